Context: an optimization exercise on an open-source flow, tuned for small area, a short achievable clock period and few clock cycles. The choices shown serve that exercise and are no tape-out recipe.
The RTL was checked by simulation tests, not by an equivalence proof against the original design.
Order is by start time. A run may have started before the one above it ended, and the first run may already hold edits.
Not every run is shown, and edits may drop behaviour that the tests do not exercise.
Power figures rest on the tool's default switching activity, not on a simulated workload.

### design/flow/config.mk
export PLATFORM = sky130hd
export DESIGN_NAME = mscc
export DESIGN_NICKNAME = mscc
export VERILOG_FILES = /design/flow/design.v
export SDC_FILE = /design/flow/constraint.sdc
export NUM_CORES = 4
export LEC_CHECK = 0
export CAP_MARGIN = 20
export CORE_MARGIN = 2
export CORE_UTILIZATION = 40
export PLACE_DENSITY = 0.6
export SLEW_MARGIN = 20
### design/flow/constraint.sdc
create_clock -name core_clock -period 12.0 [get_ports {clk}]
set_input_delay 2.4000 -clock core_clock [delete_from_list [all_inputs] [get_ports {clk}]]
set_output_delay 2.4000 -clock core_clock [all_outputs]
set_load 0.01 [all_outputs]
### design/flow/design.v
module mscc_debounce #(
    parameter [31:0] T = 32'd0
) (
    input  wire        clk,
    input  wire        clear,      
    input  wire        update,     
    input  wire        raw,
    input  wire [31:0] now,
    output reg         level,      
    output wire        level_n,    
    output wire        rise        
);
    reg        pend;
    reg [31:0] since;
    wire [31:0] since_eff = pend ? since : now;
    wire        expired   = (now - since_eff) >= T;
    assign level_n = (raw != level && expired) ? raw : level;
    assign rise    = !level && level_n;
    always @(posedge clk) begin
        if (clear) begin
            level <= 1'b0;
            pend  <= 1'b0;
            since <= 32'd0;
        end else if (update) begin
            if (raw == level) begin
                pend <= 1'b0;
            end else if (expired) begin
                level <= raw;
                pend  <= 1'b0;
            end else if (!pend) begin
                pend  <= 1'b1;
                since <= now;
            end
        end
    end
endmodule
module mscc_unit (
    input  wire        clk,
    input  wire        rst,            
    input  wire [31:0] now,
    input  wire        do_init,
    input  wire        do_estop,
    input  wire        do_start,       
    input  wire        do_stop,        
    input  wire        do_reset_req,   
    input  wire        do_clear_req,   
    input  wire        do_set_amp,
    input  wire [6:0]  amp_val,
    input  wire        do_set_sim,
    input  wire        sim_val,
    input  wire        do_inject,
    input  wire [4:0]  inj_val,
    input  wire        do_force,
    input  wire [2:0]  force_val,      
    input  wire        do_update,      
    input  wire        comm_lost,      
    input  wire        freq_we,        
    input  wire [31:0] freq_val,
    input  wire [3:0]  phys_bits,
    input  wire [15:0] phys_power,
    input  wire [3:0]  sim_bits,
    input  wire [15:0] sim_power,
    output reg  [2:0]  state,
    output reg  [4:0]  faults,
    output reg  [2:0]  pending,
    output reg         pulse,
    output reg         running,
    output reg         locked,
    output reg         comm_ok,
    output reg         sim,
    output reg         start_out,
    output reg         reset_out,
    output reg  [6:0]  amp,
    output reg  [15:0] power,
    output reg  [31:0] freq,
    output reg  [15:0] start_count,
    output reg  [15:0] fault_count,
    output wire        start_ok,       
    output wire        stop_ok,        
    output wire        reset_ok,       
    output wire        clear_ok,       
    output wire        safe,
    output wire [15:0] status_word
);
    localparam [2:0] U_IDLE = 3'd0, U_STARTING = 3'd1, U_RUNNING = 3'd2,
                     U_STOPPING = 3'd3, U_FAULT = 3'd4, U_UNKNOWN = 3'd5;
    localparam [2:0] P_NONE = 3'd0, P_START = 3'd1, P_STOP = 3'd2,
                     P_RESET = 3'd3, P_CLEAR = 3'd4;
    localparam [31:0] T_START_DELAY = 32'd100;
    localparam [31:0] T_STOP_SETTLE = 32'd100;
    localparam [31:0] T_RESET_PULSE = 32'd50;
    localparam [6:0]  AMP_RESET     = 7'd20;
    reg [31:0] t_state;
    reg [4:0]  inj;
    assign start_ok = (state == U_IDLE) && (faults == 5'd0) &&
                      (pending == P_NONE || pending == P_START);
    assign stop_ok  = ((state == U_STARTING || state == U_RUNNING) &&
                       (pending == P_NONE || pending == P_STOP)) ||
                      (state == U_IDLE && pending == P_START);
    wire [4:0] lvl;       
    wire [4:0] lvl_n;     
    wire [4:0] rise;
    assign reset_ok = (state == U_FAULT) && (faults == 5'b00001) && !lvl[0] &&
                      !pulse && (pending == P_NONE || pending == P_RESET);
    assign clear_ok = (state == U_FAULT) && !pulse &&
                      (pending == P_NONE || pending == P_CLEAR) &&
                      (faults == 5'd0 || (faults & 5'b11110) != 5'd0) &&
                      ((faults & lvl) == 5'd0);
    assign safe = (state == U_IDLE || state == U_FAULT) && !start_out && !reset_out;
    assign status_word = {(pending != P_NONE) || pulse, safe, reset_out, start_out,
                          sim, comm_ok, locked, running, faults, state};
    wire [3:0]  s_bits  = sim ? sim_bits  : phys_bits;
    wire [15:0] s_power = sim ? sim_power : phys_power;
    wire s_ovl  = s_bits[0];
    wire s_lock = s_bits[1];
    wire s_hw   = s_bits[2];
    wire s_wd   = s_bits[3];
    wire [4:0] raw = {s_wd, s_hw, comm_lost, (state == U_RUNNING) && !s_lock, s_ovl};
    wire       deb_clear = rst || do_init;
    mscc_debounce #(.T(32'd50)) deb_ovl (.clk(clk), .clear(deb_clear), .update(do_update),
        .raw(raw[0]), .now(now), .level(lvl[0]), .level_n(lvl_n[0]), .rise(rise[0]));
    mscc_debounce #(.T(32'd50)) deb_ful (.clk(clk), .clear(deb_clear), .update(do_update),
        .raw(raw[1]), .now(now), .level(lvl[1]), .level_n(lvl_n[1]), .rise(rise[1]));
    mscc_debounce #(.T(32'd0))  deb_comm (.clk(clk), .clear(deb_clear), .update(do_update),
        .raw(raw[2]), .now(now), .level(lvl[2]), .level_n(lvl_n[2]), .rise(rise[2]));
    mscc_debounce #(.T(32'd0))  deb_hw (.clk(clk), .clear(deb_clear), .update(do_update),
        .raw(raw[3]), .now(now), .level(lvl[3]), .level_n(lvl_n[3]), .rise(rise[3]));
    mscc_debounce #(.T(32'd0))  deb_wd (.clk(clk), .clear(deb_clear), .update(do_update),
        .raw(raw[4]), .now(now), .level(lvl[4]), .level_n(lvl_n[4]), .rise(rise[4]));
    wire [4:0]  new_f   = (rise | inj) & ~faults;
    wire [4:0]  faults1 = faults | new_f;
    wire [2:0]  new_cnt = {2'b00, new_f[0]} + {2'b00, new_f[1]} + {2'b00, new_f[2]} +
                          {2'b00, new_f[3]} + {2'b00, new_f[4]};
    wire [31:0] elapsed = now - t_state;
    wire        all_clear = (faults1 & lvl_n) == 5'd0;
    reg [2:0]  n_state;
    reg [4:0]  n_faults;
    reg [2:0]  n_pending;
    reg        n_pulse, n_running, n_start_out, n_reset_out;
    reg [31:0] n_t_state;
    reg [15:0] n_start_count;
    always @* begin
        n_state       = state;
        n_faults      = faults1;
        n_pending     = pending;
        n_pulse       = pulse;
        n_running     = running;
        n_start_out   = start_out;
        n_reset_out   = reset_out;
        n_t_state     = t_state;
        n_start_count = start_count;
        if (state == U_UNKNOWN || (faults1 != 5'd0 && state != U_FAULT)) begin
            n_state     = U_FAULT;
            n_start_out = 1'b0;
            n_reset_out = 1'b0;
            n_pulse     = 1'b0;
            n_running   = 1'b0;
            n_pending   = P_NONE;
            n_t_state   = now;
        end else begin
            case (state)
                U_FAULT: begin
                    if (pulse) begin
                        if (elapsed >= T_RESET_PULSE) begin
                            n_pulse     = 1'b0;
                            n_reset_out = 1'b0;
                            if (faults1 == 5'b00001 && !lvl_n[0]) begin
                                n_faults  = 5'd0;
                                n_state   = U_IDLE;
                                n_t_state = now;
                            end
                        end
                    end else if (pending == P_RESET) begin
                        n_pending = P_NONE;
                        if (faults1 == 5'b00001 && !lvl_n[0]) begin
                            n_pulse     = 1'b1;
                            n_reset_out = 1'b1;
                            n_t_state   = now;
                        end
                    end else if (pending == P_CLEAR) begin
                        n_pending = P_NONE;
                        if (all_clear) begin
                            n_faults = faults1 & 5'b00001;
                            if ((faults1 & 5'b00001) == 5'd0) begin
                                n_state   = U_IDLE;
                                n_t_state = now;
                            end
                        end
                    end
                end
                U_IDLE: begin
                    if (pending == P_START) begin
                        n_pending     = P_NONE;
                        n_state       = U_STARTING;
                        n_start_out   = 1'b1;
                        n_t_state     = now;
                        n_start_count = start_count + 16'd1;
                    end
                end
                U_STARTING: begin
                    if (pending == P_STOP) begin
                        n_pending   = P_NONE;
                        n_state     = U_STOPPING;
                        n_start_out = 1'b0;
                        n_t_state   = now;
                    end else if (elapsed >= T_START_DELAY) begin
                        n_state   = U_RUNNING;
                        n_running = 1'b1;
                    end
                end
                U_RUNNING: begin
                    if (pending == P_STOP) begin
                        n_pending   = P_NONE;
                        n_state     = U_STOPPING;
                        n_start_out = 1'b0;
                        n_t_state   = now;
                    end
                end
                U_STOPPING: begin
                    if (elapsed >= T_STOP_SETTLE) begin
                        n_state   = U_IDLE;
                        n_running = 1'b0;
                    end
                end
                default: ;
            endcase
        end
    end
    always @(posedge clk) begin
        if (rst || do_init) begin
            state       <= rst ? U_UNKNOWN : U_IDLE;
            faults      <= 5'd0;
            pending     <= P_NONE;
            pulse       <= 1'b0;
            running     <= 1'b0;
            locked      <= 1'b0;
            comm_ok     <= !rst;
            sim         <= 1'b0;
            start_out   <= 1'b0;
            reset_out   <= 1'b0;
            amp         <= AMP_RESET;
            power       <= 16'd0;
            freq        <= 32'd0;
            start_count <= 16'd0;
            fault_count <= 16'd0;
            t_state     <= rst ? 32'd0 : now;
            inj         <= 5'd0;
        end else begin
            if (do_estop) begin
                start_out <= 1'b0;
                reset_out <= 1'b0;
                pulse     <= 1'b0;
                running   <= 1'b0;
                pending   <= P_NONE;
                state     <= (state == U_FAULT || state == U_UNKNOWN) ? U_FAULT : U_IDLE;
                t_state   <= now;
            end
            if (do_start)
                pending <= P_START;
            if (do_stop && stop_ok)
                pending <= (state == U_IDLE) ? P_NONE : P_STOP;
            if (do_reset_req)
                pending <= P_RESET;
            if (do_clear_req)
                pending <= P_CLEAR;
            if (do_set_amp)
                amp <= amp_val;
            if (do_set_sim)
                sim <= sim_val;
            if (do_inject)
                inj <= inj | inj_val;
            if (do_force) begin
                state     <= force_val;
                pending   <= P_NONE;
                pulse     <= 1'b0;
                reset_out <= 1'b0;
                start_out <= (force_val == U_STARTING || force_val == U_RUNNING);
                running   <= (force_val == U_RUNNING || force_val == U_STOPPING);
                t_state   <= now;
            end
            if (freq_we)
                freq <= freq_val;
            if (do_update) begin
                power       <= s_power;
                locked      <= s_lock;
                comm_ok     <= !comm_lost;
                inj         <= 5'd0;
                fault_count <= fault_count + {13'd0, new_cnt};
                state       <= n_state;
                faults      <= n_faults;
                pending     <= n_pending;
                pulse       <= n_pulse;
                running     <= n_running;
                start_out   <= n_start_out;
                reset_out   <= n_reset_out;
                t_state     <= n_t_state;
                start_count <= n_start_count;
            end
        end
    end
endmodule
module mscc (
    input  wire        clk,
    input  wire        rst_n,             
    input  wire        cmd_valid,
    input  wire [31:0] cmd_word,
    input  wire [31:0] cmd_now,
    input  wire        comm_seen,
    input  wire [3:0]  phys_overload,
    input  wire [3:0]  phys_lock,
    input  wire [3:0]  phys_hw_fault,
    input  wire [3:0]  phys_wd_fault,
    input  wire [63:0] phys_power_raw,
    input  wire [63:0] phys_pulse_count,
    input  wire [63:0] phys_window_ms,
    input  wire [3:0]  sim_overload,
    input  wire [3:0]  sim_lock,
    input  wire [3:0]  sim_hw_fault,
    input  wire [3:0]  sim_wd_fault,
    input  wire [63:0] sim_power_raw,
    input  wire [63:0] sim_pulse_count,
    input  wire [63:0] sim_window_ms,
    output wire        res_valid,
    output wire [31:0] res_word,
    output wire [3:0]  start_out,
    output wire [3:0]  reset_out,
    output wire [7:0]  duty
);
    localparam [7:0] OP_NOP = 8'h00, OP_INIT = 8'h01, OP_TICK = 8'h02, OP_READ_REG = 8'h03,
                     OP_START = 8'h10, OP_STOP = 8'h11, OP_SET_AMP = 8'h12, OP_RESET_OVL = 8'h13,
                     OP_CLEAR_FAULTS = 8'h14, OP_GET_STATUS = 8'h15, OP_IS_SAFE = 8'h16,
                     OP_AMP_BCAST = 8'h17, OP_COORD_START = 8'h20, OP_CONFIRM = 8'h21,
                     OP_COORD_STOP = 8'h22, OP_UNIT_START = 8'h23, OP_UNIT_STOP = 8'h24,
                     OP_REPORT_FAULT = 8'h25, OP_ESTOP = 8'h26, OP_SET_INHIBIT = 8'h27,
                     OP_REARM = 8'h28, OP_SET_SIM = 8'h30, OP_INJECT_FAULT = 8'h31,
                     OP_FORCE_STATE = 8'h32;
    localparam [3:0] R_OK = 4'd0, R_ILLEGAL_OPCODE = 4'd1, R_RESERVED_FIELD = 4'd2,
                     R_BAD_INDEX = 4'd3, R_BAD_VALUE = 4'd4, R_BAD_STATE = 4'd5,
                     R_INHIBITED = 4'd6, R_NOT_INIT = 4'd7, R_LOCKED_OUT = 4'd8;
    localparam [2:0] M_IDLE = 3'd0, M_COORD_START = 3'd1, M_RUNNING = 3'd2,
                     M_ESTOP = 3'd3, M_FAULT_ISO = 3'd4;
    localparam [2:0] U_IDLE = 3'd0, U_STARTING = 3'd1, U_RUNNING = 3'd2,
                     U_STOPPING = 3'd3, U_FAULT = 3'd4, U_UNKNOWN = 3'd5;
    localparam [2:0] P_NONE = 3'd0, P_START = 3'd1, P_STOP = 3'd2,
                     P_RESET = 3'd3, P_CLEAR = 3'd4;
    localparam [31:0] T_COMM_TIMEOUT = 32'd1000;
    localparam [31:0] T_SEQ_TIMEOUT  = 32'd500;
    localparam [2:0] S_IDLE = 3'd0, S_DIV = 3'd1, S_UNIT = 3'd2, S_MC = 3'd3, S_RESP = 3'd4;
    wire rst = !rst_n;
    reg [2:0]  fsm;
    reg [31:0] res_r;
    reg        initialized;
    reg [31:0] last_comm;
    reg        comm_lost;
    reg [7:0]  duty_r;
    reg [7:0]  order;         
    reg [6:0]  bcast;
    reg [2:0]  m_state;
    reg        inhibit;
    reg [3:0]  active, confirmed, faulted, stop_wait;
    reg [31:0] t_start_seq, t_stop_seq;
    reg        lf_valid, lf_timeout;
    reg [1:0]  lf_ch;
    reg [4:0]  lf_mask;
    assign res_valid = (fsm == S_RESP);
    assign res_word  = res_r;
    assign duty      = duty_r;
    wire [11:0]  u_state;
    wire [19:0]  u_faults;
    wire [11:0]  u_pending;
    wire [3:0]   u_pulse, u_running, u_locked, u_comm_ok, u_sim;
    wire [27:0]  u_amp;
    wire [63:0]  u_power;
    wire [127:0] u_freq;
    wire [63:0]  u_start_count, u_fault_count;
    wire [3:0]   u_start_ok, u_stop_ok, u_reset_ok, u_clear_ok, u_safe;
    wire [63:0]  u_status;
    reg        c_init, c_estop, c_update;
    reg [3:0]  c_start, c_stop, c_reset_req, c_clear_req, c_set_amp, c_set_sim, c_inject, c_force;
    reg [6:0]  c_amp;
    reg [2:0]  c_force_state;
    reg [3:0]  c_freq_we;
    reg [31:0] c_freq;
    reg        comm_lost_n;
    genvar gi;
    generate
        for (gi = 0; gi < 4; gi = gi + 1) begin : unit
            mscc_unit u (
                .clk(clk), .rst(rst), .now(cmd_now),
                .do_init(c_init), .do_estop(c_estop),
                .do_start(c_start[gi]), .do_stop(c_stop[gi]),
                .do_reset_req(c_reset_req[gi]), .do_clear_req(c_clear_req[gi]),
                .do_set_amp(c_set_amp[gi]), .amp_val(c_amp),
                .do_set_sim(c_set_sim[gi]), .sim_val(cmd_word[0]),
                .do_inject(c_inject[gi]), .inj_val(cmd_word[4:0]),
                .do_force(c_force[gi]), .force_val(c_force_state),
                .do_update(c_update), .comm_lost(comm_lost_n),
                .freq_we(c_freq_we[gi]), .freq_val(c_freq),
                .phys_bits({phys_wd_fault[gi], phys_hw_fault[gi], phys_lock[gi], phys_overload[gi]}),
                .phys_power(phys_power_raw[16*gi +: 16]),
                .sim_bits({sim_wd_fault[gi], sim_hw_fault[gi], sim_lock[gi], sim_overload[gi]}),
                .sim_power(sim_power_raw[16*gi +: 16]),
                .state(u_state[3*gi +: 3]), .faults(u_faults[5*gi +: 5]),
                .pending(u_pending[3*gi +: 3]), .pulse(u_pulse[gi]),
                .running(u_running[gi]), .locked(u_locked[gi]), .comm_ok(u_comm_ok[gi]),
                .sim(u_sim[gi]), .start_out(start_out[gi]), .reset_out(reset_out[gi]),
                .amp(u_amp[7*gi +: 7]), .power(u_power[16*gi +: 16]),
                .freq(u_freq[32*gi +: 32]),
                .start_count(u_start_count[16*gi +: 16]),
                .fault_count(u_fault_count[16*gi +: 16]),
                .start_ok(u_start_ok[gi]), .stop_ok(u_stop_ok[gi]),
                .reset_ok(u_reset_ok[gi]), .clear_ok(u_clear_ok[gi]),
                .safe(u_safe[gi]), .status_word(u_status[16*gi +: 16])
            );
        end
    endgenerate
    reg [1:0]  div_ch;
    reg        div_busy;
    reg [4:0]  div_cnt;
    reg [29:0] div_n;
    reg [29:0] div_q;
    reg [15:0] div_r;
    wire        sel_sim    = u_sim[div_ch];
    wire [15:0] sel_pulses = sel_sim ? sim_pulse_count[16*div_ch +: 16] : phys_pulse_count[16*div_ch +: 16];
    wire [15:0] sel_window = sel_sim ? sim_window_ms[16*div_ch +: 16]   : phys_window_ms[16*div_ch +: 16];
    wire [16:0] div_shift  = {div_r, div_n[29]};
    wire        div_ge     = div_shift >= {1'b0, sel_window};
    wire [16:0] div_sub    = div_shift - {1'b0, sel_window};
    wire [29:0] div_q_n    = {div_q[28:0], div_ge};
    wire [7:0]  op  = cmd_word[31:24];
    wire [3:0]  idx = cmd_word[23:20];
    wire [3:0]  msk = cmd_word[19:16];
    wire [15:0] dat = cmd_word[15:0];
    wire [1:0]  ch  = idx[1:0];
    wire [6:0] amp_clamped = ($signed(dat) < 16'sd20)  ? 7'd20 :
                             ($signed(dat) > 16'sd100) ? 7'd100 : dat[6:0];
    wire fmask_ok = (dat[15:5] == 11'd0) && (dat[4:0] != 5'd0);
    wire [3:0] gate_code = (m_state == M_ESTOP || m_state == M_FAULT_ISO) ? R_LOCKED_OUT :
                           inhibit ? R_INHIBITED : R_OK;
    reg [3:0] is_idle, is_run, is_fault, is_active_state, rearm_ok;
    integer k;
    always @* begin
        for (k = 0; k < 4; k = k + 1) begin
            is_idle[k]         = u_state[3*k +: 3] == U_IDLE;
            is_run[k]          = u_state[3*k +: 3] == U_RUNNING;
            is_fault[k]        = u_state[3*k +: 3] == U_FAULT;
            is_active_state[k] = u_state[3*k +: 3] == U_STARTING ||
                                 u_state[3*k +: 3] == U_RUNNING ||
                                 u_state[3*k +: 3] == U_STOPPING;
            rearm_ok[k]        = is_idle[k] && u_faults[5*k +: 5] == 5'd0 &&
                                 u_pending[3*k +: 3] == P_NONE;
        end
    end
    wire [3:0]  run_mask  = u_running;
    wire [2:0]  run_count = {2'b00, run_mask[0]} + {2'b00, run_mask[1]} +
                            {2'b00, run_mask[2]} + {2'b00, run_mask[3]};
    wire [2:0]  blk_off   = dat[6:4] - 3'd2;
    wire        ch_block  = (dat[15:7] == 9'd0) && (dat[6:4] >= 3'd2) && (dat[6:4] <= 3'd5);
    wire [1:0]  rch       = blk_off[1:0];
    wire [2:0]  rpend     = u_pending[3*rch +: 3];
    wire [31:0] rfreq     = u_freq[32*rch +: 32];
    reg         reg_hit;
    reg  [15:0] reg_val;
    always @* begin
        reg_hit = 1'b1;
        reg_val = 16'd0;
        if (dat[15:4] == 12'h000) begin
            case (dat[3:0])
                4'h0: reg_val = {13'd0, run_count};
                4'h1: reg_val = {12'd0, run_mask};
                4'h2: reg_val = {13'd0, m_state};
                4'h3: reg_val = {stop_wait, faulted, confirmed, active};
                4'h4: reg_val = {8'd0, duty_r};
                4'h5: reg_val = {lf_valid, lf_timeout, 5'd0, lf_mask, 2'd0, lf_ch};
                4'h6: reg_val = {12'd0, stop_wait != 4'd0, m_state == M_COORD_START,
                                 comm_lost, initialized};
                default: reg_hit = 1'b0;
            endcase
        end else if (dat == 16'h0010) begin
            reg_val = {15'd0, inhibit};
        end else if (dat == 16'h0011) begin
            reg_val = {9'd0, bcast};
        end else if (ch_block) begin
            case (dat[3:0])
                4'h0: reg_val = {12'd0, rpend == P_CLEAR, rpend == P_RESET || u_pulse[rch],
                                 rpend == P_STOP, rpend == P_START};
                4'h1: reg_val = {9'd0, u_amp[7*rch +: 7]};
                4'h2: reg_val = u_power[16*rch +: 16];
                4'h3: reg_val = (rfreq > 32'd65535) ? 16'hFFFF : rfreq[15:0];
                4'h4: reg_val = {11'd0, u_faults[5*rch +: 5]};
                4'h5: reg_val = {6'd0, rch, u_pulse[rch], u_safe[rch], reset_out[rch],
                                 start_out[rch], u_sim[rch], u_comm_ok[rch], u_locked[rch],
                                 u_running[rch]};
                4'h6: reg_val = {13'd0, u_state[3*rch +: 3]};
                4'h7: reg_val = u_start_count[16*rch +: 16];
                4'h8: reg_val = u_fault_count[16*rch +: 16];
                4'h9: reg_val = u_status[16*rch +: 16];
                default: reg_hit = 1'b0;
            endcase
        end else begin
            reg_hit = 1'b0;
        end
    end
    reg [1:0]  win_ch;
    reg        any_run;
    integer    j;
    always @* begin
        win_ch  = 2'd0;
        any_run = 1'b0;
        for (j = 3; j >= 0; j = j - 1) begin
            if (u_running[order[2*j +: 2]]) begin
                win_ch  = order[2*j +: 2];
                any_run = 1'b1;
            end
        end
    end
    wire [6:0]  win_amp   = u_amp[7*win_ch +: 7];
    wire [14:0] duty_prod = win_amp * 8'd255;
    wire [14:0] duty_quo  = duty_prod / 15'd100;
    wire [7:0]  duty_arb  = any_run ? duty_quo[7:0] : 8'd0;
    function [7:0] order_front(input [7:0] ord, input [1:0] c);
        reg [1:0] p;
        integer q;
        begin
            p = 2'd0;
            for (q = 0; q < 4; q = q + 1)
                if (ord[2*q +: 2] == c) p = q[1:0];
            order_front[1:0] = c;
            order_front[3:2] = (p >= 2'd1) ? ord[1:0] : ord[3:2];
            order_front[5:4] = (p >= 2'd2) ? ord[3:2] : ord[5:4];
            order_front[7:6] = (p == 2'd3) ? ord[5:4] : ord[7:6];
        end
    endfunction
    reg [2:0]  n_fsm;
    reg [3:0]  r_code;
    reg [15:0] r_val;
    reg        n_initialized, n_comm_lost;
    reg [31:0] n_last_comm;
    reg [7:0]  n_duty, n_order;
    reg [6:0]  n_bcast;
    reg [2:0]  n_m_state;
    reg        n_inhibit;
    reg [3:0]  n_active, n_confirmed, n_faulted, n_stop_wait;
    reg [31:0] n_t_start_seq, n_t_stop_seq;
    reg        n_lf_valid, n_lf_timeout;
    reg [1:0]  n_lf_ch;
    reg [4:0]  n_lf_mask;
    reg        respond;
    reg        iso, iso_to;
    reg [3:0]  iso_ch_mask;
    reg [1:0]  iso_ch;
    reg [4:0]  iso_mask;
    reg        op_known, use_idx, use_msk, use_dat, pre_init_ok;
    reg [3:0]  added;
    reg [3:0]  poll, conf1, sw1, stop_msk;
    reg [2:0]  st1;
    reg [2:0]  fs;
    integer    i;
    always @* begin
        n_fsm         = fsm;
        r_code        = R_OK;
        r_val         = 16'd0;
        respond       = 1'b0;
        n_initialized = initialized;
        n_comm_lost   = comm_lost;
        n_last_comm   = last_comm;
        n_duty        = duty_r;
        n_order       = order;
        n_bcast       = bcast;
        n_m_state     = m_state;
        n_inhibit     = inhibit;
        n_active      = active;
        n_confirmed   = confirmed;
        n_faulted     = faulted;
        n_stop_wait   = stop_wait;
        n_t_start_seq = t_start_seq;
        n_t_stop_seq  = t_stop_seq;
        n_lf_valid    = lf_valid;
        n_lf_timeout  = lf_timeout;
        n_lf_ch       = lf_ch;
        n_lf_mask     = lf_mask;
        c_init = 1'b0; c_estop = 1'b0; c_update = 1'b0;
        c_start = 4'd0; c_stop = 4'd0; c_reset_req = 4'd0; c_clear_req = 4'd0;
        c_set_amp = 4'd0; c_set_sim = 4'd0; c_inject = 4'd0; c_force = 4'd0;
        c_amp = amp_clamped;
        c_force_state = (dat[2:0] >= 3'd6) ? U_UNKNOWN : dat[2:0];
        c_freq_we = 4'd0;
        c_freq = {2'b00, div_q_n};
        comm_lost_n = comm_lost;
        iso = 1'b0; iso_to = 1'b0; iso_ch_mask = 4'd0; iso_ch = 2'd0; iso_mask = 5'd0;
        added = 4'd0; poll = 4'd0; conf1 = confirmed; sw1 = stop_wait; st1 = m_state;
        stop_msk = 4'd0; fs = 3'd0;
        op_known = 1'b1; use_idx = 1'b0; use_msk = 1'b0; use_dat = 1'b0;
        case (op)
            OP_NOP, OP_INIT, OP_TICK, OP_ESTOP, OP_REARM: ;
            OP_READ_REG, OP_AMP_BCAST, OP_SET_INHIBIT: use_dat = 1'b1;
            OP_START, OP_STOP, OP_RESET_OVL, OP_CLEAR_FAULTS, OP_GET_STATUS, OP_IS_SAFE,
            OP_CONFIRM, OP_UNIT_START, OP_UNIT_STOP: use_idx = 1'b1;
            OP_SET_AMP, OP_REPORT_FAULT, OP_SET_SIM, OP_INJECT_FAULT, OP_FORCE_STATE: begin
                use_idx = 1'b1;
                use_dat = 1'b1;
            end
            OP_COORD_START, OP_COORD_STOP: use_msk = 1'b1;
            default: op_known = 1'b0;
        endcase
        pre_init_ok = (op == OP_NOP || op == OP_INIT || op == OP_READ_REG ||
                       op == OP_GET_STATUS || op == OP_IS_SAFE);
        case (fsm)
            S_IDLE: if (cmd_valid) begin
                respond = 1'b1;
                if (!op_known)
                    r_code = R_ILLEGAL_OPCODE;
                else if ((!use_idx && idx != 4'd0) || (!use_msk && msk != 4'd0) ||
                         (!use_dat && dat != 16'd0))
                    r_code = R_RESERVED_FIELD;
                else if (!initialized && !pre_init_ok)
                    r_code = R_NOT_INIT;
                else if (use_idx && idx > 4'd3)
                    r_code = R_BAD_INDEX;
                else begin
                    case (op)
                        OP_NOP: ;
                        OP_INIT: begin
                            c_init        = 1'b1;
                            n_initialized = 1'b1;
                            n_last_comm   = cmd_now;
                            n_comm_lost   = 1'b0;
                            n_duty        = 8'd0;
                            n_order       = 8'b11_10_01_00;
                            n_bcast       = 7'd0;
                            n_m_state     = M_IDLE;
                            n_inhibit     = 1'b0;
                            n_active      = 4'd0;
                            n_confirmed   = 4'd0;
                            n_faulted     = 4'd0;
                            n_stop_wait   = 4'd0;
                            n_t_start_seq = cmd_now;
                            n_t_stop_seq  = cmd_now;
                            n_lf_valid    = 1'b0;
                            n_lf_timeout  = 1'b0;
                            n_lf_ch       = 2'd0;
                            n_lf_mask     = 5'd0;
                        end
                        OP_TICK: begin
                            respond = 1'b0;
                            n_fsm   = S_DIV;
                        end
                        OP_READ_REG: begin
                            if (!reg_hit) r_code = R_BAD_VALUE;
                            else          r_val  = reg_val;
                        end
                        OP_START: begin
                            if (gate_code != R_OK)   r_code = gate_code;
                            else if (!u_start_ok[ch]) r_code = R_BAD_STATE;
                            else                     c_start[ch] = 1'b1;
                        end
                        OP_STOP: begin
                            if (!u_stop_ok[ch]) r_code = R_BAD_STATE;
                            else                c_stop[ch] = 1'b1;
                        end
                        OP_SET_AMP: begin
                            c_set_amp[ch] = 1'b1;
                            n_order       = order_front(order, ch);
                        end
                        OP_RESET_OVL: begin
                            if (!u_reset_ok[ch]) r_code = R_BAD_STATE;
                            else                 c_reset_req[ch] = 1'b1;
                        end
                        OP_CLEAR_FAULTS: begin
                            if (!u_clear_ok[ch]) r_code = R_BAD_STATE;
                            else                 c_clear_req[ch] = 1'b1;
                        end
                        OP_GET_STATUS: r_val = u_status[16*ch +: 16];
                        OP_IS_SAFE:    r_val = {15'd0, u_safe[ch]};
                        OP_AMP_BCAST: begin
                            c_set_amp = 4'b1111;
                            n_order   = 8'b00_01_10_11;
                            n_bcast   = amp_clamped;
                        end
                        OP_COORD_START: begin
                            if (msk == 4'd0)                         r_code = R_BAD_VALUE;
                            else if (gate_code != R_OK)              r_code = gate_code;
                            else if (m_state != M_IDLE)              r_code = R_BAD_STATE;
                            else if ((msk & ~u_start_ok) != 4'd0)    r_code = R_BAD_STATE;
                            else begin
                                c_start       = msk;
                                n_m_state     = M_COORD_START;
                                n_active      = msk;
                                n_confirmed   = 4'd0;
                                n_t_start_seq = cmd_now;
                            end
                        end
                        OP_CONFIRM: begin
                            if (m_state != M_COORD_START || !active[ch] || !is_run[ch])
                                r_code = R_BAD_STATE;
                            else
                                n_confirmed[ch] = 1'b1;
                        end
                        OP_COORD_STOP, OP_UNIT_STOP: begin
                            stop_msk = (op == OP_COORD_STOP) ? msk : (4'b0001 << ch);
                            if (op == OP_COORD_STOP && msk == 4'd0)
                                r_code = R_BAD_VALUE;
                            else if (op == OP_COORD_STOP &&
                                     !(m_state == M_RUNNING || m_state == M_COORD_START))
                                r_code = R_BAD_STATE;
                            else if (op == OP_UNIT_STOP && m_state != M_RUNNING)
                                r_code = R_BAD_STATE;
                            else begin
                                c_stop = stop_msk;
                                added  = stop_msk & is_active_state & ~stop_wait;
                                n_stop_wait = stop_wait | added;
                                n_active    = active & ~stop_msk;
                                n_confirmed = confirmed & ~stop_msk;
                                if (added != 4'd0) n_t_stop_seq = cmd_now;
                            end
                        end
                        OP_UNIT_START: begin
                            if (gate_code != R_OK)          r_code = gate_code;
                            else if (m_state != M_RUNNING)  r_code = R_BAD_STATE;
                            else if (!u_start_ok[ch])       r_code = R_BAD_STATE;
                            else begin
                                c_start[ch]  = 1'b1;
                                n_active[ch] = 1'b1;
                            end
                        end
                        OP_REPORT_FAULT: begin
                            if (!fmask_ok)
                                r_code = R_BAD_VALUE;
                            else if (m_state == M_ESTOP) begin
                                n_faulted[ch] = 1'b1;
                                n_lf_valid    = 1'b1;
                                n_lf_timeout  = 1'b0;
                                n_lf_ch       = ch;
                                n_lf_mask     = dat[4:0];
                            end else begin
                                iso         = 1'b1;
                                iso_ch_mask = 4'b0001 << ch;
                                iso_ch      = ch;
                                iso_mask    = dat[4:0];
                            end
                        end
                        OP_ESTOP: begin
                            c_estop     = 1'b1;
                            n_duty      = 8'd0;
                            n_m_state   = M_ESTOP;
                            n_active    = 4'd0;
                            n_confirmed = 4'd0;
                            n_stop_wait = 4'd0;
                        end
                        OP_SET_INHIBIT: begin
                            if (dat > 16'd1) r_code = R_BAD_VALUE;
                            else             n_inhibit = dat[0];
                        end
                        OP_REARM: begin
                            if (m_state != M_FAULT_ISO || rearm_ok != 4'b1111)
                                r_code = R_BAD_STATE;
                            else begin
                                n_m_state = M_IDLE;
                                n_faulted = 4'd0;
                            end
                        end
                        OP_SET_SIM: begin
                            if (dat > 16'd1) r_code = R_BAD_VALUE;
                            else             c_set_sim[ch] = 1'b1;
                        end
                        OP_INJECT_FAULT: begin
                            if (!fmask_ok) r_code = R_BAD_VALUE;
                            else           c_inject[ch] = 1'b1;
                        end
                        OP_FORCE_STATE: begin
                            fs = c_force_state;
                            if (dat > 16'd7)
                                r_code = R_BAD_VALUE;
                            else if ((fs == U_STARTING || fs == U_RUNNING || fs == U_STOPPING) &&
                                     gate_code != R_OK)
                                r_code = gate_code;
                            else
                                c_force[ch] = 1'b1;
                        end
                        default: ;
                    endcase
                end
            end
            S_DIV: begin
                if (div_busy && div_cnt == 5'd0) begin
                    c_freq_we[div_ch] = (sel_window != 16'd0);
                    if (div_ch == 2'd3) n_fsm = S_UNIT;
                end
            end
            S_UNIT: begin
                if (comm_seen) n_last_comm = cmd_now;
                comm_lost_n = (cmd_now - (comm_seen ? cmd_now : last_comm)) >= T_COMM_TIMEOUT;
                n_comm_lost = comm_lost_n;
                c_update    = 1'b1;
                n_fsm       = S_MC;
            end
            S_MC: begin
                respond = 1'b1;
                n_duty  = duty_arb;
                if (m_state != M_ESTOP) begin
                    poll = is_fault & ~faulted;
                    if (poll != 4'd0) begin
                        iso         = 1'b1;
                        iso_ch_mask = poll;
                        for (i = 0; i < 4; i = i + 1)
                            if (poll[i]) iso_ch = i[1:0];
                        iso_mask = u_faults[5*iso_ch +: 5];
                    end else if (m_state != M_FAULT_ISO) begin
                        conf1 = confirmed | (active & is_run);
                        sw1   = stop_wait & ~is_idle;
                        n_confirmed = conf1;
                        n_stop_wait = sw1;
                        if ((m_state == M_COORD_START || m_state == M_RUNNING) &&
                            active == 4'd0 && sw1 == 4'd0) begin
                            n_m_state = M_IDLE;
                        end else begin
                            st1 = (m_state == M_COORD_START && conf1 == active) ? M_RUNNING : m_state;
                            n_m_state = st1;
                            if (st1 == M_COORD_START && (cmd_now - t_start_seq) >= T_SEQ_TIMEOUT) begin
                                iso    = 1'b1;
                                iso_to = 1'b1;
                            end else if (sw1 != 4'd0 && (cmd_now - t_stop_seq) >= T_SEQ_TIMEOUT) begin
                                iso    = 1'b1;
                                iso_to = 1'b1;
                            end
                        end
                    end
                end
            end
            default: n_fsm = S_IDLE;    
        endcase
        if (iso) begin
            n_m_state    = M_FAULT_ISO;
            n_faulted    = faulted | iso_ch_mask;
            n_lf_valid   = 1'b1;
            n_lf_timeout = iso_to;
            n_lf_ch      = iso_ch;
            n_lf_mask    = iso_mask;
            c_stop       = 4'b1111;     
            n_active     = 4'd0;
            n_confirmed  = 4'd0;
            n_stop_wait  = 4'd0;
        end
        if (respond) begin
            n_fsm = S_RESP;
            if (fsm == S_MC)
                r_val = {1'b0, n_m_state, u_state[11:9], u_state[8:6], u_state[5:3], u_state[2:0]};
            if (r_code != R_OK) begin
                r_val = 16'd0;
            end
        end
    end
    always @(posedge clk) begin
        if (rst) begin
            fsm         <= S_IDLE;
            res_r       <= 32'd0;
            initialized <= 1'b0;
            last_comm   <= 32'd0;
            comm_lost   <= 1'b0;
            duty_r      <= 8'd0;
            order       <= 8'b11_10_01_00;
            bcast       <= 7'd0;
            m_state     <= M_IDLE;
            inhibit     <= 1'b0;
            active      <= 4'd0;
            confirmed   <= 4'd0;
            faulted     <= 4'd0;
            stop_wait   <= 4'd0;
            t_start_seq <= 32'd0;
            t_stop_seq  <= 32'd0;
            lf_valid    <= 1'b0;
            lf_timeout  <= 1'b0;
            lf_ch       <= 2'd0;
            lf_mask     <= 5'd0;
            div_ch      <= 2'd0;
            div_busy    <= 1'b0;
        end else begin
            fsm         <= n_fsm;
            if (n_fsm == S_RESP)
                res_r <= {r_val, 12'd0, r_code};
            initialized <= n_initialized;
            last_comm   <= n_last_comm;
            comm_lost   <= n_comm_lost;
            duty_r      <= n_duty;
            order       <= n_order;
            bcast       <= n_bcast;
            m_state     <= n_m_state;
            inhibit     <= n_inhibit;
            active      <= n_active;
            confirmed   <= n_confirmed;
            faulted     <= n_faulted;
            stop_wait   <= n_stop_wait;
            t_start_seq <= n_t_start_seq;
            t_stop_seq  <= n_t_stop_seq;
            lf_valid    <= n_lf_valid;
            lf_timeout  <= n_lf_timeout;
            lf_ch       <= n_lf_ch;
            lf_mask     <= n_lf_mask;
            if (fsm == S_DIV) begin
                if (!div_busy) begin
                    div_busy <= 1'b1;
                    div_cnt  <= 5'd29;
                    div_n    <= sel_pulses * 14'd10000;
                    div_q    <= 30'd0;
                    div_r    <= 16'd0;
                end else begin
                    div_n <= {div_n[28:0], 1'b0};
                    div_q <= div_q_n;
                    div_r <= div_ge ? div_sub[15:0] : div_shift[15:0];
                    if (div_cnt == 5'd0) begin
                        div_busy <= 1'b0;
                        div_ch   <= div_ch + 2'd1;
                    end else begin
                        div_cnt <= div_cnt - 5'd1;
                    end
                end
            end
        end
    end
endmodule
### design/flow/run.sh
#!/bin/bash
# synth_recipe.tcl (not shown) runs the flow's synth.tcl, then flattens the netlist and writes it again
# the make line also repeats each setting of config.mk as NAME=value (left out here)
make -C /OpenROAD-flow-scripts/flow DESIGN_CONFIG=/design/flow/config.mk WORK_HOME=/design/flow/orfs CLKGATE_MAP_FILE= SYNTH_SCRIPT=/design/flow/synth_recipe.tcl finish
==> results of run 1 <==
-- worst paths after layout --
kind,end,cells past startpoint
worst min-delay path,unit[1].u.deb_ovl.since[5]$_SDFFE_PN0P_,2
worst max-delay path,unit[0].u.fault_count[14]$_SDFFE_PN0P_,40
worst max register to register,duty_r[0]$_SDFFE_PN0P_,38
worst min register to register,unit[1].u.deb_ovl.since[5]$_SDFFE_PN0P_,2
-- Yosys cell counts, types with 82 or more instances --
library cell / instances / share of area (%)
a22o_1: 144 / 1.4
nor2b_1: 149 / 1.0
edfxtp_1: 217 / 7.3
nor4_1: 114 / 0.79
nand2_1: 821 / 3.4
a221oi_1: 86 / 0.84
mux4_2: 135 / 3.4
nand2b_1: 122 / 0.85
nor2_1: 1158 / 4.8
o21a_1: 116 / 0.97
and2_1: 214 / 1.5
dfxtp_1: 876 / 20
ha_1: 652 / 9.1
inv_1: 815 / 3.4
a211oi_1: 233 / 1.9
a21boi_0: 82 / 0.69
a21oi_1: 713 / 4.0
or2_2: 101 / 0.70
o21ai_0: 539 / 3.0
clkbuf_1: 469 / 2.0
xnor2_1: 212 / 2.1
mux2i_1: 749 / 8.4
nand3_1: 192 / 1.1
a31oi_1: 104 / 0.72
nand4_1: 102 / 0.71
nor3_1: 257 / 1.4
a21o_1: 118 / 0.99
fa_1: 83 / 1.9
xor2_1: 122 / 1.2
and3_1: 87 / 0.61
-- through the flow --
| step | cells | worst slack [ns] | cell area [um2] | utilization, % |
|---|---|---|---|---|
| floorplan | 10953 | 0.370 | 89800 | - |
| global placement | 14108 | 0.0694 | 98400 | 44.2 |
| detailed placement | 14108 | -0.114 | 98400 | 44.2 |
| CTS | 14364 | 0.613 | 103000 | 46.4 |
| global route | 14376 | 0.0449 | 103000 | 46.4 |
| finish | 14382 | 0.671 | 103000 | 46.4 |
-- critical path, delay by kind of cell --
family / cells / cell delay [ns]
AO/OA/AOI/OAI: 20 / 4.76
AND/OR/NAND/NOR: 6 / 0.89
XOR/XNOR: 1 / 0.14
buffers and inverters: 6 / 1.11
adder cells (fa/ha/maj): 7 / 2.71
-- kinds of logic after synthesis --
logic type	after synthesis
compound gates	2889
xor+xnor	335
fa+ha+maj	736
buf+inv	1410
flops	1093
mux	928
other cells	1
simple gates	3550
-- registers in the layout, summed over array words and instances (netlist names), 20 cells and up --
| signal | count |
|---|---|
| unit.u.deb_ful.since | 128 |
| unit.u.deb_ovl.since | 128 |
| unit.u.t_state | 128 |
| unit.u.freq | 120 |
| unit.u.fault_count | 64 |
| unit.u.power | 64 |
| unit.u.start_count | 64 |
| last_comm | 32 |
| t_start_seq | 32 |
| t_stop_seq | 32 |
| div_q | 29 |
| unit.u.amp | 28 |
| div_n | 26 |
| res_r | 20 |
| unit.u.faults | 20 |
| unit.u.inj | 20 |
-- layout make-up --
cell class                 instances  area (um2)  share of cell area [%]
sequential                      1093       24100                    23.3
tap                             2975        3720                    3.60
multi-input combinational       8450       60600                    58.6
inverter                         819        3070                    2.97
timing repair buffer             772        7020                    6.79
clock inverter                    59         892                   0.862
clock buffer                     197        4030                    3.90
antenna                           17        42.5                  0.0411
-- repair_timing --
| item | CTS | global route |
|---|---|---|
| setup endpoints to repair | 0 | 4 |
| resized for setup | 0 | 6 |
| setup buffers | 0 | 0 |
-- report_power, final --
group	internal, mW	leakage, nW	switching [mW]
logic	1.07	28.4	1.56
clock network	2.60	2.38	1.91
registers	3.82	9.19	0.0343
total	7.49	40.0	3.50
-- layer usage --
| metal | wire (um) | GRT usage (%) | vias up |
|---|---|---|---|
| met1 | 153000 | 39.4 | 42260 |
| met3 | 26300 | 5.43 | 681 |
| li1 | - | - | 40374 |
| met2 | 160000 | 48.0 | 3300 |
| met4 | 17700 | 13.2 | 20 |
| met5 | 132 | 0 | - |
==> results.ini, run 1 <==
[status]
status=no timing/DRC/antenna violations

[drt]
drtIter0Drc=8101
viasPerCell=6.02
first_pass_iters=27
ant_nets=0
dr_total_vias=86635
drc=0
finalWirelength_mm=357
wl_per_cell_um=24.8

[sta]
worst_pin_slew_ns=1.17
fin_crit_sh_pct=94.4
rsz0062_at_grt=false
hold_viol=0
setup_tns_ns=0
final-max-slew-violation-count=0
fmax_ghz=0.0883
relSlewSlack_pct=21.9
period_minus_slack_ns=11.33
whs_ns=0.449
finClkSkew_ns=0.0849
setup_violations=0

[worst_setup_path]
timing.rr.start=order[5]$_SDFFE_PN1P_
crit_path_start_kind=input pin
crit_type=input pin to flop
cp_max_fo=6
worst_ep_arrival_time_ns=12.03
startpoint=cmd_now[0]
required_ns=12.70
reg2reg_slack_ns=0.77
max_stage_delay_ns=0.58
worst_setup_path_end_kind=flop
critPathSlowestCell=fa_1

[cells_and_area]
drive_gt1_share_pct=8.15
nFillCells=21494
mostFrequentLayoutCells=1153 x nor2_1, 862 x dfxtp_1, 819 x nand2_1, 815 x inv_1, 749 x mux2i_1
syn2layout_area_growth_pct=15.3
final_common_cell=nor2_1
final_nets=12497

[logic_synthesis]
ys_warn_count=4
synth_adder_area_share_pct=11.0
synth_xor_xnor_area_share_pct=3.29
synth_area_um2=89800
synth_compound_area_share_pct=21.6
syn-mean-instance-area_um2=8.20
synth_comb_area_leader=compound AO/OA/AOI/OAI gates
async_reset_ff_share_pct=0
synth_flop_cell=dfxtp_1
seq_area_frac_synth_pct=26.8
syn_inst=10942
synth_cell_types=119
ys_ff_latch=1093
synth-simple-area-share_pct=19.0
synthMuxAreaShare_pct=12.3
synth_edf_count=217

[clocking]
clk_latency_ns=0.87
cts_made_buffers=142
clockBufferDepth=3
cts_root_buf=clkbuf_16
clk_pin_slew_ns=0.06
htree_levels=4
clock_sinks=1093
cts_tree=done
cts-hold-fix-buffers=0

[flow_run]
maxCapViolations=0

[global_route]
antenna_found_initial=37
grt_pass1_wl_mm=526
grt_use_total_pct=30.0
gr-total-overflow=0
grt_max_degree=221
grt_pass1_vias=81872

[floorplanning]
dieArea_um2=228000
fp.dieW_um=478
die_h_um=478
core_um2=223000
initial_core_util_pct=40.3
boundaryPins=533
rows=173

[power]
power_mw=11.0
ir_worst_vdd_mv=0.154
powerDensity_nw_per_um2=106
leakagePower_nw=40.0

[placement]
dp_hpwl_mm=269
io_buffer_count=520
gp_congestion=1.01

[hold_path]
worstHoldStart=unit[1].u.deb_ovl.since[5]$_SDFFE_PN0P_
min_path_type=flop to flop

Testbench counts, summed over its fixed seeds: cycles 972,840.
==> inputs of run 2 (changes only) <==
--- a/design/flow/design.v
+++ b/design/flow/design.v
@@ -56,4 +56,6 @@
     input  wire        comm_lost,      
+    input  wire        iso_stop,       
     input  wire        freq_we,        
-    input  wire [31:0] freq_val,
+    input  wire [15:0] freq_pulses,
+    input  wire [15:0] freq_window,
     input  wire [3:0]  phys_bits,
@@ -74,3 +76,4 @@
     output reg  [15:0] power,
-    output reg  [31:0] freq,
+    output reg  [15:0] fq_pulses,      
+    output reg  [15:0] fq_window,
     output reg  [15:0] start_count,
@@ -82,3 +85,6 @@
     output wire        safe,
-    output wire [15:0] status_word
+    output wire [15:0] status_word,
+    output wire [2:0]  upd_state,
+    output wire [4:0]  upd_faults,
+    output wire        upd_running
 );
@@ -228,2 +234,8 @@
     end
+    assign upd_state   = n_state;
+    assign upd_faults  = n_faults;
+    assign upd_running = n_running;
+    wire stop_ok_n = ((n_state == U_STARTING || n_state == U_RUNNING) &&
+                      (n_pending == P_NONE || n_pending == P_STOP)) ||
+                     (n_state == U_IDLE && n_pending == P_START);
     always @(posedge clk) begin
@@ -242,3 +254,4 @@
             power       <= 16'd0;
-            freq        <= 32'd0;
+            fq_pulses   <= 16'd0;
+            fq_window   <= 16'd1;
             start_count <= 16'd0;
@@ -280,4 +293,6 @@
             end
-            if (freq_we)
-                freq <= freq_val;
+            if (freq_we) begin
+                fq_pulses <= freq_pulses;
+                fq_window <= freq_window;
+            end
             if (do_update) begin
@@ -290,3 +305,4 @@
                 faults      <= n_faults;
-                pending     <= n_pending;
+                pending     <= (iso_stop && stop_ok_n) ?
+                               ((n_state == U_IDLE) ? P_NONE : P_STOP) : n_pending;
                 pulse       <= n_pulse;
@@ -347,6 +363,7 @@
     localparam [31:0] T_SEQ_TIMEOUT  = 32'd500;
-    localparam [2:0] S_IDLE = 3'd0, S_DIV = 3'd1, S_UNIT = 3'd2, S_MC = 3'd3, S_RESP = 3'd4;
+    localparam       S_IDLE = 1'b0, S_DIV = 1'b1;
+    localparam integer DK = 4;
+    localparam integer DSTEPS = 16 / DK;
     wire rst = !rst_n;
-    reg [2:0]  fsm;
-    reg [31:0] res_r;
+    reg        fsm;
     reg        initialized;
@@ -364,4 +381,7 @@
     reg [4:0]  lf_mask;
-    assign res_valid = (fsm == S_RESP);
-    assign res_word  = res_r;
+    reg        respond;
+    reg [3:0]  r_code;
+    reg [15:0] r_val;
+    assign res_valid = cmd_valid && respond;
+    assign res_word  = {r_val, 12'd0, r_code};
     assign duty      = duty_r;
@@ -373,3 +393,6 @@
     wire [63:0]  u_power;
-    wire [127:0] u_freq;
+    wire [63:0]  u_fq_pulses, u_fq_window;
+    wire [11:0]  upd_state;
+    wire [19:0]  upd_faults;
+    wire [3:0]   upd_running;
     wire [63:0]  u_start_count, u_fault_count;
@@ -382,3 +405,3 @@
     reg [3:0]  c_freq_we;
-    reg [31:0] c_freq;
+    reg        c_iso_stop;
     reg        comm_lost_n;
@@ -397,3 +420,6 @@
                 .do_update(c_update), .comm_lost(comm_lost_n),
-                .freq_we(c_freq_we[gi]), .freq_val(c_freq),
+                .iso_stop(c_iso_stop),
+                .freq_we(c_freq_we[gi]),
+                .freq_pulses(u_sim[gi] ? sim_pulse_count[16*gi +: 16] : phys_pulse_count[16*gi +: 16]),
+                .freq_window(u_sim[gi] ? sim_window_ms[16*gi +: 16] : phys_window_ms[16*gi +: 16]),
                 .phys_bits({phys_wd_fault[gi], phys_hw_fault[gi], phys_lock[gi], phys_overload[gi]}),
@@ -407,3 +433,3 @@
                 .amp(u_amp[7*gi +: 7]), .power(u_power[16*gi +: 16]),
-                .freq(u_freq[32*gi +: 32]),
+                .fq_pulses(u_fq_pulses[16*gi +: 16]), .fq_window(u_fq_window[16*gi +: 16]),
                 .start_count(u_start_count[16*gi +: 16]),
@@ -412,3 +438,5 @@
                 .reset_ok(u_reset_ok[gi]), .clear_ok(u_clear_ok[gi]),
-                .safe(u_safe[gi]), .status_word(u_status[16*gi +: 16])
+                .safe(u_safe[gi]), .status_word(u_status[16*gi +: 16]),
+                .upd_state(upd_state[3*gi +: 3]), .upd_faults(upd_faults[5*gi +: 5]),
+                .upd_running(upd_running[gi])
             );
@@ -416,15 +444,24 @@
     endgenerate
-    reg [1:0]  div_ch;
-    reg        div_busy;
-    reg [4:0]  div_cnt;
-    reg [29:0] div_n;
-    reg [29:0] div_q;
-    reg [15:0] div_r;
-    wire        sel_sim    = u_sim[div_ch];
-    wire [15:0] sel_pulses = sel_sim ? sim_pulse_count[16*div_ch +: 16] : phys_pulse_count[16*div_ch +: 16];
-    wire [15:0] sel_window = sel_sim ? sim_window_ms[16*div_ch +: 16]   : phys_window_ms[16*div_ch +: 16];
-    wire [16:0] div_shift  = {div_r, div_n[29]};
-    wire        div_ge     = div_shift >= {1'b0, sel_window};
-    wire [16:0] div_sub    = div_shift - {1'b0, sel_window};
-    wire [29:0] div_q_n    = {div_q[28:0], div_ge};
+    reg [15:0] dv_r;           
+    reg [15:0] dv_nq;          
+    reg [15:0] dv_w;           
+    reg        dv_sat;
+    reg [1:0]  dv_cnt;
+    reg [15:0] dv_r_n, dv_nq_n;
+    reg [16:0] dv_shift;
+    integer    di;
+    always @* begin
+        dv_r_n  = dv_r;
+        dv_nq_n = dv_nq;
+        for (di = 0; di < DK; di = di + 1) begin
+            dv_shift = {dv_r_n, dv_nq_n[15]};
+            if (dv_shift >= {1'b0, dv_w}) begin
+                dv_r_n  = dv_shift[15:0] - dv_w;
+                dv_nq_n = {dv_nq_n[14:0], 1'b1};
+            end else begin
+                dv_r_n  = dv_shift[15:0];
+                dv_nq_n = {dv_nq_n[14:0], 1'b0};
+            end
+        end
+    end
     wire [7:0]  op  = cmd_word[31:24];
@@ -460,3 +497,5 @@
     wire [2:0]  rpend     = u_pending[3*rch +: 3];
-    wire [31:0] rfreq     = u_freq[32*rch +: 32];
+    wire [15:0] rpulses   = u_fq_pulses[16*rch +: 16];
+    wire [15:0] rwindow   = u_fq_window[16*rch +: 16];
+    wire [29:0] rprod     = rpulses * 14'd10000;
     reg         reg_hit;
@@ -488,3 +527,3 @@
                 4'h2: reg_val = u_power[16*rch +: 16];
-                4'h3: reg_val = (rfreq > 32'd65535) ? 16'hFFFF : rfreq[15:0];
+                4'h3: reg_val = 16'd0;      
                 4'h4: reg_val = {11'd0, u_faults[5*rch +: 5]};
@@ -510,3 +549,3 @@
         for (j = 3; j >= 0; j = j - 1) begin
-            if (u_running[order[2*j +: 2]]) begin
+            if (upd_running[order[2*j +: 2]]) begin
                 win_ch  = order[2*j +: 2];
@@ -533,5 +572,3 @@
     endfunction
-    reg [2:0]  n_fsm;
-    reg [3:0]  r_code;
-    reg [15:0] r_val;
+    reg        n_fsm;
     reg        n_initialized, n_comm_lost;
@@ -547,3 +584,2 @@
     reg [4:0]  n_lf_mask;
-    reg        respond;
     reg        iso, iso_to;
@@ -554,3 +590,3 @@
     reg [3:0]  added;
-    reg [3:0]  poll, conf1, sw1, stop_msk;
+    reg [3:0]  poll, conf1, sw1, stop_msk, up_idle, up_run, up_fault;
     reg [2:0]  st1;
@@ -587,4 +623,9 @@
         c_freq_we = 4'd0;
-        c_freq = {2'b00, div_q_n};
+        c_iso_stop = 1'b0;
         comm_lost_n = comm_lost;
+        for (i = 0; i < 4; i = i + 1) begin
+            up_idle[i]  = upd_state[3*i +: 3] == U_IDLE;
+            up_run[i]   = upd_state[3*i +: 3] == U_RUNNING;
+            up_fault[i] = upd_state[3*i +: 3] == U_FAULT;
+        end
         iso = 1'b0; iso_to = 1'b0; iso_ch_mask = 4'd0; iso_ch = 2'd0; iso_mask = 5'd0;
@@ -644,4 +685,39 @@
                         OP_TICK: begin
-                            respond = 1'b0;
-                            n_fsm   = S_DIV;
+                            for (i = 0; i < 4; i = i + 1)
+                                c_freq_we[i] = (u_sim[i] ? sim_window_ms[16*i +: 16]
+                                                         : phys_window_ms[16*i +: 16]) != 16'd0;
+                            if (comm_seen) n_last_comm = cmd_now;
+                            comm_lost_n = !comm_seen && (cmd_now - last_comm) >= T_COMM_TIMEOUT;
+                            n_comm_lost = comm_lost_n;
+                            c_update    = 1'b1;
+                            n_duty  = duty_arb;
+                            if (m_state != M_ESTOP) begin
+                                poll = up_fault & ~faulted;
+                                if (poll != 4'd0) begin
+                                    iso         = 1'b1;
+                                    iso_ch_mask = poll;
+                                    for (i = 0; i < 4; i = i + 1)
+                                        if (poll[i]) iso_ch = i[1:0];
+                                    iso_mask = upd_faults[5*iso_ch +: 5];
+                                end else if (m_state != M_FAULT_ISO) begin
+                                    conf1 = confirmed | (active & up_run);
+                                    sw1   = stop_wait & ~up_idle;
+                                    n_confirmed = conf1;
+                                    n_stop_wait = sw1;
+                                    if ((m_state == M_COORD_START || m_state == M_RUNNING) &&
+                                        active == 4'd0 && sw1 == 4'd0) begin
+                                        n_m_state = M_IDLE;
+                                    end else begin
+                                        st1 = (m_state == M_COORD_START && conf1 == active) ? M_RUNNING : m_state;
+                                        n_m_state = st1;
+                                        if (st1 == M_COORD_START && (cmd_now - t_start_seq) >= T_SEQ_TIMEOUT) begin
+                                            iso    = 1'b1;
+                                            iso_to = 1'b1;
+                                        end else if (sw1 != 4'd0 && (cmd_now - t_stop_seq) >= T_SEQ_TIMEOUT) begin
+                                            iso    = 1'b1;
+                                            iso_to = 1'b1;
+                                        end
+                                    end
+                                end
+                            end
                         end
@@ -649,3 +725,7 @@
                             if (!reg_hit) r_code = R_BAD_VALUE;
-                            else          r_val  = reg_val;
+                            else if (ch_block && dat[3:0] == 4'h3) begin
+                                respond = 1'b0;
+                                n_fsm   = S_DIV;
+                            end else
+                                r_val  = reg_val;
                         end
@@ -784,50 +864,13 @@
             S_DIV: begin
-                if (div_busy && div_cnt == 5'd0) begin
-                    c_freq_we[div_ch] = (sel_window != 16'd0);
-                    if (div_ch == 2'd3) n_fsm = S_UNIT;
+                if (dv_sat) begin
+                    respond = 1'b1;
+                    r_val   = 16'hFFFF;
+                end else if (dv_cnt == 2'd0) begin
+                    respond = 1'b1;
+                    r_val   = dv_nq_n;
                 end
             end
-            S_UNIT: begin
-                if (comm_seen) n_last_comm = cmd_now;
-                comm_lost_n = (cmd_now - (comm_seen ? cmd_now : last_comm)) >= T_COMM_TIMEOUT;
-                n_comm_lost = comm_lost_n;
-                c_update    = 1'b1;
-                n_fsm       = S_MC;
-            end
-            S_MC: begin
-                respond = 1'b1;
-                n_duty  = duty_arb;
-                if (m_state != M_ESTOP) begin
-                    poll = is_fault & ~faulted;
-                    if (poll != 4'd0) begin
-                        iso         = 1'b1;
-                        iso_ch_mask = poll;
-                        for (i = 0; i < 4; i = i + 1)
-                            if (poll[i]) iso_ch = i[1:0];
-                        iso_mask = u_faults[5*iso_ch +: 5];
-                    end else if (m_state != M_FAULT_ISO) begin
-                        conf1 = confirmed | (active & is_run);
-                        sw1   = stop_wait & ~is_idle;
-                        n_confirmed = conf1;
-                        n_stop_wait = sw1;
-                        if ((m_state == M_COORD_START || m_state == M_RUNNING) &&
-                            active == 4'd0 && sw1 == 4'd0) begin
-                            n_m_state = M_IDLE;
-                        end else begin
-                            st1 = (m_state == M_COORD_START && conf1 == active) ? M_RUNNING : m_state;
-                            n_m_state = st1;
-                            if (st1 == M_COORD_START && (cmd_now - t_start_seq) >= T_SEQ_TIMEOUT) begin
-                                iso    = 1'b1;
-                                iso_to = 1'b1;
-                            end else if (sw1 != 4'd0 && (cmd_now - t_stop_seq) >= T_SEQ_TIMEOUT) begin
-                                iso    = 1'b1;
-                                iso_to = 1'b1;
-                            end
-                        end
-                    end
-                end
-            end
-            default: n_fsm = S_IDLE;    
         endcase
         if (iso) begin
+            c_iso_stop   = c_update;
             n_m_state    = M_FAULT_ISO;
@@ -838,3 +881,3 @@
             n_lf_mask    = iso_mask;
-            c_stop       = 4'b1111;     
+            c_stop       = c_update ? 4'b0000 : 4'b1111;    
             n_active     = 4'd0;
@@ -844,5 +887,5 @@
         if (respond) begin
-            n_fsm = S_RESP;
-            if (fsm == S_MC)
-                r_val = {1'b0, n_m_state, u_state[11:9], u_state[8:6], u_state[5:3], u_state[2:0]};
+            n_fsm = S_IDLE;
+            if (c_update)
+                r_val = {1'b0, n_m_state, upd_state};
             if (r_code != R_OK) begin
@@ -855,3 +898,2 @@
             fsm         <= S_IDLE;
-            res_r       <= 32'd0;
             initialized <= 1'b0;
@@ -874,8 +916,4 @@
             lf_mask     <= 5'd0;
-            div_ch      <= 2'd0;
-            div_busy    <= 1'b0;
         end else begin
             fsm         <= n_fsm;
-            if (n_fsm == S_RESP)
-                res_r <= {r_val, 12'd0, r_code};
             initialized <= n_initialized;
@@ -898,20 +936,12 @@
             lf_mask     <= n_lf_mask;
-            if (fsm == S_DIV) begin
-                if (!div_busy) begin
-                    div_busy <= 1'b1;
-                    div_cnt  <= 5'd29;
-                    div_n    <= sel_pulses * 14'd10000;
-                    div_q    <= 30'd0;
-                    div_r    <= 16'd0;
-                end else begin
-                    div_n <= {div_n[28:0], 1'b0};
-                    div_q <= div_q_n;
-                    div_r <= div_ge ? div_sub[15:0] : div_shift[15:0];
-                    if (div_cnt == 5'd0) begin
-                        div_busy <= 1'b0;
-                        div_ch   <= div_ch + 2'd1;
-                    end else begin
-                        div_cnt <= div_cnt - 5'd1;
-                    end
-                end
+            if (fsm == S_IDLE) begin
+                dv_r   <= {2'b00, rprod[29:16]};
+                dv_nq  <= rprod[15:0];
+                dv_w   <= rwindow;
+                dv_sat <= {2'b00, rprod[29:16]} >= rwindow;
+                dv_cnt <= DSTEPS - 1;
+            end else begin
+                dv_r   <= dv_r_n;
+                dv_nq  <= dv_nq_n;
+                dv_cnt <= dv_cnt - 2'd1;
             end
==> run 2 against run 1 <==
Net effect:
- hold slack gained 0.0045 ns
- combinational power up 72%
- first-iteration DRC count grew 4.5%
- sequential power decreased by 5.2%
- largest cell class unchanged
- the layout now fails its checks (setup timing)
- area after synthesis grew 2.4%
- utilization grew 8.8 points
- critical path depth is 36 higher
- non-clock buffer count rose by 2389
- design area is 22% higher
- global-route usage grew 4.1 points
==> results.ini, run 2 <==
[worst_setup_path]
worst_ep_arrival_time_ns=17.24
max_stage_delay_ns=0.56
crit_type=input pin to flop
critPathSlowestCell=or4b_4
required_ns=12.73
worst_setup_path_end_kind=flop
reg2reg_slack_ns=-3.19
crit_top_cell=buf_6
cp_max_fo=6
crit_path_start_kind=input pin

[sta]
relSlewSlack_pct=22.2
setup_tns_ns=-52.96
fmax_ghz=0.0606
setup_violations=30
rsz0062_at_grt=true
final-max-slew-violation-count=0
hold_viol=0
layout_setup_ws_ns=-4.51
finClkSkew_ns=0.0415
period_minus_slack_ns=16.51
worst_pin_slew_ns=1.16
fin_crit_sh_pct=138
whs_ns=0.454

[floorplanning]
boundaryPins=533
core_um2=228000
dieArea_um2=234000
initial_core_util_pct=40.3
fp.dieW_um=483
die_h_um=483
rows=175

[logic_synthesis]
ys_ff_latch=1051
ys_warn_count=4
synthTopCellsByArea=dfxtp_1 19%, ha_1 9.6%, mux2i_1 6.8%
synth_edf_count=192
synth_area_um2=91900
synth_flop_cell=dfxtp_1
async_reset_ff_share_pct=0
seq_area_frac_synth_pct=25.0
syn_inst=11604
yosysTopAreaCellShare_pct=18.7
synth_cell_types=136
synth.most_common_cell=nor2_1
syn-mean-instance-area_um2=7.92
synth_area_leader_cell=dfxtp_1
ys_top_cells_by_count=1514 x nor2_1, 882 x a21oi_1, 859 x dfxtp_1

[power]
ir_worst_vdd_mv=0.135
p_switching_mw=4.14
powerDensity_nw_per_um2=100
clockPowerShare_pct=35.3
cell_internal_pwr_mw=8.49
pwr-share-seq_pct=29.0
netSwitchingFraction_pct=32.8
p_comb_share_pct=35.7
power_mw=12.6
leakagePower_nw=52.5

[drt]
drtIter0Drc=8464
ant_nets=0
first_pass_iters=8
finalWirelength_mm=415
viasPerCell=5.81
drc=0
dr_total_vias=101382
wl_per_cell_um=23.8

[hold_path]
min_path_type=flop to flop

[placement]
gp_congestion=1.04
placed_area_um2=118000
dp_hpwl_mm=323
io_buffer_count=520

[cells_and_area]
fin_util_pct=55.2
syn2layout_area_growth_pct=37.0
final_nets=15590
drive_gt1_share_pct=24.3
nFillCells=21267
reg.largest.list=unit.u.deb_ful.since: 128 flops, unit.u.deb_ovl.since: 128 flops, unit.u.t_state: 128 flops
design_area_um2=126000
final_common_cell=buf_4
mostFrequentLayoutCells=2560 x buf_4, 1478 x nor2_1, 856 x a21oi_1, 846 x dfxtp_1, 773 x nand2_1

[clocking]
cts-hold-fix-buffers=0
cts_root_buf=clkbuf_16
cts_tree=done
clk_pin_slew_ns=0.06
clockBufferDepth=3
cts_made_buffers=139
htree_levels=4
clk_latency_ns=0.84
clock_sinks=1051

[global_route]
grt_util_met2_pct=55.8
grt_util_met1_pct=44.9
gr-max-usage-layer=met2
gr-total-overflow=0
grt_max_degree=168
grt_pass1_vias=98669
antenna_found_initial=11
grt_pass1_wl_mm=618
grt_use_total_pct=34.1
met3_usage_pct=5.05

[status]
status=complete, but fails checks
violatedChecks=setup timing

[flow_run]
maxCapViolations=0

-- run 2: cell type report --
type	instances	area (um2)	area share (%)
Multi-Input combinational cell	9196	65700	52.2
Antenna cell	7	17.5	0.0139
Sequential cell	1051	23000	18.3
Clock buffer	193	3960	3.14
Clock inverter	61	883	0.702
Timing Repair Buffer	3161	25600	20.4
Inverter	767	2920	2.32
Tap cell	3009	3760	2.99
-- run 2: logic make-up (layout without fill, tap and decap cells) --
logic type | Yosys count | count (layout) | share of synthesized area (%)
DFF | 1051 | 1051 | 25.0
buffers and inverters | 1369 | 4182 | 5.70
muxes | 770 | 770 | 9.59
other | 1 | 19 | 0.00408
and+or+nand+nor | 3844 | 3845 | 19.7
AOI/OAI and AO/OA | 3381 | 3381 | 24.7
adders and majority gates | 794 | 794 | 11.5
xor gates and xnor gates | 394 | 394 | 3.80
-- run 2: power groups by stage --
stage / clock network, mW / registers [mW] / logic, mW
floorplan: 0 / 3.73 / 2.12
global placement: 0 / 3.74 / 4.02
detailed placement: 0 / 3.74 / 4.08
CTS: 4.53 / 3.66 / 4.36
global route: 4.66 / 3.67 / 4.85
finish: 4.46 / 3.66 / 4.51
-- run 2: metal layers --
metal / wire [um] / share of wire [%] / up-vias
met2: 189000 / 46 / 3418
met5: 152 / 0.037 / -
met1: 180000 / 43 / 49221
li1: - / - / 48004
met4: 19800 / 4.8 / 4
met3: 26400 / 6.4 / 735
-- run 2: worst max-delay path: cells and delay by family --
family / cells / cell delay (ns)
AOI/OAI and AO/OA: 28 / 5.46
adders and majority gates: 8 / 2.94
buffers and inverters: 14 / 1.63
muxes: 7 / 1.35
and+or+nand+nor: 19 / 3.39
-- run 2: timing repair --
action | in CTS | in global routing
setup buffers | 137 | 52
resized for setup | 223 | 150
cloned | 5 | 0
setup endpoints to repair | 37 | 39
pin swaps | 139 | 96
-- run 2: path summary, 6_finish.rpt --
check | depth (start not counted) | endpoint | start
hold / removal | 2 | last_comm[6]$_SDFFE_PN0P_ | last_comm[6]$_SDFFE_PN0P_
hold reg to reg | 2 | last_comm[6]$_SDFFE_PN0P_ | last_comm[6]$_SDFFE_PN0P_
setup / recovery | 76 | duty_r[0]$_SDFFE_PN0P_ | cmd_now[1]
setup reg to reg | 76 | duty_r[0]$_SDFFE_PN0P_ | last_comm[1]$_SDFFE_PN0P_
-- run 2: per-stage QoR --
step	setup slack (ns)	std cells
finish	-4.51	17445
global route	-5.16	17440
CTS	-4.49	17390
detailed placement	-6.20	16996
global placement	-6.05	16995
floorplan	-4.25	11615
Testbench counts for the RTL of run 2, summed over its fixed seeds: cycles 24,728.
==> inputs of run 3 (changes only) <==
--- a/design/flow/design.v
+++ b/design/flow/design.v
@@ -8,2 +8,3 @@
     input  wire [31:0] now,
+    input  wire [31:7] now_hm1,    
     output reg         level,      
@@ -14,4 +15,10 @@
     reg [31:0] since;
-    wire [31:0] since_eff = pend ? since : now;
-    wire        expired   = (now - since_eff) >= T;
+    wire       el_in;
+    wire [6:0] el_lo;
+    mscc_elapsed #(.K(7)) el (.now(now), .now_hm1(now_hm1), .t(since),
+        .in_range(el_in), .lo(el_lo));
+    reg         exp_r;
+    always @(posedge clk)
+        exp_r <= pend && !(el_in && el_lo < T[6:0]);
+    wire        expired   = (T == 32'd0) || exp_r;
     assign level_n = (raw != level && expired) ? raw : level;
@@ -36,2 +43,15 @@
 endmodule
+module mscc_elapsed #(
+    parameter integer K = 7
+) (
+    input  wire [31:0]  now,
+    input  wire [31:K]  now_hm1,
+    input  wire [31:0]  t,
+    output wire         in_range,
+    output wire [K-1:0] lo
+);
+    wire [K:0] d_lo = {1'b0, now[K-1:0]} - {1'b0, t[K-1:0]};
+    assign lo     = d_lo[K-1:0];
+    assign in_range = d_lo[K] ? (now_hm1 == t[31:K]) : (now[31:K] == t[31:K]);
+endmodule
 module mscc_unit (
@@ -40,2 +60,3 @@
     input  wire [31:0] now,
+    input  wire [31:7] now_hm1,        
     input  wire        do_init,
@@ -117,3 +138,5 @@
                           sim, comm_ok, locked, running, faults, state};
-    wire [3:0]  s_bits  = sim ? sim_bits  : phys_bits;
+    reg  [3:0]  s_bits;
+    always @(posedge clk)
+        s_bits <= sim ? sim_bits : phys_bits;
     wire [15:0] s_power = sim ? sim_power : phys_power;
@@ -126,11 +149,11 @@
     mscc_debounce #(.T(32'd50)) deb_ovl (.clk(clk), .clear(deb_clear), .update(do_update),
-        .raw(raw[0]), .now(now), .level(lvl[0]), .level_n(lvl_n[0]), .rise(rise[0]));
+        .raw(raw[0]), .now(now), .now_hm1(now_hm1), .level(lvl[0]), .level_n(lvl_n[0]), .rise(rise[0]));
     mscc_debounce #(.T(32'd50)) deb_ful (.clk(clk), .clear(deb_clear), .update(do_update),
-        .raw(raw[1]), .now(now), .level(lvl[1]), .level_n(lvl_n[1]), .rise(rise[1]));
+        .raw(raw[1]), .now(now), .now_hm1(now_hm1), .level(lvl[1]), .level_n(lvl_n[1]), .rise(rise[1]));
     mscc_debounce #(.T(32'd0))  deb_comm (.clk(clk), .clear(deb_clear), .update(do_update),
-        .raw(raw[2]), .now(now), .level(lvl[2]), .level_n(lvl_n[2]), .rise(rise[2]));
+        .raw(raw[2]), .now(now), .now_hm1(now_hm1), .level(lvl[2]), .level_n(lvl_n[2]), .rise(rise[2]));
     mscc_debounce #(.T(32'd0))  deb_hw (.clk(clk), .clear(deb_clear), .update(do_update),
-        .raw(raw[3]), .now(now), .level(lvl[3]), .level_n(lvl_n[3]), .rise(rise[3]));
+        .raw(raw[3]), .now(now), .now_hm1(now_hm1), .level(lvl[3]), .level_n(lvl_n[3]), .rise(rise[3]));
     mscc_debounce #(.T(32'd0))  deb_wd (.clk(clk), .clear(deb_clear), .update(do_update),
-        .raw(raw[4]), .now(now), .level(lvl[4]), .level_n(lvl_n[4]), .rise(rise[4]));
+        .raw(raw[4]), .now(now), .now_hm1(now_hm1), .level(lvl[4]), .level_n(lvl_n[4]), .rise(rise[4]));
     wire [4:0]  new_f   = (rise | inj) & ~faults;
@@ -139,3 +162,13 @@
                           {2'b00, new_f[3]} + {2'b00, new_f[4]};
-    wire [31:0] elapsed = now - t_state;
+    wire        el_in;
+    wire [6:0]  el_lo;
+    mscc_elapsed #(.K(7)) el (.now(now), .now_hm1(now_hm1), .t(t_state),
+        .in_range(el_in), .lo(el_lo));
+    reg         el_ge_pulse, el_ge_100;
+    always @(posedge clk) begin
+        el_ge_pulse <= !(el_in && el_lo < T_RESET_PULSE[6:0]);
+        el_ge_100   <= !(el_in && el_lo < T_START_DELAY[6:0]);
+    end
+    wire        el_ge_start = el_ge_100;
+    wire        el_ge_stop  = el_ge_100;
     wire        all_clear = (faults1 & lvl_n) == 5'd0;
@@ -169,3 +202,3 @@
                     if (pulse) begin
-                        if (elapsed >= T_RESET_PULSE) begin
+                        if (el_ge_pulse) begin
                             n_pulse     = 1'b0;
@@ -211,3 +244,3 @@
                         n_t_state   = now;
-                    end else if (elapsed >= T_START_DELAY) begin
+                    end else if (el_ge_start) begin
                         n_state   = U_RUNNING;
@@ -225,3 +258,3 @@
                 U_STOPPING: begin
-                    if (elapsed >= T_STOP_SETTLE) begin
+                    if (el_ge_stop) begin
                         n_state   = U_IDLE;
@@ -363,7 +396,7 @@
     localparam [31:0] T_SEQ_TIMEOUT  = 32'd500;
-    localparam       S_IDLE = 1'b0, S_DIV = 1'b1;
-    localparam integer DK = 4;
+    localparam [1:0] S_IDLE = 2'd0, S_TICK = 2'd1, S_DIV = 2'd2, S_DRESP = 2'd3;
+    localparam integer DK = 2;
     localparam integer DSTEPS = 16 / DK;
     wire rst = !rst_n;
-    reg        fsm;
+    reg [1:0]  fsm;
     reg        initialized;
@@ -387,2 +420,21 @@
     assign duty      = duty_r;
+    wire [31:7]  now_hm7  = cmd_now[31:7] - 25'd1;
+    wire [31:10] now_hm10 = cmd_now[31:10] - 22'd1;
+    wire       lc_in, ss_in, sp_in;
+    wire [9:0] lc_lo, ss_lo, sp_lo;
+    mscc_elapsed #(.K(10)) el_lc (.now(cmd_now), .now_hm1(now_hm10), .t(last_comm),
+        .in_range(lc_in), .lo(lc_lo));
+    mscc_elapsed #(.K(10)) el_ss (.now(cmd_now), .now_hm1(now_hm10), .t(t_start_seq),
+        .in_range(ss_in), .lo(ss_lo));
+    mscc_elapsed #(.K(10)) el_sp (.now(cmd_now), .now_hm1(now_hm10), .t(t_stop_seq),
+        .in_range(sp_in), .lo(sp_lo));
+    wire comm_timeout = !(lc_in && lc_lo < T_COMM_TIMEOUT[9:0]);
+    wire start_seq_to = !(ss_in && ss_lo < T_SEQ_TIMEOUT[9:0]);
+    wire stop_seq_to  = !(sp_in && sp_lo < T_SEQ_TIMEOUT[9:0]);
+    reg  comm_lost_r, start_seq_to_r, stop_seq_to_r;
+    always @(posedge clk) begin
+        comm_lost_r    <= !comm_seen && comm_timeout;
+        start_seq_to_r <= start_seq_to;
+        stop_seq_to_r  <= stop_seq_to;
+    end
     wire [11:0]  u_state;
@@ -411,3 +463,3 @@
             mscc_unit u (
-                .clk(clk), .rst(rst), .now(cmd_now),
+                .clk(clk), .rst(rst), .now(cmd_now), .now_hm1(now_hm7),
                 .do_init(c_init), .do_estop(c_estop),
@@ -444,2 +496,3 @@
     endgenerate
+    reg        dv_first;
     reg [15:0] dv_r;           
@@ -447,6 +500,7 @@
     reg [15:0] dv_w;           
-    reg        dv_sat;
-    reg [1:0]  dv_cnt;
+    wire       dv_sat_n = dv_r >= dv_w;    
+    reg [2:0]  dv_cnt;
     reg [15:0] dv_r_n, dv_nq_n;
     reg [16:0] dv_shift;
+    reg [17:0] dv_diff;
     integer    di;
@@ -457,4 +511,5 @@
             dv_shift = {dv_r_n, dv_nq_n[15]};
-            if (dv_shift >= {1'b0, dv_w}) begin
-                dv_r_n  = dv_shift[15:0] - dv_w;
+            dv_diff  = {1'b0, dv_shift} - {2'b00, dv_w};
+            if (!dv_diff[17]) begin
+                dv_r_n  = dv_diff[15:0];
                 dv_nq_n = {dv_nq_n[14:0], 1'b1};
@@ -499,3 +554,5 @@
     wire [15:0] rwindow   = u_fq_window[16*rch +: 16];
-    wire [29:0] rprod     = rpulses * 14'd10000;
+    wire [25:0] rp625     = {rpulses, 9'd0} + {3'd0, rpulses, 7'd0} - {6'd0, rpulses, 4'd0} +
+                            {10'd0, rpulses};
+    wire [29:0] rprod     = {rp625, 4'd0};
     reg         reg_hit;
@@ -556,5 +613,136 @@
     wire [6:0]  win_amp   = u_amp[7*win_ch +: 7];
-    wire [14:0] duty_prod = win_amp * 8'd255;
-    wire [14:0] duty_quo  = duty_prod / 15'd100;
-    wire [7:0]  duty_arb  = any_run ? duty_quo[7:0] : 8'd0;
+    function [7:0] duty_of(input [6:0] a);
+        case (a)
+            7'd0: duty_of = 8'd0;
+            7'd1: duty_of = 8'd2;
+            7'd2: duty_of = 8'd5;
+            7'd3: duty_of = 8'd7;
+            7'd4: duty_of = 8'd10;
+            7'd5: duty_of = 8'd12;
+            7'd6: duty_of = 8'd15;
+            7'd7: duty_of = 8'd17;
+            7'd8: duty_of = 8'd20;
+            7'd9: duty_of = 8'd22;
+            7'd10: duty_of = 8'd25;
+            7'd11: duty_of = 8'd28;
+            7'd12: duty_of = 8'd30;
+            7'd13: duty_of = 8'd33;
+            7'd14: duty_of = 8'd35;
+            7'd15: duty_of = 8'd38;
+            7'd16: duty_of = 8'd40;
+            7'd17: duty_of = 8'd43;
+            7'd18: duty_of = 8'd45;
+            7'd19: duty_of = 8'd48;
+            7'd20: duty_of = 8'd51;
+            7'd21: duty_of = 8'd53;
+            7'd22: duty_of = 8'd56;
+            7'd23: duty_of = 8'd58;
+            7'd24: duty_of = 8'd61;
+            7'd25: duty_of = 8'd63;
+            7'd26: duty_of = 8'd66;
+            7'd27: duty_of = 8'd68;
+            7'd28: duty_of = 8'd71;
+            7'd29: duty_of = 8'd73;
+            7'd30: duty_of = 8'd76;
+            7'd31: duty_of = 8'd79;
+            7'd32: duty_of = 8'd81;
+            7'd33: duty_of = 8'd84;
+            7'd34: duty_of = 8'd86;
+            7'd35: duty_of = 8'd89;
+            7'd36: duty_of = 8'd91;
+            7'd37: duty_of = 8'd94;
+            7'd38: duty_of = 8'd96;
+            7'd39: duty_of = 8'd99;
+            7'd40: duty_of = 8'd102;
+            7'd41: duty_of = 8'd104;
+            7'd42: duty_of = 8'd107;
+            7'd43: duty_of = 8'd109;
+            7'd44: duty_of = 8'd112;
+            7'd45: duty_of = 8'd114;
+            7'd46: duty_of = 8'd117;
+            7'd47: duty_of = 8'd119;
+            7'd48: duty_of = 8'd122;
+            7'd49: duty_of = 8'd124;
+            7'd50: duty_of = 8'd127;
+            7'd51: duty_of = 8'd130;
+            7'd52: duty_of = 8'd132;
+            7'd53: duty_of = 8'd135;
+            7'd54: duty_of = 8'd137;
+            7'd55: duty_of = 8'd140;
+            7'd56: duty_of = 8'd142;
+            7'd57: duty_of = 8'd145;
+            7'd58: duty_of = 8'd147;
+            7'd59: duty_of = 8'd150;
+            7'd60: duty_of = 8'd153;
+            7'd61: duty_of = 8'd155;
+            7'd62: duty_of = 8'd158;
+            7'd63: duty_of = 8'd160;
+            7'd64: duty_of = 8'd163;
+            7'd65: duty_of = 8'd165;
+            7'd66: duty_of = 8'd168;
+            7'd67: duty_of = 8'd170;
+            7'd68: duty_of = 8'd173;
+            7'd69: duty_of = 8'd175;
+            7'd70: duty_of = 8'd178;
+            7'd71: duty_of = 8'd181;
+            7'd72: duty_of = 8'd183;
+            7'd73: duty_of = 8'd186;
+            7'd74: duty_of = 8'd188;
+            7'd75: duty_of = 8'd191;
+            7'd76: duty_of = 8'd193;
+            7'd77: duty_of = 8'd196;
+            7'd78: duty_of = 8'd198;
+            7'd79: duty_of = 8'd201;
+            7'd80: duty_of = 8'd204;
+            7'd81: duty_of = 8'd206;
+            7'd82: duty_of = 8'd209;
+            7'd83: duty_of = 8'd211;
+            7'd84: duty_of = 8'd214;
+            7'd85: duty_of = 8'd216;
+            7'd86: duty_of = 8'd219;
+            7'd87: duty_of = 8'd221;
+            7'd88: duty_of = 8'd224;
+            7'd89: duty_of = 8'd226;
+            7'd90: duty_of = 8'd229;
+            7'd91: duty_of = 8'd232;
+            7'd92: duty_of = 8'd234;
+            7'd93: duty_of = 8'd237;
+            7'd94: duty_of = 8'd239;
+            7'd95: duty_of = 8'd242;
+            7'd96: duty_of = 8'd244;
+            7'd97: duty_of = 8'd247;
+            7'd98: duty_of = 8'd249;
+            7'd99: duty_of = 8'd252;
+            7'd100: duty_of = 8'd255;
+            7'd101: duty_of = 8'd1;
+            7'd102: duty_of = 8'd4;
+            7'd103: duty_of = 8'd6;
+            7'd104: duty_of = 8'd9;
+            7'd105: duty_of = 8'd11;
+            7'd106: duty_of = 8'd14;
+            7'd107: duty_of = 8'd16;
+            7'd108: duty_of = 8'd19;
+            7'd109: duty_of = 8'd21;
+            7'd110: duty_of = 8'd24;
+            7'd111: duty_of = 8'd27;
+            7'd112: duty_of = 8'd29;
+            7'd113: duty_of = 8'd32;
+            7'd114: duty_of = 8'd34;
+            7'd115: duty_of = 8'd37;
+            7'd116: duty_of = 8'd39;
+            7'd117: duty_of = 8'd42;
+            7'd118: duty_of = 8'd44;
+            7'd119: duty_of = 8'd47;
+            7'd120: duty_of = 8'd50;
+            7'd121: duty_of = 8'd52;
+            7'd122: duty_of = 8'd55;
+            7'd123: duty_of = 8'd57;
+            7'd124: duty_of = 8'd60;
+            7'd125: duty_of = 8'd62;
+            7'd126: duty_of = 8'd65;
+            7'd127: duty_of = 8'd67;
+            default: duty_of = 8'd0;
+        endcase
+    endfunction
+    wire [7:0]  duty_arb  = any_run ? duty_of(win_amp) : 8'd0;
     function [7:0] order_front(input [7:0] ord, input [1:0] c);
@@ -572,3 +760,3 @@
     endfunction
-    reg        n_fsm;
+    reg [1:0]  n_fsm;
     reg        n_initialized, n_comm_lost;
@@ -685,39 +873,4 @@
                         OP_TICK: begin
-                            for (i = 0; i < 4; i = i + 1)
-                                c_freq_we[i] = (u_sim[i] ? sim_window_ms[16*i +: 16]
-                                                         : phys_window_ms[16*i +: 16]) != 16'd0;
-                            if (comm_seen) n_last_comm = cmd_now;
-                            comm_lost_n = !comm_seen && (cmd_now - last_comm) >= T_COMM_TIMEOUT;
-                            n_comm_lost = comm_lost_n;
-                            c_update    = 1'b1;
-                            n_duty  = duty_arb;
-                            if (m_state != M_ESTOP) begin
-                                poll = up_fault & ~faulted;
-                                if (poll != 4'd0) begin
-                                    iso         = 1'b1;
-                                    iso_ch_mask = poll;
-                                    for (i = 0; i < 4; i = i + 1)
-                                        if (poll[i]) iso_ch = i[1:0];
-                                    iso_mask = upd_faults[5*iso_ch +: 5];
-                                end else if (m_state != M_FAULT_ISO) begin
-                                    conf1 = confirmed | (active & up_run);
-                                    sw1   = stop_wait & ~up_idle;
-                                    n_confirmed = conf1;
-                                    n_stop_wait = sw1;
-                                    if ((m_state == M_COORD_START || m_state == M_RUNNING) &&
-                                        active == 4'd0 && sw1 == 4'd0) begin
-                                        n_m_state = M_IDLE;
-                                    end else begin
-                                        st1 = (m_state == M_COORD_START && conf1 == active) ? M_RUNNING : m_state;
-                                        n_m_state = st1;
-                                        if (st1 == M_COORD_START && (cmd_now - t_start_seq) >= T_SEQ_TIMEOUT) begin
-                                            iso    = 1'b1;
-                                            iso_to = 1'b1;
-                                        end else if (sw1 != 4'd0 && (cmd_now - t_stop_seq) >= T_SEQ_TIMEOUT) begin
-                                            iso    = 1'b1;
-                                            iso_to = 1'b1;
-                                        end
-                                    end
-                                end
-                            end
+                            respond = 1'b0;
+                            n_fsm   = S_TICK;
                         end
@@ -863,10 +1016,52 @@
             end
+            S_TICK: begin
+                respond = 1'b1;
+                for (i = 0; i < 4; i = i + 1)
+                    c_freq_we[i] = (u_sim[i] ? sim_window_ms[16*i +: 16]
+                                             : phys_window_ms[16*i +: 16]) != 16'd0;
+                if (comm_seen) n_last_comm = cmd_now;
+                comm_lost_n = comm_lost_r;
+                n_comm_lost = comm_lost_n;
+                c_update    = 1'b1;
+                n_duty  = duty_arb;
+                if (m_state != M_ESTOP) begin
+                    poll = up_fault & ~faulted;
+                    if (poll != 4'd0) begin
+                        iso         = 1'b1;
+                        iso_ch_mask = poll;
+                        for (i = 0; i < 4; i = i + 1)
+                            if (poll[i]) iso_ch = i[1:0];
+                        iso_mask = upd_faults[5*iso_ch +: 5];
+                    end else if (m_state != M_FAULT_ISO) begin
+                        conf1 = confirmed | (active & up_run);
+                        sw1   = stop_wait & ~up_idle;
+                        n_confirmed = conf1;
+                        n_stop_wait = sw1;
+                        if ((m_state == M_COORD_START || m_state == M_RUNNING) &&
+                            active == 4'd0 && sw1 == 4'd0) begin
+                            n_m_state = M_IDLE;
+                        end else begin
+                            st1 = (m_state == M_COORD_START && conf1 == active) ? M_RUNNING : m_state;
+                            n_m_state = st1;
+                            if (st1 == M_COORD_START && start_seq_to_r) begin
+                                iso    = 1'b1;
+                                iso_to = 1'b1;
+                            end else if (sw1 != 4'd0 && stop_seq_to_r) begin
+                                iso    = 1'b1;
+                                iso_to = 1'b1;
+                            end
+                        end
+                    end
+                end
+            end
             S_DIV: begin
-                if (dv_sat) begin
+                if (dv_first && dv_sat_n) begin
                     respond = 1'b1;
                     r_val   = 16'hFFFF;
-                end else if (dv_cnt == 2'd0) begin
-                    respond = 1'b1;
-                    r_val   = dv_nq_n;
-                end
+                end else if (dv_cnt == 3'd0)
+                    n_fsm   = S_DRESP;
+            end
+            S_DRESP: begin
+                respond = 1'b1;
+                r_val   = dv_nq;
             end
@@ -937,11 +1132,12 @@
             if (fsm == S_IDLE) begin
-                dv_r   <= {2'b00, rprod[29:16]};
-                dv_nq  <= rprod[15:0];
-                dv_w   <= rwindow;
-                dv_sat <= {2'b00, rprod[29:16]} >= rwindow;
-                dv_cnt <= DSTEPS - 1;
-            end else begin
-                dv_r   <= dv_r_n;
-                dv_nq  <= dv_nq_n;
-                dv_cnt <= dv_cnt - 2'd1;
+                dv_first <= 1'b1;
+                dv_r     <= {2'b00, rprod[29:16]};
+                dv_nq    <= rprod[15:0];
+                dv_w     <= rwindow;
+                dv_cnt   <= DSTEPS - 1;
+            end else if (fsm == S_DIV) begin
+                dv_first <= 1'b0;
+                dv_r     <= dv_r_n;
+                dv_nq    <= dv_nq_n;
+                dv_cnt   <= dv_cnt - 3'd1;
             end
==> run 3 against run 2 <==
Net effect:
- now clean on timing, DRC and antenna
- hold slack worse by 0.0020 ns
- synthesized cell count is 19% lower
- routed wire length is 12% lower
- clock-buffer cell count is 1 higher
- sequential share of layout area is 8.7 points higher
- critical path depth is 63 lower
- area after synthesis is 18% lower
- highest routed layer unchanged
==> results.ini, run 3 <==
[status]
status=no timing/DRC/antenna violations

[sta]
rsz0062_at_grt=false
finClkSkew_ns=0.0432
period_minus_slack_ns=10.50
fin_crit_sh_pct=87.5
relSlewSlack_pct=7.39
setup_violations=0
setup_tns_ns=0
worst_pin_slew_ns=1.39
final-max-slew-violation-count=0
fmax_ghz=0.0953
hold_viol=0

[power]
leakagePower_nw=31.1
clockPowerShare_pct=44.5
p_comb_share_pct=14.6
netSwitchingFraction_pct=28.9
p_switching_mw=2.68
power_mw=9.29
powerDensity_nw_per_um2=106
cell_internal_pwr_mw=6.60
ir_worst_vdd_mv=0.109
pwr-share-seq_pct=40.8

[clocking]
cts_tree=done
htree_levels=4
clock_sinks=1088
clk_latency_ns=0.82
cts_made_buffers=134
cts_root_buf=clkbuf_16
clockBufferDepth=3
clk_pin_slew_ns=0.05
cts_setup_buffers=0
cts_resized=0
cts-hold-fix-buffers=0

[logic_synthesis]
synth.most_common_cell=nand2_1
async_reset_ff_share_pct=0
synth_flop_cell=dfxtp_1
seq_area_frac_synth_pct=31.3
yosysTopAreaCellShare_pct=23.7
synth_cell_types=105
synth_area_um2=75700
syn-mean-instance-area_um2=8.03
syn_inst=9436
ys_ff_latch=1088
synth_area_leader_cell=dfxtp_1
ys_warn_count=4
ys_top_cells_by_count=1098 x nand2_1, 1026 x nor2_1, 895 x dfxtp_1
synthTopCellsByArea=dfxtp_1 24%, edfxtp_1 7.7%, mux2i_1 5.5%
synth_edf_count=193

[worst_setup_path]
cp_top_family=compound AO/OA/AOI/OAI gates
worstPathCellList=clkdlybuf4s50_1 > nor4_1 > nand4_1 > buf_4 > nor2_1 > a222oi_1 > a2111oi_0 > a21oi_1 > o21a_1 > nor4_1 > o21ai_0 > a21oi_1 > clkdlybuf4s50_1
worst_ep_arrival_time_ns=8.10
crit_type=input pin to output port
crit_path_start_kind=input pin
max_stage_delay_ns=0.68
worst_setup_path_end_kind=output port
cp_max_fo=11
critPathSlowestCell=clkdlybuf4s50_1
crit_buf_inv=3
required_ns=9.60
timing.rr.start=dv_w[1]$_DFFE_PP_
startpoint=cmd_word[15]

[floorplanning]
core_um2=188000
initial_core_util_pct=40.3
fp.dieW_um=439
boundaryPins=533
dieArea_um2=193000
rows=159
die_h_um=439

[flow_run]
maxCapViolations=0

[cells_and_area]
mostFrequentLayoutCells=1096 x nand2_1, 1009 x nor2_1, 891 x dfxtp_1, 814 x a21oi_1, 484 x clkdlybuf4s50_1
syn2layout_area_growth_pct=16.0
final_nets=10436
drive_gt1_share_pct=7.94
reg.largest.list=unit.u.deb_ful.since: 128 flops, unit.u.deb_ovl.since: 128 flops, unit.u.t_state: 128 flops
fin_util_pct=46.7
design_area_um2=87900
final_common_cell=nand2_1
stdcell_count=12260

[global_route]
grt_use_total_pct=36.3
grt_pass1_wl_mm=512
grt_max_degree=179
grt_pass1_vias=69738
antenna_found_initial=32
gr-total-overflow=0

[drt]
viasPerCell=6.24
drc=0
dr_total_vias=76458
wl_per_cell_um=29.6
first_pass_iters=9
drtIter0Drc=9812
finalWirelength_mm=363
ant_nets=0

[placement]
gp_congestion=1.01
placed_area_um2=83400
io_buffer_count=520
dp_hpwl_mm=273
dp.cells=11996

[hold_path]
worstHoldStart=unit[2].u.deb_ovl.since[3]$_SDFFE_PN0P_
min_path_type=flop to flop

## run 3: cell types whose count changed after synthesis, sizes merged, moves of 152 or more
cell,delta
a211oi,-207
mux2i,-203
nand2,+310
xnor2,+201
o21ai,-166
inv,-386
nor2,-489
ha,-440
xor2,+152
## run 3: worst paths after layout
check        depth (start not counted)  slack [ns]                                 endpoint
min                                  2        0.45  unit[2].u.deb_ovl.since[3]$_SDFFE_PN0P_
max reg2reg                         29        4.40                        dv_r[1]$_DFFE_PP_
max                                 13        1.50                             res_word[27]
min reg2reg                          2        0.45  unit[2].u.deb_ovl.since[3]$_SDFFE_PN0P_
## run 3: power groups by stage
| stage | Clock, mW | Combinational (mW) | Sequential, mW |
|---|---|---|---|
| floorplan | 0 | 0.780 | 3.86 |
| global placement | 0 | 1.30 | 3.87 |
| detailed placement | 0 | 1.32 | 3.87 |
| CTS | 4.18 | 1.33 | 3.79 |
| global route | 4.32 | 1.44 | 3.79 |
| finish | 4.14 | 1.36 | 3.79 |
## run 3: kinds of logic after synthesis
kind of cell,synth area share (%)
compound gates,20.3
xor+xnor,8.63
fa+ha+maj,5.62
buf+inv,5.67
flops,31.3
mux,8.72
other cells,0.00495
simple gates,19.8
## run 3: layer usage
metal  part of all wire [%]  up-vias  track usage [%]
met5                  0.017        -                0
met4                    5.4       10             17.2
met3                    9.5      817             7.27
met2                     43     4038             54.2
met1                     42    37437             50.1
li1                       -    34156                -
## run 3: worst register-to-register path: cells and delay by family (launching register included)
family                   cells  cell delay (ns)
AO/OA/AOI/OAI               18             4.58
adder cells (fa/ha/maj)      2             0.47
buffers and inverters        4             0.93
flip-flops                   1             0.45
multiplexers                 1             0.41
AND/OR/NAND/NOR              4             0.44
## run 3: layout make-up
class / instances / area (um2)
inverter: 379 / 1430
sequential: 1088 / 23700
clock inverter: 49 / 509
antenna: 17 / 42.5
fill: 18431 / 100000
multi-input combinational: 7258 / 48100
timing repair buffer: 780 / 7090
clock buffer: 194 / 3850
tap: 2495 / 3120
## run 3: per-stage QoR
| stage | worst slack, ns | hold WS [ns] |
|---|---|---|
| floorplan | 2.93 | 0.422 |
| global placement | 1.73 | 0.440 |
| detailed placement | 1.79 | 0.446 |
| CTS | 1.76 | 0.453 |
| global route | 1.49 | 0.467 |
| finish | 1.50 | 0.452 |
Testbench counts for the RTL of run 3, summed over its fixed seeds: cycles 32,823.
==> inputs of run 4 (changes only) <==
--- a/design/flow/config.mk
+++ b/design/flow/config.mk
@@ -11,2 +11,3 @@
 export PLACE_DENSITY = 0.6
+export SETUP_SLACK_MARGIN = 4
 export SLEW_MARGIN = 20
==> run 4 against run 3 <==
Net effect:
- still clean
- synthesized cell count did not move
- register-to-register slack improved by 0.32 ns
- setup slack gained 2.4 ns
- first-iteration DRC count fell by 8.6%
- hold slack better by 0.0014 ns
- power is 2.5% higher
- clock skew is 0.0059 ns higher
- clock-buffer cell count is 4 lower
- largest cell class unchanged
- largest power group unchanged
- highest routed layer unchanged
==> results.ini, run 4 <==
[logic_synthesis]
yosysTopAreaCellShare_pct=23.7
syn_inst=9436
ys_top_cells_by_count=1098 x nand2_1, 1026 x nor2_1, 895 x dfxtp_1
synth.most_common_cell=nand2_1
synthTopCellsByArea=dfxtp_1 24%, edfxtp_1 7.7%, mux2i_1 5.5%
ys_ff_latch=1088
synth_cell_types=105
synth_area_leader_cell=dfxtp_1
ys_warn_count=4
syn-mean-instance-area_um2=8.03
async_reset_ff_share_pct=0
synth_flop_cell=dfxtp_1
synth_edf_count=193
seq_area_frac_synth_pct=31.3
synth_area_um2=75700

[placement]
io_buffer_count=520
dp_hpwl_mm=275
pre_cts_ws_ns=1.52
gp_congestion=1.04

[worst_setup_path]
worst_ep_arrival_time_ns=5.66
required_ns=9.60
cp_max_fo=11
crit_type=input pin to output port
crit_path_start_kind=input pin
worst_setup_path_end_kind=output port

[global_route]
grt_max_degree=175
gr-total-overflow=0
antenna_found_initial=31
grt_use_total_pct=36.9
grt_pass1_vias=71221
grt_pass1_wl_mm=520

[clocking]
cts_tree=done
htree_levels=4
clk_latency_ns=0.83
clk_pin_slew_ns=0.06
cts-hold-fix-buffers=0
cts_root_buf=clkbuf_16
clockBufferDepth=3
cts_made_buffers=137
clock_sinks=1088

[power]
powerDensity_nw_per_um2=106
leakagePower_nw=32.2
ir_worst_vdd_mv=0.116

[floorplanning]
initial_core_util_pct=40.3
core_um2=188000
fp.dieW_um=439
boundaryPins=533
rows=159
dieArea_um2=193000
die_h_um=439

[sta]
hold_viol=0
rsz0062_at_grt=true
finClkSkew_ns=0.0492
setup_tns_ns=0
setup_violations=0
final-max-slew-violation-count=0
fin_crit_sh_pct=67.1
relSlewSlack_pct=15.8
period_minus_slack_ns=8.06
layout_setup_ws_ns=3.94
worst_pin_slew_ns=1.25
fmax_ghz=0.124

[drt]
wl_per_cell_um=29.9
drtIter0Drc=8973
dr_total_vias=77004
ant_nets=0
finalWirelength_mm=369
first_pass_iters=12
viasPerCell=6.23
drc=0

[status]
status=no timing/DRC/antenna violations

[cells_and_area]
reg.largest.list=unit.u.deb_ful.since: 128 flops, unit.u.deb_ovl.since: 128 flops, unit.u.t_state: 128 flops
drive_gt1_share_pct=10.8
syn2layout_area_growth_pct=19.0
final_nets=10535
final_common_cell=nand2_1
fin_util_pct=47.9
nFillCells=18287
mostFrequentLayoutCells=1080 x nand2_1, 990 x nor2_1, 889 x dfxtp_1, 802 x a21oi_1, 445 x clkdlybuf4s50_1

[hold_path]
min_path_type=flop to flop

[flow_run]
maxCapViolations=0

-- run 4: cell counts after synthesis --
Identical to the previous run, type by type.
-- run 4: power by group --
group / switching [mW] / internal (mW) / total (mW)
logic: 0.869 / 0.533 / 1.40
clock network: 1.86 / 2.46 / 4.33
registers: 0.0333 / 3.75 / 3.79
total: 2.76 / 6.75 / 9.52
-- run 4: worst paths after layout --
path / startpoint / end / slack, ns / cells past startpoint
worst max-delay path: cmd_word[5] / res_word[27] / 3.94 / 14
worst min-delay path: t_start_seq[2]$_SDFFE_PN0P_ / t_start_seq[2]$_SDFFE_PN0P_ / 0.45 / 2
worst max register to register: dv_w[1]$_DFFE_PP_ / dv_r[8]$_DFFE_PP_ / 4.72 / 29
worst min register to register: t_start_seq[2]$_SDFFE_PN0P_ / t_start_seq[2]$_SDFFE_PN0P_ / 0.45 / 2
-- run 4: worst max-delay path, cell delays in order --
cell and delay (ns):
buf_16 0.13, nor3_4 0.27, nand4_1 0.35, buf_6 0.26, nor2_4 0.13, a222oi_1 0.18, buf_4 0.21, a2111oi_4 0.36
a21oi_2 0.11, o21a_1 0.22, nor4_4 0.37, o21ai_1 0.15, a21oi_2 0.30, buf_6 0.17
-- run 4: layout make-up --
class                   count  area (um2)  area share [%]
clock buffers             190        3940            4.37
flip-flops and latches   1088       23700            26.3
well taps                2495        3120            3.46
repair buffers            874        8070            8.96
diodes                      6        15.0          0.0167
multi-input cells        7260       49100            54.5
inverters                 379        1440            1.59
clock inverters            62         711           0.789
-- run 4: what timing repair did --
action                                  4_1_cts  5_1_grt
gates cloned                                  3        3
resized for setup                           290      108
endpoints found under the setup margin       21       26
setup buffers                                46       36
pin swaps                                    32       41
-- run 4: logic make-up (layout without fill, tap and decap cells) --
family	after synthesis	after routing	synth area share, %
compound gates	2380	2380	20.3
xor+xnor	746	746	8.63
fa+ha+maj	312	312	5.62
buf+inv	1101	1505	5.67
flops	1088	1088	31.3
mux	548	548	8.72
other cells	1	18	0.00495
simple gates	3260	3262	19.8
-- run 4: stage by stage --
stage / instances / power, mW / instance area [um2] / hold WS [ns]
2_1_floorplan: 9447 / 4.64 / 75800 / 0.422
5_1_grt: 12352 / 9.80 / 90100 / 0.466
3_5_place_dp: 12005 / 5.19 / 83400 / 0.446
4_1_cts: 12306 / 9.52 / 89300 / 0.454
6_report: 12354 / 9.52 / 90100 / 0.453
3_3_place_gp: 12004 / 5.17 / 83400 / 0.437
-- run 4: metal layers --
layer,vias to the layer above,share of wire (%),GRT usage (%)
met5,-,0.015,0
met4,8,5.8,18.2
met3,849,9.4,7.03
met2,3994,43,55.6
met1,37757,42,50.3
li1,34396,-,-
==> inputs of run 5 (changes only) <==
--- a/design/flow/design.v
+++ b/design/flow/design.v
@@ -1,3 +1,4 @@
 module mscc_debounce #(
-    parameter [31:0] T = 32'd0
+    parameter [31:0] T = 32'd0,
+    parameter        TICK2 = 1'b0     
 ) (
@@ -19,6 +20,7 @@
         .in_range(el_in), .lo(el_lo));
+    wire        exp_c = pend && !(el_in && el_lo < T[6:0]);
     reg         exp_r;
     always @(posedge clk)
-        exp_r <= pend && !(el_in && el_lo < T[6:0]);
-    wire        expired   = (T == 32'd0) || exp_r;
+        exp_r <= exp_c;
+    wire        expired   = (T == 32'd0) || (TICK2 ? exp_r : exp_c);
     assign level_n = (raw != level && expired) ? raw : level;
@@ -28,4 +30,3 @@
             level <= 1'b0;
-            pend  <= 1'b0;
-            since <= 32'd0;
+            pend  <= 1'b0;      
         end else if (update) begin
@@ -56,3 +57,22 @@
 endmodule
-module mscc_unit (
+module mscc_dec #(
+    parameter integer W = 8
+) (
+    input  wire [W-1:0] a,
+    output wire [W-1:0] y
+);
+    genvar i;
+    generate
+        for (i = 0; i < W; i = i + 1) begin : b
+            if (i == 0) begin : lsb
+                assign y[i] = !a[i];
+            end else begin : upper
+                assign y[i] = a[i] ^ !(|a[i-1:0]);
+            end
+        end
+    endgenerate
+endmodule
+module mscc_unit #(
+    parameter TICK2 = 1'b0          
+) (
     input  wire        clk,
@@ -138,5 +158,7 @@
                           sim, comm_ok, locked, running, faults, state};
-    reg  [3:0]  s_bits;
+    wire [3:0]  s_bits_c = sim ? sim_bits : phys_bits;
+    reg  [3:0]  s_bits_r;
     always @(posedge clk)
-        s_bits <= sim ? sim_bits : phys_bits;
+        s_bits_r <= s_bits_c;
+    wire [3:0]  s_bits = TICK2 ? s_bits_r : s_bits_c;
     wire [15:0] s_power = sim ? sim_power : phys_power;
@@ -148,11 +170,11 @@
     wire       deb_clear = rst || do_init;
-    mscc_debounce #(.T(32'd50)) deb_ovl (.clk(clk), .clear(deb_clear), .update(do_update),
+    mscc_debounce #(.T(32'd50), .TICK2(TICK2)) deb_ovl (.clk(clk), .clear(deb_clear), .update(do_update),
         .raw(raw[0]), .now(now), .now_hm1(now_hm1), .level(lvl[0]), .level_n(lvl_n[0]), .rise(rise[0]));
-    mscc_debounce #(.T(32'd50)) deb_ful (.clk(clk), .clear(deb_clear), .update(do_update),
+    mscc_debounce #(.T(32'd50), .TICK2(TICK2)) deb_ful (.clk(clk), .clear(deb_clear), .update(do_update),
         .raw(raw[1]), .now(now), .now_hm1(now_hm1), .level(lvl[1]), .level_n(lvl_n[1]), .rise(rise[1]));
-    mscc_debounce #(.T(32'd0))  deb_comm (.clk(clk), .clear(deb_clear), .update(do_update),
+    mscc_debounce #(.T(32'd0), .TICK2(TICK2)) deb_comm (.clk(clk), .clear(deb_clear), .update(do_update),
         .raw(raw[2]), .now(now), .now_hm1(now_hm1), .level(lvl[2]), .level_n(lvl_n[2]), .rise(rise[2]));
-    mscc_debounce #(.T(32'd0))  deb_hw (.clk(clk), .clear(deb_clear), .update(do_update),
+    mscc_debounce #(.T(32'd0), .TICK2(TICK2)) deb_hw (.clk(clk), .clear(deb_clear), .update(do_update),
         .raw(raw[3]), .now(now), .now_hm1(now_hm1), .level(lvl[3]), .level_n(lvl_n[3]), .rise(rise[3]));
-    mscc_debounce #(.T(32'd0))  deb_wd (.clk(clk), .clear(deb_clear), .update(do_update),
+    mscc_debounce #(.T(32'd0), .TICK2(TICK2)) deb_wd (.clk(clk), .clear(deb_clear), .update(do_update),
         .raw(raw[4]), .now(now), .now_hm1(now_hm1), .level(lvl[4]), .level_n(lvl_n[4]), .rise(rise[4]));
@@ -166,7 +188,11 @@
         .in_range(el_in), .lo(el_lo));
-    reg         el_ge_pulse, el_ge_100;
+    wire        el_ge_pulse_c = !(el_in && el_lo < T_RESET_PULSE[6:0]);
+    wire        el_ge_100_c   = !(el_in && el_lo < T_START_DELAY[6:0]);
+    reg         el_ge_pulse_r, el_ge_100_r;
     always @(posedge clk) begin
-        el_ge_pulse <= !(el_in && el_lo < T_RESET_PULSE[6:0]);
-        el_ge_100   <= !(el_in && el_lo < T_START_DELAY[6:0]);
+        el_ge_pulse_r <= el_ge_pulse_c;
+        el_ge_100_r   <= el_ge_100_c;
     end
+    wire        el_ge_pulse = TICK2 ? el_ge_pulse_r : el_ge_pulse_c;
+    wire        el_ge_100   = TICK2 ? el_ge_100_r : el_ge_100_c;
     wire        el_ge_start = el_ge_100;
@@ -291,3 +317,3 @@
             fault_count <= 16'd0;
-            t_state     <= rst ? 32'd0 : now;
+            t_state     <= now;    
             inj         <= 5'd0;
@@ -398,2 +424,3 @@
     localparam integer DK = 2;
+    localparam         TICK2 = 1'b1;
     localparam integer DSTEPS = 16 / DK;
@@ -414,3 +441,3 @@
     reg [4:0]  lf_mask;
-    reg        respond;
+    reg        respond, do_tick;
     reg [3:0]  r_code;
@@ -420,4 +447,6 @@
     assign duty      = duty_r;
-    wire [31:7]  now_hm7  = cmd_now[31:7] - 25'd1;
-    wire [31:10] now_hm10 = cmd_now[31:10] - 22'd1;
+    wire [31:7]  now_hm7;
+    wire [31:10] now_hm10;
+    mscc_dec #(.W(25)) dec7  (.a(cmd_now[31:7]),  .y(now_hm7));
+    mscc_dec #(.W(22)) dec10 (.a(cmd_now[31:10]), .y(now_hm10));
     wire       lc_in, ss_in, sp_in;
@@ -439,2 +468,5 @@
     end
+    wire comm_lost_t    = TICK2 ? comm_lost_r : (!comm_seen && comm_timeout);
+    wire start_seq_to_t = TICK2 ? start_seq_to_r : start_seq_to;
+    wire stop_seq_to_t  = TICK2 ? stop_seq_to_r : stop_seq_to;
     wire [11:0]  u_state;
@@ -462,3 +494,3 @@
         for (gi = 0; gi < 4; gi = gi + 1) begin : unit
-            mscc_unit u (
+            mscc_unit #(.TICK2(TICK2)) u (
                 .clk(clk), .rst(rst), .now(cmd_now), .now_hm1(now_hm7),
@@ -496,3 +528,4 @@
     endgenerate
-    reg        dv_first;
+    reg        dv_mul;         
+    reg        dv_first;       
     reg [15:0] dv_r;           
@@ -554,4 +587,4 @@
     wire [15:0] rwindow   = u_fq_window[16*rch +: 16];
-    wire [25:0] rp625     = {rpulses, 9'd0} + {3'd0, rpulses, 7'd0} - {6'd0, rpulses, 4'd0} +
-                            {10'd0, rpulses};
+    wire [25:0] rp625     = {dv_nq, 9'd0} + {3'd0, dv_nq, 7'd0} - {6'd0, dv_nq, 4'd0} +
+                            {10'd0, dv_nq};
     wire [29:0] rprod     = {rp625, 4'd0};
@@ -812,2 +845,3 @@
         c_iso_stop = 1'b0;
+        do_tick    = 1'b0;
         comm_lost_n = comm_lost;
@@ -873,4 +907,7 @@
                         OP_TICK: begin
-                            respond = 1'b0;
-                            n_fsm   = S_TICK;
+                            if (TICK2) begin
+                                respond = 1'b0;
+                                n_fsm   = S_TICK;
+                            end else
+                                do_tick = 1'b1;
                         end
@@ -1016,3 +1053,17 @@
             end
-            S_TICK: begin
+            S_TICK: do_tick = 1'b1;
+            S_DIV: begin
+                if (dv_mul) begin
+                end else if (dv_first && dv_sat_n) begin
+                    respond = 1'b1;
+                    r_val   = 16'hFFFF;
+                end else if (dv_cnt == 3'd0)
+                    n_fsm   = S_DRESP;
+            end
+            S_DRESP: begin
+                respond = 1'b1;
+                r_val   = dv_nq;
+            end
+        endcase
+        if (do_tick) begin
                 respond = 1'b1;
@@ -1022,3 +1073,3 @@
                 if (comm_seen) n_last_comm = cmd_now;
-                comm_lost_n = comm_lost_r;
+                comm_lost_n = comm_lost_t;
                 n_comm_lost = comm_lost_n;
@@ -1045,6 +1096,6 @@
                             n_m_state = st1;
-                            if (st1 == M_COORD_START && start_seq_to_r) begin
+                            if (st1 == M_COORD_START && start_seq_to_t) begin
                                 iso    = 1'b1;
                                 iso_to = 1'b1;
-                            end else if (sw1 != 4'd0 && stop_seq_to_r) begin
+                            end else if (sw1 != 4'd0 && stop_seq_to_t) begin
                                 iso    = 1'b1;
@@ -1056,14 +1107,2 @@
             end
-            S_DIV: begin
-                if (dv_first && dv_sat_n) begin
-                    respond = 1'b1;
-                    r_val   = 16'hFFFF;
-                end else if (dv_cnt == 3'd0)
-                    n_fsm   = S_DRESP;
-            end
-            S_DRESP: begin
-                respond = 1'b1;
-                r_val   = dv_nq;
-            end
-        endcase
         if (iso) begin
@@ -1091,2 +1130,7 @@
     always @(posedge clk) begin
+        last_comm   <= n_last_comm;
+        t_start_seq <= n_t_start_seq;
+        t_stop_seq  <= n_t_stop_seq;
+    end
+    always @(posedge clk) begin
         if (rst) begin
@@ -1094,3 +1138,2 @@
             initialized <= 1'b0;
-            last_comm   <= 32'd0;
             comm_lost   <= 1'b0;
@@ -1105,4 +1148,2 @@
             stop_wait   <= 4'd0;
-            t_start_seq <= 32'd0;
-            t_stop_seq  <= 32'd0;
             lf_valid    <= 1'b0;
@@ -1114,3 +1155,2 @@
             initialized <= n_initialized;
-            last_comm   <= n_last_comm;
             comm_lost   <= n_comm_lost;
@@ -1125,4 +1165,2 @@
             stop_wait   <= n_stop_wait;
-            t_start_seq <= n_t_start_seq;
-            t_stop_seq  <= n_t_stop_seq;
             lf_valid    <= n_lf_valid;
@@ -1132,2 +1170,7 @@
             if (fsm == S_IDLE) begin
+                dv_mul   <= 1'b1;
+                dv_nq    <= rpulses;
+                dv_w     <= rwindow;
+            end else if (fsm == S_DIV && dv_mul) begin
+                dv_mul   <= 1'b0;
                 dv_first <= 1'b1;
@@ -1135,3 +1178,2 @@
                 dv_nq    <= rprod[15:0];
-                dv_w     <= rwindow;
                 dv_cnt   <= DSTEPS - 1;
--- a/design/flow/config.mk
+++ b/design/flow/config.mk
@@ -11,3 +11,3 @@
 export PLACE_DENSITY = 0.6
-export SETUP_SLACK_MARGIN = 4
+export SETUP_SLACK_MARGIN = 5
 export SLEW_MARGIN = 20
==> run 5 against run 4 <==
Net effect:
- still clean on timing, DRC and antenna
- via count down 11%
- first-iteration DRC count down 20%
- global-route usage down 3.1 points
- utilization up 0.59 points
- die area down 3.9%
- flip-flop and latch count up 1
- clock skew down 0.016 ns
- synthesized cell count down 15%
==> results.ini, run 5 <==
[status]
status=no timing/DRC/antenna violations

[sta]
final-max-slew-violation-count=0
hold_viol=0
fin_crit_sh_pct=66.9
layout_setup_ws_ns=3.98
period_minus_slack_ns=8.02
fmax_ghz=0.125
finClkSkew_ns=0.0336
setup_tns_ns=0
whs_ns=0.455
setup_violations=0
worst_pin_slew_ns=1.16
rsz0062_at_grt=true
relSlewSlack_pct=22.3

[worst_setup_path]
cp_top_family=compound AO/OA/AOI/OAI gates
crit_path_start_kind=input pin
max_stage_delay_ns=0.60
worst_setup_path_end_kind=output port
reg2reg_slack_ns=5.39
worst_ep_arrival_time_ns=5.62
critPathSlowestCell=a2111oi_4
required_ns=9.60
r2r-end=duty_r[4]$_SDFFE_PN0P_
cp_max_fo=5
worstPathCellList=buf_6 > inv_1 > buf_12 > nor2_4 > and3_4 > buf_6 > a221oi_1 > nor2b_1 > a2111oi_1 > a31oi_1 > nor2_1 > a221oi_2 > o21ai_4 > a21o_1 > o21ai_2 > a2111oi_4 > buf_2
crit_type=input pin to output port
crit_top_cell=buf_6
rr_worst_depth=23
crit_buf_inv=5
timing.rr.start=fsm[0]$_SDFFE_PP0P_

[cells_and_area]
syn2layout_area_growth_pct=20.6
nFillCells=17046
reg.largest.list=unit.u.deb_ful.since: 128 flops, unit.u.deb_ovl.since: 128 flops, unit.u.t_state: 128 flops
drive_gt1_share_pct=12.9
design_area_um2=87700
stdcell_count=11019
final_common_cell=nor2_1
final_nets=9334
mostFrequentLayoutCells=897 x nor2_1, 572 x nand2_1, 570 x dfxtp_1, 514 x edfxtp_1, 470 x a21oi_1
fin_util_pct=48.5

[logic_synthesis]
yosysTopAreaCellShare_pct=21.2
ys_warn_count=4
synth_flop_cell=dfxtp_1
synth_cell_types=108
synth_area_leader_cell=edfxtp_1
synth.most_common_cell=nor2_1
synthTopCellsByArea=edfxtp_1 21%, dfxtp_1 16%, nor2_1 4.8%
async_reset_ff_share_pct=0
seq_area_frac_synth_pct=37.0
syn_inst=8057
ys_ff_latch=1089
syn-mean-instance-area_um2=9.03
ys_top_cells_by_count=932 x nor2_1, 587 x nand2_1, 575 x dfxtp_1
synth_area_um2=72700
synth_edf_count=514

[floorplanning]
rows=156
initial_core_util_pct=40.2
die_h_um=430
core_um2=181000
boundaryPins=533
fp.dieW_um=430
dieArea_um2=185000

[hold_path]
worstHoldEndpoint=last_comm[7]$_DFF_P_
hold_path_depth=2
worstHoldStart=last_comm[7]$_DFF_P_
min_path_type=flop to flop

[drt]
finalWirelength_mm=326
wl_per_cell_um=29.5
drc=0
first_pass_iters=10
dr_total_vias=68166
viasPerCell=6.19
drtIter0Drc=7199
ant_nets=0

[clocking]
cts_made_buffers=135
cts_root_buf=clkbuf_16
clock_sinks=1089
cts-hold-fix-buffers=0
htree_levels=4
cts_tree=done
clockBufferDepth=3
clk_pin_slew_ns=0.06
clk_latency_ns=0.79

[power]
power_mw=9.53
p_switching_mw=2.60
clockPowerShare_pct=44.5
pwr-share-seq_pct=41.5
powerDensity_nw_per_um2=109
leakagePower_nw=31.1
cell_internal_pwr_mw=6.92
p_comb_share_pct=14.0
netSwitchingFraction_pct=27.3
ir_worst_vdd_mv=0.131

[placement]
dp_hpwl_mm=239
dp.cells=10660
gp_congestion=1.02
pre_cts_ws_ns=1.92
placed_area_um2=80800
io_buffer_count=520

[flow_run]
maxCapViolations=0

[global_route]
grt_use_total_pct=33.8
grt_pass1_wl_mm=460
grt_max_degree=161
grt_pass1_vias=64310
antenna_found_initial=17
gr-total-overflow=0

run 5: cell families after synthesis:
| group | share of synthesized area (%) |
|---|---|
| and+or+nand+nor | 16.4 |
| AOI/OAI and AO/OA | 17.8 |
| DFF | 37.0 |
| buffers and inverters | 4.92 |
| xor gates and xnor gates | 8.43 |
| muxes | 9.36 |
| adders and majority gates | 6.06 |
| other | 0.00516 |
run 5: worst max path at each step:
stage	cells after the start	start	to	slack (ns)
after floorplan	10	cmd_word[24]	unit[0].u.deb_ovl.since[0]$_DFFE_PP_	4.27
after global placement	15	cmd_word[3]	res_word[18]	1.94
after detailed placement	15	cmd_word[3]	res_word[18]	1.92
after CTS	17	cmd_word[12]	res_word[18]	4.01
after global routing	17	cmd_word[11]	res_word[18]	3.92
final	17	cmd_word[0]	res_word[18]	3.98
run 5: layer usage:
| layer | vias up | routed length, um | track usage (%) |
|---|---|---|---|
| met4 | 6 | 18700 | 16.8 |
| met5 | - | 35 | 0 |
| met1 | 33491 | 131000 | 43.9 |
| met3 | 788 | 27700 | 6.15 |
| met2 | 3491 | 148000 | 53.9 |
| li1 | 30390 | - | - |
run 5: power by group through the flow:
stage | clock (mW) | sequential (mW) | combinational (mW)
6_report | 4.24 | 3.96 | 1.34
2_1_floorplan | 0 | 4.02 | 0.755
4_1_cts | 4.28 | 3.96 | 1.30
3_5_place_dp | 0 | 4.03 | 1.26
3_3_place_gp | 0 | 4.03 | 1.25
5_1_grt | 4.43 | 3.96 | 1.43
run 5: what timing repair did:
item	CTS	global route
pin swaps	60	43
gates cloned	9	3
setup endpoints to repair	69	49
resized for setup	426	105
setup buffers	67	17
run 5: area by class of cell:
type,count,area [um2],area share [%]
Timing Repair Buffer,826,7850,8.95
Inverter,408,1550,1.76
Antenna cell,13,32.5,0.0371
Multi-Input combinational cell,6066,43900,50.0
Clock buffer,188,3780,4.31
Clock inverter,59,719,0.820
Tap cell,2370,2970,3.38
Sequential cell,1089,27000,30.7
run 5: worst min-delay path, delay by kind of cell (launching register included):
kind,cells,cell delay [ns]
flops,1,0.32
simple gates,1,0.05
compound gates,1,0.05
Testbench counts for the RTL of run 5, summed over its fixed seeds: cycles 33,098.
==> inputs of run 6 (changes only) <==
--- a/design/flow/config.mk
+++ b/design/flow/config.mk
@@ -9,4 +9,4 @@
 export CORE_MARGIN = 2
-export CORE_UTILIZATION = 40
-export PLACE_DENSITY = 0.6
+export CORE_UTILIZATION = 55
+export PLACE_DENSITY = 0.7
 export SETUP_SLACK_MARGIN = 5
==> run 6 against run 5 <==
Net effect:
- critical path type unchanged
- design area about the same
- largest power group is now sequential cells
- still clean on timing, DRC and antenna
- critical path depth unchanged
- clock power decreased by 7.1%
- utilization increased by 18 points
- clock-buffer cell count decreased by 14
==> results.ini, run 6 <==
[global_route]
antenna_found_initial=35
grt_pass1_vias=67653
grt_use_total_pct=47.7
grt_max_degree=171
gr-total-overflow=0
grt_pass1_wl_mm=472

[logic_synthesis]
synth_edf_count=514
seq_area_frac_synth_pct=37.0
synth_area_leader_cell=edfxtp_1
ys_top_cells_by_count=932 x nor2_1, 587 x nand2_1, 575 x dfxtp_1
yosysTopAreaCellShare_pct=21.2
synth.most_common_cell=nor2_1
synthTopCellsByArea=edfxtp_1 21%, dfxtp_1 16%, nor2_1 4.8%
synth_flop_cell=dfxtp_1
ys_ff_latch=1089
async_reset_ff_share_pct=0
synth_area_um2=72700
syn-mean-instance-area_um2=9.03
ys_warn_count=4
syn_inst=8057
synth_cell_types=108

[drt]
drtIter0Drc=10723
dr_total_vias=72078
first_pass_iters=10
ant_nets=0
finalWirelength_mm=335
wl_per_cell_um=32.1
viasPerCell=6.89
drc=0

[power]
pwr-share-seq_pct=42.4
p_switching_mw=2.61
powerDensity_nw_per_um2=106
clockPowerShare_pct=42.2
leakagePower_nw=31.5
cell_internal_pwr_mw=6.73
netSwitchingFraction_pct=27.9
ir_worst_vdd_mv=0.137
p_comb_share_pct=15.4

[worst_setup_path]
crit_buf_inv=5
worst_ep_arrival_time_ns=5.29
crit_end=res_word[29]
crit_path_start_kind=input pin
critPathSlowestCell=nor3b_4
startpoint=cmd_word[12]
r2r-end=dv_r[1]$_DFFE_PP_
max_stage_delay_ns=0.31
rr_worst_depth=30
timing.rr.start=dv_nq[15]$_DFFE_PP_
worst_setup_path_end_kind=output port
crit_type=input pin to output port
cp_max_fo=4
crit_top_cell=buf_4
required_ns=9.60
worstPathCellList=buf_6 > nor4_4 > nand3_2 > buf_8 > nor3_4 > nor3b_4 > o221ai_4 > nor3_2 > buf_4 > nand2_4 > nor2_4 > a41oi_2 > a222oi_1 > buf_4 > a32oi_1 > nand3_1 > buf_2
cp_top_family=simple AND/OR/NAND/NOR gates
reg2reg_slack_ns=5.33
worst-path-stages=17

[floorplanning]
initial_core_util_pct=55.4
core_um2=131000
boundaryPins=533
fp.dieW_um=368
rows=133
dieArea_um2=135000
die_h_um=368

[flow_run]
maxCapViolations=0

[hold_path]
worstHoldStart=unit[1].u.deb_ful.pend$_SDFFE_PN0N_
hold_path_depth=2
min_path_type=flop to flop

[placement]
io_buffer_count=520
pre_cts_ws_ns=2.36
dp_hpwl_mm=242
gp_congestion=1.07

[sta]
finClkSkew_ns=0.0852
fmax_ghz=0.130
setup_tns_ns=0
setup_violations=0
period_minus_slack_ns=7.69
rsz0062_at_grt=true
layout_setup_ws_ns=4.31
relSlewSlack_pct=9.92
final-max-slew-violation-count=0
worst_pin_slew_ns=1.35
hold_viol=0
fin_crit_sh_pct=64.0

[cells_and_area]
syn2layout_area_growth_pct=20.7
mostFrequentLayoutCells=901 x nor2_1, 569 x dfxtp_1, 567 x nand2_1, 514 x edfxtp_1, 468 x a21oi_1
final_nets=9374
reg.largest.list=unit.u.deb_ful.since: 128 flops, unit.u.deb_ovl.since: 128 flops, unit.u.t_state: 128 flops
final_common_cell=nor2_1
drive_gt1_share_pct=14.2

[clocking]
cts_made_buffers=119
clk_latency_ns=0.83
htree_levels=3
cts_root_buf=clkbuf_16
cts-hold-fix-buffers=0
clock_sinks=1089
cts_tree=done
clockBufferDepth=3
clk_pin_slew_ns=0.06

[status]
status=no timing/DRC/antenna violations

run 6: cell counts after synthesis:
No cell type changed its count.
run 6: power groups by stage:
stage	clock network, mW	registers, mW	logic, mW
2_1_floorplan	0	4.02	0.755
3_3_place_gp	0	4.03	1.26
3_5_place_dp	0	4.04	1.29
4_1_cts	3.93	3.95	1.37
5_1_grt	4.06	3.96	1.50
6_report	3.94	3.96	1.44
run 6: layer usage:
metal	wire [um]	global-route usage, %	up-vias
met5	141	0	-
met4	30900	34.7	18
met3	43000	13.8	1384
met2	139000	69.4	5531
met1	123000	60.3	34642
li1	-	-	30503
run 6: repair_timing:
item,4_1_cts,5_1_grt
cloned,18,1
gates resized for setup,534,96
pin swaps,129,65
setup buffers,130,31
endpoints found under the setup margin,69,56
run 6: how the worst min path moves through the flow:
stage                                                       to  slack, ns
after floorplan           unit[0].u.fq_window[13]$_SDFFE_PN0P_       0.42
after global placement     unit[0].u.fq_window[1]$_SDFFE_PN0P_       0.44
final                      unit[1].u.deb_ful.pend$_SDFFE_PN0N_       0.46
after global routing       unit[0].u.fq_window[3]$_SDFFE_PN0P_       0.48
after CTS                  unit[1].u.deb_ful.pend$_SDFFE_PN0N_       0.46
after detailed placement   unit[0].u.fq_window[3]$_SDFFE_PN0P_       0.45
run 6: worst min-delay path, cell delays in order, from the launching register on:
cell	delay [ns]
dfxtp_1	0.31
nand2_1	0.05
a21oi_1	0.05
run 6: cell type report:
class                      count  area, um2
antenna                       27       67.6
clock buffer                 174       3510
clock inverter                54        677
fill                       10199      43500
inverter                     408       1550
multi-input combinational   6066      44200
sequential                  1089      27000
tap                         1755       2200
timing repair buffer         882       8560
run 6: cell families (layout without fill, tap and decap cells):
group	after synthesis	count (layout)	share of synthesized area, %
other	1	39	0.00516
AOI/OAI and AO/OA	1947	1947	17.8
xor gates and xnor gates	700	700	8.43
and+or+nand+nor	2530	2533	16.4
buffers and inverters	916	1518	4.92
muxes	550	550	9.36
adders and majority gates	324	324	6.06
DFF	1089	1089	37.0
run 6: through the flow:
stage,cell area [um2],cells,util [%],hold slack [ns],power [mW]
6_report,87800,10455,66.8,0.462,9.33
5_1_grt,87700,10442,66.8,0.483,9.52
4_1_cts,86900,10395,66.2,0.459,9.25
3_5_place_dp,79800,10019,60.8,0.449,5.33
3_3_place_gp,79800,10019,60.8,0.437,5.29
2_1_floorplan,73000,8068,-,0.420,4.78
==> inputs of run 7 (changes only) <==
--- a/design/flow/design.v
+++ b/design/flow/design.v
@@ -39,3 +39,2 @@
                 pend  <= 1'b1;
-                since <= now;
             end
@@ -43,2 +42,5 @@
     end
+    always @(posedge clk)
+        if (!pend)
+            since <= now;
 endmodule
@@ -116,5 +118,7 @@
     output reg  [6:0]  amp,
-    output reg  [15:0] power,
+    output reg  [15:0] power,          
+    output reg         power_valid,
     output reg  [15:0] fq_pulses,      
-    output reg  [15:0] fq_window,
+    output reg  [15:0] fq_window,      
+    output reg         fq_valid,
     output reg  [15:0] start_count,
@@ -312,5 +316,4 @@
             amp         <= AMP_RESET;
-            power       <= 16'd0;
-            fq_pulses   <= 16'd0;
-            fq_window   <= 16'd1;
+            power_valid <= 1'b0;
+            fq_valid    <= 1'b0;
             start_count <= 16'd0;
@@ -352,8 +355,6 @@
             end
-            if (freq_we) begin
-                fq_pulses <= freq_pulses;
-                fq_window <= freq_window;
-            end
+            if (freq_we)
+                fq_valid <= 1'b1;
             if (do_update) begin
-                power       <= s_power;
+                power_valid <= 1'b1;
                 locked      <= s_lock;
@@ -375,2 +376,10 @@
     end
+    always @(posedge clk) begin
+        if (freq_we) begin
+            fq_pulses <= freq_pulses;
+            fq_window <= freq_window;
+        end
+        if (do_update)
+            power <= s_power;
+    end
 endmodule
@@ -443,3 +452,4 @@
     reg [3:0]  r_code;
-    reg [15:0] r_val;
+    reg [15:0] r_val_c;     
+    wire [15:0] r_val;      
     assign res_valid = cmd_valid && respond;
@@ -478,2 +488,3 @@
     wire [63:0]  u_fq_pulses, u_fq_window;
+    wire [3:0]   u_power_valid, u_fq_valid;
     wire [11:0]  upd_state;
@@ -517,3 +528,5 @@
                 .amp(u_amp[7*gi +: 7]), .power(u_power[16*gi +: 16]),
+                .power_valid(u_power_valid[gi]),
                 .fq_pulses(u_fq_pulses[16*gi +: 16]), .fq_window(u_fq_window[16*gi +: 16]),
+                .fq_valid(u_fq_valid[gi]),
                 .start_count(u_start_count[16*gi +: 16]),
@@ -585,4 +598,4 @@
     wire [2:0]  rpend     = u_pending[3*rch +: 3];
-    wire [15:0] rpulses   = u_fq_pulses[16*rch +: 16];
-    wire [15:0] rwindow   = u_fq_window[16*rch +: 16];
+    wire [15:0] rpulses   = u_fq_valid[rch] ? u_fq_pulses[16*rch +: 16] : 16'd0;
+    wire [15:0] rwindow   = u_fq_valid[rch] ? u_fq_window[16*rch +: 16] : 16'd1;
     wire [25:0] rp625     = {dv_nq, 9'd0} + {3'd0, dv_nq, 7'd0} - {6'd0, dv_nq, 4'd0} +
@@ -590,8 +603,13 @@
     wire [29:0] rprod     = {rp625, 4'd0};
-    reg         reg_hit;
+    wire        ch_blk_lo = (dat[6:4] >= 3'd2) && (dat[6:4] <= 3'd5);
+    wire        reg_hit   = (dat[15:7] == 9'd0) &&
+                            ((dat[6:4] == 3'd0 && dat[3:0] <= 4'h6) ||
+                             (dat[6:1] == 6'b001000) ||
+                             (ch_blk_lo && dat[3:0] <= 4'h9));
+    reg         reg_hit_c;
     reg  [15:0] reg_val;
     always @* begin
-        reg_hit = 1'b1;
+        reg_hit_c = 1'b1;
         reg_val = 16'd0;
-        if (dat[15:4] == 12'h000) begin
+        if (dat[6:4] == 3'd0) begin
             case (dat[3:0])
@@ -605,9 +623,7 @@
                                  comm_lost, initialized};
-                default: reg_hit = 1'b0;
+                default: reg_hit_c = 1'b0;
             endcase
-        end else if (dat == 16'h0010) begin
-            reg_val = {15'd0, inhibit};
-        end else if (dat == 16'h0011) begin
-            reg_val = {9'd0, bcast};
-        end else if (ch_block) begin
+        end else if (dat[6:4] == 3'd1) begin
+            reg_val = dat[0] ? {9'd0, bcast} : {15'd0, inhibit};
+        end else if (ch_blk_lo) begin
             case (dat[3:0])
@@ -616,3 +632,3 @@
                 4'h1: reg_val = {9'd0, u_amp[7*rch +: 7]};
-                4'h2: reg_val = u_power[16*rch +: 16];
+                4'h2: reg_val = u_power_valid[rch] ? u_power[16*rch +: 16] : 16'd0;
                 4'h3: reg_val = 16'd0;      
@@ -625,7 +641,9 @@
                 4'h8: reg_val = u_fault_count[16*rch +: 16];
-                4'h9: reg_val = u_status[16*rch +: 16];
-                default: reg_hit = 1'b0;
+                4'h9: reg_val = {rpend != P_NONE || u_pulse[rch], u_safe[rch], reset_out[rch],
+                                 start_out[rch], u_sim[rch], u_comm_ok[rch], u_locked[rch],
+                                 u_running[rch], u_faults[5*rch +: 5], u_state[3*rch +: 3]};
+                default: reg_hit_c = 1'b0;
             endcase
         end else begin
-            reg_hit = 1'b0;
+            reg_hit_c = 1'b0;
         end
@@ -818,3 +836,3 @@
         r_code        = R_OK;
-        r_val         = 16'd0;
+        r_val_c         = 16'd0;
         respond       = 1'b0;
@@ -919,3 +937,3 @@
                             end else
-                                r_val  = reg_val;
+                                r_val_c  = reg_val;
                         end
@@ -942,4 +960,4 @@
                         end
-                        OP_GET_STATUS: r_val = u_status[16*ch +: 16];
-                        OP_IS_SAFE:    r_val = {15'd0, u_safe[ch]};
+                        OP_GET_STATUS: r_val_c = u_status[16*ch +: 16];
+                        OP_IS_SAFE:    r_val_c = {15'd0, u_safe[ch]};
                         OP_AMP_BCAST: begin
@@ -1058,3 +1076,3 @@
                     respond = 1'b1;
-                    r_val   = 16'hFFFF;
+                    r_val_c   = 16'hFFFF;
                 end else if (dv_cnt == 3'd0)
@@ -1064,3 +1082,3 @@
                 respond = 1'b1;
-                r_val   = dv_nq;
+                r_val_c   = dv_nq;
             end
@@ -1123,5 +1141,5 @@
             if (c_update)
-                r_val = {1'b0, n_m_state, upd_state};
+                r_val_c = {1'b0, n_m_state, upd_state};
             if (r_code != R_OK) begin
-                r_val = 16'd0;
+                r_val_c = 16'd0;
             end
@@ -1129,2 +1147,12 @@
     end
+    wire rv_read = (op == OP_READ_REG) && (idx == 4'd0) && (msk == 4'd0) && reg_hit;
+    wire rv_unit = (idx[3:2] == 2'b00) && (msk == 4'd0) && (dat == 16'd0);
+    wire rv_stat = (op == OP_GET_STATUS) && rv_unit;
+    wire rv_safe = (op == OP_IS_SAFE) && rv_unit;
+    wire [15:0] r_val_idle = rv_read ? reg_val :
+                             rv_stat ? u_status[16*ch +: 16] :
+                             rv_safe ? {15'd0, u_safe[ch]} : 16'd0;
+    assign r_val = (fsm == S_IDLE)  ? r_val_idle :
+                   (fsm == S_TICK)  ? {1'b0, n_m_state, upd_state} :
+                   (fsm == S_DRESP) ? dv_nq : 16'hFFFF;
     always @(posedge clk) begin
==> run 7 against run 6 <==
Net effect:
- hold slack lost 0.0026 ns
- setup slack gained 0.074 ns
- die area shrank 1.7%
- register-to-register slack lost 0.13 ns
- routed wire length shrank 8.2%
- critical path type unchanged
- critical endpoint is now res_word[28]
- largest cell class unchanged
- largest power group unchanged
==> results.ini, run 7 <==
[clocking]
cts_made_buffers=117
clock_sinks=1094
cts_root_buf=clkbuf_16
cts_tree=done
cts-hold-fix-buffers=0
clk_latency_ns=0.80
htree_levels=3
clockBufferDepth=3
clk_pin_slew_ns=0.06

[global_route]
grt_pass1_vias=61606
grt_pass1_wl_mm=430
grt_use_total_pct=44.7
antenna_found_initial=32
grt_max_degree=77
gr-total-overflow=0

[placement]
gp_congestion=1.05
dp_hpwl_mm=222
io_buffer_count=520
pre_cts_ws_ns=2.21

[hold_path]
worstHoldStart=unit[3].u.s_bits_r[3]$_DFF_P_
min_path_type=flop to flop
worstHoldEndpoint=unit[3].u.deb_wd.level$_SDFFE_PN0P_
hold_path_depth=2

[logic_synthesis]
synth.most_common_cell=nor2_1
synth_area_um2=71500
synth_flop_cell=edfxtp_1
syn-mean-instance-area_um2=9.64
synthTopCellsByArea=edfxtp_1 30%, dfxtp_1 11%, mux2_2 5.2%
synth_area_leader_cell=edfxtp_1
ys_ff_latch=1094
ys_top_cells_by_count=740 x nor2_1, 706 x edfxtp_1, 564 x nand2_1
synth_cell_types=105
async_reset_ff_share_pct=0
synth_edf_count=706
yosysTopAreaCellShare_pct=29.6
ys_warn_count=4
seq_area_frac_synth_pct=40.5
syn_inst=7414

[worst_setup_path]
required_ns=9.60
max_stage_delay_ns=0.53
cp_max_fo=4
worst_setup_path_end_kind=output port
r2r-end=dv_r[13]$_DFFE_PP_
worst_ep_arrival_time_ns=5.21
reg2reg_slack_ns=5.20
timing.rr.start=dv_r[0]$_DFFE_PP_
crit_type=input pin to output port
cp_top_family=compound AO/OA/AOI/OAI gates
critPathSlowestCell=a2111oi_4
worstPathCellList=buf_12 > or3_4 > a221o_1 > buf_4 > nor3_4 > nor3_4 > nand2_4 > nor2_4 > nor2_1 > o21ai_2 > a2111oi_4 > a21oi_2 > a21oi_2 > buf_2
rr_worst_depth=30
crit_path_start_kind=input pin
crit_buf_inv=3

[floorplanning]
rows=132
core_um2=129000
fp.dieW_um=365
initial_core_util_pct=55.3
die_h_um=365
boundaryPins=533
dieArea_um2=133000

[power]
powerDensity_nw_per_um2=111
ir_worst_vdd_mv=0.142
leakagePower_nw=31.9
power_mw=9.57

[cells_and_area]
nFillCells=10221
final_common_cell=nor2_1
drive_gt1_share_pct=17.0
mostFrequentLayoutCells=714 x nor2_1, 706 x edfxtp_1, 541 x nand2_1, 450 x clkdlybuf4s50_1, 409 x a21oi_1
final_nets=8790
reg.largest.list=unit.u.deb_ful.since: 128 flops, unit.u.deb_ovl.since: 128 flops, unit.u.t_state: 128 flops
syn2layout_area_growth_pct=20.7
fin_util_pct=66.7

[flow_run]
maxCapViolations=0

[drt]
ant_nets=0
drc=0
wl_per_cell_um=31.3
viasPerCell=6.72
first_pass_iters=8
drtIter0Drc=9474
finalWirelength_mm=308
dr_total_vias=66172

[sta]
worst_pin_slew_ns=1.23
fmax_ghz=0.131
whs_ns=0.459
period_minus_slack_ns=7.61
setup_violations=0
finClkSkew_ns=0.0802
fin_crit_sh_pct=63.4
relSlewSlack_pct=17.6
hold_viol=0
layout_setup_ws_ns=4.39
setup_tns_ns=0
final-max-slew-violation-count=0
rsz0062_at_grt=true

[status]
status=no timing/DRC/antenna violations

run 7: cell count changes after synthesis, sizes merged, moves of 33 or more:
cell,delta
a211oi,-205
a21oi,-66
mux2,+175
clkbuf,-67
o21ai,+47
dfxtp,-187
nor2,-194
edfxtp,+192
mux2i,-225
mux4,+33
run 7: logic make-up after synthesis:
logic type	count (synthesis)	share of synthesized area [%]
AO/OA/AOI/OAI	1663	15.0
XOR/XNOR	715	8.76
multiplexers	533	10.2
other	1	0.00524
adder cells (fa/ha/maj)	323	6.15
buffers and inverters	823	4.50
AND/OR/NAND/NOR	2262	14.9
flip-flops	1094	40.5
run 7: area by class of cell:
type                            count  area [um2]  area share, %
Inverter                          389        1490           1.73
Clock buffer                      171        3420           3.96
Clock inverter                     51         512          0.593
Sequential cell                  1094       29000           33.6
Timing Repair inverter              1        8.76         0.0102
Tap cell                         1742        2180           2.53
Multi-Input combinational cell   5511       41200           47.7
Timing Repair Buffer              870        8480           9.83
Antenna cell                       14        35.0         0.0406
run 7: metrics by stage:
stage / cell area, um2 / cells
after floorplan: 71700 / 7425
after global placement: 78900 / 9442
after detailed placement: 78900 / 9442
after CTS: 85200 / 9774
after global routing: 86300 / 9837
final: 86300 / 9843
run 7: how the worst max path moves through the flow:
stage	start	end	slack [ns]	depth (start not counted)
final	cmd_word[27]	res_word[28]	4.39	14
after global placement	cmd_word[25]	res_word[28]	2.23	14
after CTS	fsm[1]$_SDFFE_PP0P_	res_word[28]	4.41	20
after global routing	fsm[1]$_SDFFE_PP0P_	res_word[28]	4.25	22
after detailed placement	fsm[0]$_SDFFE_PP0P_	res_word[29]	2.21	20
after floorplan	cmd_word[30]	res_word[28]	4.93	11
run 7: where the power goes:
part	internal [mW]	total (mW)	switching, mW
clock network	2.09	3.74	1.65
registers	4.09	4.15	0.0574
logic	0.686	1.68	0.991
run 7: worst register-to-register path, delay by kind of cell, from the launching register on:
kind                     cells  cell delay (ns)
multiplexers                 2             0.65
AO/OA/AOI/OAI               15             3.04
AND/OR/NAND/NOR              8             1.32
flip-flops                   1             0.52
buffers and inverters        3             0.48
adder cells (fa/ha/maj)      2             0.55
run 7: repair_timing:
action,CTS,global route
pin swaps,82,66
resized for setup,464,138
setup buffers,90,55
endpoints found under the setup margin,76,46
gates cloned,20,0
run 7: per-layer routing:
| metal | part of all wire [%] | up-vias | global-route usage [%] |
|---|---|---|---|
| li1 | - | 28264 | - |
| met2 | 42 | 4717 | 65.7 |
| met4 | 7.9 | 34 | 28.7 |
| met3 | 12 | 1101 | 12.7 |
| met5 | 0.17 | - | 1.67 |
| met1 | 37 | 32056 | 57.8 |
Testbench counts for the RTL of run 7, summed over its fixed seeds: cycles 33,098.
==> inputs of run 8 (changes only) <==
--- a/design/flow/config.mk
+++ b/design/flow/config.mk
@@ -10,2 +10,3 @@
 export CORE_UTILIZATION = 55
+export CTS_BUF_LIST = sky130_fd_sc_hd__clkbuf_4 sky130_fd_sc_hd__clkbuf_8
 export PLACE_DENSITY = 0.7
==> run 8 against run 7 <==
Net effect:
- still clean on timing, DRC and antenna
- first-iteration DRC count increased by 8.2%
- non-clock buffer count decreased by 11
- combinational power about the same
- die area unchanged
- register-to-register slack got worse by 0.10 ns
- area after synthesis unchanged
==> results.ini, run 8 <==
[logic_synthesis]
seq_area_frac_synth_pct=40.5
synth_edf_count=706
yosysTopAreaCellShare_pct=29.6
synthTopCellsByArea=edfxtp_1 30%, dfxtp_1 11%, mux2_2 5.2%
synth_area_leader_cell=edfxtp_1
syn_inst=7414
syn-mean-instance-area_um2=9.64
async_reset_ff_share_pct=0
synth_area_um2=71500
ys_ff_latch=1094
ys_warn_count=4
ys_top_cells_by_count=740 x nor2_1, 706 x edfxtp_1, 564 x nand2_1
synth_cell_types=105
synth_flop_cell=edfxtp_1
synth.most_common_cell=nor2_1

[sta]
finClkSkew_ns=0.0730
relSlewSlack_pct=21.5
rsz0062_at_grt=true
fmax_ghz=0.126
final-max-slew-violation-count=0
fin_crit_sh_pct=66.1
setup_violations=0
setup_tns_ns=0
worst_pin_slew_ns=1.17
period_minus_slack_ns=7.94
hold_viol=0

[worst_setup_path]
startpoint=fsm[1]$_SDFFE_PP0P_
rr_worst_depth=30
crit_path_start_kind=flop
crit_end=res_word[28]
r2r-end=dv_r[13]$_DFFE_PP_
worst_setup_path_end_kind=output port
cp_max_fo=6
crit_type=flop to output port
required_ns=9.60
reg2reg_slack_ns=5.10
timing.rr.start=dv_r[0]$_DFFE_PP_
worst_ep_arrival_time_ns=5.54

[drt]
viasPerCell=6.71
drtIter0Drc=10247
route.met2.wl_mm=131
wl_met1_mm=114
first_pass_iters=9
wl_per_cell_um=31.1
ant_nets=0
finalWirelength_mm=310
dr_total_vias=66961
dr.max_layer_used=met5
drc=0
wl_met3_mm=40.6

[clocking]
clockBufferDepth=3
cts_root_buf=clkbuf_8
cts-hold-fix-buffers=0
clk_latency_ns=0.98
clock_sinks=1094
clk_pin_slew_ns=0.08
cts_tree=done
cts_made_buffers=190
htree_levels=4

[power]
power_mw=9.80
leakagePower_nw=32.2
ir_worst_vdd_mv=0.151
powerDensity_nw_per_um2=113

[placement]
gp_congestion=1.05
placed_area_um2=78900
io_buffer_count=520
dp_hpwl_mm=222

[floorplanning]
dieArea_um2=133000
fp.dieW_um=365
rows=132
boundaryPins=533
die_h_um=365
initial_core_util_pct=55.3
core_um2=129000

[cells_and_area]
drive_gt1_share_pct=18.4
syn2layout_area_growth_pct=21.0
final_common_cell=nor2_1
reg.largest.list=unit.u.deb_ful.since: 128 flops, unit.u.deb_ovl.since: 128 flops, unit.u.t_state: 128 flops
final_nets=8853
mostFrequentLayoutCells=714 x nor2_1, 706 x edfxtp_1, 540 x nand2_1, 449 x clkdlybuf4s50_1, 408 x a21oi_1
design_area_um2=86500

[global_route]
grt_pass1_vias=62325
grt_use_total_pct=45.1
grt_max_degree=77
gr-total-overflow=0
antenna_found_initial=32
grt_pass1_wl_mm=434

[status]
status=no timing/DRC/antenna violations

[hold_path]
min_path_type=flop to flop

[flow_run]
maxCapViolations=0

==> run 8: cell counts after synthesis <==
Identical to the previous run, type by type.
==> run 8: cell type report <==
| type | instances | area [um2] |
|---|---|---|
| timing repair buffer | 859 | 8360 |
| sequential | 1094 | 29000 |
| fill | 10170 | 42800 |
| inverter | 389 | 1490 |
| timing repair inverter | 1 | 8.76 |
| clock buffer | 281 | 3530 |
| antenna | 20 | 50.0 |
| clock inverter | 76 | 858 |
| tap | 1742 | 2180 |
| multi-input combinational | 5512 | 41100 |
==> run 8: cell families (layout without fill, tap and decap cells) <==
group	after synthesis	count (layout)	share of synthesized area [%]
flops	1094	1094	40.5
buf+inv	823	1606	4.50
mux	533	533	10.2
xor+xnor	715	715	8.76
simple gates	2262	2266	14.9
compound gates	1663	1663	15.0
fa+ha+maj	323	323	6.15
other cells	1	32	0.00524
==> run 8: per-layer routing <==
layer  global-route usage, %  vias to the layer above
met3                    13.6                     1119
met2                    65.7                     4978
met1                    58.3                    32409
li1                        -                    28423
met4                    29.3                       32
met5                       0                        -
==> run 8: what timing repair did <==
item,CTS,global route
hold endpoints to repair,0,0
endpoints found under the setup margin,74,37
gates cloned,21,0
pin swaps,83,50
setup buffers,105,29
gates resized for setup,506,85
==> run 8: power by group <==
group | switching [mW] | leakage (nW) | internal, mW
Combinational | 0.990 | 19.9 | 0.684
Sequential | 0.0581 | 10.0 | 4.09
Clock | 1.77 | 2.30 | 2.20
==> run 8: worst min path at each step <==
stage          depth (start not counted)                          startpoint                                  to
6_report                               2  unit[1].u.power_valid$_SDFFE_PN0N_  unit[1].u.power_valid$_SDFFE_PN0N_
5_1_grt                                2       unit[1].u.locked$_SDFFE_PN0N_       unit[1].u.locked$_SDFFE_PN0N_
4_1_cts                                2  unit[1].u.power_valid$_SDFFE_PN0N_  unit[1].u.power_valid$_SDFFE_PN0N_
3_5_place_dp                           2  unit[1].u.power_valid$_SDFFE_PN0N_  unit[1].u.power_valid$_SDFFE_PN0N_
3_3_place_gp                           2     unit[1].u.fq_valid$_SDFFE_PN0P_     unit[1].u.fq_valid$_SDFFE_PN0P_
2_1_floorplan                          2  unit[1].u.power_valid$_SDFFE_PN0N_  unit[1].u.power_valid$_SDFFE_PN0N_
==> run 8: through the flow <==
step / setup slack [ns] / std cells / hold slack (ns) / util, %
floorplan: 4.93 / 7425 / 0.432 / -
global placement: 2.23 / 9442 / 0.447 / 61.0
detailed placement: 2.21 / 9442 / 0.452 / 61.0
CTS: 4.25 / 9925 / 0.469 / 66.4
global route: 3.92 / 9959 / 0.498 / 66.9
finish: 4.06 / 9974 / 0.468 / 66.9
==> run 8: critical path: stages (launching register included) <==
cell and delay, ns:
dfxtp_2 0.36, clkinvlp_4 0.14, nand2_8 0.19, inv_16 0.05, nand2_8 0.08, nand2_8 0.09, ha_2 0.20, or4_4 0.45
and4b_2 0.37, a21oi_2 0.12, a211o_1 0.33, and3_1 0.26, o2111ai_2 0.35, a211oi_1 0.15, nor3b_2 0.20, o21ai_2 0.10
a2111oi_4 0.66, a21oi_2 0.06, a21oi_2 0.24, buf_2 0.17
==> inputs of run 9 (changes only) <==
==> design/flow/flow/run.sh (new file) <==
#!/bin/bash
set -uo pipefail
export BUFFER_PORTS_ARGS="-buffer_cell sky130_fd_sc_hd__buf_1"
export CTS_ARGS="-sink_clustering_enable -repair_clock_nets -dont_use_dummy_load"
bash standard.sh > standard_make.log 2>&1
status=$?
tail -n 40 standard_make.log
exit $status
==> design/flow/standard.sh (new file) <==
#!/bin/bash
# synth_recipe.tcl (not shown) runs the flow's synth.tcl, then flattens the netlist and writes it again
# the make line also repeats each setting of config.mk as NAME=value (left out here)
make -C /OpenROAD-flow-scripts/flow DESIGN_CONFIG=/design/flow/config.mk WORK_HOME=/design/flow/orfs CLKGATE_MAP_FILE= SYNTH_SCRIPT=/design/flow/synth_recipe.tcl "${@:-finish}"
--- a/design/flow/config.mk
+++ b/design/flow/config.mk
@@ -10,3 +10,2 @@
 export CORE_UTILIZATION = 55
-export CTS_BUF_LIST = sky130_fd_sc_hd__clkbuf_4 sky130_fd_sc_hd__clkbuf_8
 export PLACE_DENSITY = 0.7
removed: design/flow/run.sh
==> run 9 against run 8 <==
Net effect:
- design area down 5.5%
- utilization shrank 3.7 points
- synthesized cell count did not move
- non-clock buffer count is 16 lower
- critical endpoint unchanged
- highest routed layer unchanged
==> results.ini, run 9 <==
[status]
status=no timing/DRC/antenna violations

[sta]
rsz0062_at_grt=true
setup_violations=0
final-max-slew-violation-count=0
fin_crit_sh_pct=64.6
relSlewSlack_pct=11.7
hold_viol=0
setup_tns_ns=0
worst_pin_slew_ns=1.31
fmax_ghz=0.129
period_minus_slack_ns=7.76
finClkSkew_ns=0.111

[worst_setup_path]
timing.rr.start=fsm[1]$_SDFFE_PP0P_
worstPathCellList=buf_12 > clkinvlp_4 > nand2_8 > buf_12 > nand2_8 > nand2_8 > ha_4 > or4_4 > and4b_2 > nand2_2 > o22ai_4 > nand2_4 > o211a_1 > nor4_4 > o311ai_4 > a211oi_2 > a211oi_4 > a2111oi_2 > buf_4 > a21oi_4 > a21oi_4 > buf_6
reg2reg_slack_ns=5.25
crit_path_start_kind=flop
critPathSlowestCell=or4_4
crit_type=flop to output port
crit_top_cell=nand2_8
r2r-end=duty_r[3]$_SDFFE_PN0P_
rr_worst_depth=24
worst_ep_arrival_time_ns=5.36
cp_max_fo=7
worst_setup_path_end_kind=output port
required_ns=9.60
max_stage_delay_ns=0.50

[cells_and_area]
drive_gt1_share_pct=15.5
nFillCells=10587
final_common_cell=nor2_1
stdcell_count=9718
final_nets=8767
reg.largest.list=unit.u.deb_ful.since: 128 flops, unit.u.deb_ovl.since: 128 flops, unit.u.t_state: 128 flops
mostFrequentLayoutCells=720 x nor2_1, 706 x edfxtp_1, 542 x nand2_1, 460 x buf_1, 411 x a21oi_1
syn2layout_area_growth_pct=14.4

[floorplanning]
rows=132
dieArea_um2=133000
core_um2=129000
boundaryPins=533
fp.dieW_um=365
initial_core_util_pct=55.3
die_h_um=365

[logic_synthesis]
ys_ff_latch=1094
syn-mean-instance-area_um2=9.64
synth_area_um2=71500
synth_edf_count=706
synth_area_leader_cell=edfxtp_1
ys_warn_count=4
synth_flop_cell=edfxtp_1
synth_cell_types=105
syn_inst=7414
synth.most_common_cell=nor2_1
yosysTopAreaCellShare_pct=29.6
synthTopCellsByArea=edfxtp_1 30%, dfxtp_1 11%, mux2_2 5.2%
async_reset_ff_share_pct=0
ys_top_cells_by_count=740 x nor2_1, 706 x edfxtp_1, 564 x nand2_1
seq_area_frac_synth_pct=40.5

[placement]
io_buffer_count=520
dp_hpwl_mm=218
dp.cells=9428
gp_congestion=1.01

[power]
p_switching_mw=2.50
leakagePower_nw=30.0
clockPowerShare_pct=36.0
pwr-share-seq_pct=46.5
ir_worst_vdd_mv=0.173
p_comb_share_pct=17.5
netSwitchingFraction_pct=28.0
powerDensity_nw_per_um2=109
cell_internal_pwr_mw=6.43

[global_route]
grt_pass1_vias=60121
antenna_found_initial=28
grt_pass1_wl_mm=424
grt_use_total_pct=44.1
grt_max_degree=102
gr-total-overflow=0

[drt]
drtIter0Drc=9057
ant_nets=0
wl_per_cell_um=31.3
drc=0
finalWirelength_mm=304
dr_total_vias=65579
first_pass_iters=7
viasPerCell=6.75

[hold_path]
min_path_type=flop to flop
worstHoldEndpoint=lf_valid$_SDFFE_PN0P_
hold_path_depth=2
worstHoldStart=lf_valid$_SDFFE_PN0P_

[clocking]
clk_latency_ns=0.78
clk_pin_slew_ns=0.06
cts_made_buffers=121
cts_tree=done
clockBufferDepth=3
htree_levels=3
cts_root_buf=clkbuf_16
clock_sinks=1094

[flow_run]
maxCapViolations=0

[run 9: changes by cell type in the layout (fill, tap and decap cells not counted), moves of 6 or more]
| cell | before | now |
|---|---|---|
| clkbuf_16 | 0 | 127 |
| clkinv_1 | 19 | 3 |
| clkbuf_2 | 0 | 30 |
| clkbuf_4 | 54 | 2 |
| clkinv_2 | 29 | 0 |
| bufinv_16 | 13 | 0 |
| dlygate4sd2_1 | 10 | 0 |
| clkdlybuf4s50_1 | 449 | 0 |
| buf_1 | 0 | 460 |
| clkbuf_8 | 227 | 2 |
| clkinvlp_4 | 9 | 2 |
| buf_4 | 291 | 275 |
| nor2_1 | 714 | 720 |
| buf_2 | 33 | 12 |
[run 9: metal layers]
layer,track usage (%),wire length [um],share of wire [%],vias to the layer above
met4,26.9,22300,7.3,32
met3,12.3,36900,12,1008
met1,57.2,114000,38,31940
met2,65.3,130000,43,4476
li1,-,-,-,28123
met5,1.16,391,0.13,-
[run 9: critical path, delay by kind of cell (launching register included)]
family | cells | cell delay, ns
AND/OR/NAND/NOR | 8 | 1.71
buffers and inverters | 5 | 0.71
flip-flops | 1 | 0.35
adder cells (fa/ha/maj) | 1 | 0.19
AO/OA/AOI/OAI | 8 | 1.69
[run 9: what timing repair did]
item                       in CTS  in global routing
setup buffers                  77                 49
pin swaps                      58                 47
hold buffers                    0                  0
gates cloned                   17                  6
resized for setup             267                 92
setup endpoints to repair      49                 46
[run 9: logic make-up (layout without fill, tap and decap cells)]
group	Yosys count	count (layout)	synth area share (%)
AOI/OAI and AO/OA	1663	1665	15.0
xor gates and xnor gates	715	715	8.76
adders and majority gates	323	323	6.15
buffers and inverters	823	1355	4.50
DFF	1094	1094	40.5
muxes	533	533	10.2
other	1	29	0.00524
and+or+nand+nor	2262	2262	14.9
[run 9: power by group through the flow]
stage               Clock, mW  Sequential (mW)  Combinational (mW)
floorplan                   0             4.21               0.934
global placement            0             4.23                1.37
detailed placement          0             4.23                1.40
CTS                      3.22             4.15                1.48
global route             3.34             4.16                1.66
finish                   3.21             4.16                1.56
[run 9: worst max path at each step]
stage | from | slack, ns | depth (start not counted) | endpoint
2_1_floorplan | cmd_word[30] | 4.93 | 11 | res_word[28]
3_3_place_gp | fsm[1]$_SDFFE_PP0P_ | 3.08 | 21 | res_word[29]
3_5_place_dp | fsm[1]$_SDFFE_PP0P_ | 2.98 | 21 | res_word[29]
4_1_cts | fsm[1]$_SDFFE_PP0P_ | 4.18 | 22 | res_word[28]
5_1_grt | fsm[1]$_SDFFE_PP0P_ | 4.13 | 22 | res_word[28]
6_report | fsm[1]$_SDFFE_PP0P_ | 4.24 | 22 | res_word[28]
[run 9: layout make-up]
cell class              instances  area, um2  share of cell area [%]
diodes                         17       42.5                  0.0520
clock buffers                 121       3030                    3.70
inverters                     389       1490                    1.82
multi-input cells            5510      40800                    49.9
flip-flops and latches       1094      29000                    35.4
well taps                    1742       2180                    2.66
repair buffers                843       5270                    6.44
repair inverters                2       17.5                  0.0214
[run 9: metrics by stage]
stage	setup WS (ns)	power, mW	area [um2]	util (%)	hold WS [ns]
global placement	3.08	5.60	75700	58.5	0.452
finish	4.24	8.93	81800	63.2	0.473
detailed placement	2.98	5.63	75700	58.5	0.462
floorplan	4.93	5.14	71700	-	0.432
global route	4.13	9.16	81800	63.2	0.494
CTS	4.18	8.85	80900	62.5	0.469
==> inputs of run 10 (changes only) <==
==> design/flow/run.sh (new file) <==
#!/bin/bash
# synth_recipe.tcl (not shown) runs the flow's synth.tcl, then flattens the netlist and writes it again
# the make line also repeats each setting of config.mk as NAME=value (left out here)
make -C /OpenROAD-flow-scripts/flow DESIGN_CONFIG=/design/flow/config.mk WORK_HOME=/design/flow/orfs CLKGATE_MAP_FILE= SYNTH_SCRIPT=/design/flow/synth_recipe.tcl finish
--- a/design/flow/config.mk
+++ b/design/flow/config.mk
@@ -7,2 +7,3 @@
 export LEC_CHECK = 0
+export ABC_AREA = 1
 export CAP_MARGIN = 20
removed: design/flow/flow/run.sh
removed: design/flow/standard.sh
==> run 10 against run 9 <==
Net effect:
- clock-buffer cell count grew 34
- largest cell class unchanged
- design area grew 5.7%
- flip-flop and latch count is the same
- still clean
- combinational power grew 15%
- area after synthesis shrank 0.71%
==> results.ini, run 10 <==
[power]
leakagePower_nw=35.5
p_switching_mw=2.91
cell_internal_pwr_mw=7.07
ir_worst_vdd_mv=0.140
powerDensity_nw_per_um2=115
clockPowerShare_pct=40.2
p_comb_share_pct=18.0
pwr-share-seq_pct=41.7
netSwitchingFraction_pct=29.2

[logic_synthesis]
synth_area_um2=71000
yosysTopAreaCellShare_pct=29.9
synth.most_common_cell=nand2_1
synth_edf_count=706
synthTopCellsByArea=edfxtp_1 30%, nand2_1 11%, dfxtp_1 11%
synth_area_leader_cell=edfxtp_1
ys_top_cells_by_count=2095 x nand2_1, 1064 x inv_1, 884 x o21ai_0
ys_warn_count=4
syn_inst=9144
synth_flop_cell=edfxtp_1
async_reset_ff_share_pct=0
synth_cell_types=93
ys_ff_latch=1094
seq_area_frac_synth_pct=40.8
syn-mean-instance-area_um2=7.76

[placement]
dp_hpwl_mm=234
gp_congestion=1.12
placed_area_um2=78100
io_buffer_count=520

[drt]
dr_total_vias=74475
viasPerCell=6.43
first_pass_iters=10
finalWirelength_mm=327
wl_met3_mm=44.2
ant_nets=0
drc=0
dr.max_layer_used=met5
wl_per_cell_um=28.2
route.met2.wl_mm=140
drtIter0Drc=11701
wl_met1_mm=115

[cells_and_area]
syn2layout_area_growth_pct=21.8
multi_input_area_um2=37800
reg.largest.list=unit.u.deb_ful.since: 128 flops, unit.u.deb_ovl.since: 128 flops, unit.u.t_state: 128 flops
nFillCells=9932
mostFrequentLayoutCells=2068 x nand2_1, 1008 x inv_1, 850 x o21ai_0, 706 x edfxtp_1, 609 x nor2_1
final_common_cell=nand2_1
drive_gt1_share_pct=12.0
design_area_um2=86500
regArea_um2=29000
final_nets=10608

[clocking]
cts_tree=done
clk_latency_ns=0.83
clock_sinks=1094
cts_made_buffers=116
cts_root_buf=clkbuf_16
clockBufferDepth=3
clk_pin_slew_ns=0.06
htree_levels=3
cts-hold-fix-buffers=0

[global_route]
grt_max_degree=92
grt_pass1_wl_mm=459
grt_pass1_vias=69775
gr-total-overflow=0
antenna_found_initial=26
grt_use_total_pct=47.3

[worst_setup_path]
crit_path_start_kind=input pin
worst_setup_path_end_kind=output port
timing.rr.start=dv_nq[15]$_DFFE_PP_
crit_end=res_word[29]
r2r-end=dv_r[8]$_DFFE_PP_
crit_type=input pin to output port
required_ns=9.60
worst_ep_arrival_time_ns=5.09
rr_worst_depth=35
reg2reg_slack_ns=5.61
startpoint=cmd_word[4]
cp_max_fo=44

[sta]
rsz0062_at_grt=true
fmax_ghz=0.134
relSlewSlack_pct=14.5
worst_pin_slew_ns=1.28
fin_crit_sh_pct=62.4
setup_violations=0
finClkSkew_ns=0.110
period_minus_slack_ns=7.49
setup_tns_ns=0
final-max-slew-violation-count=0
hold_viol=0

[floorplanning]
core_um2=128000
boundaryPins=533
dieArea_um2=132000
fp.dieW_um=363
rows=131
initial_core_util_pct=55.5
die_h_um=363

[status]
status=no timing/DRC/antenna violations

[hold_path]
worstHoldStart=unit[3].u.inj[1]$_SDFFE_PP0P_
min_path_type=flop to flop

[flow_run]
maxCapViolations=0

[run 10: cell count changes after synthesis, moves of 75 or more]
cell	delta
o21ai_0	+461
nor2b_1	-80
xnor2_1	-265
nand2_1	+1531
inv_1	+682
o22ai_1	+128
a21oi_1	+113
a21o_1	-75
mux2_2	-331
nand3_1	+119
mux4_2	-120
[run 10: worst max-delay path: stages]
cell	delay, ns
buf_6	0.08
buf_12	0.13
buf_4	0.13
nor2_4	0.05
buf_6	0.14
buf_8	0.20
nand2_1	0.09
nand4_1	0.26
nand2_1	0.16
nand4_1	0.27
a221o_1	0.44
a221oi_2	0.33
o31ai_4	0.17
buf_2	0.19
[run 10: cells by family (layout without fill, tap and decap cells)]
family,Yosys count,after routing,synth area share (%)
AO/OA/AOI/OAI,2099,2099,17.1
other,1,29,0.00528
buffers and inverters,1530,2278,8.40
adder cells (fa/ha/maj),322,322,6.18
multiplexers,4,4,0.0564
XOR/XNOR,405,405,5.00
AND/OR/NAND/NOR,3689,3691,22.4
flip-flops,1094,1094,40.8
[run 10: worst min-delay path by stage]
stage / to / slack (ns) / cells past startpoint
5_1_grt: unit[3].u.inj[1]$_SDFFE_PP0P_ / 0.49 / 2
3_3_place_gp: unit[0].u.deb_ovl.exp_r$_DFF_P_ / 0.43 / 2
3_5_place_dp: unit[0].u.deb_ovl.exp_r$_DFF_P_ / 0.44 / 2
4_1_cts: unit[3].u.inj[1]$_SDFFE_PP0P_ / 0.47 / 2
6_report: unit[3].u.inj[1]$_SDFFE_PP0P_ / 0.47 / 2
2_1_floorplan: unit[0].u.deb_ovl.exp_r$_DFF_P_ / 0.41 / 2
[run 10: per-stage QoR]
step | std cells | power (mW) | setup slack [ns] | util, % | hold slack, ns
after CTS | 11490 | 9.85 | 4.53 | 66.7 | 0.470
after floorplan | 9155 | 5.23 | 5.01 | - | 0.413
final | 11584 | 9.98 | 4.51 | 67.6 | 0.468
after global routing | 11574 | 10.2 | 4.47 | 67.6 | 0.491
after detailed placement | 11079 | 5.85 | 1.72 | 61.1 | 0.442
after global placement | 11078 | 5.78 | 1.82 | 61.1 | 0.430
[run 10: final cells by class]
class / count / area share [%]
inverters: 1124 / 5.04
flip-flops and latches: 1094 / 33.5
repair inverters: 3 / 0.0376
clock inverters: 66 / 1.13
clock buffers: 155 / 3.77
diodes: 17 / 0.0492
well taps: 1662 / 2.40
repair buffers: 930 / 10.3
multi-input cells: 6533 / 43.7
[run 10: per-layer routing]
metal  global-route usage [%]  vias up
met5                   0.0363        -
met4                     32.1       14
met3                     14.1     1470
met2                     71.4     5832
met1                     58.4    34806
li1                         -    32353
[run 10: power groups by stage]
| stage | Sequential, mW | Combinational (mW) | Clock [mW] |
|---|---|---|---|
| floorplan | 4.22 | 1.01 | 0 |
| global placement | 4.24 | 1.54 | 0 |
| detailed placement | 4.24 | 1.61 | 0 |
| CTS | 4.16 | 1.70 | 3.99 |
| global route | 4.17 | 1.91 | 4.14 |
| finish | 4.17 | 1.80 | 4.02 |
[run 10: timing repair]
| action | 4_1_cts | 5_1_grt |
|---|---|---|
| cloned | 12 | 8 |
| gates resized for setup | 538 | 142 |
| setup endpoints to repair | 61 | 67 |
| pin swaps | 104 | 73 |
| setup buffers | 178 | 68 |
==> inputs of run 11 (changes only) <==
==> design/flow/flow/run.sh (new file) <==
#!/bin/bash
set -uo pipefail
export BUFFER_PORTS_ARGS="-buffer_cell sky130_fd_sc_hd__buf_1"
export CTS_ARGS="-sink_clustering_enable -repair_clock_nets -dont_use_dummy_load"
bash standard.sh > standard_make.log 2>&1
status=$?
tail -n 40 standard_make.log
exit $status
==> design/flow/standard.sh (new file) <==
#!/bin/bash
# synth_recipe.tcl (not shown) runs the flow's synth.tcl, then flattens the netlist and writes it again
# the make line also repeats each setting of config.mk as NAME=value (left out here)
make -C /OpenROAD-flow-scripts/flow DESIGN_CONFIG=/design/flow/config.mk WORK_HOME=/design/flow/orfs CLKGATE_MAP_FILE= SYNTH_SCRIPT=/design/flow/synth_recipe.tcl "${@:-finish}"
removed: design/flow/run.sh
==> run 11 against run 10 <==
Net effect:
- highest routed layer unchanged
- register-to-register slack worse by 0.06 ns
- die area unchanged
- final cell count down 1.4%
- still clean on timing, DRC and antenna
- design area down 5.7%
- largest cell class unchanged
- clock skew up 0.014 ns
- global-route usage down 1.4 points
==> results.ini, run 11 <==
[status]
status=no timing/DRC/antenna violations

[floorplanning]
dieArea_um2=132000
boundaryPins=533
fp.dieW_um=363
rows=131
die_h_um=363
core_um2=128000
initial_core_util_pct=55.5

[worst_setup_path]
worst_ep_arrival_time_ns=5.05
worst_setup_path_end_kind=output port
cp_max_fo=6
reg2reg_slack_ns=5.55
r2r-end=dv_r[8]$_DFFE_PP_
rr_worst_depth=35
timing.rr.start=dv_nq[15]$_DFFE_PP_
crit_path_start_kind=input pin
crit_type=input pin to output port
required_ns=9.60

[clocking]
cts_tree=done
clk_latency_ns=0.81
cts-hold-fix-buffers=0
htree_levels=3
cts_made_buffers=119
clockBufferDepth=3
cts_root_buf=clkbuf_16
clk_pin_slew_ns=0.06
clock_sinks=1094

[power]
power_mw=9.02
leakagePower_nw=33.3
powerDensity_nw_per_um2=110
ir_worst_vdd_mv=0.123

[drt]
drtIter0Drc=10581
first_pass_iters=11
finalWirelength_mm=318
dr_total_vias=72904
ant_nets=0
wl_per_cell_um=27.8
drc=0
viasPerCell=6.38

[hold_path]
min_path_type=flop to flop
hold_path_depth=2
worstHoldEndpoint=unit[0].u.deb_ful.exp_r$_DFF_P_
worstHoldStart=unit[0].u.deb_ful.pend$_SDFFE_PN0N_

[placement]
io_buffer_count=520
dp_hpwl_mm=228
gp_congestion=1.14

[cells_and_area]
final_common_cell=nand2_1
drive_gt1_share_pct=10.7
syn2layout_area_growth_pct=14.9
final_nets=10539
mostFrequentLayoutCells=2069 x nand2_1, 1020 x inv_1, 851 x o21ai_0, 706 x edfxtp_1, 614 x nor2_1
reg.largest.list=unit.u.deb_ful.since: 128 flops, unit.u.deb_ovl.since: 128 flops, unit.u.t_state: 128 flops

[sta]
hold_viol=0
fin_crit_sh_pct=62.1
relSlewSlack_pct=14.7
rsz0062_at_grt=true
finClkSkew_ns=0.124
fmax_ghz=0.134
setup_violations=0
setup_tns_ns=0
worst_pin_slew_ns=1.27
final-max-slew-violation-count=0
period_minus_slack_ns=7.45

[logic_synthesis]
synthTopCellsByArea=edfxtp_1 30%, nand2_1 11%, dfxtp_1 11%
syn-mean-instance-area_um2=7.76
synth.most_common_cell=nand2_1
seq_area_frac_synth_pct=40.8
synth_area_um2=71000
synth_area_leader_cell=edfxtp_1
ys_warn_count=4
syn_inst=9144
yosysTopAreaCellShare_pct=29.9
synth_flop_cell=edfxtp_1
async_reset_ff_share_pct=0
synth_edf_count=706
synth_cell_types=93
ys_ff_latch=1094
ys_top_cells_by_count=2095 x nand2_1, 1064 x inv_1, 884 x o21ai_0

[global_route]
gr-total-overflow=0
grt_pass1_vias=67247
grt_pass1_wl_mm=443
antenna_found_initial=35
grt_use_total_pct=45.9
grt_max_degree=77

[flow_run]
maxCapViolations=0

-- run 11: cell counts after synthesis --
No cell type changed its count.
-- run 11: worst max-delay path, cell delays in order --
cell and delay, ns:
buf_6 0.10, buf_12 0.15, clkinv_8 0.06, nor2_4 0.05, buf_8 0.14, clkbuf_16 0.18
nand2_4 0.07, nand4_1 0.34, a2111oi_2 0.48, o2111ai_1 0.18, a22o_1 0.26, o21ai_2 0.15
o31ai_1 0.08, nand2_1 0.09, nand3_2 0.13, buf_6 0.17
-- run 11: report_power, final --
group / internal [mW] / switching (mW) / total, mW
clock: 1.72 / 1.46 / 3.18
combinational: 0.550 / 1.12 / 1.67
sequential: 4.11 / 0.0582 / 4.17
-- run 11: worst max-delay path by stage --
stage / from / endpoint / cells after the start
final: cmd_word[4] / res_word[17] / 16
after CTS: cmd_word[4] / res_word[17] / 15
after global placement: cmd_word[4] / res_word[29] / 15
after detailed placement: cmd_word[4] / res_word[29] / 15
after global routing: cmd_word[4] / res_word[17] / 16
after floorplan: cmd_word[4] / res_word[18] / 11
-- run 11: cell type report --
class                   instances  area (um2)
diodes                         27        67.6
clock buffers                 119        2980
fillers                     10933       46300
inverters                    1124        4370
multi-input cells            6533       37800
flip-flops and latches       1094       29000
well taps                    1662        2080
repair buffers                859        5260
repair inverters                2        25.0
-- run 11: logic make-up (layout without fill, tap and decap cells) --
kind of cell	Yosys count	count (layout)	share of synthesized area (%)
compound gates	2099	2099	17.1
xor+xnor	405	405	5.00
fa+ha+maj	322	322	6.18
buf+inv	1530	2104	8.40
flops	1094	1094	40.8
mux	4	4	0.0564
other cells	1	39	0.00528
simple gates	3689	3691	22.4
-- run 11: repair_timing --
| action | CTS | global route |
|---|---|---|
| pin swaps | 67 | 104 |
| gates cloned | 12 | 11 |
| setup buffers | 94 | 96 |
| setup endpoints to repair | 53 | 42 |
| resized for setup | 286 | 197 |
-- run 11: metal layers --
layer | part of all wire, % | vias to the layer above | wire length, um | GRT usage, %
met5 | 0.040 | - | 126 | 0
met4 | 8.5 | 20 | 27100 | 30.2
met3 | 13 | 1311 | 41800 | 14.0
met2 | 42 | 5366 | 134000 | 68.9
met1 | 36 | 34057 | 114000 | 57.0
li1 | - | 32150 | - | -
-- run 11: metrics by stage --
stage                     std cells  worst slack, ns  area (um2)  util, %  hold WS [ns]
final                         11420             4.55       81600     63.8         0.383
after global routing          11400             4.50       81500     63.8         0.419
after CTS                     11284             4.59       79700     62.4         0.379
after detailed placement      11059             3.08       74700     58.5         0.437
after global placement        11059             3.15       74700     58.5         0.432
after floorplan                9155             5.01       71100        -         0.413
==> inputs of run 12 (changes only) <==
--- a/design/flow/design.v
+++ b/design/flow/design.v
@@ -441,3 +441,3 @@
     reg [7:0]  duty_r;
-    reg [7:0]  order;         
+    reg [5:0]  prec;          
     reg [6:0]  bcast;
@@ -650,161 +650,46 @@
     end
-    reg [1:0]  win_ch;
+    function more_recent(input [5:0] pr, input integer i, input integer j);
+        begin
+            if (i < j)
+                more_recent = pr[(i == 0) ? (j - 1) : (i == 1) ? (j + 1) : 5];
+            else
+                more_recent = !pr[(j == 0) ? (i - 1) : (j == 1) ? (i + 1) : 5];
+        end
+    endfunction
+    reg [3:0]  win;           
     reg        any_run;
-    integer    j;
+    reg [6:0]  win_amp;
+    integer    j, j2;
     always @* begin
-        win_ch  = 2'd0;
-        any_run = 1'b0;
-        for (j = 3; j >= 0; j = j - 1) begin
-            if (upd_running[order[2*j +: 2]]) begin
-                win_ch  = order[2*j +: 2];
-                any_run = 1'b1;
-            end
+        win     = 4'd0;
+        win_amp = 7'd0;
+        for (j = 0; j < 4; j = j + 1) begin
+            win[j] = upd_running[j];
+            for (j2 = 0; j2 < 4; j2 = j2 + 1)
+                if (j2 != j)
+                    win[j] = win[j] && (!upd_running[j2] || more_recent(prec, j, j2));
+            if (win[j]) win_amp = win_amp | u_amp[7*j +: 7];
         end
+        any_run = upd_running != 4'd0;
     end
-    wire [6:0]  win_amp   = u_amp[7*win_ch +: 7];
     function [7:0] duty_of(input [6:0] a);
-        case (a)
-            7'd0: duty_of = 8'd0;
-            7'd1: duty_of = 8'd2;
-            7'd2: duty_of = 8'd5;
-            7'd3: duty_of = 8'd7;
-            7'd4: duty_of = 8'd10;
-            7'd5: duty_of = 8'd12;
-            7'd6: duty_of = 8'd15;
-            7'd7: duty_of = 8'd17;
-            7'd8: duty_of = 8'd20;
-            7'd9: duty_of = 8'd22;
-            7'd10: duty_of = 8'd25;
-            7'd11: duty_of = 8'd28;
-            7'd12: duty_of = 8'd30;
-            7'd13: duty_of = 8'd33;
-            7'd14: duty_of = 8'd35;
-            7'd15: duty_of = 8'd38;
-            7'd16: duty_of = 8'd40;
-            7'd17: duty_of = 8'd43;
-            7'd18: duty_of = 8'd45;
-            7'd19: duty_of = 8'd48;
-            7'd20: duty_of = 8'd51;
-            7'd21: duty_of = 8'd53;
-            7'd22: duty_of = 8'd56;
-            7'd23: duty_of = 8'd58;
-            7'd24: duty_of = 8'd61;
-            7'd25: duty_of = 8'd63;
-            7'd26: duty_of = 8'd66;
-            7'd27: duty_of = 8'd68;
-            7'd28: duty_of = 8'd71;
-            7'd29: duty_of = 8'd73;
-            7'd30: duty_of = 8'd76;
-            7'd31: duty_of = 8'd79;
-            7'd32: duty_of = 8'd81;
-            7'd33: duty_of = 8'd84;
-            7'd34: duty_of = 8'd86;
-            7'd35: duty_of = 8'd89;
-            7'd36: duty_of = 8'd91;
-            7'd37: duty_of = 8'd94;
-            7'd38: duty_of = 8'd96;
-            7'd39: duty_of = 8'd99;
-            7'd40: duty_of = 8'd102;
-            7'd41: duty_of = 8'd104;
-            7'd42: duty_of = 8'd107;
-            7'd43: duty_of = 8'd109;
-            7'd44: duty_of = 8'd112;
-            7'd45: duty_of = 8'd114;
-            7'd46: duty_of = 8'd117;
-            7'd47: duty_of = 8'd119;
-            7'd48: duty_of = 8'd122;
-            7'd49: duty_of = 8'd124;
-            7'd50: duty_of = 8'd127;
-            7'd51: duty_of = 8'd130;
-            7'd52: duty_of = 8'd132;
-            7'd53: duty_of = 8'd135;
-            7'd54: duty_of = 8'd137;
-            7'd55: duty_of = 8'd140;
-            7'd56: duty_of = 8'd142;
-            7'd57: duty_of = 8'd145;
-            7'd58: duty_of = 8'd147;
-            7'd59: duty_of = 8'd150;
-            7'd60: duty_of = 8'd153;
-            7'd61: duty_of = 8'd155;
-            7'd62: duty_of = 8'd158;
-            7'd63: duty_of = 8'd160;
-            7'd64: duty_of = 8'd163;
-            7'd65: duty_of = 8'd165;
-            7'd66: duty_of = 8'd168;
-            7'd67: duty_of = 8'd170;
-            7'd68: duty_of = 8'd173;
-            7'd69: duty_of = 8'd175;
-            7'd70: duty_of = 8'd178;
-            7'd71: duty_of = 8'd181;
-            7'd72: duty_of = 8'd183;
-            7'd73: duty_of = 8'd186;
-            7'd74: duty_of = 8'd188;
-            7'd75: duty_of = 8'd191;
-            7'd76: duty_of = 8'd193;
-            7'd77: duty_of = 8'd196;
-            7'd78: duty_of = 8'd198;
-            7'd79: duty_of = 8'd201;
-            7'd80: duty_of = 8'd204;
-            7'd81: duty_of = 8'd206;
-            7'd82: duty_of = 8'd209;
-            7'd83: duty_of = 8'd211;
-            7'd84: duty_of = 8'd214;
-            7'd85: duty_of = 8'd216;
-            7'd86: duty_of = 8'd219;
-            7'd87: duty_of = 8'd221;
-            7'd88: duty_of = 8'd224;
-            7'd89: duty_of = 8'd226;
-            7'd90: duty_of = 8'd229;
-            7'd91: duty_of = 8'd232;
-            7'd92: duty_of = 8'd234;
-            7'd93: duty_of = 8'd237;
-            7'd94: duty_of = 8'd239;
-            7'd95: duty_of = 8'd242;
-            7'd96: duty_of = 8'd244;
-            7'd97: duty_of = 8'd247;
-            7'd98: duty_of = 8'd249;
-            7'd99: duty_of = 8'd252;
-            7'd100: duty_of = 8'd255;
-            7'd101: duty_of = 8'd1;
-            7'd102: duty_of = 8'd4;
-            7'd103: duty_of = 8'd6;
-            7'd104: duty_of = 8'd9;
-            7'd105: duty_of = 8'd11;
-            7'd106: duty_of = 8'd14;
-            7'd107: duty_of = 8'd16;
-            7'd108: duty_of = 8'd19;
-            7'd109: duty_of = 8'd21;
-            7'd110: duty_of = 8'd24;
-            7'd111: duty_of = 8'd27;
-            7'd112: duty_of = 8'd29;
-            7'd113: duty_of = 8'd32;
-            7'd114: duty_of = 8'd34;
-            7'd115: duty_of = 8'd37;
-            7'd116: duty_of = 8'd39;
-            7'd117: duty_of = 8'd42;
-            7'd118: duty_of = 8'd44;
-            7'd119: duty_of = 8'd47;
-            7'd120: duty_of = 8'd50;
-            7'd121: duty_of = 8'd52;
-            7'd122: duty_of = 8'd55;
-            7'd123: duty_of = 8'd57;
-            7'd124: duty_of = 8'd60;
-            7'd125: duty_of = 8'd62;
-            7'd126: duty_of = 8'd65;
-            7'd127: duty_of = 8'd67;
-            default: duty_of = 8'd0;
-        endcase
+        reg [7:0] ap;
+        reg [2:0] t;
+        begin
+            ap = {1'b0, a} + (a[0] ? 8'd10 : 8'd0);
+            t  = {2'b00, ap >= 8'd20} + {2'b00, ap >= 8'd40} + {2'b00, ap >= 8'd60} +
+                 {2'b00, ap >= 8'd80} + {2'b00, ap >= 8'd100};
+            duty_of = {a, 1'b0} + {2'b00, a[6:1]} + {5'd0, t};
+        end
     endfunction
     wire [7:0]  duty_arb  = any_run ? duty_of(win_amp) : 8'd0;
-    function [7:0] order_front(input [7:0] ord, input [1:0] c);
-        reg [1:0] p;
-        integer q;
+    function [5:0] prec_front(input [5:0] pr, input [1:0] c);
         begin
-            p = 2'd0;
-            for (q = 0; q < 4; q = q + 1)
-                if (ord[2*q +: 2] == c) p = q[1:0];
-            order_front[1:0] = c;
-            order_front[3:2] = (p >= 2'd1) ? ord[1:0] : ord[3:2];
-            order_front[5:4] = (p >= 2'd2) ? ord[3:2] : ord[5:4];
-            order_front[7:6] = (p == 2'd3) ? ord[5:4] : ord[7:6];
+            prec_front = pr;
+            case (c)
+                2'd0: prec_front = pr | 6'b000111;                     
+                2'd1: prec_front = (pr & 6'b111110) | 6'b011000;       
+                2'd2: prec_front = (pr & 6'b110101) | 6'b100000;       
+                2'd3: prec_front = pr & 6'b001011;                     
+            endcase
         end
@@ -814,3 +699,4 @@
     reg [31:0] n_last_comm;
-    reg [7:0]  n_duty, n_order;
+    reg [7:0]  n_duty;
+    reg [5:0]  n_prec;
     reg [6:0]  n_bcast;
@@ -842,3 +728,3 @@
         n_duty        = duty_r;
-        n_order       = order;
+        n_prec        = prec;
         n_bcast       = bcast;
@@ -909,3 +795,3 @@
                             n_duty        = 8'd0;
-                            n_order       = 8'b11_10_01_00;
+                            n_prec        = 6'b111111;    
                             n_bcast       = 7'd0;
@@ -950,3 +836,3 @@
                             c_set_amp[ch] = 1'b1;
-                            n_order       = order_front(order, ch);
+                            n_prec        = prec_front(prec, ch);
                         end
@@ -964,3 +850,3 @@
                             c_set_amp = 4'b1111;
-                            n_order   = 8'b00_01_10_11;
+                            n_prec    = 6'b000000;        
                             n_bcast   = amp_clamped;
@@ -1168,3 +1054,3 @@
             duty_r      <= 8'd0;
-            order       <= 8'b11_10_01_00;
+            prec        <= 6'b111111;
             bcast       <= 7'd0;
@@ -1185,3 +1071,3 @@
             duty_r      <= n_duty;
-            order       <= n_order;
+            prec        <= n_prec;
             bcast       <= n_bcast;
==> run 12 against run 11 <==
Net effect:
- register-to-register slack got worse by 0.42 ns
- die area decreased by 0.24%
- clock power fell by 2%
- flip-flop and latch count decreased by 2
- critical path type unchanged
- first-iteration DRC count increased by 11%
- global-route usage rose by 0.062 points
- sequential share of layout area barely moved
- fmax up 0.36%
- utilization about the same
==> results.ini, run 12 <==
[hold_path]
hold_path_depth=2
min_path_type=flop to flop
worstHoldEndpoint=unit[2].u.deb_wd.level$_SDFFE_PN0P_
worstHoldStart=unit[2].u.s_bits_r[3]$_DFF_P_

[logic_synthesis]
yosysTopAreaCellShare_pct=29.9
ys_warn_count=4
synth_xor_xnor_area_share_pct=4.62
synth_flop_cell=edfxtp_1
syn_inst=9106
synth-simple-area-share_pct=22.6
ys_ff_latch=1092
synth_edf_count=706
synthTopCellsByArea=edfxtp_1 30%, nand2_1 11%, dfxtp_1 11%
syn-mean-instance-area_um2=7.78
synth_area_leader_cell=edfxtp_1
synthMuxAreaShare_pct=0.216
synth_adder_area_share_pct=6.46
synth.most_common_cell=nand2_1
synth_cell_types=92
ys_top_cells_by_count=2133 x nand2_1, 1042 x inv_1, 865 x o21ai_0
synth_comb_area_leader=simple AND/OR/NAND/NOR gates
synth_compound_area_share_pct=17.0
seq_area_frac_synth_pct=40.8
async_reset_ff_share_pct=0
synth_area_um2=70800

[clocking]
htree_levels=3
clk_pin_slew_ns=0.06
clk_latency_ns=0.81
cts_root_buf=clkbuf_16
clock_sinks=1092
cts_tree=done
cts-hold-fix-buffers=0
clockBufferDepth=3
cts_made_buffers=115

[drt]
ant_nets=0
drtIter0Drc=11718
drc=0
dr_total_vias=72330
finalWirelength_mm=314
wl_per_cell_um=27.6
first_pass_iters=9
viasPerCell=6.36

[sta]
hold_viol=0
finClkSkew_ns=0.139
fin_crit_sh_pct=61.9
fmax_ghz=0.135
period_minus_slack_ns=7.43
whs_ns=0.423
setup_tns_ns=0
setup_violations=0
worst_pin_slew_ns=1.25
final-max-slew-violation-count=0
rsz0062_at_grt=true
relSlewSlack_pct=15.8

[power]
pwr-share-seq_pct=46.5
cell_internal_pwr_mw=6.30
p_switching_mw=2.61
p_comb_share_pct=18.6
power_mw=8.92
powerDensity_nw_per_um2=109
netSwitchingFraction_pct=29.3
clockPowerShare_pct=35.0
ir_worst_vdd_mv=0.147
leakagePower_nw=33.5

[global_route]
antenna_found_initial=25
grt_pass1_vias=65478
gr-total-overflow=0
grt_max_degree=103
grt_use_total_pct=45.9
grt_pass1_wl_mm=441

[floorplanning]
boundaryPins=533
die_h_um=363
dieArea_um2=132000
fp.dieW_um=363
initial_core_util_pct=55.5
rows=131
core_um2=128000

[placement]
dp_hpwl_mm=234
placed_area_um2=74700
gp_congestion=1.08
dp.cells=11056
io_buffer_count=520

[worst_setup_path]
reg2reg_slack_ns=5.13
crit_path_start_kind=input pin
cp_max_fo=4
worst_ep_arrival_time_ns=5.03
timing.rr.start=fsm[1]$_SDFFE_PP0P_
r2r-end=duty_r[6]$_SDFFE_PN0P_
worst_setup_path_end_kind=output port
required_ns=9.60
rr_worst_depth=38
crit_type=input pin to output port

[cells_and_area]
mostFrequentLayoutCells=2099 x nand2_1, 1011 x inv_1, 815 x o21ai_0, 706 x edfxtp_1, 619 x nor2_1
final_common_cell=nand2_1
stdcell_count=11377
nFillCells=10896
syn2layout_area_growth_pct=15.1
reg.largest.list=unit.u.deb_ful.since: 128 flops, unit.u.deb_ovl.since: 128 flops, unit.u.t_state: 128 flops
final_nets=10525
design_area_um2=81500
drive_gt1_share_pct=11.0

[flow_run]
maxCapViolations=0

[status]
status=no timing/DRC/antenna violations

## run 12: cell count changes after synthesis, sizes merged, moves of 13 or more
cell	change
clkbuf	-36
a21oi	+35
nand2	+25
nand3	+21
xnor2	-20
o211ai	-18
buf	+16
a2111oi	-13
nand4	-13
o21ai	-13
## run 12: critical path: stages
cell	delay, ns
buf_6	0.09
buf_8	0.13
clkinvlp_4	0.10
nand2_4	0.07
nor2_4	0.20
nand4_1	0.25
a21oi_4	0.32
nand2_4	0.10
nor2_8	0.24
nand2_8	0.09
nand2_8	0.10
a21oi_4	0.04
mux2i_1	0.12
o22a_1	0.27
nor2_4	0.16
nand2_2	0.07
nand2_2	0.14
buf_6	0.12
## run 12: worst max-delay path by stage
stage	slack, ns	from	endpoint	depth (start not counted)
after floorplan	5.01	cmd_word[24]	res_word[28]	22
after global routing	4.58	cmd_word[0]	res_word[28]	18
after global placement	3.05	cmd_word[2]	res_word[29]	15
after CTS	4.73	cmd_word[0]	res_word[28]	17
final	4.57	cmd_word[0]	res_word[28]	18
after detailed placement	2.97	cmd_word[2]	res_word[29]	15
## run 12: cells by family (layout without fill, tap and decap cells)
family	Yosys count	in the layout
mux	15	15
xor+xnor	374	374
buf+inv	1495	2080
other cells	1	23
fa+ha+maj	335	335
simple gates	3707	3709
compound gates	2087	2087
flops	1092	1092
## run 12: layout make-up
type                    instances  area, um2  share of cell area, %
diodes                         11       27.5                 0.0338
inverters                    1109       4330                   5.31
multi-input cells            6532      38000                   46.6
repair buffers                855       5270                   6.47
well taps                    1662       2080                   2.55
clock buffers                 115       2880                   3.53
flip-flops and latches       1092      28900                   35.5
repair inverters                1       8.76                 0.0107
## run 12: routing by layer
metal  global-route usage, %  part of all wire [%]  vias to the layer above
met1                    59.4                    36                    33873
met5                       0                 0.044                        -
met2                    67.5                    42                     5338
met3                    13.5                    14                     1130
met4                    28.2                   7.9                       18
li1                        -                     -                    31971
## run 12: power by group through the flow
stage,clock [mW],sequential [mW],combinational [mW]
floorplan,0,4.21,0.989
detailed placement,0,4.22,1.49
finish,3.12,4.15,1.65
global placement,0,4.22,1.43
global route,3.23,4.15,1.78
CTS,3.10,4.14,1.57
## run 12: what timing repair did
action,4_1_cts,5_1_grt
resized for setup,363,206
pin swaps,80,112
endpoints found under the setup margin,42,42
cloned,12,3
setup buffers,123,57
## run 12: stage by stage
| step | setup WS (ns) | util (%) |
|---|---|---|
| after floorplan | 5.01 | - |
| after global placement | 3.05 | 58.5 |
| after detailed placement | 2.97 | 58.5 |
| after CTS | 4.73 | 62.8 |
| after global routing | 4.58 | 63.8 |
| final | 4.57 | 63.8 |
Testbench counts for the RTL of run 12, summed over its fixed seeds: cycles 33,098.
==> inputs of run 13 (changes only) <==
--- a/design/flow/design.v
+++ b/design/flow/design.v
@@ -608,44 +608,42 @@
                              (ch_blk_lo && dat[3:0] <= 4'h9));
-    reg         reg_hit_c;
-    reg  [15:0] reg_val;
-    always @* begin
-        reg_hit_c = 1'b1;
-        reg_val = 16'd0;
-        if (dat[6:4] == 3'd0) begin
-            case (dat[3:0])
-                4'h0: reg_val = {13'd0, run_count};
-                4'h1: reg_val = {12'd0, run_mask};
-                4'h2: reg_val = {13'd0, m_state};
-                4'h3: reg_val = {stop_wait, faulted, confirmed, active};
-                4'h4: reg_val = {8'd0, duty_r};
-                4'h5: reg_val = {lf_valid, lf_timeout, 5'd0, lf_mask, 2'd0, lf_ch};
-                4'h6: reg_val = {12'd0, stop_wait != 4'd0, m_state == M_COORD_START,
-                                 comm_lost, initialized};
-                default: reg_hit_c = 1'b0;
-            endcase
-        end else if (dat[6:4] == 3'd1) begin
-            reg_val = dat[0] ? {9'd0, bcast} : {15'd0, inhibit};
-        end else if (ch_blk_lo) begin
-            case (dat[3:0])
-                4'h0: reg_val = {12'd0, rpend == P_CLEAR, rpend == P_RESET || u_pulse[rch],
-                                 rpend == P_STOP, rpend == P_START};
-                4'h1: reg_val = {9'd0, u_amp[7*rch +: 7]};
-                4'h2: reg_val = u_power_valid[rch] ? u_power[16*rch +: 16] : 16'd0;
-                4'h3: reg_val = 16'd0;      
-                4'h4: reg_val = {11'd0, u_faults[5*rch +: 5]};
-                4'h5: reg_val = {6'd0, rch, u_pulse[rch], u_safe[rch], reset_out[rch],
-                                 start_out[rch], u_sim[rch], u_comm_ok[rch], u_locked[rch],
-                                 u_running[rch]};
-                4'h6: reg_val = {13'd0, u_state[3*rch +: 3]};
-                4'h7: reg_val = u_start_count[16*rch +: 16];
-                4'h8: reg_val = u_fault_count[16*rch +: 16];
-                4'h9: reg_val = {rpend != P_NONE || u_pulse[rch], u_safe[rch], reset_out[rch],
-                                 start_out[rch], u_sim[rch], u_comm_ok[rch], u_locked[rch],
-                                 u_running[rch], u_faults[5*rch +: 5], u_state[3*rch +: 3]};
-                default: reg_hit_c = 1'b0;
-            endcase
-        end else begin
-            reg_hit_c = 1'b0;
-        end
-    end
+    wire        sys_blk = (dat[6:4] == 3'd0);
+    wire [15:0] rs_0 = {13'd0, run_count};
+    wire [15:0] rs_1 = {12'd0, run_mask};
+    wire [15:0] rs_2 = {13'd0, m_state};
+    wire [15:0] rs_3 = {stop_wait, faulted, confirmed, active};
+    wire [15:0] rs_4 = {8'd0, duty_r};
+    wire [15:0] rs_5 = {lf_valid, lf_timeout, 5'd0, lf_mask, 2'd0, lf_ch};
+    wire [15:0] rs_6 = {12'd0, stop_wait != 4'd0, m_state == M_COORD_START, comm_lost, initialized};
+    wire [15:0] rs_10 = {15'd0, inhibit};
+    wire [15:0] rs_11 = {9'd0, bcast};
+    wire        c_pulse = u_pulse[rch];
+    wire        c_safe  = u_safe[rch];
+    wire [7:0]  c_flags = {c_pulse, c_safe, reset_out[rch], start_out[rch], u_sim[rch],
+                           u_comm_ok[rch], u_locked[rch], u_running[rch]};
+    wire [4:0]  c_faults = u_faults[5*rch +: 5];
+    wire [2:0]  c_state  = u_state[3*rch +: 3];
+    wire [15:0] rc_0 = {12'd0, rpend == P_CLEAR, rpend == P_RESET || c_pulse,
+                        rpend == P_STOP, rpend == P_START};
+    wire [15:0] rc_1 = {9'd0, u_amp[7*rch +: 7]};
+    wire [15:0] rc_2 = u_power_valid[rch] ? u_power[16*rch +: 16] : 16'd0;
+    wire [15:0] rc_4 = {11'd0, c_faults};
+    wire [15:0] rc_5 = {6'd0, rch, c_flags};
+    wire [15:0] rc_6 = {13'd0, c_state};
+    wire [15:0] rc_7 = u_start_count[16*rch +: 16];
+    wire [15:0] rc_8 = u_fault_count[16*rch +: 16];
+    wire [15:0] rc_9 = {rpend != P_NONE || c_pulse, c_flags[6:0], c_faults, c_state};
+    function [15:0] sel16(input s, input [15:0] v);
+        sel16 = {16{s}} & v;
+    endfunction
+    wire [15:0] reg_val =
+        sel16(sys_blk && dat[3:0] == 4'h0, rs_0) | sel16(sys_blk && dat[3:0] == 4'h1, rs_1) |
+        sel16(sys_blk && dat[3:0] == 4'h2, rs_2) | sel16(sys_blk && dat[3:0] == 4'h3, rs_3) |
+        sel16(sys_blk && dat[3:0] == 4'h4, rs_4) | sel16(sys_blk && dat[3:0] == 4'h5, rs_5) |
+        sel16(sys_blk && dat[3:0] == 4'h6, rs_6) |
+        sel16(dat[6:4] == 3'd1 && !dat[0], rs_10) | sel16(dat[6:4] == 3'd1 && dat[0], rs_11) |
+        sel16(ch_blk_lo && dat[3:0] == 4'h0, rc_0) | sel16(ch_blk_lo && dat[3:0] == 4'h1, rc_1) |
+        sel16(ch_blk_lo && dat[3:0] == 4'h2, rc_2) | sel16(ch_blk_lo && dat[3:0] == 4'h4, rc_4) |
+        sel16(ch_blk_lo && dat[3:0] == 4'h5, rc_5) | sel16(ch_blk_lo && dat[3:0] == 4'h6, rc_6) |
+        sel16(ch_blk_lo && dat[3:0] == 4'h7, rc_7) | sel16(ch_blk_lo && dat[3:0] == 4'h8, rc_8) |
+        sel16(ch_blk_lo && dat[3:0] == 4'h9, rc_9);
     function more_recent(input [5:0] pr, input integer i, input integer j);
@@ -1037,8 +1035,7 @@
     wire rv_safe = (op == OP_IS_SAFE) && rv_unit;
-    wire [15:0] r_val_idle = rv_read ? reg_val :
-                             rv_stat ? u_status[16*ch +: 16] :
-                             rv_safe ? {15'd0, u_safe[ch]} : 16'd0;
-    assign r_val = (fsm == S_IDLE)  ? r_val_idle :
-                   (fsm == S_TICK)  ? {1'b0, n_m_state, upd_state} :
-                   (fsm == S_DRESP) ? dv_nq : 16'hFFFF;
+    wire [15:0] r_val_idle = sel16(rv_read, reg_val) | sel16(rv_stat, u_status[16*ch +: 16]) |
+                             sel16(rv_safe, {15'd0, u_safe[ch]});
+    assign r_val = sel16(fsm == S_IDLE, r_val_idle) |
+                   sel16(fsm == S_TICK, {1'b0, n_m_state, upd_state}) |
+                   sel16(fsm == S_DRESP, dv_nq) | sel16(fsm == S_DIV, 16'hFFFF);
     always @(posedge clk) begin
==> run 13 against run 12 <==
Net effect:
- first-iteration DRC count is 8.8% lower
- global-route usage is 1.2 points lower
- clock-buffer cell count is 3 higher
- via count is 1.8% lower
- register-to-register slack better by 0.03 ns
- design area is 0.66% lower
- utilization is 0.18 points lower
- sequential share of layout area is 0.24 points higher
- setup slack better by 0.067 ns
- largest cell class unchanged
- highest routed layer unchanged
==> results.ini, run 13 <==
[drt]
drtIter0Drc=10687
wl_per_cell_um=26.9
dr_total_vias=71038
ant_nets=0
drc=0
first_pass_iters=8
viasPerCell=6.30
finalWirelength_mm=303

[sta]
finClkSkew_ns=0.140
rsz0062_at_grt=true
setup_violations=0
period_minus_slack_ns=7.36
fin_crit_sh_pct=61.3
relSlewSlack_pct=15.5
final-max-slew-violation-count=0
fmax_ghz=0.136
setup_tns_ns=0
hold_viol=0
worst_pin_slew_ns=1.26

[logic_synthesis]
ys_top_cells_by_count=2148 x nand2_1, 1064 x inv_1, 791 x o21ai_0
synth.most_common_cell=nand2_1
synthMuxAreaShare_pct=0.228
yosysTopAreaCellShare_pct=30.2
synth_area_leader_cell=edfxtp_1
syn_inst=9029
ys_warn_count=4
async_reset_ff_share_pct=0
ys_ff_latch=1092
synthTopCellsByArea=edfxtp_1 30%, nand2_1 11%, dfxtp_1 11%
synth_flop_cell=edfxtp_1
synth_compound_area_share_pct=16.4
syn-mean-instance-area_um2=7.78
synth-simple-area-share_pct=22.7
seq_area_frac_synth_pct=41.2
synth_cell_types=78
synth_adder_area_share_pct=6.49
synth_xor_xnor_area_share_pct=4.75
synth_area_um2=70200
synth_edf_count=706
synth_comb_area_leader=simple AND/OR/NAND/NOR gates

[global_route]
grt_pass1_vias=64683
gr-total-overflow=0
grt_util_met2_pct=66.0
antenna_found_initial=23
grt_max_degree=72
gr-max-usage-layer=met2
grt_use_total_pct=44.7
met3_usage_pct=12.9
grt_util_met1_pct=58.0
grt_pass1_wl_mm=429

[floorplanning]
die_h_um=361
dieArea_um2=131000
rows=131
initial_core_util_pct=55.2
fp.dieW_um=361
core_um2=127000
boundaryPins=533

[clocking]
cts_tree=done
cts_root_buf=clkbuf_16
htree_levels=3
cts_made_buffers=118
clockBufferDepth=3
clk_pin_slew_ns=0.05
cts-hold-fix-buffers=0
clock_sinks=1092
clk_latency_ns=0.83

[cells_and_area]
final_nets=10414
final_common_cell=nand2_1
mostFrequentLayoutCells=2099 x nand2_1, 1022 x inv_1, 767 x o21ai_0, 706 x edfxtp_1, 622 x nor2_1
syn2layout_area_growth_pct=15.3
stdcell_count=11271
reg.largest.list=unit.u.deb_ful.since: 128 flops, unit.u.deb_ovl.since: 128 flops, unit.u.t_state: 128 flops
drive_gt1_share_pct=10.1

[worst_setup_path]
required_ns=9.60
crit_buf_inv=4
cp_max_fo=37
critPathSlowestCell=a221oi_2
worst_setup_path_end_kind=output port
worstPathCellList=buf_8 > buf_12 > nand2_4 > buf_6 > o22ai_1 > a221oi_2 > a2111oi_4 > o21ai_1 > a21oi_1 > o211ai_1 > buf_2
crit_type=input pin to output port
max_stage_delay_ns=0.50
worst_ep_arrival_time_ns=4.96
cp_top_family=compound AO/OA/AOI/OAI gates
crit_path_start_kind=input pin

[power]
ir_worst_vdd_mv=0.129
power_mw=8.95
leakagePower_nw=33.1
netSwitchingFraction_pct=29.1
p_comb_share_pct=18.2
clockPowerShare_pct=35.5
powerDensity_nw_per_um2=111
pwr-share-seq_pct=46.4
p_switching_mw=2.61
cell_internal_pwr_mw=6.34

[hold_path]
min_path_type=flop to flop

[placement]
io_buffer_count=520
dp_hpwl_mm=221
dp.cells=10967
gp_congestion=1.10

[flow_run]
maxCapViolations=0

[status]
status=no timing/DRC/antenna violations

[run 13: cell types whose count changed after synthesis, sizes merged, moves of 17 or more]
cell    delta
o21ai    -102
clkbuf    +46
buf       -38
a21oi     -31
nor2      -23
nand3     -21
o22ai     -17
[run 13: kinds of logic (layout without fill, tap and decap cells)]
kind of cell    after synthesis  count (layout)
xor+xnor                    381             381
simple gates               3727            3727
mux                          16              16
compound gates             1978            1978
buf+inv                    1500            2054
flops                      1092            1092
fa+ha+maj                   334             334
other cells                   1              27
[run 13: worst paths after layout]
| check | start | endpoint | slack, ns | cells after the start |
|---|---|---|---|---|
| setup / recovery | cmd_word[4] | res_word[21] | 4.64 | 11 |
| hold / removal | unit[3].u.deb_ful.pend$_SDFFE_PN0N_ | unit[3].u.deb_ful.exp_r$_DFF_P_ | 0.44 | 2 |
| hold reg to reg | unit[3].u.deb_ful.pend$_SDFFE_PN0N_ | unit[3].u.deb_ful.exp_r$_DFF_P_ | 0.44 | 2 |
| setup reg to reg | unit[0].u.state[1]$_SDFFCE_PN0N_ | duty_r[7]$_SDFFE_PN0P_ | 5.16 | 39 |
[run 13: through the flow]
stage	utilization [%]	instance area (um2)	hold WS [ns]	setup WS, ns
after global placement	58.2	74000	0.420	3.44
after floorplan	-	70300	0.413	5.01
final	63.6	80900	0.440	4.64
after CTS	62.6	79600	0.439	4.73
after global routing	63.6	80900	0.462	4.64
after detailed placement	58.2	74000	0.433	3.35
[run 13: worst reg2reg max path, delay by kind of cell (launching register included)]
| family | cells | cell delay (ns) |
|---|---|---|
| XOR/XNOR | 2 | 0.31 |
| AND/OR/NAND/NOR | 20 | 2.49 |
| buffers and inverters | 4 | 0.33 |
| flip-flops | 1 | 0.95 |
| adder cells (fa/ha/maj) | 4 | 1.61 |
| AO/OA/AOI/OAI | 9 | 1.05 |
[run 13: area by class of cell]
cell class,count,area (um2)
Antenna cell,15,37.5
Clock buffer,118,2950
Fill cell,11010,46200
Inverter,1106,4290
Multi-Input combinational cell,6448,37400
Sequential cell,1092,28900
Tap cell,1662,2080
Timing Repair Buffer,829,5230
Timing Repair inverter,1,5.00
[run 13: routing by layer]
metal	up-vias	share of wire, %
met5	-	0.048
li1	31669	-
met3	1050	14
met2	5006	42
met4	20	7.5
met1	33293	37
[run 13: repair_timing]
| action | 4_1_cts | 5_1_grt |
|---|---|---|
| resized for setup | 367 | 202 |
| setup buffers | 101 | 53 |
| pin swaps | 71 | 98 |
| cloned | 13 | 2 |
| setup endpoints to repair | 61 | 45 |
[run 13: power by group through the flow]
stage / clock network, mW / registers [mW] / logic [mW]
after global placement: 0 / 4.22 / 1.41
after global routing: 3.29 / 4.16 / 1.75
after floorplan: 0 / 4.21 / 0.968
final: 3.18 / 4.15 / 1.62
after CTS: 3.17 / 4.15 / 1.54
after detailed placement: 0 / 4.23 / 1.46
Testbench counts for the RTL of run 13, summed over its fixed seeds: cycles 33,098.
==> inputs of run 14 (changes only) <==
--- a/design/flow/config.mk
+++ b/design/flow/config.mk
@@ -14 +14,2 @@
 export SLEW_MARGIN = 20
+export TNS_END_PERCENT = 10
==> run 14 against run 13 <==
Net effect:
- sequential power barely moved
- combinational power decreased by 4%
- non-clock buffer count fell by 58
- hold slack worse by 0.043 ns
- area after synthesis unchanged
- clock skew down 0.024 ns
- fmax is 2.4% lower
- final cell count shrank 0.59%
- sequential share of layout area grew 0.70 points
- clock-buffer cell count down 1
==> results.ini, run 14 <==
[floorplanning]
boundaryPins=533
fp.dieW_um=361
rows=131
die_h_um=361
dieArea_um2=131000
initial_core_util_pct=55.2
core_um2=127000

[cells_and_area]
drive_gt1_share_pct=8.70
final_common_cell=nand2_1
reg.largest.list=unit.u.deb_ful.since: 128 flops, unit.u.deb_ovl.since: 128 flops, unit.u.t_state: 128 flops
regArea_um2=28900
mostFrequentLayoutCells=2112 x nand2_1, 1033 x inv_1, 775 x o21ai_0, 706 x edfxtp_1, 630 x nor2_1
multi_input_area_um2=36900
nFillCells=11189
final_nets=10357
syn2layout_area_growth_pct=13.1
design_area_um2=79400

[sta]
setup_violations=0
relSlewSlack_pct=18.3
whs_ns=0.397
layout_setup_ws_ns=4.46
worst_pin_slew_ns=1.22
setup_tns_ns=0
finClkSkew_ns=0.116
final-max-slew-violation-count=0
fmax_ghz=0.133
hold_viol=0
period_minus_slack_ns=7.54
fin_crit_sh_pct=62.8
rsz0062_at_grt=true

[drt]
finalWirelength_mm=297
wl_per_cell_um=26.5
drtIter0Drc=10149
first_pass_iters=9
ant_nets=0
drc=0
dr_total_vias=70002
viasPerCell=6.25

[power]
leakagePower_nw=32.5
cell_internal_pwr_mw=6.30
clockPowerShare_pct=35.4
p_switching_mw=2.54
pwr-share-seq_pct=47.0
ir_worst_vdd_mv=0.157
p_comb_share_pct=17.6
powerDensity_nw_per_um2=111
netSwitchingFraction_pct=28.7

[logic_synthesis]
synth_area_leader_cell=edfxtp_1
ys_warn_count=4
synth_cell_types=78
synth_adder_area_share_pct=6.49
ys_top_cells_by_count=2148 x nand2_1, 1064 x inv_1, 791 x o21ai_0
synth_compound_area_share_pct=16.4
syn_inst=9029
async_reset_ff_share_pct=0
synth_comb_area_leader=simple AND/OR/NAND/NOR gates
synth_xor_xnor_area_share_pct=4.75
synthTopCellsByArea=edfxtp_1 30%, nand2_1 11%, dfxtp_1 11%
synth.most_common_cell=nand2_1
syn-mean-instance-area_um2=7.78
yosysTopAreaCellShare_pct=30.2
synth-simple-area-share_pct=22.7
synth_edf_count=706
synth_area_um2=70200
seq_area_frac_synth_pct=41.2
synth_flop_cell=edfxtp_1
ys_ff_latch=1092
synthMuxAreaShare_pct=0.228

[clocking]
cts_root_buf=clkbuf_16
clk_latency_ns=0.79
cts_made_buffers=117
htree_levels=3
cts-hold-fix-buffers=0
cts_tree=done
clockBufferDepth=3
clk_pin_slew_ns=0.05
clock_sinks=1092

[global_route]
grt_max_degree=71
grt_pass1_vias=64245
grt_pass1_wl_mm=420
antenna_found_initial=24
grt_use_total_pct=43.7
gr-total-overflow=0

[worst_setup_path]
rr_worst_depth=46
crit_path_start_kind=input pin
worst_setup_path_end_kind=output port
cp_max_fo=5
crit_type=input pin to output port
required_ns=9.60
worst_ep_arrival_time_ns=5.14

[placement]
dp_hpwl_mm=223
gp_congestion=1.11
placed_area_um2=74000
pre_cts_ws_ns=3.17
io_buffer_count=520

[flow_run]
maxCapViolations=0

[hold_path]
hold_path_depth=2
min_path_type=flop to flop

[status]
status=no timing/DRC/antenna violations

==> run 14: metal layers <==
metal / track usage [%] / wire length (um)
met3: 11.0 / 37400
met5: 0 / 202
met2: 65.0 / 124000
met1: 56.2 / 110000
met4: 29.3 / 25100
==> run 14: cells by family after synthesis <==
logic type	Yosys count
multiplexers	16
other	1
AND/OR/NAND/NOR	3727
buffers and inverters	1500
XOR/XNOR	381
flip-flops	1092
AO/OA/AOI/OAI	1978
adder cells (fa/ha/maj)	334
==> run 14: final timing paths <==
path | startpoint | endpoint | slack [ns]
worst max register to register | fsm[0]$_SDFFE_PP0P_ | duty_r[7]$_SDFFE_PN0P_ | 5.20
worst min register to register | unit[1].u.deb_ovl.pend$_SDFFE_PN0N_ | unit[1].u.deb_ovl.exp_r$_DFF_P_ | 0.40
worst min-delay path | unit[1].u.deb_ovl.pend$_SDFFE_PN0N_ | unit[1].u.deb_ovl.exp_r$_DFF_P_ | 0.40
worst max-delay path | cmd_word[4] | res_word[25] | 4.46
==> run 14: area by class of cell <==
class | count | area share, %
Multi-Input combinational cell | 6449 | 46.5
Tap cell | 1662 | 2.62
Inverter | 1106 | 5.36
Timing Repair Buffer | 771 | 5.38
Timing Repair inverter | 2 | 0.0205
Antenna cell | 5 | 0.0158
Clock buffer | 117 | 3.69
Sequential cell | 1092 | 36.5
==> run 14: worst max-delay path, cell delays in order <==
cell and delay [ns]:
buf_6 0.07, buf_8 0.12, clkinvlp_4 0.15, nor2_4 0.26
buf_12 0.16, clkinvlp_4 0.19, buf_4 0.20, clkbuf_16 0.16
o22ai_1 0.14, o21ai_0 0.12, o21ai_1 0.14, nor3_1 0.10
o31ai_1 0.10, a21oi_1 0.17, o211ai_1 0.42, buf_2 0.22
==> run 14: power groups by stage <==
stage          logic, mW  clock network, mW  registers, mW
6_report            1.56               3.13           4.15
5_1_grt             1.69               3.26           4.16
4_1_cts             1.48               3.13           4.15
3_5_place_dp        1.45                  0           4.23
3_3_place_gp        1.40                  0           4.22
2_1_floorplan      0.968                  0           4.21
==> run 14: through the flow <==
| stage | util [%] | instances | total power, mW |
|---|---|---|---|
| after floorplan | - | 9040 | 5.18 |
| after global placement | 58.1 | 10963 | 5.63 |
| after detailed placement | 58.2 | 10963 | 5.68 |
| after CTS | 61.2 | 11116 | 8.76 |
| after global routing | 62.4 | 11200 | 9.11 |
| final | 62.4 | 11204 | 8.84 |
==> run 14: timing repair <==
item / CTS / global route
endpoints found under the setup margin: 29 / 44
gates resized for setup: 140 / 221
cloned: 6 / 6
pin swaps: 18 / 57
setup buffers: 30 / 75

==> afterwards: timing with drivers on the ports <==
No port has a modelled driver above. Below, the same layouts with a new extraction and two added sets of constraints. Step 1, drivers: a clkbuf_16 drives clk and a buf_2 each remaining input, both assumed. Step 2, shift: input delay + t, output delay - t, t = (earliest + latest rising clock arrival at the registers) / 2. This alone moves slack from input paths to output paths. Three values: ideal, step 1, step 2; two values: the first two.
run | shift t [ns] | setup slack, ns | worst setup path after step 2 | worst data-port slew with drivers (ns)
run 1 | 0.947 | 0.671 / 0.693 / -0.253 | input to register | 0.22
run 2 | 0.906 | -4.509 / -4.442 / -5.348 | input to register | 0.18
run 3 | 0.887 | 1.504 / 1.482 / 1.482 | input to output | 0.23
run 4 | 0.902 | 3.945 / 3.798 / 3.682 | input to register | 0.24
run 5 | 0.859 | 3.976 / 3.929 / 3.929 | input to output | 0.23
run 6 | 0.876 | 4.315 / 4.283 / 4.194 | input to register | 0.19
run 7 | 0.846 | 4.389 / 4.267 / 4.198 | input to register | 0.34
run 8 | 1.022 | 4.064 / 3.983 / 3.985 | input to register | 0.35
run 9 | 0.814 | 4.242 / 4.156 / 4.239 | input to output | 0.20
run 10 | 0.867 | 4.511 / 4.468 / 3.928 | input to register | 0.15
run 11 | 0.833 | 4.548 / 4.510 / 4.129 | input to register | 0.27
run 12 | 0.827 | 4.575 / 4.529 / 4.195 | input to register | 0.14
run 13 | 0.845 | 4.642 / 4.597 / 4.597 | input to output | 0.15
run 14 | 0.820 | 4.462 / 4.422 / 4.422 | input to output | 0.11
With both steps, setup timing fails in run 1, where it was met with ideal ports. For run 1, which loses most, drivers alone change the setup slack by +0.022 ns; drivers and shift together by -0.924 ns.
